This design comes from an exercise in tuning for small area, a short achievable clock period and few clock cycles on the open sky130 flow, not from production work. Where RTL was checked, it was by simulation tests only, not by an equivalence proof against the original. The runs stand in the order in which they began. Some may have run side by side, so a run need not build on the results above it, and the first need not be the original design. Some runs may be left out. An edit can pass the tests and still lose a function that they never use. No functional check of the RTL was part of runs 2 to 7, 11 and 12.

==> design/flow/design.v <==
module vpha_hash (
    input  wire         clk,
    input  wire         rst,        
    input  wire         start,      
    input  wire [31:0]  len,        
    output reg          busy,
    output reg          done,
    output reg  [31:0]  result,
    output reg          rd_req,
    output reg  [31:0]  rd_addr,    
    output reg  [5:0]   rd_len,     
    input  wire         rd_ready,
    input  wire         rd_valid,
    input  wire [255:0] rd_data     
);
    localparam [31:0] CARRY = 32'h7DD7BC01;    
    function [31:0] coeff;
        input [4:0] p;
        begin
            case (p)
                5'd0:  coeff = 32'h88303FDF;
                5'd1:  coeff = 32'h14E8C841;
                5'd2:  coeff = 32'h00ACAB9F;
                5'd3:  coeff = 32'h294FE481;
                5'd4:  coeff = 32'hF0D1075F;
                5'd5:  coeff = 32'h395110C1;
                5'd6:  coeff = 32'h01D9531F;
                5'd7:  coeff = 32'h84304D01;
                5'd8:  coeff = 32'hFC018EDF;
                5'd9:  coeff = 32'h4A319941;
                5'd10: coeff = 32'h8685BA9F;
                5'd11: coeff = 32'h0C98F581;
                5'd12: coeff = 32'hE7A1D65F;
                5'd13: coeff = 32'hCDAA61C1;
                5'd14: coeff = 32'hC491E21F;
                5'd15: coeff = 32'h50A9DE01;
                5'd16: coeff = 32'hE191DDDF;
                5'd17: coeff = 32'h59DB6A41;
                5'd18: coeff = 32'hE1DDC99F;
                5'd19: coeff = 32'hEE830681;
                5'd20: coeff = 32'h07B1A55F;
                5'd21: coeff = 32'h94E4B2C1;
                5'd22: coeff = 32'hF449711F;
                5'd23: coeff = 32'h94446F01;
                5'd24: coeff = 32'h67E12CDF;
                5'd25: coeff = 32'h34E63B41;
                5'd26: coeff = 32'h01B4D89F;
                5'd27: coeff = 32'h000E1781;
                5'd28: coeff = 32'h0000745F;
                5'd29: coeff = 32'h000003C1;
                5'd30: coeff = 32'h0000001F;
                default: coeff = 32'h00000001;
            endcase
        end
    endfunction
    localparam [2:0] S_IDLE  = 3'd0,
                     S_INIT  = 3'd1,    
                     S_BLOOP = 3'd2,    
                     S_BWAIT = 3'd3,    
                     S_TLOOP = 3'd4,    
                     S_TWAIT = 3'd5;    
    reg [2:0]  state;
    reg [31:0] src_len;
    reg [31:0] offset;
    reg [1:0]  g;                  
    reg [31:0] h [0:31];           
    reg [31:0] sh;                 
    reg [31:0] h_next [0:7];
    integer i;
    always @(*) begin
        for (i = 0; i < 8; i = i + 1)
            h_next[i] = h[{g, i[2:0]}] * CARRY
                      + {24'd0, rd_data[8*i +: 8]} * coeff({g, i[2:0]});
    end
    reg [31:0] h_sum;
    integer k;
    always @(*) begin
        h_sum = 32'd0;
        for (k = 0; k < 32; k = k + 1)
            h_sum = h_sum + h[k];
    end
    wire [32:0] blk_end  = {1'b0, offset} + 33'd32;
    wire        blk_left = (blk_end <= {1'b0, src_len});
    wire        byte_left = (offset < src_len);
    integer j;
    always @(posedge clk) begin
        if (rst) begin
            state   <= S_IDLE;
            busy    <= 1'b0;
            done    <= 1'b0;
            rd_req  <= 1'b0;
            rd_addr <= 32'd0;
            rd_len  <= 6'd0;
            offset  <= 32'd0;
            src_len <= 32'd0;
            g       <= 2'd0;
        end else begin
            case (state)
                S_IDLE: begin
                    if (start) begin
                        src_len <= len;
                        busy    <= 1'b1;
                        done    <= 1'b0;
                        state   <= S_INIT;
                    end
                end
                S_INIT: begin
                    for (j = 0; j < 32; j = j + 1)
                        h[j] <= (j == 0) ? 32'd1 : 32'd0;
                    sh     <= 32'd0;
                    offset <= 32'd0;
                    g      <= 2'd0;
                    state  <= S_BLOOP;
                end
                S_BLOOP: begin
                    if (blk_left) begin
                        rd_req  <= 1'b1;
                        rd_addr <= offset + {27'd0, g, 3'd0};
                        rd_len  <= 6'd8;
                        state   <= S_BWAIT;
                    end else begin
                        sh    <= h_sum;            
                        state <= S_TLOOP;
                    end
                end
                S_BWAIT: begin
                    if (rd_req && rd_ready)
                        rd_req <= 1'b0;
                    if (rd_valid) begin
                        for (j = 0; j < 8; j = j + 1)
                            h[{g, j[2:0]}] <= h_next[j];
                        g <= g + 2'd1;
                        if (g == 2'd3)
                            offset <= offset + 32'd32;
                        state <= S_BLOOP;
                    end
                end
                S_TLOOP: begin
                    if (byte_left) begin
                        rd_req  <= 1'b1;
                        rd_addr <= offset;
                        rd_len  <= 6'd1;
                        state   <= S_TWAIT;
                    end else begin
                        result <= sh;              
                        busy   <= 1'b0;
                        done   <= 1'b1;
                        state  <= S_IDLE;
                    end
                end
                S_TWAIT: begin
                    if (rd_req && rd_ready)
                        rd_req <= 1'b0;
                    if (rd_valid) begin
                        sh     <= sh * 32'd31 + {24'd0, rd_data[7:0]};
                        offset <= offset + 32'd1;
                        state  <= S_TLOOP;
                    end
                end
                default: state <= S_IDLE;
            endcase
        end
    end
endmodule
==> design/flow/run.sh <==
#!/bin/bash
# synth_recipe.tcl (not shown) runs the flow's synth.tcl, then flattens the netlist and writes it again
# the make line also repeats each setting of config.mk as NAME=value (left out here)
make -C /OpenROAD-flow-scripts/flow DESIGN_CONFIG=/design/flow/config.mk WORK_HOME=/design/flow/orfs CLKGATE_MAP_FILE= SYNTH_SCRIPT=/design/flow/synth_recipe.tcl finish
==> design/flow/config.mk <==
export PLATFORM = sky130hd
export DESIGN_NAME = vpha_hash
export DESIGN_NICKNAME = vpha_hash
export VERILOG_FILES = /design/flow/design.v
export SDC_FILE = /design/flow/constraint.sdc
export NUM_CORES = 4
export LEC_CHECK = 0
export CAP_MARGIN = 20
export CORE_MARGIN = 2
export CORE_UTILIZATION = 40
export SLEW_MARGIN = 20
==> design/flow/constraint.sdc <==
create_clock -name core_clock -period 12.0 [get_ports {clk}]
set_input_delay 2.4000 -clock core_clock [delete_from_list [all_inputs] [get_ports {clk}]]
set_output_delay 2.4000 -clock core_clock [all_outputs]
set_load 0.01 [all_outputs]
==> impl_metrics.tcl, run 1 <==
set metrics [dict create \
    outcome "finished clean" \
    cts_resized 0 \
    start_util_pct 40.2 \
    cts_hold_buf 0 \
    rr_worst_depth 30 \
    postRouteAntennaNets 0 \
    port_buffers 169 \
    yosysWarnings 2 \
    antenna_found_initial 22 \
    rows 242 \
    cp_num_buf_inv 6 \
    cts_made_buffers 140 \
    setup_violations 0 \
    synthesis.area_sq_um 174000 \
    cts_root_buf "clkbuf_16" \
    async_flop_share_pct 0 \
    fill_cells 41700 \
    cp_max_fo 10 \
    clkLatencyLatePin_ns 0.83 \
    r2r-start "g[0]$_SDFFE_PP0P_" \
    h-tree-depth 4 \
    seq_area_frac_synth_pct 20.0 \
    cp_slowest_stage_delay_ns 0.87 \
    crit_top_cell "fa_1" \
    dieArea_sq_um 441000 \
    synth_top_area_share_pct 37.4 \
    first_global_vias 120000 \
    hold_path_end "src_len[26]$_SDFFE_PP0P_" \
    hpwlAfterDp_microns 483000 \
    hold_viol 0 \
    grt_use_total_pct 25.9 \
    cp_slowest_cell "clkdlybuf4s50_1" \
    max_slew_margin_pct 15.0 \
    drc 0 \
    holdPathStages 2 \
    hp-start "src_len[26]$_SDFFE_PP0P_" \
    worstHoldPathType "reg -> reg" \
    io_pins 366 \
    first_pass_iters 5 \
    r2r-end "h[4][25]$_SDFFCE_PN0P_" \
    drv_slew 0 \
    seqCellArea_sq_um 34800 \
    cap_violations 0 \
    ys.flop_type "edfxtp_1" \
    multi_input_area_sq_um 121000 \
    cts_sinks 1196 \
    fmax_mhz 98.3 \
    post-cts-setup-buffer-count 0 \
    grt_pass1_wl_microns 828000 \
    synth_edf_count 1088 \
    crit_family "adder cells" \
    die_w_microns 664 \
    period_minus_slack_ns 10.17 \
    period_share_pct 84.8 \
    ff2ff_setup_slack_ns 1.98 \
    synth-seq-cells 1196 \
    viasPerCell 5.14 \
    worst_slew_pin_slew_ns 1.27 \
    drive_gt1_share_pct 4.29 \
    ys_top_cells_by_area "fa_1 (37%), edfxtp_1 (19%), ha_1 (14%)" \
    crit_type "in -> reg" \
    syn_area_per_cell_sq_um 10.9 \
    drt_wl_total_microns 561000 \
    vias 113000 \
    grt_overflow 0 \
    end_kind "flop" \
    cts_tree "done" \
    cp_data_arrival_time_ns 10.71 \
    startpoint_type "input pin" \
    drt_iter0_markers 10900 \
    die_height_microns 664 \
    area_growth_pct 7.74 \
    gp_congestion 1.00 \
    tns_ns 0 \
    required_ns 12.54 \
    wire_per_inst_microns 25.6 \
    cts_buffer_depth 4 \
    skew_ns 0.0607 \
    nets 21700 \
    placeableCoreArea_sq_um 434000 \
    synth_cell_type_count 93 \
    startpoint "rd_data[17]" \
    clkSlewWorstSetupHoldPaths_ns 0.06 \
    synthCells 16000 \
    yosys.area.top_type "fa_1" \
    grt_max_degree 122 \
    rsz0062_at_grt "no" \
]
final cells by class:
cell class | count | share of cell area [%]
timing repair buffer | 327 | 1.62
clock buffer | 170 | 1.96
clock inverter | 71 | 0.309
multi-input combinational | 9697 | 64.2
tap | 5734 | 3.82
antenna | 16 | 0.0213
inverter | 4746 | 9.48
sequential | 1196 | 18.5
synth_stat cells (24+ instances only):
master	count
a31oi_1	38
o21bai_1	46
a211oi_1	53
nand4_1	39
xnor2_1	554
fa_1	3261
nand2_1	347
ha_1	2016
or3_1	24
dfxtp_1	108
and3_1	155
edfxtp_1	1088
nor3_1	96
xor2_1	222
a21oi_1	293
mux4_2	256
nand2b_1	66
nand3_1	79
buf_2	28
o21a_1	42
nor2_1	1219
o21ai_0	149
nor2b_1	102
and2_1	239
a21o_1	146
clkbuf_1	267
inv_1	4744
logic make-up after synthesis:
family,count (synthesis),share of synthesized area (%)
and+or+nand+nor,2427,6.37
buffers and inverters,5074,11.0
xor gates and xnor gates,777,3.91
AOI/OAI and AO/OA,948,3.55
adders and majority gates,5277,51.9
DFF,1196,20.0
other,1,0.00215
muxes,263,3.35
layer usage:
metal	global-route usage (%)	up-vias	share of wire, %
li1	-	49200	-
met2	39.5	4461	44
met4	11.2	12	5.4
met1	36.2	58700	42
met3	4.61	628	8.5
met5	0	-	0.013
how the worst max path moves through the flow:
stage	to	slack (ns)	cells after the start
detailed placement	h[24][28]$_SDFFCE_PN0P_	1.05	26
global placement	h[19][30]$_SDFFCE_PN0P_	1.05	27
CTS	h[18][31]$_SDFFCE_PN0P_	1.91	26
finish	h[18][31]$_SDFFCE_PN0P_	1.83	26
global route	h[10][31]$_SDFFCE_PN0P_	1.47	26
floorplan	h[16][0]$_SDFFCE_PN0P_	2.45	6
state kept, by name, summed over array words and instances, names as in the netlist, named ones only:
register,cells
done,1
rd_addr,32
h,1024
sh,32
rd_req,1
offset,32
src_len,32
rd_len,2
busy,1
state,3
g,2
result,32
worst reg2reg max path: cells and delay by family, from the launching register on:
kind	cells	cell delay, ns
xor+xnor	1	0.53
buf+inv	8	1.35
compound gates	7	1.50
flops	1	0.31
simple gates	4	1.40
fa+ha+maj	10	4.71
cells in the final DEF, fill, tap and decap left out, types with 21 or more instances in the layout:
cell type / synthesis / layout
buf_4: 7 / 145
a211oi_1: 53 / 53
nand4_1: 39 / 39
a21o_1: 146 / 146
mux4_2: 256 / 256
clkbuf_1: 267 / 25
edfxtp_1: 1088 / 1088
nor2b_1: 102 / 102
clkbuf_16: 0 / 142
a21oi_1: 293 / 292
and3_1: 155 / 155
o21bai_1: 46 / 46
dfxtp_1: 108 / 105
nor2_1: 1219 / 1214
o22ai_1: 23 / 23
nor3_1: 96 / 95
clkinv_1: 2 / 31
a31oi_1: 38 / 38
or3_1: 24 / 24
nand2b_1: 66 / 66
nand2_1: 347 / 338
inv_1: 4744 / 4744
ha_1: 2016 / 2009
o21a_1: 42 / 41
and2_1: 239 / 238
or2_2: 21 / 21
xnor2_1: 554 / 550
nand3_1: 79 / 79
xor2_1: 222 / 219
o21ai_0: 149 / 147
fa_1: 3261 / 3261
clkdlybuf4s50_1: 0 / 168
stage by stage:
stage	std cells	setup slack, ns	hold slack, ns	instance area (sq um)	util (%)
after floorplan	16000	2.45	0.436	174000	-
after global placement	21700	1.05	0.446	184000	42.3
after detailed placement	21700	1.05	0.449	184000	42.3
after CTS	21900	1.91	0.456	188000	43.3
after global routing	21900	1.47	0.476	188000	43.3
final	22000	1.83	0.455	188000	43.3
Testbench counts, summed over its fixed seeds: cycles 81,095.
Power of run 1 is not shown: default switching activity piles up to over one toggle a cycle in this logic, so the estimate is an artifact.
==> run 2: changes to the inputs <==
==> design/flow/design.v (replaced) <==
module vpha_hash (
    input  wire         clk,
    input  wire         rst,        
    input  wire         start,      
    input  wire [31:0]  len,        
    output reg          busy,
    output reg          done,
    output wire [31:0]  result,
    output reg          rd_req,
    output wire [31:0]  rd_addr,    
    output reg  [5:0]   rd_len,     
    input  wire         rd_ready,
    input  wire         rd_valid,
    input  wire [255:0] rd_data     
);
    reg [31:0]  h;             
    reg [1:0]   m;             
    reg [26:0]  blk;           
    reg [26:0]  rhi;           
    reg [4:0]   llo;           
    reg [2:0]   qlast;         
    reg         nslot;         
    reg         fdone;         
    reg         flast;         
    reg         fin;           
    reg         outst;         
    reg         ldb, lds;      
    reg [127:0] buf0, buf1;    
    reg [1:0]   full;          
    reg [2:0]   p;             
    reg         pdone;         
    reg [23:0]  prev;          
    reg [22:0]  xw;            
    reg         xv, xl;        
    assign result  = h;
    assign rd_addr = {blk, 5'd0};
    wire [255:0] bufw = {buf1, buf0};
    wire [31:0]  w    = bufw[32*p +: 32];
    wire [7:0] w0 = w[7:0],   w1 = w[15:8],  w2 = w[23:16], w3 = w[31:24];
    wire [7:0] p1 = prev[7:0], p2 = prev[15:8], p3 = prev[23:16];
    reg  [7:0] v0, v1, v2, v3;
    always @(*) begin
        case (m)
            2'd0: begin v0 = w0; v1 = w1; v2 = w2; v3 = w3; end
            2'd1: begin v0 = p3; v1 = w0; v2 = w1; v3 = w2; end
            2'd2: begin v0 = p2; v1 = p3; v2 = w0; v3 = w1; end
            default: begin v0 = p1; v1 = p2; v2 = p3; v3 = w0; end
        endcase
    end
    wire [22:0] xw_n = v0 * 23'd29791 + v1 * 23'd961 + v2 * 23'd31 + v3;
    wire [31:0] h_n  = h * 32'd923521 + {9'd0, xw};
    wire go    = full[p[2]] & ~pdone & busy;        
    wire wlast = fin & (p == qlast);                
    wire       ld0    = rd_valid & outst & (ldb | ~lds);
    wire       ld1    = rd_valid & outst & (ldb |  lds);
    wire       clr0   = go & (p == 3'd3);
    wire       clr1   = go & (p == 3'd7);
    wire       full0a = ld0 | (full[0] & ~clr0);
    wire       full1a = ld1 | (full[1] & ~clr1);
    wire [2:0] p_a    = go ? p + 3'd1 : p;
    wire       slot_free = nslot ? (~full1a | (p_a[2] & p_a[1]))
                                 : (~full0a | (~p_a[2] & p_a[1]));
    wire       acc    = rd_req & rd_ready;
    wire       can_req = busy & ~fdone & ~rd_req & (~outst | rd_valid) & slot_free;
    wire       rz     = (rhi == 27'd0);
    wire       r1     = (rhi == 27'd1);
    wire       le32   = rz | (r1 & (llo == 5'd0));
    wire       le16   = rz & (~llo[4] | (llo[3:0] == 4'd0));
    always @(posedge clk) begin
        if (rst) begin
            busy  <= 1'b0;
            done  <= 1'b0;
            rd_req <= 1'b0;
            outst <= 1'b0;
            full  <= 2'b00;
            xv    <= 1'b0;
            fdone <= 1'b1;
            pdone <= 1'b1;
        end else begin
            if (start & ~busy) begin
                done  <= (len == 32'd0);
                busy  <= (len != 32'd0);
                m     <= -len[1:0];
                case (-len[1:0])
                    2'd0: h <= 32'h00000001;
                    2'd1: h <= 32'hBDEF7BDF;
                    2'd2: h <= 32'hCC520C41;
                    default: h <= 32'hD50AE79F;
                endcase
                blk   <= 27'd0;
                rhi   <= len[31:5];
                llo   <= len[4:0];
                qlast <= len[4:2] - {2'b00, (len[1:0] == 2'd0)};
                nslot <= 1'b0;
                fdone <= (len[31:5] == 27'd0) | ((len[31:5] == 27'd1) & (len[4:0] == 5'd0));
                fin   <= 1'b0;
                full  <= 2'b00;
                p     <= 3'd0;
                pdone <= (len == 32'd0);
                prev  <= 24'd0;
                xv    <= 1'b0;
                rd_req <= (len != 32'd0);
                rd_len <= (len[31:5] != 27'd0) ? 6'd32 : {1'b0, len[4:0]};
                ldb   <= 1'b1;
                lds   <= 1'b0;
                flast <= (len[31:5] == 27'd0) | ((len[31:5] == 27'd1) & (len[4:0] == 5'd0));
            end else begin
                xv <= go;
                if (go) begin
                    xw    <= xw_n;
                    xl    <= wlast;
                    prev  <= w[31:8];
                    p     <= p + 3'd1;
                    if (wlast) pdone <= 1'b1;
                end
                if (xv) begin
                    h <= h_n;
                    if (xl) begin
                        busy <= 1'b0;
                        done <= 1'b1;
                    end
                end
                full <= {full1a, full0a};
                if (ld0) buf0 <= rd_data[127:0];
                if (ld1) buf1 <= rd_data[255:128];
                if (rd_valid & outst) begin
                    outst <= 1'b0;
                    if (flast) fin <= 1'b1;
                end
                if (acc) begin
                    rd_req <= 1'b0;
                    outst  <= 1'b1;
                    if (ldb | lds) begin
                        blk <= blk + 27'd1;
                        rhi <= rhi - 27'd1;
                    end
                end
                if (can_req) begin
                    rd_req <= 1'b1;
                    rd_len <= rz ? {1'b0, llo} : 6'd32;
                    ldb    <= 1'b0;
                    lds    <= nslot;
                    nslot  <= ~nslot;
                    flast  <= nslot ? le32 : le16;
                    fdone  <= nslot ? le32 : le16;
                end
            end
        end
    end
endmodule
==> impl_metrics.tcl, run 2 <==
set metrics [dict create \
    die_w_microns 272 \
    drt_wl_total_microns 73100 \
    postRouteAntennaNets 0 \
    io_pins 366 \
    max_slew_margin_pct 24.9 \
    crit_top_cell "fa_1" \
    worst_slew_pin_slew_ns 1.12 \
    area_growth_pct 21.9 \
    grt_use_total_pct 19.9 \
    stdcell_area_sq_um 35200 \
    start_util_pct 40.3 \
    yosys.area.top_type "edfxtp_1" \
    top_regs "buf0 (128), buf1 (128), h (32)" \
    ff2ff_setup_slack_ns 2.87 \
    cts_buffer_depth 3 \
    syn_area_per_cell_sq_um 12.8 \
    synth_cell_type_count 71 \
    crit_type "reg -> reg" \
    antenna_found_initial 11 \
    synth_common_cells "edfxtp_1 (413), inv_1 (343), ha_1 (277)" \
    placed_cell_area_sq_um 33600 \
    h-tree-depth 2 \
    tns_ns 0 \
    cp_slowest_stage_delay_ns 0.88 \
    first_pass_iters 5 \
    port_buffers 360 \
    cts_made_buffers 47 \
    rows 98 \
    synth_most_common_cell "edfxtp_1" \
    setup_violations 0 \
    clkLatencyLatePin_ns 0.59 \
    async_flop_share_pct 0 \
    rsz0062_at_grt "no" \
    fin_cells 3619 \
    nets 3434 \
    cts_resized 0 \
    cts_tree "done" \
    layout_common_cells "edfxtp_1 (413), clkdlybuf4s50_1 (360), inv_1 (343)" \
    hp-start "fdone$_SDFFE_PP1N_" \
    rr_worst_depth 28 \
    synth_edf_count 413 \
    grt_max_degree 88 \
    holdPathStages 2 \
    post-cts-setup-buffer-count 0 \
    fin_util_pct 49.2 \
    gp_congestion 0.905 \
    wire_per_inst_microns 20.2 \
    layout_commonest_cell "edfxtp_1" \
    drv_slew 0 \
    worstHoldPathType "reg -> reg" \
    first_global_vias 19400 \
    hold_viol 0 \
    drc 0 \
    synthCells 2253 \
    grt_pass1_wl_microns 113000 \
    synth-seq-cells 422 \
    ys_top_cells_by_area "edfxtp_1 (43%), fa_1 (16%), ha_1 (12%)" \
    clkSlewWorstSetupHoldPaths_ns 0.06 \
    hold_path_end "fdone$_SDFFE_PP1N_" \
    drt_iter0_markers 1142 \
    cp_max_fo 26 \
    period_minus_slack_ns 9.13 \
    die_height_microns 272 \
    cap_violations 0 \
    r2r-start "p[0]$_SDFFCE_PP0P_" \
    cts_hold_buf 0 \
    placeableCoreArea_sq_um 71500 \
    end_kind "flop" \
    grt_overflow 0 \
    fmax_mhz 110 \
    skew_ns 0.0199 \
    cts_root_buf "clkbuf_16" \
    ys.flop_type "edfxtp_1" \
    required_ns 12.31 \
    outcome "finished clean" \
    period_share_pct 76.1 \
    synthesis.area_sq_um 28800 \
    r2r-end "xw[22]$_DFFE_PP_" \
    synth_top_area_share_pct 43.0 \
    dieArea_sq_um 74200 \
    cp_data_arrival_time_ns 9.44 \
    hpwlAfterDp_microns 59300 \
    yosysWarnings 1 \
    drive_gt1_share_pct 7.47 \
    viasPerCell 5.03 \
    startpoint_type "flop" \
    cp_slowest_cell "o21ai_0" \
    vias 18200 \
    place_inst 3528 \
    cts_sinks 422 \
    seq_area_frac_synth_pct 43.6 \
]
run 2: cell count changes in the layout (fill, tap and decap cells not counted), sizes merged, moves of 133 or more:
| cell | change |
|---|---|
| inv | -4405 |
| fa | -3024 |
| ha | -1739 |
| nor2 | -1132 |
| edfxtp | -675 |
| xnor2 | -492 |
| and2 | -228 |
| a21oi | -225 |
| clkdlybuf4s50 | +192 |
| mux4 | -192 |
| xor2 | -179 |
| nand2 | -163 |
| and3 | -145 |
| buf | -133 |
run 2: worst max path at each step:
stage                            start           endpoint  slack [ns]  cells past startpoint
finish              p[0]$_SDFFCE_PP0P_   xw[22]$_DFFE_PP_        2.87                     28
global route        p[0]$_SDFFCE_PP0P_   xw[22]$_DFFE_PP_        2.06                     28
CTS                 p[0]$_SDFFCE_PP0P_   xw[22]$_DFFE_PP_        2.72                     28
detailed placement  p[0]$_SDFFCE_PP0P_   xw[22]$_DFFE_PP_        2.77                     28
global placement    p[0]$_SDFFCE_PP0P_   xw[22]$_DFFE_PP_        2.92                     28
floorplan                        start  buf0[0]$_DFFE_PP_        1.23                      5
run 2: through the flow:
step / hold slack (ns) / setup WS, ns
after floorplan: 0.443 / 1.23
after global placement: 0.466 / 2.92
after detailed placement: 0.478 / 2.77
after CTS: 0.490 / 2.72
after global routing: 0.524 / 2.06
final: 0.486 / 2.87
run 2: critical path, delay by kind of cell, from the launching register on:
family,cells,cell delay (ns)
flops,1,0.64
fa+ha+maj,8,3.60
mux,2,0.40
compound gates,7,2.69
simple gates,3,0.26
xor+xnor,1,0.08
buf+inv,7,1.15
run 2: layout make-up:
class,count,area (sq um)
sequential,422,12600
inverter,345,1300
fill,6253,36300
tap,950,1190
clock buffer,57,1230
multi-input combinational,1425,14800
clock inverter,30,290
antenna,4,10.0
timing repair buffer,386,3800
run 2: per-layer routing:
metal	up-vias	global-route usage [%]	wire length, microns
met5	-	0	72
li1	8602	-	-
met4	12	5.26	1730
met1	9021	26.5	31700
met2	468	33.0	35400
met3	100	4.35	4270
run 2: logic make-up (layout without fill, tap and decap cells):
| family | count (synthesis) | after routing | share of synthesized area [%] |
|---|---|---|---|
| AOI/OAI and AO/OA | 264 | 264 | 5.54 |
| xor gates and xnor gates | 106 | 106 | 3.22 |
| adders and majority gates | 514 | 514 | 28.5 |
| buffers and inverters | 410 | 818 | 5.43 |
| DFF | 422 | 422 | 43.6 |
| muxes | 117 | 117 | 6.93 |
| other | 1 | 9 | 0.0130 |
| and+or+nand+nor | 419 | 419 | 6.75 |
Power of run 2 is left out for the same reason.
==> run 3: changes to the inputs <==
==> design/flow/design.v (replaced) <==
module vpha_hash (
    input  wire         clk,
    input  wire         rst,        
    input  wire         start,      
    input  wire [31:0]  len,        
    output reg          busy,
    output reg          done,
    output wire [31:0]  result,
    output reg          rd_req,
    output wire [31:0]  rd_addr,    
    output reg  [5:0]   rd_len,     
    input  wire         rd_ready,
    input  wire         rd_valid,
    input  wire [255:0] rd_data     
);
    reg [31:0]  h;             
    reg [1:0]   m;             
    reg [26:0]  blk;           
    reg [26:0]  rhi;           
    reg [4:0]   llo;           
    reg [2:0]   qlast;         
    reg         nslot;         
    reg         fdone;         
    reg         flast;         
    reg         fin;           
    reg         outst;         
    reg         ldb, lds;      
    reg [127:0] buf0, buf1;    
    reg [1:0]   full;          
    reg [2:0]   p;             
    reg         pdone;         
    reg [23:0]  prev;          
    reg [23:0]  x0, x1;        
    reg         xv, xl;        
    assign result  = h;
    assign rd_addr = {blk, 5'd0};
    wire [255:0] bufw = {buf1, buf0};
    wire [31:0]  w    = bufw[32*p +: 32];
    wire [7:0] w0 = w[7:0],    w1 = w[15:8],  w2 = w[23:16], w3 = w[31:24];
    wire [7:0] p1 = prev[7:0], p2 = prev[15:8], p3 = prev[23:16];
    reg  [7:0] v0, v1, v2, v3;
    always @(*) begin
        case (m)
            2'd0:    begin v0 = w0; v1 = w1; v2 = w2; v3 = w3; end
            2'd1:    begin v0 = p3; v1 = w0; v2 = w1; v3 = w2; end
            2'd2:    begin v0 = p2; v1 = p3; v2 = w0; v3 = w1; end
            default: begin v0 = p1; v1 = p2; v2 = p3; v3 = w0; end
        endcase
    end
    wire [23:0] x0_n, x1_n;
    wire [31:0] h_n;
    vpha_word_sum  u_ws (.v0(v0), .v1(v1), .v2(v2), .v3(v3), .s0(x0_n), .s1(x1_n));
    vpha_state_sum u_ss (.h(h), .x0(x0), .x1(x1), .s(h_n));
    wire go    = busy & full[p[2]] & ~pdone;        
    wire wlast = fin & (p == qlast);                
    wire       vld    = rd_valid & outst;
    wire       full0a = vld & (ldb | ~lds) | full[0] & ~(go & (p == 3'd3));
    wire       full1a = vld & (ldb |  lds) | full[1] & ~(go & (p == 3'd7));
    wire [2:0] p_a    = go ? p + 3'd1 : p;
    wire       slot_free = nslot ? (~full1a | (p_a[2] & p_a[1]))
                                 : (~full0a | (~p_a[2] & p_a[1]));
    wire       can_req = busy & ~fdone & ~rd_req & (~outst | rd_valid) & slot_free;
    wire       r0     = (rhi == 27'd0);
    wire       r1     = (rhi == 27'd1);
    wire       r2     = (rhi == 27'd2);
    wire       llo0   = (llo == 5'd0);
    wire       lle16  = ~llo[4] | (llo[3:0] == 4'd0);
    wire       nz     = nslot ? r0 : r1;                
    wire       last0  = r1 & lle16;                     
    wire       last1  = r0 | (r1 & llo0);               
    always @(posedge clk) begin
        xv <= go & ~rst;
        xl <= wlast;
        x0 <= x0_n;
        x1 <= x1_n;
    end
    always @(posedge clk) begin
        if (vld & (ldb | ~lds)) buf0 <= rd_data[127:0];
        if (vld & (ldb |  lds)) buf1 <= rd_data[255:128];
    end
    always @(posedge clk) begin
        if (rst) begin
            busy   <= 1'b0;
            done   <= 1'b0;
            rd_req <= 1'b0;
            outst  <= 1'b0;
            full   <= 2'b00;
            fdone  <= 1'b1;
            pdone  <= 1'b1;
        end else if (start & ~busy) begin
            done  <= (len == 32'd0);
            busy  <= (len != 32'd0);
            m     <= -len[1:0];
            case (len[1:0])
                2'd0:    h <= 32'h00000001;    
                2'd3:    h <= 32'hBDEF7BDF;    
                2'd2:    h <= 32'hCC520C41;    
                default: h <= 32'hD50AE79F;    
            endcase
            blk   <= 27'd0;
            rhi   <= len[31:5];
            llo   <= len[4:0];
            qlast <= len[4:2] - {2'b00, (len[1:0] == 2'd0)};
            nslot <= 1'b0;
            fin   <= 1'b0;
            full  <= 2'b00;
            p     <= 3'd0;
            pdone <= (len == 32'd0);
            prev  <= 24'd0;
            rd_req <= (len != 32'd0);
            rd_len <= (len[31:5] != 27'd0) ? 6'd32 : {1'b0, len[4:0]};
            ldb   <= 1'b1;
            lds   <= 1'b0;
            fdone <= (len[31:5] == 27'd0) | ((len[31:5] == 27'd1) & (len[4:0] == 5'd0));
            flast <= (len[31:5] == 27'd0) | ((len[31:5] == 27'd1) & (len[4:0] == 5'd0));
        end else begin
            if (go) begin
                prev <= w[31:8];
                p    <= p + 3'd1;
                if (wlast) pdone <= 1'b1;
            end
            if (xv) begin
                h <= h_n;
                if (xl) begin
                    busy <= 1'b0;
                    done <= 1'b1;
                end
            end
            full <= {full1a, full0a};
            if (vld) begin
                outst <= 1'b0;
                if (flast) fin <= 1'b1;
            end
            if (rd_req & rd_ready) begin
                rd_req <= 1'b0;
                outst  <= 1'b1;
            end
            if (can_req) begin
                rd_req <= 1'b1;
                rd_len <= nz ? {1'b0, llo} : 6'd32;
                ldb    <= 1'b0;
                lds    <= nslot;
                nslot  <= ~nslot;
                flast  <= nslot ? last1 : last0;
                fdone  <= nslot ? last1 : last0;
                if (~nslot) begin
                    blk <= blk + 27'd1;
                    rhi <= rhi - 27'd1;
                end
            end
        end
    end
endmodule
module vpha_word_sum (
    input  wire [7:0] v0,
    input  wire [7:0] v1,
    input  wire [7:0] v2,
    input  wire [7:0] v3,
    output wire [23:0] s0,
    output wire [23:0] s1
);
    wire t_1 = v1[6] ^ v2[1];
    wire t_2 = v1[6] & v2[1];
    wire t_3 = v0[0] ^ v1[7] ^ v2[2];
    wire t_4 = (v0[0] & v1[7]) | (v0[0] & v2[2]) | (v1[7] & v2[2]);
    wire t_5 = v3[7] ^ ~v0[2];
    wire t_6 = v3[7] & ~v0[2];
    wire t_7 = v0[2] ^ v0[5];
    wire t_8 = v0[2] & v0[5];
    wire t_9 = v1[5] ^ v2[0] ^ v3[5];
    wire t_10 = (v1[5] & v2[0]) | (v1[5] & v3[5]) | (v2[0] & v3[5]);
    wire t_11 = v3[6] ^ ~v0[1] ^ ~v0[6];
    wire t_12 = (v3[6] & ~v0[1]) | (v3[6] & ~v0[6]) | (~v0[1] & ~v0[6]);
    wire t_13 = ~v1[0] ^ ~v2[6];
    wire t_14 = ~v1[0] & ~v2[6];
    wire t_15 = ~v0[7] ^ ~v1[1] ^ ~v2[7];
    wire t_16 = (~v0[7] & ~v1[1]) | (~v0[7] & ~v2[7]) | (~v1[1] & ~v2[7]);
    wire t_17 = t_2 ^ t_5 ^ t_3;
    wire t_18 = (t_2 & t_5) | (t_2 & t_3) | (t_5 & t_3);
    wire t_19 = v0[1] ^ v2[3] ^ ~v0[3];
    wire t_20 = (v0[1] & v2[3]) | (v0[1] & ~v0[3]) | (v2[3] & ~v0[3]);
    wire t_21 = ~v1[2] ^ t_6 ^ t_4;
    wire t_22 = (~v1[2] & t_6) | (~v1[2] & t_4) | (t_6 & t_4);
    wire t_23 = v0[2] ^ v2[4] ^ ~v0[4];
    wire t_24 = (v0[2] & v2[4]) | (v0[2] & ~v0[4]) | (v2[4] & ~v0[4]);
    wire t_25 = v0[0] ^ v0[3] ^ v1[0];
    wire t_26 = (v0[0] & v0[3]) | (v0[0] & v1[0]) | (v0[3] & v1[0]);
    wire t_27 = v2[5] ^ ~v0[5];
    wire t_28 = v2[5] & ~v0[5];
    wire t_29 = v0[1] ^ v0[4] ^ v1[1];
    wire t_30 = (v0[1] & v0[4]) | (v0[1] & v1[1]) | (v0[4] & v1[1]);
    wire t_31 = v2[6] ^ ~v0[6] ^ ~v1[5];
    wire t_32 = (v2[6] & ~v0[6]) | (v2[6] & ~v1[5]) | (~v0[6] & ~v1[5]);
    wire t_33 = v1[2] ^ v2[7] ^ ~v0[0];
    wire t_34 = (v1[2] & v2[7]) | (v1[2] & ~v0[0]) | (v2[7] & ~v0[0]);
    wire t_35 = ~v0[7] ^ ~v1[6] ^ t_7;
    wire t_36 = (~v0[7] & ~v1[6]) | (~v0[7] & t_7) | (~v1[6] & t_7);
    wire t_37 = v0[3] ^ v0[6] ^ v1[3];
    wire t_38 = (v0[3] & v0[6]) | (v0[3] & v1[3]) | (v0[6] & v1[3]);
    wire t_39 = ~v0[1] ^ ~v1[7] ^ t_8;
    wire t_40 = (~v0[1] & ~v1[7]) | (~v0[1] & t_8) | (~v1[7] & t_8);
    wire t_41 = v0[4] ^ v0[7] ^ v1[4];
    wire t_42 = (v0[4] & v0[7]) | (v0[4] & v1[4]) | (v0[7] & v1[4]);
    wire t_43 = v0[0] ^ v0[5];
    wire t_44 = v0[0] & v0[5];
    wire t_45 = v0[1] ^ v0[6];
    wire t_46 = v0[1] & v0[6];
    wire t_47 = v0[2] ^ v0[7];
    wire t_48 = v0[2] & v0[7];
    wire t_49 = v1[0] ^ v3[0];
    wire t_50 = v1[0] & v3[0];
    wire t_51 = v1[1] ^ v3[1] ^ ~v0[1];
    wire t_52 = (v1[1] & v3[1]) | (v1[1] & ~v0[1]) | (v3[1] & ~v0[1]);
    wire t_53 = v1[2] ^ v3[2] ^ ~v0[2];
    wire t_54 = (v1[2] & v3[2]) | (v1[2] & ~v0[2]) | (v3[2] & ~v0[2]);
    wire t_55 = v1[3] ^ v3[3] ^ ~v0[3];
    wire t_56 = (v1[3] & v3[3]) | (v1[3] & ~v0[3]) | (v3[3] & ~v0[3]);
    wire t_57 = v1[4] ^ v3[4] ^ ~v0[4];
    wire t_58 = (v1[4] & v3[4]) | (v1[4] & ~v0[4]) | (v3[4] & ~v0[4]);
    wire t_59 = ~v0[0] ^ ~v0[5] ^ ~v2[5];
    wire t_60 = (~v0[0] & ~v0[5]) | (~v0[0] & ~v2[5]) | (~v0[5] & ~v2[5]);
    wire t_61 = t_1 ^ t_13 ^ t_10;
    wire t_62 = (t_1 & t_13) | (t_1 & t_10) | (t_13 & t_10);
    wire t_63 = t_14 ^ t_12 ^ t_15;
    wire t_64 = (t_14 & t_12) | (t_14 & t_15) | (t_12 & t_15);
    wire t_65 = t_16 ^ t_19 ^ t_18;
    wire t_66 = (t_16 & t_19) | (t_16 & t_18) | (t_19 & t_18);
    wire t_67 = ~v1[3] ^ t_20 ^ t_23;
    wire t_68 = (~v1[3] & t_20) | (~v1[3] & t_23) | (t_20 & t_23);
    wire t_69 = ~v1[4] ^ t_27 ^ t_24;
    wire t_70 = (~v1[4] & t_27) | (~v1[4] & t_24) | (t_27 & t_24);
    wire t_71 = t_28 ^ t_26 ^ t_29;
    wire t_72 = (t_28 & t_26) | (t_28 & t_29) | (t_26 & t_29);
    wire t_73 = t_30 ^ t_32 ^ t_33;
    wire t_74 = (t_30 & t_32) | (t_30 & t_33) | (t_32 & t_33);
    wire t_75 = t_34 ^ t_37 ^ t_39;
    wire t_76 = (t_34 & t_37) | (t_34 & t_39) | (t_37 & t_39);
    wire t_77 = ~v0[2] ^ t_38 ^ t_41;
    wire t_78 = (~v0[2] & t_38) | (~v0[2] & t_41) | (t_38 & t_41);
    wire t_79 = v1[5] ^ ~v0[3] ^ t_43;
    wire t_80 = (v1[5] & ~v0[3]) | (v1[5] & t_43) | (~v0[3] & t_43);
    wire t_81 = v1[6] ^ ~v0[4] ^ t_44;
    wire t_82 = (v1[6] & ~v0[4]) | (v1[6] & t_44) | (~v0[4] & t_44);
    wire t_83 = v1[7] ^ ~v0[5] ^ t_46;
    wire t_84 = (v1[7] & ~v0[5]) | (v1[7] & t_46) | (~v0[5] & t_46);
    wire t_85 = v0[3] ^ ~v0[6];
    wire t_86 = v0[3] & ~v0[6];
    wire t_87 = ~v0[0] ^ ~v2[0];
    wire t_88 = ~v0[0] & ~v2[0];
    wire t_89 = ~v2[1] ^ t_50 ^ t_51;
    wire t_90 = (~v2[1] & t_50) | (~v2[1] & t_51) | (t_50 & t_51);
    wire t_91 = ~v2[2] ^ t_52 ^ t_53;
    wire t_92 = (~v2[2] & t_52) | (~v2[2] & t_53) | (t_52 & t_53);
    wire t_93 = ~v2[3] ^ t_54 ^ t_55;
    wire t_94 = (~v2[3] & t_54) | (~v2[3] & t_55) | (t_54 & t_55);
    wire t_95 = ~v2[4] ^ t_56 ^ t_57;
    wire t_96 = (~v2[4] & t_56) | (~v2[4] & t_57) | (t_56 & t_57);
    wire t_97 = t_58 ^ t_9 ^ t_59;
    wire t_98 = (t_58 & t_9) | (t_58 & t_59) | (t_9 & t_59);
    wire t_99 = t_60 ^ t_11 ^ t_61;
    wire t_100 = (t_60 & t_11) | (t_60 & t_61) | (t_11 & t_61);
    wire t_101 = t_62 ^ t_17 ^ t_63;
    wire t_102 = (t_62 & t_17) | (t_62 & t_63) | (t_17 & t_63);
    wire t_103 = t_21 ^ t_64 ^ t_65;
    wire t_104 = (t_21 & t_64) | (t_21 & t_65) | (t_64 & t_65);
    wire t_105 = t_22 ^ t_67 ^ t_66;
    wire t_106 = (t_22 & t_67) | (t_22 & t_66) | (t_67 & t_66);
    wire t_107 = t_25 ^ t_68 ^ t_69;
    wire t_108 = (t_25 & t_68) | (t_25 & t_69) | (t_68 & t_69);
    wire t_109 = t_31 ^ t_70 ^ t_71;
    wire t_110 = (t_31 & t_70) | (t_31 & t_71) | (t_70 & t_71);
    wire t_111 = t_35 ^ t_72 ^ t_73;
    wire t_112 = (t_35 & t_72) | (t_35 & t_73) | (t_72 & t_73);
    wire t_113 = t_36 ^ t_74 ^ t_75;
    wire t_114 = (t_36 & t_74) | (t_36 & t_75) | (t_74 & t_75);
    wire t_115 = t_40 ^ t_77 ^ t_76;
    wire t_116 = (t_40 & t_77) | (t_40 & t_76) | (t_77 & t_76);
    wire t_117 = t_42 ^ t_79 ^ t_78;
    wire t_118 = (t_42 & t_79) | (t_42 & t_78) | (t_79 & t_78);
    wire t_119 = t_45 ^ t_81 ^ t_80;
    wire t_120 = (t_45 & t_81) | (t_45 & t_80) | (t_81 & t_80);
    wire t_121 = t_47 ^ t_82 ^ t_83;
    wire t_122 = (t_47 & t_82) | (t_47 & t_83) | (t_82 & t_83);
    wire t_123 = t_48 ^ t_85 ^ t_84;
    wire t_124 = (t_48 & t_85) | (t_48 & t_84) | (t_85 & t_84);
    wire t_125 = v0[4] ^ ~v0[7] ^ t_86;
    wire t_126 = (v0[4] & ~v0[7]) | (v0[4] & t_86) | (~v0[7] & t_86);
    assign s0 = {1'b0, v0[7], v0[6], v0[5], t_125, t_123, t_121, t_119, t_117, t_115, t_113, t_111, t_109, t_107, t_105, t_103, t_101, t_99, t_97, t_95, t_93, t_91, t_89, t_49};
    assign s1 = {1'b0, 1'b0, 1'b0, t_126, t_124, t_122, t_120, t_118, t_116, t_114, t_112, t_110, t_108, t_106, t_104, t_102, t_100, t_98, t_96, t_94, t_92, t_90, t_88, t_87};
endmodule
module vpha_state_sum (
    input  wire [31:0] h,
    input  wire [23:0] x0,
    input  wire [23:0] x1,
    output wire [31:0] s
);
    wire t_1 = 1'b1 ^ h[0];
    wire t_2 = 1'b1 & h[0];
    wire t_3 = h[14] ^ h[1];
    wire t_4 = h[14] & h[1];
    wire t_5 = 1'b1 ^ h[15] ^ h[2];
    wire t_6 = (1'b1 & h[15]) | (1'b1 & h[2]) | (h[15] & h[2]);
    wire t_7 = 1'b1 ^ h[16] ^ h[3];
    wire t_8 = (1'b1 & h[16]) | (1'b1 & h[3]) | (h[16] & h[3]);
    wire t_9 = h[17] ^ h[4] ^ x0[17];
    wire t_10 = (h[17] & h[4]) | (h[17] & x0[17]) | (h[4] & x0[17]);
    wire t_11 = h[18] ^ h[5] ^ x0[18];
    wire t_12 = (h[18] & h[5]) | (h[18] & x0[18]) | (h[5] & x0[18]);
    wire t_13 = h[19] ^ h[6] ^ x0[19];
    wire t_14 = (h[19] & h[6]) | (h[19] & x0[19]) | (h[6] & x0[19]);
    wire t_15 = 1'b1 ^ h[0] ^ h[20];
    wire t_16 = (1'b1 & h[0]) | (1'b1 & h[20]) | (h[0] & h[20]);
    wire t_17 = h[7] ^ x0[20] ^ x1[20];
    wire t_18 = (h[7] & x0[20]) | (h[7] & x1[20]) | (x0[20] & x1[20]);
    wire t_19 = 1'b1 ^ h[1] ^ h[21];
    wire t_20 = (1'b1 & h[1]) | (1'b1 & h[21]) | (h[1] & h[21]);
    wire t_21 = h[8] ^ x0[21] ^ x1[21];
    wire t_22 = (h[8] & x0[21]) | (h[8] & x1[21]) | (x0[21] & x1[21]);
    wire t_23 = ~h[10] ^ ~h[14];
    wire t_24 = ~h[10] & ~h[14];
    wire t_25 = 1'b1 ^ h[22] ^ h[2];
    wire t_26 = (1'b1 & h[22]) | (1'b1 & h[2]) | (h[22] & h[2]);
    wire t_27 = h[9] ^ x0[22] ^ x1[22];
    wire t_28 = (h[9] & x0[22]) | (h[9] & x1[22]) | (x0[22] & x1[22]);
    wire t_29 = ~h[11] ^ ~h[15] ^ ~h[5];
    wire t_30 = (~h[11] & ~h[15]) | (~h[11] & ~h[5]) | (~h[15] & ~h[5]);
    wire t_31 = 1'b1 ^ h[10] ^ h[23];
    wire t_32 = (1'b1 & h[10]) | (1'b1 & h[23]) | (h[10] & h[23]);
    wire t_33 = h[3] ^ x0[23] ^ x1[23];
    wire t_34 = (h[3] & x0[23]) | (h[3] & x1[23]) | (x0[23] & x1[23]);
    wire t_35 = ~h[12] ^ ~h[16] ^ ~h[6];
    wire t_36 = (~h[12] & ~h[16]) | (~h[12] & ~h[6]) | (~h[16] & ~h[6]);
    wire t_37 = 1'b1 ^ h[11] ^ h[24];
    wire t_38 = (1'b1 & h[11]) | (1'b1 & h[24]) | (h[11] & h[24]);
    wire t_39 = h[4] ^ ~h[13] ^ ~h[17];
    wire t_40 = (h[4] & ~h[13]) | (h[4] & ~h[17]) | (~h[13] & ~h[17]);
    wire t_41 = 1'b1 ^ h[12] ^ h[25];
    wire t_42 = (1'b1 & h[12]) | (1'b1 & h[25]) | (h[12] & h[25]);
    wire t_43 = h[5] ^ ~h[14];
    wire t_44 = h[5] & ~h[14];
    wire t_45 = 1'b1 ^ h[13] ^ h[26];
    wire t_46 = (1'b1 & h[13]) | (1'b1 & h[26]) | (h[13] & h[26]);
    wire t_47 = h[6] ^ ~h[15];
    wire t_48 = h[6] & ~h[15];
    wire t_49 = 1'b1 ^ h[14] ^ h[27];
    wire t_50 = (1'b1 & h[14]) | (1'b1 & h[27]) | (h[14] & h[27]);
    wire t_51 = h[7] ^ ~h[10];
    wire t_52 = h[7] & ~h[10];
    wire t_53 = 1'b1 ^ h[15] ^ h[28];
    wire t_54 = (1'b1 & h[15]) | (1'b1 & h[28]) | (h[15] & h[28]);
    wire t_55 = h[8] ^ ~h[11];
    wire t_56 = h[8] & ~h[11];
    wire t_57 = 1'b1 ^ h[16] ^ h[29];
    wire t_58 = (1'b1 & h[16]) | (1'b1 & h[29]) | (h[16] & h[29]);
    wire t_59 = h[9] ^ ~h[12];
    wire t_60 = h[9] & ~h[12];
    wire t_61 = 1'b1 ^ h[10] ^ h[17];
    wire t_62 = (1'b1 & h[10]) | (1'b1 & h[17]) | (h[10] & h[17]);
    wire t_63 = h[30] ^ ~h[13];
    wire t_64 = h[30] & ~h[13];
    wire t_65 = 1'b1 ^ h[11] ^ h[18];
    wire t_66 = h[31] ^ ~h[14];
    wire t_67 = 1'b1 ^ h[7];
    wire t_68 = 1'b1 & h[7];
    wire t_69 = h[8] ^ x0[8];
    wire t_70 = h[8] & x0[8];
    wire t_71 = 1'b1 ^ h[9] ^ x0[9];
    wire t_72 = (1'b1 & h[9]) | (1'b1 & x0[9]) | (h[9] & x0[9]);
    wire t_73 = 1'b1 ^ h[10] ^ x0[10];
    wire t_74 = (1'b1 & h[10]) | (1'b1 & x0[10]) | (h[10] & x0[10]);
    wire t_75 = h[11] ^ x0[11] ^ x1[11];
    wire t_76 = (h[11] & x0[11]) | (h[11] & x1[11]) | (x0[11] & x1[11]);
    wire t_77 = 1'b1 ^ h[12] ^ x0[12];
    wire t_78 = (1'b1 & h[12]) | (1'b1 & x0[12]) | (h[12] & x0[12]);
    wire t_79 = x1[12] ^ ~h[1];
    wire t_80 = x1[12] & ~h[1];
    wire t_81 = h[13] ^ x0[13] ^ x1[13];
    wire t_82 = (h[13] & x0[13]) | (h[13] & x1[13]) | (x0[13] & x1[13]);
    wire t_83 = ~h[2] ^ ~h[6] ^ t_1;
    wire t_84 = (~h[2] & ~h[6]) | (~h[2] & t_1) | (~h[6] & t_1);
    wire t_85 = x0[14] ^ x1[14] ^ ~h[3];
    wire t_86 = (x0[14] & x1[14]) | (x0[14] & ~h[3]) | (x1[14] & ~h[3]);
    wire t_87 = ~h[7] ^ t_2 ^ t_3;
    wire t_88 = (~h[7] & t_2) | (~h[7] & t_3) | (t_2 & t_3);
    wire t_89 = x0[15] ^ x1[15] ^ ~h[4];
    wire t_90 = (x0[15] & x1[15]) | (x0[15] & ~h[4]) | (x1[15] & ~h[4]);
    wire t_91 = ~h[8] ^ t_4 ^ t_5;
    wire t_92 = (~h[8] & t_4) | (~h[8] & t_5) | (t_4 & t_5);
    wire t_93 = x0[16] ^ x1[16] ^ ~h[5];
    wire t_94 = (x0[16] & x1[16]) | (x0[16] & ~h[5]) | (x1[16] & ~h[5]);
    wire t_95 = ~h[9] ^ t_6 ^ t_7;
    wire t_96 = (~h[9] & t_6) | (~h[9] & t_7) | (t_6 & t_7);
    wire t_97 = x1[17] ^ ~h[0] ^ ~h[10];
    wire t_98 = (x1[17] & ~h[0]) | (x1[17] & ~h[10]) | (~h[0] & ~h[10]);
    wire t_99 = ~h[6] ^ t_8 ^ t_9;
    wire t_100 = (~h[6] & t_8) | (~h[6] & t_9) | (t_8 & t_9);
    wire t_101 = x1[18] ^ ~h[11] ^ ~h[1];
    wire t_102 = (x1[18] & ~h[11]) | (x1[18] & ~h[1]) | (~h[11] & ~h[1]);
    wire t_103 = ~h[7] ^ t_10 ^ t_11;
    wire t_104 = (~h[7] & t_10) | (~h[7] & t_11) | (t_10 & t_11);
    wire t_105 = x1[19] ^ ~h[12] ^ ~h[2];
    wire t_106 = (x1[19] & ~h[12]) | (x1[19] & ~h[2]) | (~h[12] & ~h[2]);
    wire t_107 = ~h[8] ^ t_12 ^ t_13;
    wire t_108 = (~h[8] & t_12) | (~h[8] & t_13) | (t_12 & t_13);
    wire t_109 = ~h[13] ^ ~h[3] ^ ~h[9];
    wire t_110 = (~h[13] & ~h[3]) | (~h[13] & ~h[9]) | (~h[3] & ~h[9]);
    wire t_111 = t_14 ^ t_15 ^ t_17;
    wire t_112 = (t_14 & t_15) | (t_14 & t_17) | (t_15 & t_17);
    wire t_113 = ~h[4] ^ t_23 ^ t_16;
    wire t_114 = (~h[4] & t_23) | (~h[4] & t_16) | (t_23 & t_16);
    wire t_115 = t_18 ^ t_19 ^ t_21;
    wire t_116 = (t_18 & t_19) | (t_18 & t_21) | (t_19 & t_21);
    wire t_117 = t_24 ^ t_20 ^ t_22;
    wire t_118 = (t_24 & t_20) | (t_24 & t_22) | (t_20 & t_22);
    wire t_119 = t_25 ^ t_27 ^ t_29;
    wire t_120 = (t_25 & t_27) | (t_25 & t_29) | (t_27 & t_29);
    wire t_121 = t_26 ^ t_28 ^ t_30;
    wire t_122 = (t_26 & t_28) | (t_26 & t_30) | (t_28 & t_30);
    wire t_123 = t_31 ^ t_33 ^ t_35;
    wire t_124 = (t_31 & t_33) | (t_31 & t_35) | (t_33 & t_35);
    wire t_125 = ~h[7] ^ t_32 ^ t_34;
    wire t_126 = (~h[7] & t_32) | (~h[7] & t_34) | (t_32 & t_34);
    wire t_127 = t_36 ^ t_37 ^ t_39;
    wire t_128 = (t_36 & t_37) | (t_36 & t_39) | (t_37 & t_39);
    wire t_129 = ~h[18] ^ ~h[8] ^ t_43;
    wire t_130 = (~h[18] & ~h[8]) | (~h[18] & t_43) | (~h[8] & t_43);
    wire t_131 = t_38 ^ t_40 ^ t_41;
    wire t_132 = (t_38 & t_40) | (t_38 & t_41) | (t_40 & t_41);
    wire t_133 = ~h[19] ^ ~h[9] ^ t_44;
    wire t_134 = (~h[19] & ~h[9]) | (~h[19] & t_44) | (~h[9] & t_44);
    wire t_135 = t_47 ^ t_42 ^ t_45;
    wire t_136 = (t_47 & t_42) | (t_47 & t_45) | (t_42 & t_45);
    wire t_137 = ~h[16] ^ ~h[20] ^ t_48;
    wire t_138 = (~h[16] & ~h[20]) | (~h[16] & t_48) | (~h[20] & t_48);
    wire t_139 = t_51 ^ t_46 ^ t_49;
    wire t_140 = (t_51 & t_46) | (t_51 & t_49) | (t_46 & t_49);
    wire t_141 = ~h[17] ^ ~h[21] ^ t_52;
    wire t_142 = (~h[17] & ~h[21]) | (~h[17] & t_52) | (~h[21] & t_52);
    wire t_143 = t_55 ^ t_50 ^ t_53;
    wire t_144 = (t_55 & t_50) | (t_55 & t_53) | (t_50 & t_53);
    wire t_145 = ~h[18] ^ ~h[22] ^ t_56;
    wire t_146 = (~h[18] & ~h[22]) | (~h[18] & t_56) | (~h[22] & t_56);
    wire t_147 = t_59 ^ t_54 ^ t_57;
    wire t_148 = (t_59 & t_54) | (t_59 & t_57) | (t_54 & t_57);
    wire t_149 = ~h[19] ^ ~h[23] ^ t_60;
    wire t_150 = (~h[19] & ~h[23]) | (~h[19] & t_60) | (~h[23] & t_60);
    wire t_151 = t_63 ^ t_58 ^ t_61;
    wire t_152 = (t_63 & t_58) | (t_63 & t_61) | (t_58 & t_61);
    wire t_153 = ~h[20] ^ ~h[24] ^ t_64;
    wire t_154 = t_66 ^ t_62 ^ t_65;
    wire t_155 = 1'b1 ^ h[1];
    wire t_156 = 1'b1 & h[1];
    wire t_157 = h[2] ^ x0[2];
    wire t_158 = h[2] & x0[2];
    wire t_159 = h[3] ^ x0[3];
    wire t_160 = h[3] & x0[3];
    wire t_161 = h[4] ^ x0[4];
    wire t_162 = h[4] & x0[4];
    wire t_163 = 1'b1 ^ h[5] ^ x0[5];
    wire t_164 = (1'b1 & h[5]) | (1'b1 & x0[5]) | (h[5] & x0[5]);
    wire t_165 = 1'b1 ^ h[6] ^ x0[6];
    wire t_166 = (1'b1 & h[6]) | (1'b1 & x0[6]) | (h[6] & x0[6]);
    wire t_167 = x0[7] ^ x1[7] ^ ~h[0];
    wire t_168 = (x0[7] & x1[7]) | (x0[7] & ~h[0]) | (x1[7] & ~h[0]);
    wire t_169 = x1[8] ^ ~h[1] ^ t_68;
    wire t_170 = (x1[8] & ~h[1]) | (x1[8] & t_68) | (~h[1] & t_68);
    wire t_171 = x1[9] ^ ~h[2] ^ t_70;
    wire t_172 = (x1[9] & ~h[2]) | (x1[9] & t_70) | (~h[2] & t_70);
    wire t_173 = x1[10] ^ ~h[3] ^ t_72;
    wire t_174 = (x1[10] & ~h[3]) | (x1[10] & t_72) | (~h[3] & t_72);
    wire t_175 = ~h[0] ^ ~h[4] ^ t_74;
    wire t_176 = (~h[0] & ~h[4]) | (~h[0] & t_74) | (~h[4] & t_74);
    wire t_177 = ~h[5] ^ t_79 ^ t_76;
    wire t_178 = (~h[5] & t_79) | (~h[5] & t_76) | (t_79 & t_76);
    wire t_179 = t_80 ^ t_78 ^ t_81;
    wire t_180 = (t_80 & t_78) | (t_80 & t_81) | (t_78 & t_81);
    wire t_181 = t_82 ^ t_85 ^ t_84;
    wire t_182 = (t_82 & t_85) | (t_82 & t_84) | (t_85 & t_84);
    wire t_183 = t_86 ^ t_89 ^ t_88;
    wire t_184 = (t_86 & t_89) | (t_86 & t_88) | (t_89 & t_88);
    wire t_185 = t_90 ^ t_93 ^ t_92;
    wire t_186 = (t_90 & t_93) | (t_90 & t_92) | (t_93 & t_92);
    wire t_187 = t_94 ^ t_97 ^ t_96;
    wire t_188 = (t_94 & t_97) | (t_94 & t_96) | (t_97 & t_96);
    wire t_189 = t_98 ^ t_101 ^ t_100;
    wire t_190 = (t_98 & t_101) | (t_98 & t_100) | (t_101 & t_100);
    wire t_191 = t_102 ^ t_105 ^ t_104;
    wire t_192 = (t_102 & t_105) | (t_102 & t_104) | (t_105 & t_104);
    wire t_193 = t_106 ^ t_109 ^ t_108;
    wire t_194 = (t_106 & t_109) | (t_106 & t_108) | (t_109 & t_108);
    wire t_195 = t_110 ^ t_112 ^ t_113;
    wire t_196 = (t_110 & t_112) | (t_110 & t_113) | (t_112 & t_113);
    wire t_197 = t_114 ^ t_116 ^ t_117;
    wire t_198 = (t_114 & t_116) | (t_114 & t_117) | (t_116 & t_117);
    wire t_199 = t_118 ^ t_120 ^ t_121;
    wire t_200 = (t_118 & t_120) | (t_118 & t_121) | (t_120 & t_121);
    wire t_201 = t_122 ^ t_125 ^ t_124;
    wire t_202 = (t_122 & t_125) | (t_122 & t_124) | (t_125 & t_124);
    wire t_203 = t_126 ^ t_129 ^ t_128;
    wire t_204 = (t_126 & t_129) | (t_126 & t_128) | (t_129 & t_128);
    wire t_205 = t_133 ^ t_130 ^ t_132;
    wire t_206 = (t_133 & t_130) | (t_133 & t_132) | (t_130 & t_132);
    wire t_207 = t_134 ^ t_137 ^ t_136;
    wire t_208 = (t_134 & t_137) | (t_134 & t_136) | (t_137 & t_136);
    wire t_209 = t_138 ^ t_141 ^ t_140;
    wire t_210 = (t_138 & t_141) | (t_138 & t_140) | (t_141 & t_140);
    wire t_211 = t_142 ^ t_145 ^ t_144;
    wire t_212 = (t_142 & t_145) | (t_142 & t_144) | (t_145 & t_144);
    wire t_213 = t_146 ^ t_149 ^ t_148;
    wire t_214 = (t_146 & t_149) | (t_146 & t_148) | (t_149 & t_148);
    wire t_215 = t_150 ^ t_153 ^ t_152;
    wire t_216 = h[0] ^ x0[0];
    wire t_217 = h[0] & x0[0];
    wire t_218 = x0[1] ^ x1[1] ^ t_155;
    wire t_219 = (x0[1] & x1[1]) | (x0[1] & t_155) | (x1[1] & t_155);
    wire t_220 = x1[2] ^ t_156 ^ t_157;
    wire t_221 = (x1[2] & t_156) | (x1[2] & t_157) | (t_156 & t_157);
    wire t_222 = x1[3] ^ t_158 ^ t_159;
    wire t_223 = (x1[3] & t_158) | (x1[3] & t_159) | (t_158 & t_159);
    wire t_224 = x1[4] ^ t_160 ^ t_161;
    wire t_225 = (x1[4] & t_160) | (x1[4] & t_161) | (t_160 & t_161);
    wire t_226 = x1[5] ^ t_162 ^ t_163;
    wire t_227 = (x1[5] & t_162) | (x1[5] & t_163) | (t_162 & t_163);
    wire t_228 = x1[6] ^ t_164 ^ t_165;
    wire t_229 = (x1[6] & t_164) | (x1[6] & t_165) | (t_164 & t_165);
    wire t_230 = t_67 ^ t_166 ^ t_167;
    wire t_231 = (t_67 & t_166) | (t_67 & t_167) | (t_166 & t_167);
    wire t_232 = t_69 ^ t_168 ^ t_169;
    wire t_233 = (t_69 & t_168) | (t_69 & t_169) | (t_168 & t_169);
    wire t_234 = t_71 ^ t_170 ^ t_171;
    wire t_235 = (t_71 & t_170) | (t_71 & t_171) | (t_170 & t_171);
    wire t_236 = t_73 ^ t_172 ^ t_173;
    wire t_237 = (t_73 & t_172) | (t_73 & t_173) | (t_172 & t_173);
    wire t_238 = t_75 ^ t_174 ^ t_175;
    wire t_239 = (t_75 & t_174) | (t_75 & t_175) | (t_174 & t_175);
    wire t_240 = t_77 ^ t_176 ^ t_177;
    wire t_241 = (t_77 & t_176) | (t_77 & t_177) | (t_176 & t_177);
    wire t_242 = t_83 ^ t_178 ^ t_179;
    wire t_243 = (t_83 & t_178) | (t_83 & t_179) | (t_178 & t_179);
    wire t_244 = t_87 ^ t_180 ^ t_181;
    wire t_245 = (t_87 & t_180) | (t_87 & t_181) | (t_180 & t_181);
    wire t_246 = t_91 ^ t_182 ^ t_183;
    wire t_247 = (t_91 & t_182) | (t_91 & t_183) | (t_182 & t_183);
    wire t_248 = t_95 ^ t_184 ^ t_185;
    wire t_249 = (t_95 & t_184) | (t_95 & t_185) | (t_184 & t_185);
    wire t_250 = t_99 ^ t_186 ^ t_187;
    wire t_251 = (t_99 & t_186) | (t_99 & t_187) | (t_186 & t_187);
    wire t_252 = t_103 ^ t_188 ^ t_189;
    wire t_253 = (t_103 & t_188) | (t_103 & t_189) | (t_188 & t_189);
    wire t_254 = t_107 ^ t_190 ^ t_191;
    wire t_255 = (t_107 & t_190) | (t_107 & t_191) | (t_190 & t_191);
    wire t_256 = t_111 ^ t_192 ^ t_193;
    wire t_257 = (t_111 & t_192) | (t_111 & t_193) | (t_192 & t_193);
    wire t_258 = t_115 ^ t_194 ^ t_195;
    wire t_259 = (t_115 & t_194) | (t_115 & t_195) | (t_194 & t_195);
    wire t_260 = t_119 ^ t_196 ^ t_197;
    wire t_261 = (t_119 & t_196) | (t_119 & t_197) | (t_196 & t_197);
    wire t_262 = t_123 ^ t_198 ^ t_199;
    wire t_263 = (t_123 & t_198) | (t_123 & t_199) | (t_198 & t_199);
    wire t_264 = t_127 ^ t_200 ^ t_201;
    wire t_265 = (t_127 & t_200) | (t_127 & t_201) | (t_200 & t_201);
    wire t_266 = t_131 ^ t_202 ^ t_203;
    wire t_267 = (t_131 & t_202) | (t_131 & t_203) | (t_202 & t_203);
    wire t_268 = t_135 ^ t_204 ^ t_205;
    wire t_269 = (t_135 & t_204) | (t_135 & t_205) | (t_204 & t_205);
    wire t_270 = t_139 ^ t_206 ^ t_207;
    wire t_271 = (t_139 & t_206) | (t_139 & t_207) | (t_206 & t_207);
    wire t_272 = t_143 ^ t_208 ^ t_209;
    wire t_273 = (t_143 & t_208) | (t_143 & t_209) | (t_208 & t_209);
    wire t_274 = t_147 ^ t_210 ^ t_211;
    wire t_275 = (t_147 & t_210) | (t_147 & t_211) | (t_210 & t_211);
    wire t_276 = t_151 ^ t_212 ^ t_213;
    wire t_277 = (t_151 & t_212) | (t_151 & t_213) | (t_212 & t_213);
    wire t_278 = t_154 ^ t_214 ^ t_215;
    assign s = {t_278, t_276, t_274, t_272, t_270, t_268, t_266, t_264, t_262, t_260, t_258, t_256, t_254, t_252, t_250, t_248, t_246, t_244, t_242, t_240, t_238, t_236, t_234, t_232, t_230, t_228, t_226, t_224, t_222, t_220, t_218, x1[0]} + {t_277, t_275, t_273, t_271, t_269, t_267, t_265, t_263, t_261, t_259, t_257, t_255, t_253, t_251, t_249, t_247, t_245, t_243, t_241, t_239, t_237, t_235, t_233, t_231, t_229, t_227, t_225, t_223, t_221, t_219, t_217, t_216};
endmodule
--- a/design/flow/config.mk
+++ b/design/flow/config.mk
@@ -5,7 +5,9 @@
 export SDC_FILE = /design/flow/constraint.sdc
 export NUM_CORES = 4
 export LEC_CHECK = 0
+export ABC_CLOCK_PERIOD_IN_PS = 3000
 export CAP_MARGIN = 20
 export CORE_MARGIN = 2
 export CORE_UTILIZATION = 40
+export SETUP_SLACK_MARGIN = 5
 export SLEW_MARGIN = 20
==> impl_metrics.tcl, run 3 <==
set metrics [dict create \
    outcome "finished clean" \
    first_pass_iters 7 \
    die_height_microns 252 \
    synth_most_common_cell "edfxtp_1" \
    syn_area_per_cell_sq_um 12.7 \
    fmax_mhz 187 \
    holdPathStages 2 \
    cts_sinks 443 \
    postRouteAntennaNets 0 \
    worstHoldPathType "reg -> reg" \
    area_growth_pct 24.3 \
    crit_type "reg -> reg" \
    cts_resized 0 \
    rows 90 \
    max_slew_margin_pct 30.2 \
    gp_congestion 0.925 \
    layout_commonest_cell "edfxtp_1" \
    cp_num_buf_inv 5 \
    required_ns 12.45 \
    clkLatencyLatePin_ns 0.58 \
    yosysWarnings 1 \
    cap_violations 0 \
    hpwlAfterDp_microns 51300 \
    vias 15900 \
    cts_hold_buf 0 \
    period_minus_slack_ns 5.34 \
    placeableCoreArea_sq_um 60600 \
    synth_cell_type_count 75 \
    path_cells "buf_4 > mux4_2 > nand2_1 > nand2_1 > mux2i_1 > o21ai_0 > inv_1 > fa_1 > inv_1 > fa_1 > inv_1 > fa_1 > inv_1 > fa_1" \
    cts_tree "done" \
    grt_use_total_pct 21.0 \
    rr_worst_depth 14 \
    async_flop_share_pct 0 \
    cp_slowest_cell "edfxtp_1" \
    cp_max_fo 52 \
    drive_gt1_share_pct 8.22 \
    synthCells 1933 \
    crit_cells 14 \
    ys.flop_type "edfxtp_1" \
    r2r-end "x0[8]$_DFF_P_" \
    hold_viol 0 \
    cts_buffer_depth 3 \
    rsz0062_at_grt "no" \
    nets 2820 \
    synthesis.area_sq_um 24600 \
    crit_end "x0[8]$_DFF_P_" \
    startpoint_type "flop" \
    synth_edf_count 389 \
    dieArea_sq_um 63400 \
    die_w_microns 252 \
    cp_slowest_stage_delay_ns 0.85 \
    seq_area_frac_synth_pct 51.9 \
    cts_made_buffers 48 \
    drv_slew 0 \
    synth_top_area_share_pct 47.5 \
    drt_iter0_markers 1224 \
    h-tree-depth 2 \
    cts_root_buf "clkbuf_16" \
    port_buffers 360 \
    post-cts-setup-buffer-count 0 \
    drc 0 \
    layout_common_cells "edfxtp_1 (389), clkdlybuf4s50_1 (360), inv_1 (288)" \
    synth-seq-cells 443 \
    start_util_pct 40.6 \
    grt_max_degree 90 \
    period_share_pct 44.5 \
    drt_wl_total_microns 65800 \
    cp_data_arrival_time_ns 5.79 \
    grt_overflow 0 \
    antenna_found_initial 14 \
    io_pins 366 \
    tns_ns 0 \
    skew_ns 0.0117 \
    viasPerCell 5.12 \
    r2r-start "p[1]$_SDFFCE_PP0N_" \
    worst_slew_pin_slew_ns 1.05 \
    synth_common_cells "edfxtp_1 (389), inv_1 (290), nand2_1 (173)" \
    wire_per_inst_microns 21.1 \
    top_regs "buf0 (128), buf1 (128), h (32)" \
    startpoint "p[1]$_SDFFCE_PP0N_" \
    grt_pass1_wl_microns 100000 \
    clkSlewWorstSetupHoldPaths_ns 0.06 \
    crit_family "adder cells" \
    ys_top_cells_by_area "edfxtp_1 (48%), fa_1 (12%), mux4_2 (5.9%)" \
    yosys.area.top_type "edfxtp_1" \
    end_kind "flop" \
    first_global_vias 17000 \
    ff2ff_setup_slack_ns 6.66 \
    setup_violations 0 \
]
[run 3: logic make-up (layout without fill, tap and decap cells)]
| kind of cell | count (synthesis) | in the layout | share of synthesized area, % |
|---|---|---|---|
| AOI/OAI and AO/OA | 270 | 270 | 6.71 |
| xor gates and xnor gates | 71 | 71 | 2.53 |
| adders and majority gates | 241 | 241 | 16.8 |
| buffers and inverters | 372 | 760 | 5.94 |
| DFF | 443 | 443 | 51.9 |
| muxes | 115 | 115 | 8.03 |
| other | 1 | 10 | 0.0153 |
| and+or+nand+nor | 420 | 420 | 8.00 |
[run 3: layout make-up]
type,count,area [sq um]
flip-flops and latches,443,12800
fillers,5311,30000
diodes,5,12.5
clock buffers,66,1310
well taps,782,978
repair buffers,380,3750
clock inverters,23,243
multi-input cells,1122,10400
inverters,291,1100
[run 3: per-stage QoR]
step	area [sq um]	util, %	std cells	worst slack, ns	hold slack, ns
after floorplan	24600	-	1937	5.41	0.485
after global routing	30600	50.4	3108	6.16	0.543
final	30600	50.4	3112	6.66	0.524
after CTS	30500	50.4	3107	6.55	0.527
after global placement	29000	47.9	3018	6.39	0.501
after detailed placement	29000	47.9	3018	6.34	0.511
[run 3: worst min path at each step]
stage / slack [ns] / endpoint / start
global placement: 0.50 / fdone$_SDFFE_PP1P_ / fdone$_SDFFE_PP1P_
CTS: 0.53 / fdone$_SDFFE_PP1P_ / fdone$_SDFFE_PP1P_
global route: 0.54 / fdone$_SDFFE_PP1P_ / fdone$_SDFFE_PP1P_
finish: 0.52 / fdone$_SDFFE_PP1P_ / fdone$_SDFFE_PP1P_
detailed placement: 0.51 / xl$_DFF_P_ / fin$_SDFFCE_PP0P_
floorplan: 0.49 / fdone$_SDFFE_PP1P_ / fdone$_SDFFE_PP1P_
[run 3: worst reg2reg max path, stage by stage (launching register included)]
cell      delay (ns)
edfxtp_1        0.85
buf_4           0.74
mux4_2          0.37
nand2_1         0.05
nand2_1         0.11
mux2i_1         0.09
o21ai_0         0.75
inv_1           0.26
fa_1            0.60
inv_1           0.06
fa_1            0.35
inv_1           0.07
fa_1            0.41
inv_1           0.09
fa_1            0.41
[run 3: layer usage]
| metal | up-vias | routed length [microns] | track usage, % |
|---|---|---|---|
| met5 | - | 114 | 0 |
| met1 | 7864 | 27400 | 26.8 |
| met3 | 107 | 4530 | 5.42 |
| met2 | 468 | 32300 | 35.8 |
| li1 | 7488 | - | - |
| met4 | 16 | 1420 | 4.97 |
Power of run 3 is left out for the same reason.
==> run 4: changes to the inputs <==
--- a/design/flow/config.mk
+++ b/design/flow/config.mk
@@ -8,6 +8,6 @@
 export ABC_CLOCK_PERIOD_IN_PS = 3000
 export CAP_MARGIN = 20
 export CORE_MARGIN = 2
-export CORE_UTILIZATION = 40
+export CORE_UTILIZATION = 60
 export SETUP_SLACK_MARGIN = 5
 export SLEW_MARGIN = 20
==> impl_metrics.tcl, run 4 <==
set metrics [dict create \
    outcome "finished clean" \
    cts_tree "done" \
    drc 0 \
    ys_top_cells_by_area "edfxtp_1 (48%), fa_1 (12%), mux4_2 (5.9%)" \
    antenna_found_initial 3 \
    worstHoldPathType "reg -> reg" \
    die_w_microns 206 \
    clkSlewWorstSetupHoldPaths_ns 0.06 \
    synth_top_area_share_pct 47.5 \
    fmax_mhz 199 \
    rr_worst_depth 15 \
    hold_viol 0 \
    cts_sinks 443 \
    cp_data_arrival_time_ns 5.49 \
    viasPerCell 5.64 \
    top_regs "buf0 (128), buf1 (128), h (32)" \
    grt_max_degree 84 \
    async_flop_share_pct 0 \
    skew_ns 0.0255 \
    vias 16100 \
    met1Wirelength_microns 23800 \
    synth-seq-cells 443 \
    yosys.area.top_type "edfxtp_1" \
    rsz0062_at_grt "no" \
    cts_buffer_depth 3 \
    dieArea_sq_um 42600 \
    dr_wl_met3_microns 3740 \
    layout_common_cells "edfxtp_1 (389), clkdlybuf4s50_1 (360), inv_1 (288)" \
    cap_violations 0 \
    synthesis.area_sq_um 24600 \
    ys.flop_type "edfxtp_1" \
    postRouteAntennaNets 0 \
    synth_common_cells "edfxtp_1 (389), inv_1 (290), nand2_1 (173)" \
    start_util_pct 60.5 \
    grt_use_total_pct 29.0 \
    cts_resized 0 \
    tns_ns 0 \
    r2r-end "x0[8]$_DFF_P_" \
    port_buffers 360 \
    h-tree-depth 2 \
    cts_made_buffers 47 \
    drive_gt1_share_pct 8.39 \
    drv_slew 0 \
    gp_congestion 0.959 \
    route.met2.wl_microns 30900 \
    period_minus_slack_ns 5.04 \
    ff2ff_setup_slack_ns 6.96 \
    first_global_vias 16700 \
    fin_cells 2856 \
    period_share_pct 42.0 \
    cp_max_fo 44 \
    required_ns 12.45 \
    placeableCoreArea_sq_um 40600 \
    r2r-start "p[0]$_SDFFCE_PP0P_" \
    place_inst 2771 \
    layout_commonest_cell "edfxtp_1" \
    end_kind "flop" \
    top_layer "met5" \
    setup_violations 0 \
    holdPathStages 2 \
    grt_overflow 0 \
    startpoint_type "flop" \
    hold_path_end "done$_SDFFE_PP0P_" \
    synth_edf_count 389 \
    fin_util_pct 74.3 \
    area_growth_pct 22.9 \
    cts_hold_buf 0 \
    synth_cell_type_count 75 \
    seq_area_frac_synth_pct 51.9 \
    die_height_microns 206 \
    crit_type "reg -> reg" \
    clkLatencyLatePin_ns 0.59 \
    wire_per_inst_microns 21.3 \
    post-cts-setup-buffer-count 0 \
    drt_iter0_markers 1196 \
    worst_slew_pin_slew_ns 1.08 \
    drt_wl_total_microns 60800 \
    nets 2822 \
    grt_pass1_wl_microns 92800 \
    rows 74 \
    max_slew_margin_pct 27.5 \
    cts_root_buf "clkbuf_16" \
    syn_area_per_cell_sq_um 12.7 \
    io_pins 366 \
    yosysWarnings 1 \
    first_pass_iters 5 \
    hp-start "done$_SDFFE_PP0P_" \
    synth_most_common_cell "edfxtp_1" \
    hpwlAfterDp_microns 45800 \
    synthCells 1933 \
]
[run 4: worst max path at each step]
stage / from / to / slack (ns)
CTS: p[0]$_SDFFCE_PP0P_ / x0[8]$_DFF_P_ / 6.84
finish: p[0]$_SDFFCE_PP0P_ / x0[8]$_DFF_P_ / 6.96
detailed placement: rd_valid / rhi[13]$_DFFE_PP_ / 6.65
global route: p[0]$_SDFFCE_PP0P_ / x0[8]$_DFF_P_ / 6.53
global placement: rd_valid / blk[20]$_SDFFCE_PP0P_ / 6.73
floorplan: rd_valid / blk[0]$_SDFFCE_PP0P_ / 5.41
[run 4: worst max-delay path, stage by stage, from the launching register on]
cell	delay (ns)
edfxtp_1	0.39
buf_4	0.41
buf_4	0.76
mux4_2	0.36
mux2i_1	0.13
nand2_1	0.11
o21ai_0	0.12
o21ai_0	0.46
inv_1	0.19
fa_1	0.52
inv_1	0.06
fa_1	0.36
inv_1	0.07
fa_1	0.40
inv_1	0.08
fa_1	0.41
[run 4: cell families after synthesis]
| logic type | synth area share (%) |
|---|---|
| adder cells (fa/ha/maj) | 16.8 |
| AO/OA/AOI/OAI | 6.71 |
| flip-flops | 51.9 |
| buffers and inverters | 5.94 |
| multiplexers | 8.03 |
| XOR/XNOR | 2.53 |
| other | 0.0153 |
| AND/OR/NAND/NOR | 8.00 |
[run 4: layout make-up]
class                      instances  area [sq um]
timing repair buffer             383          3780
fill                            2705         10400
multi-input combinational       1122         10400
inverter                         291          1100
clock buffer                      60          1280
antenna                            1          2.50
clock inverter                    24           220
tap                              532           666
sequential                       443         12800
[run 4: metrics by stage]
stage	hold WS, ns	cell area (sq um)	setup WS, ns
finish	0.496	30200	6.96
CTS	0.491	30200	6.84
floorplan	0.485	24600	5.41
global placement	0.480	28700	6.73
detailed placement	0.507	28700	6.65
global route	0.509	30200	6.53
[run 4: routing by layer]
layer,global-route usage [%],vias up
met5,0,-
met4,11.4,4
met3,4.90,128
met2,49.6,563
met1,37.1,7946
li1,-,7478
Power of run 4 is left out for the same reason.
==> run 5: changes to the inputs <==
==> design/flow/flow/run.sh (new file) <==
#!/bin/bash
set -euo pipefail
bash standard.sh SETUP_SLACK_MARGIN=8.5 finish > make_finish.log 2>&1
==> design/flow/standard.sh (new file) <==
#!/bin/bash
# synth_recipe.tcl (not shown) runs the flow's synth.tcl, then flattens the netlist and writes it again
# the make line also repeats each setting of config.mk as NAME=value (left out here)
make -C /OpenROAD-flow-scripts/flow DESIGN_CONFIG=/design/flow/config.mk WORK_HOME=/design/flow/orfs CLKGATE_MAP_FILE= SYNTH_SCRIPT=/design/flow/synth_recipe.tcl "${@:-finish}"
--- a/design/flow/config.mk
+++ b/design/flow/config.mk
@@ -8,6 +8,5 @@
 export ABC_CLOCK_PERIOD_IN_PS = 3000
 export CAP_MARGIN = 20
 export CORE_MARGIN = 2
-export CORE_UTILIZATION = 60
-export SETUP_SLACK_MARGIN = 5
+export CORE_UTILIZATION = 40
 export SLEW_MARGIN = 20
removed: design/flow/run.sh
==> impl_metrics.tcl, run 5 <==
set metrics [dict create \
    period_minus_slack_ns 4.30 \
    ff2ff_setup_slack_ns 7.70 \
    cts_root_buf "clkbuf_16" \
    crit_family "adder cells" \
    hp-start "done$_SDFFE_PP0P_" \
    cp_num_buf_inv 3 \
    rr_worst_depth 13 \
    drt_wl_total_microns 76300 \
    synth_common_cells "edfxtp_1 (389), inv_1 (290), nand2_1 (173)" \
    hold_path_end "done$_SDFFE_PP0P_" \
    grt_overflow 0 \
    r2r-end "h[29]$_DFFE_PP_" \
    rsz0062_at_grt "yes" \
    cts_made_buffers 46 \
    layout_common_cells "edfxtp_1 (389), clkdlybuf4s50_1 (266), inv_1 (233)" \
    period_share_pct 35.8 \
    fmax_mhz 233 \
    grt_use_total_pct 23.7 \
    placeableCoreArea_sq_um 60600 \
    async_flop_share_pct 0 \
    cts_tree "done" \
    tns_ns 0 \
    required_ns 12.32 \
    top_regs "buf0 (128), buf1 (128), h (32)" \
    cp_data_arrival_time_ns 4.62 \
    layout_commonest_cell "edfxtp_1" \
    cap_violations 0 \
    synth_cell_type_count 75 \
    area_growth_pct 45.4 \
    setup_violations 0 \
    gp_congestion 0.922 \
    postRouteAntennaNets 0 \
    io_pins 366 \
    vias 17700 \
    die_height_microns 252 \
    drt_iter0_markers 1187 \
    yosys.area.top_type "edfxtp_1" \
    nets 3127 \
    start_util_pct 40.6 \
    synth_most_common_cell "edfxtp_1" \
    crit_top_cell "fa_1" \
    cts_sinks 443 \
    grt_max_degree 77 \
    startpoint_type "flop" \
    first_pass_iters 7 \
    drv_slew 0 \
    crit_type "reg -> reg" \
    hold_viol 0 \
    synth_top_area_share_pct 47.5 \
    outcome "finished clean" \
    clkSlewWorstSetupHoldPaths_ns 0.06 \
    place_ws_ns 5.99 \
    synthCells 1933 \
    hpwlAfterDp_microns 51300 \
    worst_slew_pin_slew_ns 0.951 \
    die_w_microns 252 \
    h-tree-depth 2 \
    r2r-start "h[16]$_DFFE_PP_" \
    first_global_vias 18700 \
    port_buffers 360 \
    seq_area_frac_synth_pct 51.9 \
    stdcell_area_sq_um 35700 \
    cts_buffer_depth 3 \
    ys.flop_type "edfxtp_1" \
    rows 90 \
    skew_ns 0.0223 \
    antenna_found_initial 14 \
    path_cells "clkinvlp_4 > ha_1 > fa_1 > fa_1 > fa_1 > inv_1 > ha_4 > inv_1 > a221oi_4 > o21ai_4 > o211a_1 > o2111a_1 > a221o_1" \
    ys_top_cells_by_area "edfxtp_1 (48%), fa_1 (12%), mux4_2 (5.9%)" \
    worstHoldPathType "reg -> reg" \
    max_slew_margin_pct 36.6 \
    clkLatencyLatePin_ns 0.59 \
    cp_slowest_cell "fa_1" \
    synth_edf_count 389 \
    fin_hold_ws_ns 0.504 \
    yosysWarnings 1 \
    holdPathStages 2 \
    drive_gt1_share_pct 33.4 \
    syn_area_per_cell_sq_um 12.7 \
    setup_ws_ns 7.70 \
    viasPerCell 5.19 \
    synth-seq-cells 443 \
    startpoint "h[16]$_DFFE_PP_" \
    cp_max_fo 8 \
    drc 0 \
    synthesis.area_sq_um 24600 \
    end_kind "flop" \
    cts_hold_buf 0 \
    cp_slowest_stage_delay_ns 0.51 \
    wire_per_inst_microns 22.3 \
    placed_cell_area_sq_um 29400 \
    dieArea_sq_um 63400 \
    grt_pass1_wl_microns 112000 \
]
## run 5: cell types whose count changed in the layout (fill, tap and decap cells not counted), sizes merged, moves of 5 or more
cell and delta:
clkdlybuf4s50 -94, clkinv +6, dlygate4sd2 +17, clkbuf -7, bufbuf +6, buf +356
clkinvlp +5, dlymetal6s2s +6, diode +5
## run 5: metal layers
layer / up-vias / track usage, % / part of all wire, %
met1: 8793 / 28.7 / 38
li1: 8135 / - / -
met4: 18 / 7.95 / 3.4
met5: - / 0 / 0.16
met2: 623 / 41.6 / 51
met3: 149 / 5.72 / 7.4
## run 5: worst max path at each step
stage	end	cells after the start
6_report	h[29]$_DFFE_PP_	13
5_1_grt	h[29]$_DFFE_PP_	15
2_1_floorplan	blk[0]$_SDFFCE_PP0P_	6
3_3_place_gp	rhi[18]$_DFFE_PP_	7
3_5_place_dp	rhi[18]$_DFFE_PP_	7
4_1_cts	h[29]$_DFFE_PP_	17
## run 5: metrics by stage
step	std cells	util, %
2_1_floorplan	1937	-
4_1_cts	3336	56.9
5_1_grt	3413	59.0
3_5_place_dp	3015	48.5
6_report	3417	59.0
3_3_place_gp	3015	48.5
## run 5: what timing repair did
action,in CTS,in global routing
resized for setup,690,185
endpoints found under the setup margin,619,269
setup buffers,214,71
gates cloned,23,4
pin swaps,94,94
## run 5: cell type report
cell class / count / area [sq um]
sequential: 443 / 12800
tap: 782 / 978
timing repair inverter: 7 / 73.8
inverter: 291 / 1170
antenna: 6 / 15.0
timing repair buffer: 679 / 6910
clock buffer: 48 / 1160
clock inverter: 36 / 337
fill: 4753 / 24800
multi-input combinational: 1125 / 12300
## run 5: kinds of logic (layout without fill, tap and decap cells)
| group | Yosys count | after routing | synth area share, % |
|---|---|---|---|
| other | 1 | 11 | 0.0153 |
| adder cells (fa/ha/maj) | 241 | 241 | 16.8 |
| flip-flops | 443 | 443 | 51.9 |
| XOR/XNOR | 71 | 71 | 2.53 |
| multiplexers | 115 | 115 | 8.03 |
| AND/OR/NAND/NOR | 420 | 423 | 8.00 |
| buffers and inverters | 372 | 1061 | 5.94 |
| AO/OA/AOI/OAI | 270 | 270 | 6.71 |
## run 5: worst register-to-register path: cells and delay by family, from the launching register on
kind | cells | cell delay [ns]
AOI/OAI and AO/OA | 5 | 1.06
adders and majority gates | 5 | 2.11
buffers and inverters | 3 | 0.47
DFF | 1 | 0.43
Power of run 5 is left out for the same reason.
==> run 6: changes to the inputs <==
==> design/flow/run.sh (new file) <==
#!/bin/bash
# synth_recipe.tcl (not shown) runs the flow's synth.tcl, then flattens the netlist and writes it again
# the make line also repeats each setting of config.mk as NAME=value (left out here)
make -C /OpenROAD-flow-scripts/flow DESIGN_CONFIG=/design/flow/config.mk WORK_HOME=/design/flow/orfs CLKGATE_MAP_FILE= SYNTH_SCRIPT=/design/flow/synth_recipe.tcl finish
--- a/design/flow/config.mk
+++ b/design/flow/config.mk
@@ -8,5 +8,6 @@
 export ABC_CLOCK_PERIOD_IN_PS = 3000
 export CAP_MARGIN = 20
 export CORE_MARGIN = 2
-export CORE_UTILIZATION = 40
+export CORE_UTILIZATION = 70
+export SETUP_SLACK_MARGIN = 5
 export SLEW_MARGIN = 20
removed: design/flow/flow/run.sh
removed: design/flow/standard.sh
==> impl_metrics.tcl, run 6 <==
set metrics [dict create \
    clkLatencyLatePin_ns 0.58 \
    async_flop_share_pct 0 \
    cts_root_buf "clkbuf_16" \
    yosysWarnings 1 \
    postRouteAntennaNets 0 \
    first_global_vias 19100 \
    drv_slew 0 \
    drt_iter0_markers 2237 \
    seqCellArea_sq_um 12800 \
    stdcell_area_sq_um 30100 \
    period_minus_slack_ns 5.82 \
    drive_gt1_share_pct 8.03 \
    layout_commonest_cell "edfxtp_1" \
    viasPerCell 6.49 \
    die_w_microns 191 \
    nets 2818 \
    gp_congestion 0.951 \
    rows 68 \
    wire_per_inst_microns 27.1 \
    vias 18000 \
    max_slew_margin_pct 17.2 \
    synth_top_area_share_pct 47.5 \
    start_util_pct 71.2 \
    layout_common_cells "edfxtp_1 (389), clkdlybuf4s50_1 (360), inv_1 (288)" \
    synthCells 1933 \
    synth_most_common_cell "edfxtp_1" \
    ys.flop_type "edfxtp_1" \
    cp_data_arrival_time_ns 6.26 \
    h-tree-depth 2 \
    hpwlAfterDp_microns 49000 \
    fin_hold_ws_ns 0.493 \
    placed_cell_area_sq_um 28600 \
    drt_wl_total_microns 75000 \
    drc 0 \
    grt_use_total_pct 41.4 \
    worst_slew_pin_slew_ns 1.23 \
    worstHoldPathType "reg -> reg" \
    crit_type "reg -> reg" \
    dieArea_sq_um 36600 \
    period_share_pct 48.5 \
    skew_ns 0.0207 \
    grt_max_degree 91 \
    synthesis.area_sq_um 24600 \
    clkSlewWorstSetupHoldPaths_ns 0.06 \
    io_pins 366 \
    rsz0062_at_grt "no" \
    cts_resized 0 \
    grt_pass1_wl_microns 111000 \
    grt_overflow 0 \
    syn_area_per_cell_sq_um 12.7 \
    setup_violations 0 \
    cts_tree "done" \
    die_height_microns 191 \
    seq_area_frac_synth_pct 51.9 \
    cts_buffer_depth 3 \
    ys_top_cells_by_area "edfxtp_1 (48%), fa_1 (12%), mux4_2 (5.9%)" \
    fmax_mhz 172 \
    outcome "finished clean" \
    synth_common_cells "edfxtp_1 (389), inv_1 (290), nand2_1 (173)" \
    first_pass_iters 7 \
    startpoint_type "flop" \
    cts_hold_buf 0 \
    fill_cells 1449 \
    hold_viol 0 \
    cts_sinks 443 \
    rr_worst_depth 15 \
    post-cts-setup-buffer-count 0 \
    tns_ns 0 \
    antenna_found_initial 2 \
    cts_made_buffers 45 \
    end_kind "flop" \
    synth_cell_type_count 75 \
    placeableCoreArea_sq_um 34500 \
    yosys.area.top_type "edfxtp_1" \
    multi_input_area_sq_um 10400 \
    cp_max_fo 46 \
    top_regs "buf0 (128), buf1 (128), h (32)" \
    synth_edf_count 389 \
    area_growth_pct 22.4 \
    required_ns 12.45 \
    cap_violations 0 \
    synth-seq-cells 443 \
    holdPathStages 2 \
    port_buffers 360 \
]
run 6: cell type report:
type	count	share of cell area, %
Sequential cell	443	42.4
Multi-Input combinational cell	1122	34.6
Timing Repair Buffer	381	12.6
Clock buffer	64	4.29
Inverter	291	3.65
Tap cell	455	1.89
Clock inverter	15	0.611
Antenna cell	3	0.0249
run 6: path summary, 6_finish.rpt:
check / start / endpoint / slack (ns)
max: p[0]$_SDFFCE_PP0P_ / x0[8]$_DFF_P_ / 6.18
min: done$_SDFFE_PP0P_ / done$_SDFFE_PP0P_ / 0.49
max reg2reg: p[0]$_SDFFCE_PP0P_ / x0[8]$_DFF_P_ / 6.18
min reg2reg: done$_SDFFE_PP0P_ / done$_SDFFE_PP0P_ / 0.49
run 6: metrics by stage:
step / setup WS, ns / cells / util [%]
after floorplan: 5.41 / 1937 / -
after global placement: 6.14 / 2691 / 82.8
after detailed placement: 6.07 / 2691 / 82.8
after CTS: 6.39 / 2770 / 87.0
after global routing: 6.02 / 2773 / 87.1
final: 6.18 / 2774 / 87.1
run 6: worst max-delay path: stages (launching register included):
cell      delay, ns
edfxtp_1       0.36
buf_4          0.39
buf_4          0.80
mux4_2         0.40
mux2i_1        0.17
nand2_1        0.19
o21ai_0        0.16
o21ai_0        0.58
inv_1          0.38
fa_1           0.63
inv_1          0.09
fa_1           0.42
inv_1          0.09
fa_1           0.41
inv_1          0.11
fa_1           0.44
run 6: layer usage:
metal | GRT usage, % | routed length [microns]
met4 | 24.0 | 5300
met5 | 0 | 0
met2 | 71.3 | 37600
met3 | 8.81 | 7770
met1 | 48.2 | 24300
run 6: cells by family (layout without fill, tap and decap cells):
logic type	Yosys count	after routing	synth area share, %
flip-flops	443	443	51.9
AND/OR/NAND/NOR	420	420	8.00
buffers and inverters	372	751	5.94
AO/OA/AOI/OAI	270	270	6.71
adder cells (fa/ha/maj)	241	241	16.8
multiplexers	115	115	8.03
XOR/XNOR	71	71	2.53
other	1	8	0.0153
Power of run 6 is left out for the same reason.
==> run 7: changes to the inputs <==
==> design/flow/flow/run.sh (new file) <==
#!/bin/bash
set -euo pipefail
bash standard.sh SETUP_SLACK_MARGIN=8.5 finish > make_finish.log 2>&1
==> design/flow/standard.sh (new file) <==
#!/bin/bash
# synth_recipe.tcl (not shown) runs the flow's synth.tcl, then flattens the netlist and writes it again
# the make line also repeats each setting of config.mk as NAME=value (left out here)
make -C /OpenROAD-flow-scripts/flow DESIGN_CONFIG=/design/flow/config.mk WORK_HOME=/design/flow/orfs CLKGATE_MAP_FILE= SYNTH_SCRIPT=/design/flow/synth_recipe.tcl "${@:-finish}"
--- a/design/flow/config.mk
+++ b/design/flow/config.mk
@@ -8,6 +8,6 @@
 export ABC_CLOCK_PERIOD_IN_PS = 3000
 export CAP_MARGIN = 20
 export CORE_MARGIN = 2
-export CORE_UTILIZATION = 70
-export SETUP_SLACK_MARGIN = 5
+export CORE_UTILIZATION = 60
 export SLEW_MARGIN = 20
+export TNS_END_PERCENT = 0
removed: design/flow/run.sh
==> impl_metrics.tcl, run 7 <==
set metrics [dict create \
    outcome "finished clean" \
    nets 2903 \
    synth_top_area_share_pct 47.5 \
    first_pass_iters 7 \
    synth_compound_area_share_pct 6.71 \
    cp_slowest_cell "fa_1" \
    required_ns 12.32 \
    dieArea_sq_um 42600 \
    grt_overflow 0 \
    setup_violations 0 \
    period_minus_slack_ns 4.31 \
    worstHoldPathType "reg -> reg" \
    die_w_microns 206 \
    synth_cell_type_count 75 \
    drt_wl_total_microns 65100 \
    cts_root_buf "clkbuf_16" \
    max_slew_margin_pct 32.6 \
    area_growth_pct 28.0 \
    synth_fa_ha_area_share_pct 16.8 \
    crit_type "reg -> reg" \
    layout_commonest_cell "edfxtp_1" \
    hpwlAfterDp_microns 46600 \
    skew_ns 0.0361 \
    grt_max_degree 80 \
    synth_xor_xnor_area_share_pct 2.53 \
    hold_viol 0 \
    fmax_mhz 232 \
    layout_common_cells "edfxtp_1 (389), clkdlybuf4s50_1 (355), inv_1 (271)" \
    cts_tree "done" \
    synth_mux_area_share_pct 8.03 \
    grt_pass1_wl_microns 98300 \
    cp_max_fo 4 \
    clkSlewWorstSetupHoldPaths_ns 0.06 \
    async_flop_share_pct 0 \
    synth_edf_count 389 \
    rows 74 \
    ys.flop_type "edfxtp_1" \
    synthCells 1933 \
    synth-simple-area-share_pct 8.00 \
    gp_congestion 0.915 \
    die_height_microns 206 \
    wire_per_inst_microns 22.1 \
    start_util_pct 60.5 \
    syn_area_per_cell_sq_um 12.7 \
    worst_slew_pin_slew_ns 1.01 \
    end_kind "flop" \
    rsz0062_at_grt "yes" \
    tns_ns 0 \
    yosysWarnings 1 \
    crit_top_cell "fa_1" \
    ys_top_cells_by_area "edfxtp_1 (48%), fa_1 (12%), mux4_2 (5.9%)" \
    cap_violations 0 \
    vias 16800 \
    synth-seq-cells 443 \
    synthesis.area_sq_um 24600 \
    cts_hold_buf 0 \
    first_global_vias 17600 \
    cp_slowest_stage_delay_ns 0.51 \
    synth_common_cells "edfxtp_1 (389), inv_1 (290), nand2_1 (173)" \
    period_share_pct 35.9 \
    startpoint_type "flop" \
    path_cells "inv_2 > fa_1 > inv_1 > fa_2 > inv_2 > fa_1 > fa_1 > inv_1 > ha_4 > a2111oi_4 > buf_4 > a221oi_4 > o21ai_4 > o211a_1 > o2111a_1 > a221o_1" \
    antenna_found_initial 0 \
    placeableCoreArea_sq_um 40600 \
    cp_num_buf_inv 5 \
    ff2ff_setup_slack_ns 7.69 \
    synth_comb_area_leader "adder cells" \
    drt_iter0_markers 1234 \
    yosys.area.top_type "edfxtp_1" \
    cp_data_arrival_time_ns 4.62 \
    cts_sinks 443 \
    cts_made_buffers 46 \
    cts_buffer_depth 3 \
    drive_gt1_share_pct 14.2 \
    postRouteAntennaNets 0 \
    top_regs "buf0 (128), buf1 (128), h (32)" \
    io_pins 366 \
    port_buffers 360 \
    clkLatencyLatePin_ns 0.60 \
    drv_slew 0 \
    seq_area_frac_synth_pct 51.9 \
    h-tree-depth 2 \
    grt_use_total_pct 31.1 \
    drc 0 \
    crit_family "adder cells" \
    synth_most_common_cell "edfxtp_1" \
    viasPerCell 5.70 \
]
run 7: cell types whose count changed in the layout (fill, tap and decap cells not counted), moves of 7 or more:
cell	delta
fa_2	+7
inv_1	-17
buf_6	+9
fa_1	-7
inv_2	+12
buf_4	+65
ha_4	+12
ha_1	-15
o21ai_0	-13
run 7: kinds of logic (layout without fill, tap and decap cells):
kind of cell             after synthesis  after routing
AND/OR/NAND/NOR                      420            420
buffers and inverters                372            842
adder cells (fa/ha/maj)              241            241
multiplexers                         115            115
flip-flops                           443            443
other                                  1              6
XOR/XNOR                              71             71
AO/OA/AOI/OAI                        270            270
run 7: worst reg2reg max path, cell delays in order, from the launching register on:
cell and delay (ns):
edfxtp_1 0.44, inv_2 0.09, fa_1 0.52, inv_1 0.05, fa_2 0.33, inv_2 0.06, fa_1 0.43, fa_1 0.49
inv_1 0.06, ha_4 0.30, a2111oi_4 0.08, buf_4 0.15, a221oi_4 0.27, o21ai_4 0.13, o211a_1 0.26, o2111a_1 0.14
a221o_1 0.26
run 7: cell type report:
type | count | area, sq um
multi-input cells | 1122 | 10800
flip-flops and latches | 443 | 12800
well taps | 532 | 666
clock inverters | 24 | 233
diodes | 1 | 2.50
repair buffers | 465 | 4600
inverters | 291 | 1130
clock buffers | 62 | 1240
fillers | 2489 | 9190
run 7: final timing paths:
kind | from | endpoint | cells past startpoint
setup / recovery | h[19]$_DFFE_PP_ | h[29]$_DFFE_PP_ | 16
hold reg to reg | done$_SDFFE_PP0P_ | done$_SDFFE_PP0P_ | 2
setup reg to reg | h[19]$_DFFE_PP_ | h[29]$_DFFE_PP_ | 16
hold / removal | done$_SDFFE_PP0P_ | done$_SDFFE_PP0P_ | 2
run 7: timing repair:
item,CTS,global route
endpoints found under the hold margin,0,0
endpoints found under the setup margin,569,522
pin swaps,27,9
cloned,4,0
setup buffers,74,4
resized for setup,129,22
run 7: metal layers:
metal  up-vias  global-route usage, %  share of wire [%]
li1       7640                      -                  -
met3       157                   4.78                5.8
met1      8309                   39.1                 39
met5         -                      0                  0
met4         0                   13.3                4.7
met2       662                   53.6                 51
run 7: through the flow:
step	worst slack, ns	hold slack [ns]	util, %	instances	instance area (sq um)
floorplan	5.41	0.485	-	1937	24600
global placement	6.68	0.479	70.6	2771	28700
detailed placement	6.58	0.526	70.6	2771	28700
CTS	7.79	0.534	77.1	2935	31300
global route	7.58	0.579	77.4	2939	31500
finish	7.69	0.527	77.4	2940	31500
Power of run 7 is left out for the same reason.
==> run 8: changes to the inputs <==
--- a/design/flow/design.v
+++ b/design/flow/design.v
@@ -8,32 +8,34 @@
     output wire [31:0]  result,
     output reg          rd_req,
     output wire [31:0]  rd_addr,    
-    output reg  [5:0]   rd_len,     
+    output wire [5:0]   rd_len,     
     input  wire         rd_ready,
     input  wire         rd_valid,
     input  wire [255:0] rd_data     
 );
     reg [31:0]  h;             
     reg [1:0]   m;             
-    reg [26:0]  blk;           
-    reg [26:0]  rhi;           
-    reg [4:0]   llo;           
+    reg [27:0]  blk;           
+    reg [27:0]  rhi;           
+    reg [3:0]   llo;           
     reg [2:0]   qlast;         
     reg         nslot;         
     reg         fdone;         
     reg         flast;         
     reg         fin;           
     reg         outst;         
-    reg         ldb, lds;      
+    reg         lds;           
     reg [127:0] buf0, buf1;    
     reg [1:0]   full;          
+    reg [4:0]   rlen;          
     reg [2:0]   p;             
     reg         pdone;         
     reg [23:0]  prev;          
     reg [23:0]  x0, x1;        
     reg         xv, xl;        
     assign result  = h;
-    assign rd_addr = {blk, 5'd0};
+    assign rd_addr = {blk, 4'd0};
+    assign rd_len  = {1'b0, rlen};
     wire [255:0] bufw = {buf1, buf0};
     wire [31:0]  w    = bufw[32*p +: 32];
     wire [7:0] w0 = w[7:0],    w1 = w[15:8],  w2 = w[23:16], w3 = w[31:24];
@@ -54,20 +56,15 @@
     wire go    = busy & full[p[2]] & ~pdone;        
     wire wlast = fin & (p == qlast);                
     wire       vld    = rd_valid & outst;
-    wire       full0a = vld & (ldb | ~lds) | full[0] & ~(go & (p == 3'd3));
-    wire       full1a = vld & (ldb |  lds) | full[1] & ~(go & (p == 3'd7));
+    wire       full0a = vld & ~lds | full[0] & ~(go & (p == 3'd3));
+    wire       full1a = vld &  lds | full[1] & ~(go & (p == 3'd7));
     wire [2:0] p_a    = go ? p + 3'd1 : p;
     wire       slot_free = nslot ? (~full1a | (p_a[2] & p_a[1]))
                                  : (~full0a | (~p_a[2] & p_a[1]));
     wire       can_req = busy & ~fdone & ~rd_req & (~outst | rd_valid) & slot_free;
-    wire       r0     = (rhi == 27'd0);
-    wire       r1     = (rhi == 27'd1);
-    wire       r2     = (rhi == 27'd2);
-    wire       llo0   = (llo == 5'd0);
-    wire       lle16  = ~llo[4] | (llo[3:0] == 4'd0);
-    wire       nz     = nslot ? r0 : r1;                
-    wire       last0  = r1 & lle16;                     
-    wire       last1  = r0 | (r1 & llo0);               
+    wire       r1     = (rhi == 28'd1);
+    wire       r2     = (rhi == 28'd2);
+    wire       last   = r1 | (r2 & (llo == 4'd0));    
     always @(posedge clk) begin
         xv <= go & ~rst;
         xl <= wlast;
@@ -75,8 +72,8 @@
         x1 <= x1_n;
     end
     always @(posedge clk) begin
-        if (vld & (ldb | ~lds)) buf0 <= rd_data[127:0];
-        if (vld & (ldb |  lds)) buf1 <= rd_data[255:128];
+        if (vld & ~lds) buf0 <= rd_data[127:0];
+        if (vld &  lds) buf1 <= rd_data[127:0];
     end
     always @(posedge clk) begin
         if (rst) begin
@@ -97,22 +94,21 @@
                 2'd2:    h <= 32'hCC520C41;    
                 default: h <= 32'hD50AE79F;    
             endcase
-            blk   <= 27'd0;
-            rhi   <= len[31:5];
-            llo   <= len[4:0];
+            blk   <= 28'd0;
+            rhi   <= len[31:4];
+            llo   <= len[3:0];
             qlast <= len[4:2] - {2'b00, (len[1:0] == 2'd0)};
-            nslot <= 1'b0;
+            nslot <= 1'b1;
             fin   <= 1'b0;
             full  <= 2'b00;
             p     <= 3'd0;
             pdone <= (len == 32'd0);
             prev  <= 24'd0;
             rd_req <= (len != 32'd0);
-            rd_len <= (len[31:5] != 27'd0) ? 6'd32 : {1'b0, len[4:0]};
-            ldb   <= 1'b1;
+            rlen  <= (len[31:4] != 28'd0) ? 5'd16 : {1'b0, len[3:0]};
             lds   <= 1'b0;
-            fdone <= (len[31:5] == 27'd0) | ((len[31:5] == 27'd1) & (len[4:0] == 5'd0));
-            flast <= (len[31:5] == 27'd0) | ((len[31:5] == 27'd1) & (len[4:0] == 5'd0));
+            fdone <= (len[31:4] == 28'd0) | ((len[31:4] == 28'd1) & (len[3:0] == 4'd0));
+            flast <= (len[31:4] == 28'd0) | ((len[31:4] == 28'd1) & (len[3:0] == 4'd0));
         end else begin
             if (go) begin
                 prev <= w[31:8];
@@ -137,16 +133,13 @@
             end
             if (can_req) begin
                 rd_req <= 1'b1;
-                rd_len <= nz ? {1'b0, llo} : 6'd32;
-                ldb    <= 1'b0;
+                rlen   <= r1 ? {1'b0, llo} : 5'd16;
                 lds    <= nslot;
                 nslot  <= ~nslot;
-                flast  <= nslot ? last1 : last0;
-                fdone  <= nslot ? last1 : last0;
-                if (~nslot) begin
-                    blk <= blk + 27'd1;
-                    rhi <= rhi - 27'd1;
-                end
+                flast  <= last;
+                fdone  <= last;
+                blk    <= blk + 28'd1;
+                rhi    <= rhi - 28'd1;
             end
         end
     end
==> design/flow/run.sh (new file) <==
#!/bin/bash
# synth_recipe.tcl (not shown) runs the flow's synth.tcl, then flattens the netlist and writes it again
# the make line also repeats each setting of config.mk as NAME=value (left out here)
make -C /OpenROAD-flow-scripts/flow DESIGN_CONFIG=/design/flow/config.mk WORK_HOME=/design/flow/orfs CLKGATE_MAP_FILE= SYNTH_SCRIPT=/design/flow/synth_recipe.tcl finish
--- a/design/flow/config.mk
+++ b/design/flow/config.mk
@@ -9,5 +9,5 @@
 export CAP_MARGIN = 20
 export CORE_MARGIN = 2
 export CORE_UTILIZATION = 60
+export SETUP_SLACK_MARGIN = 5
 export SLEW_MARGIN = 20
-export TNS_END_PERCENT = 0
removed: design/flow/flow/run.sh
removed: design/flow/standard.sh
==> impl_metrics.tcl, run 8 <==
set metrics [dict create \
    ff2ff_setup_slack_ns 6.82 \
    viasPerCell 5.53 \
    r2r-start "p[0]$_SDFFCE_PP0P_" \
    drt_wl_total_microns 53400 \
    cap_violations 0 \
    post-cts-setup-buffer-count 0 \
    grt_use_total_pct 26.1 \
    h-tree-depth 2 \
    tns_ns 0 \
    first_global_vias 15300 \
    worst_slew_pin_slew_ns 0.994 \
    vias 14800 \
    fin_util_pct 71.9 \
    async_flop_share_pct 0 \
    grt_overflow 0 \
    max_slew_margin_pct 33.0 \
    fin_cells 2673 \
    hpwlAfterDp_microns 39300 \
    worstHoldPathType "reg -> reg" \
    start_util_pct 60.8 \
    synth_most_common_cell "edfxtp_1" \
    yosysWarnings 1 \
    die_w_microns 205 \
    synth_edf_count 388 \
    layout_commonest_cell "edfxtp_1" \
    outcome "finished clean" \
    skew_ns 0.0233 \
    cts_tree "done" \
    fmax_mhz 193 \
    grt_pass1_wl_microns 83000 \
    clkSlewWorstSetupHoldPaths_ns 0.07 \
    cts_root_buf "clkbuf_16" \
    synth_xor_xnor_area_share_pct 3.15 \
    synth_compound_area_share_pct 5.98 \
    synthesis.area_sq_um 24200 \
    drc 0 \
    ys.flop_type "edfxtp_1" \
    cp_max_fo 38 \
    synth_cell_type_count 60 \
    startpoint_type "flop" \
    synth_mux_area_share_pct 8.08 \
    hold_path_end "pdone$_SDFFE_PP1P_" \
    synth-simple-area-share_pct 7.14 \
    wire_per_inst_microns 20.0 \
    synthCells 1873 \
    setup_violations 0 \
    hp-start "pdone$_SDFFE_PP1P_" \
    ys_top_cells_by_area "edfxtp_1 (48%), fa_1 (12%), mux4_2 (6.0%)" \
    layout_common_cells "edfxtp_1 (388), inv_1 (290), clkdlybuf4s50_1 (232)" \
    top_regs "buf0 (128), buf1 (128), h (32)" \
    crit_type "reg -> reg" \
    port_buffers 232 \
    io_pins 366 \
    seq_area_frac_synth_pct 52.7 \
    placeableCoreArea_sq_um 39700 \
    required_ns 12.47 \
    cts_made_buffers 46 \
    antenna_found_initial 3 \
    cts_sinks 442 \
    area_growth_pct 18.3 \
    r2r-end "x0[8]$_DFF_P_" \
    drive_gt1_share_pct 8.85 \
    cts_buffer_depth 3 \
    first_pass_iters 5 \
    die_height_microns 205 \
    path_cells "buf_4 > buf_4 > mux4_2 > mux2i_1 > nand2_1 > o21ai_0 > o21ai_0 > inv_1 > fa_1 > inv_1 > fa_1 > inv_1 > fa_1 > inv_1 > fa_1" \
    nets 2647 \
    synth_top_area_share_pct 48.2 \
    dieArea_sq_um 41900 \
    hold_viol 0 \
    gp_congestion 0.913 \
    period_share_pct 43.1 \
    place_inst 2589 \
    syn_area_per_cell_sq_um 12.9 \
    rows 73 \
    synth-seq-cells 442 \
    rr_worst_depth 15 \
    grt_max_degree 76 \
    end_kind "flop" \
    period_minus_slack_ns 5.18 \
    clkLatencyLatePin_ns 0.59 \
    cp_data_arrival_time_ns 5.65 \
    synth_fa_ha_area_share_pct 17.2 \
    rsz0062_at_grt "no" \
    holdPathStages 2 \
    cp_slowest_stage_delay_ns 0.71 \
    cp_slowest_cell "buf_4" \
    synth_common_cells "edfxtp_1 (388), inv_1 (290), nand2_1 (174)" \
    drv_slew 0 \
    cts_resized 0 \
    drt_iter0_markers 1020 \
    yosys.area.top_type "edfxtp_1" \
    synth_comb_area_leader "adder cells" \
    postRouteAntennaNets 0 \
    cts_hold_buf 0 \
]
[run 8: cell count changes after synthesis, sizes merged, moves of 5 or more]
cell,change
o31ai,+7
xnor2,+10
a221oi,-5
a2111oi,-5
buf,-8
nand4,-7
and3,-8
o21ai,-8
a21o,+7
nor2,-8
xor2,+6
nand2b,-8
nor3,-12
[run 8: per-layer routing]
| metal | GRT usage (%) | vias to the layer above | part of all wire, % |
|---|---|---|---|
| met5 | 0 | - | 0.073 |
| met4 | 11.3 | 6 | 4.0 |
| met3 | 4.77 | 120 | 5.5 |
| met2 | 43.8 | 394 | 50 |
| met1 | 33.3 | 7299 | 41 |
| li1 | - | 6954 | - |
[run 8: layout make-up]
cell class                 count  area, sq um
sequential                   442        12700
fill                        2828        11100
multi-input combinational   1074        10100
timing repair buffer         257         2510
clock buffer                  64         1310
inverter                     291         1090
tap                          525          657
clock inverter                19          190
antenna                        1         2.50
[run 8: logic make-up after synthesis]
| family | after synthesis |
|---|---|
| flops | 442 |
| xor+xnor | 87 |
| buf+inv | 361 |
| compound gates | 246 |
| other cells | 1 |
| fa+ha+maj | 242 |
| simple gates | 381 |
| mux | 113 |
[run 8: per-stage QoR]
step	area [sq um]	hold WS (ns)	worst slack, ns
final	28600	0.479	6.82
after global placement	27100	0.454	6.42
after detailed placement	27100	0.465	6.39
after CTS	28600	0.481	6.73
after global routing	28600	0.506	6.47
after floorplan	24200	0.440	5.65
[run 8: how the worst max path moves through the flow]
stage	start	endpoint	cells past startpoint
2_1_floorplan	rd_valid	blk[0]$_SDFFCE_PP0P_	6
3_3_place_gp	rd_valid	rhi[20]$_DFFE_PP_	9
3_5_place_dp	rd_valid	rhi[21]$_DFFE_PP_	9
4_1_cts	p[0]$_SDFFCE_PP0P_	x0[8]$_DFF_P_	15
5_1_grt	p[0]$_SDFFCE_PP0P_	x0[8]$_DFF_P_	14
6_report	p[0]$_SDFFCE_PP0P_	x0[8]$_DFF_P_	15
[run 8: critical path: cells and delay by family, from the launching register on]
kind            cells  cell delay (ns)
mux                 2             1.18
fa+ha+maj           4             1.49
simple gates        1             0.12
buf+inv             6             1.57
flops               1             0.37
compound gates      2             0.32
Testbench counts for the RTL of run 8, summed over its fixed seeds: cycles 23,130.
Power of run 8 is left out for the same reason.
==> run 9: changes to the inputs <==
==> design/flow/flow/run.sh (new file) <==
#!/bin/bash
set -euo pipefail
bash standard.sh SETUP_SLACK_MARGIN=8.5 finish > make_finish.log 2>&1
==> design/flow/standard.sh (new file) <==
#!/bin/bash
# synth_recipe.tcl (not shown) runs the flow's synth.tcl, then flattens the netlist and writes it again
# the make line also repeats each setting of config.mk as NAME=value (left out here)
make -C /OpenROAD-flow-scripts/flow DESIGN_CONFIG=/design/flow/config.mk WORK_HOME=/design/flow/orfs CLKGATE_MAP_FILE= SYNTH_SCRIPT=/design/flow/synth_recipe.tcl "${@:-finish}"
--- a/design/flow/config.mk
+++ b/design/flow/config.mk
@@ -9,5 +9,6 @@
 export CAP_MARGIN = 20
 export CORE_MARGIN = 2
 export CORE_UTILIZATION = 60
-export SETUP_SLACK_MARGIN = 5
+export CTS_BUF_LIST = sky130_fd_sc_hd__clkbuf_4 sky130_fd_sc_hd__clkbuf_8
 export SLEW_MARGIN = 20
+export TNS_END_PERCENT = 0
removed: design/flow/run.sh
==> impl_metrics.tcl, run 9 <==
set metrics [dict create \
    outcome "finished clean" \
    worst_slew_pin_slew_ns 1.01 \
    path_cells "buf_4 > inv_2 > ha_1 > inv_1 > fa_1 > fa_1 > inv_1 > fa_1 > inv_1 > ha_2 > a21oi_1 > o211ai_1 > o31ai_4 > o31a_1 > xnor2_1 > a21oi_1" \
    startpoint_type "flop" \
    dieArea_sq_um 41900 \
    cp_max_fo 6 \
    tns_ns 0 \
    drc 0 \
    fmax_mhz 227 \
    yosysWarnings 1 \
    ys_top_cells_by_area "edfxtp_1 (48%), fa_1 (12%), mux4_2 (6.0%)" \
    ys.flop_type "edfxtp_1" \
    grt_max_degree 74 \
    rsz0062_at_grt "yes" \
    port_buffers 232 \
    synth_common_cells "edfxtp_1 (388), inv_1 (290), nand2_1 (174)" \
    required_ns 12.34 \
    crit_type "reg -> reg" \
    synth_most_common_cell "edfxtp_1" \
    layout_common_cells "edfxtp_1 (388), inv_1 (271), clkdlybuf4s50_1 (231)" \
    h-tree-depth 3 \
    max_slew_margin_pct 32.4 \
    drv_slew 0 \
    first_pass_iters 7 \
    grt_overflow 0 \
    fin_hold_ws_ns 0.473 \
    synth_edf_count 388 \
    clkSlewWorstSetupHoldPaths_ns 0.06 \
    nets 2743 \
    cts_sinks 442 \
    period_minus_slack_ns 4.40 \
    cts_root_buf "clkbuf_8" \
    cp_data_arrival_time_ns 4.74 \
    cp_slowest_cell "fa_1" \
    seq_area_frac_synth_pct 52.7 \
    synth_cell_type_count 60 \
    yosys.area.top_type "edfxtp_1" \
    io_pins 366 \
    top_regs "buf0 (128), buf1 (128), h (32)" \
    placeableCoreArea_sq_um 39700 \
    worstHoldPathType "reg -> reg" \
    viasPerCell 5.53 \
    hold_viol 0 \
    period_share_pct 36.7 \
    layout_commonest_cell "edfxtp_1" \
    clkLatencyLatePin_ns 0.63 \
    skew_ns 0.0234 \
    vias 15400 \
    antenna_found_initial 3 \
    cap_violations 0 \
    rows 73 \
    cts_made_buffers 72 \
    drt_wl_total_microns 56800 \
    hpwlAfterDp_microns 40000 \
    start_util_pct 60.8 \
    synthCells 1873 \
    die_height_microns 205 \
    end_kind "flop" \
    cts_buffer_depth 3 \
    area_growth_pct 22.5 \
    async_flop_share_pct 0 \
    first_global_vias 16200 \
    gp_congestion 0.899 \
    synthesis.area_sq_um 24200 \
    synth_top_area_share_pct 48.2 \
    cts_tree "done" \
    die_w_microns 205 \
    grt_use_total_pct 27.7 \
    postRouteAntennaNets 0 \
    cp_slowest_stage_delay_ns 0.55 \
    grt_pass1_wl_microns 87600 \
    drt_iter0_markers 1030 \
    drive_gt1_share_pct 17.3 \
    syn_area_per_cell_sq_um 12.9 \
    wire_per_inst_microns 20.3 \
    cts_hold_buf 0 \
    synth-seq-cells 442 \
    setup_violations 0 \
]
==> run 9: cell counts after synthesis <==
No cell type changed its count.
==> run 9: cells by family (layout without fill, tap and decap cells) <==
logic type,Yosys count,count (layout),share of synthesized area [%]
simple gates,381,384,7.14
fa+ha+maj,242,242,17.2
buf+inv,361,746,5.77
flops,442,442,52.7
other cells,1,6,0.0155
xor+xnor,87,87,3.15
mux,113,113,8.08
compound gates,246,246,5.98
==> run 9: what timing repair did <==
item | in CTS | in global routing
cloned | 3 | 0
setup buffers | 63 | 10
setup endpoints to repair | 564 | 503
gates resized for setup | 126 | 5
hold endpoints to repair | 0 | 0
pin swaps | 56 | 10
==> run 9: worst paths after layout <==
kind | to | slack, ns | depth (start not counted) | start
max | h[31]$_DFFE_PP_ | 7.60 | 16 | h[1]$_DFFE_PP_
min | pdone$_SDFFE_PP1P_ | 0.47 | 2 | pdone$_SDFFE_PP1P_
max reg2reg | h[31]$_DFFE_PP_ | 7.60 | 16 | h[1]$_DFFE_PP_
min reg2reg | pdone$_SDFFE_PP1P_ | 0.47 | 2 | pdone$_SDFFE_PP1P_
==> run 9: through the flow <==
| step | cell area (sq um) | setup WS [ns] | util, % | cells |
|---|---|---|---|---|
| 2_1_floorplan | 24200 | 6.45 | - | 1877 |
| 3_3_place_gp | 27000 | 6.67 | 68.1 | 2583 |
| 3_5_place_dp | 27000 | 6.66 | 68.1 | 2583 |
| 4_1_cts | 29500 | 7.66 | 74.2 | 2780 |
| 5_1_grt | 29600 | 7.41 | 74.5 | 2791 |
| 6_report | 29600 | 7.60 | 74.5 | 2791 |
==> run 9: layer usage <==
metal  global-route usage (%)  routed length, microns
met5                        0                      29
met3                     6.33                    3750
met2                     45.9                   28300
met4                     12.4                    2290
met1                     35.2                   22400
==> run 9: area by class of cell <==
cell class	instances	area (sq um)
sequential	442	12700
multi-input combinational	1077	10500
fill	2630	10100
timing repair buffer	324	3110
clock buffer	103	1260
inverter	291	1120
tap	525	657
clock inverter	28	206
antenna	1	2.50
==> run 9: critical path, delay by kind of cell, from the launching register on <==
kind                       cells  cell delay [ns]
AOI/OAI and AO/OA              5             1.07
xor gates and xnor gates       1             0.13
adders and majority gates      5             2.04
buffers and inverters          5             0.47
DFF                            1             0.40
Power of run 9 is left out for the same reason.
==> run 10: changes to the inputs <==
--- a/design/flow/config.mk
+++ b/design/flow/config.mk
@@ -9,6 +9,5 @@
 export CAP_MARGIN = 20
 export CORE_MARGIN = 2
 export CORE_UTILIZATION = 60
-export CTS_BUF_LIST = sky130_fd_sc_hd__clkbuf_4 sky130_fd_sc_hd__clkbuf_8
 export SLEW_MARGIN = 20
 export TNS_END_PERCENT = 0
==> impl_metrics.tcl, run 10 <==
set metrics [dict create \
    outcome "finished clean" \
    required_ns 12.32 \
    path_cells "fa_1 > inv_1 > fa_2 > fa_1 > fa_1 > inv_1 > ha_4 > a21o_1 > a21oi_1 > o21a_1 > o21bai_4 > o41a_1 > xor2_1 > nor2_1" \
    startpoint_type "flop" \
    h-tree-depth 2 \
    skew_ns 0.0115 \
    first_global_vias 16000 \
    cp_max_fo 6 \
    rsz0062_at_grt "yes" \
    syn_area_per_cell_sq_um 12.9 \
    max_slew_margin_pct 31.1 \
    crit_type "reg -> reg" \
    top_regs "buf0 (128), buf1 (128), h (32)" \
    clkSlewWorstSetupHoldPaths_ns 0.07 \
    antennaDiodeCount 0 \
    grt_max_degree 74 \
    cp_num_buf_inv 2 \
    crit_family "adder cells" \
    die_w_microns 205 \
    ff2ff_setup_slack_ns 7.55 \
    cp_data_arrival_time_ns 4.77 \
    first_pass_iters 5 \
    area_growth_pct 22.5 \
    worstHoldPathType "reg -> reg" \
    yosys.area.top_type "edfxtp_1" \
    nets 2707 \
    layout_common_cells "edfxtp_1 (388), inv_1 (275), clkdlybuf4s50_1 (232)" \
    ys_top_cells_by_area "edfxtp_1 (48%), fa_1 (12%), mux4_2 (6.0%)" \
    grt_overflow 0 \
    startpoint "h[4]$_DFFE_PP_" \
    dieArea_sq_um 41900 \
    crit_top_cell "fa_1" \
    seq_area_frac_synth_pct 52.7 \
    rows 73 \
    cap_violations 0 \
    synth_most_common_cell "edfxtp_1" \
    cts_tree "done" \
    hold_path_end "pdone$_SDFFE_PP1P_" \
    layout_commonest_cell "edfxtp_1" \
    drv_slew 0 \
    async_flop_share_pct 0 \
    holdPathStages 2 \
    clkLatencyLatePin_ns 0.59 \
    synth_cell_type_count 60 \
    cp_slowest_stage_delay_ns 0.59 \
    hold_viol 0 \
    fmax_mhz 225 \
    die_height_microns 205 \
    cts_root_buf "clkbuf_16" \
    tns_ns 0 \
    drt_wl_total_microns 56300 \
    yosysWarnings 1 \
    synth_top_area_share_pct 48.2 \
    io_pins 366 \
    synth_edf_count 388 \
    period_minus_slack_ns 4.45 \
    grt_use_total_pct 27.6 \
    end_kind "flop" \
    postRouteAntennaNets 0 \
    wire_per_inst_microns 20.6 \
    fill_cells 2599 \
    antenna_found_initial 2 \
    hp-start "pdone$_SDFFE_PP1P_" \
    placeableCoreArea_sq_um 39700 \
    synthCells 1873 \
    rr_worst_depth 14 \
    r2r-start "h[4]$_DFFE_PP_" \
    grt_pass1_wl_microns 87500 \
    hpwlAfterDp_microns 40000 \
    cts_buffer_depth 3 \
    ys.flop_type "edfxtp_1" \
    drc 0 \
    viasPerCell 5.60 \
    cts_sinks 442 \
    synth_common_cells "edfxtp_1 (388), inv_1 (290), nand2_1 (174)" \
    synthesis.area_sq_um 24200 \
    worst_slew_pin_slew_ns 1.03 \
    vias 15300 \
    synth-seq-cells 442 \
    gp_congestion 0.899 \
    r2r-end "h[25]$_SDFFCE_PP0P_" \
    drive_gt1_share_pct 14.9 \
    drt_iter0_markers 1088 \
    port_buffers 232 \
    cp_slowest_cell "fa_1" \
    setup_violations 0 \
    start_util_pct 60.8 \
    cts_made_buffers 46 \
    period_share_pct 37.1 \
]
-- run 10: cell count changes in the layout (fill, tap and decap cells not counted), sizes merged --
cell,previous run,this run
clkbuf,103,56
buf,92,82
clkinv,23,17
bufinv,2,6
inv,286,289
clkdlybuf4s50,231,232
diode,1,0
dlygate4sd2,1,0
-- run 10: kinds of logic (layout without fill, tap and decap cells) --
kind of cell	after synthesis	count (layout)	synth area share, %
XOR/XNOR	87	87	3.15
flip-flops	442	442	52.7
AO/OA/AOI/OAI	246	246	5.98
multiplexers	113	113	8.08
adder cells (fa/ha/maj)	242	242	17.2
AND/OR/NAND/NOR	381	384	7.14
other	1	5	0.0155
buffers and inverters	361	690	5.77
-- run 10: worst reg2reg max path, cell delays in order, from the launching register on --
cell,delay [ns]
edfxtp_1,0.53
fa_1,0.59
inv_1,0.05
fa_2,0.35
fa_1,0.50
fa_1,0.50
inv_1,0.07
ha_4,0.30
a21o_1,0.15
a21oi_1,0.06
o21a_1,0.22
o21bai_4,0.19
o41a_1,0.44
xor2_1,0.19
nor2_1,0.06
-- run 10: final cells by class --
type | count | area, sq um | area share [%]
Sequential cell | 442 | 12700 | 43.0
Tap cell | 525 | 657 | 2.22
Multi-Input combinational cell | 1077 | 10500 | 35.5
Clock inverter | 29 | 318 | 1.07
Inverter | 291 | 1120 | 3.77
Timing Repair Buffer | 314 | 3010 | 10.2
Clock buffer | 56 | 1280 | 4.33
-- run 10: repair_timing --
item                       4_1_cts  5_1_grt
setup buffers                   53       10
setup endpoints to repair      564      562
pin swaps                       40       13
hold buffers                     0        0
cloned                           3        0
gates resized for setup        104       16
-- run 10: layer usage --
metal | GRT usage (%) | up-vias | wire, microns | part of all wire [%]
met4 | 10.6 | 4 | 2020 | 3.6
met1 | 35.8 | 7664 | 22700 | 40
met3 | 4.31 | 125 | 2970 | 5.3
met5 | 0 | - | 29 | 0.052
li1 | - | 7102 | - | -
met2 | 47.0 | 422 | 28600 | 51
-- run 10: stage by stage --
| stage | instance area [sq um] | std cells | setup WS [ns] | hold WS [ns] | util [%] |
|---|---|---|---|---|---|
| floorplan | 24200 | 1877 | 6.45 | 0.440 | - |
| detailed placement | 27000 | 2583 | 6.66 | 0.461 | 68.1 |
| global route | 29600 | 2734 | 7.40 | 0.503 | 74.5 |
| CTS | 29500 | 2724 | 7.61 | 0.475 | 74.2 |
| finish | 29600 | 2734 | 7.55 | 0.473 | 74.5 |
| global placement | 27000 | 2583 | 6.67 | 0.453 | 68.1 |
-- run 10: how the worst max path moves through the flow --
stage	end	cells past startpoint	slack, ns
final	h[25]$_SDFFCE_PP0P_	14	7.55
after detailed placement	blk[10]$_SDFFCE_PP0P_	7	6.66
after global routing	h[28]$_DFFE_PP_	16	7.40
after global placement	h[28]$_DFFE_PP_	7	6.67
after floorplan	blk[0]$_SDFFCE_PP0P_	6	6.45
after CTS	h[28]$_DFFE_PP_	15	7.61
Power of run 10 is left out for the same reason.
==> run 11: changes to the inputs <==
==> design/flow/design.v (replaced) <==
module vpha_hash (
    input  wire         clk,
    input  wire         rst,        
    input  wire         start,      
    input  wire [31:0]  len,        
    output reg          busy,
    output reg          done,
    output wire [31:0]  result,
    output reg          rd_req,
    output wire [31:0]  rd_addr,    
    output wire [5:0]   rd_len,     
    input  wire         rd_ready,
    input  wire         rd_valid,
    input  wire [255:0] rd_data     
);
    reg [31:0]  h;             
    reg [1:0]   m;             
    reg [27:0]  blk;           
    reg [27:0]  rhi;           
    reg [3:0]   llo;           
    reg [2:0]   qlast;         
    reg         nslot;         
    reg         fdone;         
    reg         flast;         
    reg         fin;           
    reg         outst;         
    reg         lds;           
    reg [127:0] buf0, buf1;    
    reg [1:0]   full;          
    reg [4:0]   rlen;          
    reg [2:0]   p;             
    reg         pdone;         
    reg [23:0]  prev;          
    reg [31:0]  x0, x1;        
    reg         xv, xl;        
    assign result  = h;
    assign rd_addr = {blk, 4'd0};
    assign rd_len  = {1'b0, rlen};
    wire [255:0] bufw = {buf1, buf0};
    wire [31:0]  w    = bufw[32*p +: 32];
    wire [7:0] w0 = w[7:0],    w1 = w[15:8],  w2 = w[23:16], w3 = w[31:24];
    wire [7:0] p1 = prev[7:0], p2 = prev[15:8], p3 = prev[23:16];
    reg  [7:0] v0, v1, v2, v3;
    always @(*) begin
        case (m)
            2'd0:    begin v0 = w0; v1 = w1; v2 = w2; v3 = w3; end
            2'd1:    begin v0 = p3; v1 = w0; v2 = w1; v3 = w2; end
            2'd2:    begin v0 = p2; v1 = p3; v2 = w0; v3 = w1; end
            default: begin v0 = p1; v1 = p2; v2 = p3; v3 = w0; end
        endcase
    end
    wire [31:0] x0_n, x1_n;
    wire [31:0] h_n;
    vpha_word_sum  u_ws (.v0(v0), .v1(v1), .v2(v2), .v3(v3), .s0(x0_n), .s1(x1_n));
    vpha_state_sum u_ss (.h(h), .x0(x0), .x1(x1), .s(h_n));
    wire go    = busy & full[p[2]] & ~pdone;        
    wire wlast = fin & (p == qlast);                
    wire       vld    = rd_valid & outst;
    wire       full0a = vld & ~lds | full[0] & ~(go & (p == 3'd3));
    wire       full1a = vld &  lds | full[1] & ~(go & (p == 3'd7));
    wire [2:0] p_a    = go ? p + 3'd1 : p;
    wire       slot_free = nslot ? (~full1a | (p_a[2] & p_a[1]))
                                 : (~full0a | (~p_a[2] & p_a[1]));
    wire       can_req = busy & ~fdone & ~rd_req & (~outst | rd_valid) & slot_free;
    wire       r1     = (rhi == 28'd1);
    wire       r2     = (rhi == 28'd2);
    wire       last   = r1 | (r2 & (llo == 4'd0));    
    always @(posedge clk) begin
        xv <= go & ~rst;
        xl <= wlast;
        x0 <= x0_n;
        x1 <= x1_n;
    end
    always @(posedge clk) begin
        if (vld & ~lds) buf0 <= rd_data[127:0];
        if (vld &  lds) buf1 <= rd_data[127:0];
    end
    always @(posedge clk) begin
        if (rst) begin
            busy   <= 1'b0;
            done   <= 1'b0;
            rd_req <= 1'b0;
            outst  <= 1'b0;
            full   <= 2'b00;
            fdone  <= 1'b1;
            pdone  <= 1'b1;
        end else if (start & ~busy) begin
            done  <= (len == 32'd0);
            busy  <= (len != 32'd0);
            m     <= -len[1:0];
            case (len[1:0])
                2'd0:    h <= 32'h00000001;    
                2'd3:    h <= 32'hBDEF7BDF;    
                2'd2:    h <= 32'hCC520C41;    
                default: h <= 32'hD50AE79F;    
            endcase
            blk   <= 28'd0;
            rhi   <= len[31:4];
            llo   <= len[3:0];
            qlast <= len[4:2] - {2'b00, (len[1:0] == 2'd0)};
            nslot <= 1'b1;
            fin   <= 1'b0;
            full  <= 2'b00;
            p     <= 3'd0;
            pdone <= (len == 32'd0);
            prev  <= 24'd0;
            rd_req <= (len != 32'd0);
            rlen  <= (len[31:4] != 28'd0) ? 5'd16 : {1'b0, len[3:0]};
            lds   <= 1'b0;
            fdone <= (len[31:4] == 28'd0) | ((len[31:4] == 28'd1) & (len[3:0] == 4'd0));
            flast <= (len[31:4] == 28'd0) | ((len[31:4] == 28'd1) & (len[3:0] == 4'd0));
        end else begin
            if (go) begin
                prev <= w[31:8];
                p    <= p + 3'd1;
                if (wlast) pdone <= 1'b1;
            end
            if (xv) begin
                h <= h_n;
                if (xl) begin
                    busy <= 1'b0;
                    done <= 1'b1;
                end
            end
            full <= {full1a, full0a};
            if (vld) begin
                outst <= 1'b0;
                if (flast) fin <= 1'b1;
            end
            if (rd_req & rd_ready) begin
                rd_req <= 1'b0;
                outst  <= 1'b1;
            end
            if (can_req) begin
                rd_req <= 1'b1;
                rlen   <= r1 ? {1'b0, llo} : 5'd16;
                lds    <= nslot;
                nslot  <= ~nslot;
                flast  <= last;
                fdone  <= last;
                blk    <= blk + 28'd1;
                rhi    <= rhi - 28'd1;
            end
        end
    end
endmodule
module vpha_word_sum (
    input  wire [7:0] v0,
    input  wire [7:0] v1,
    input  wire [7:0] v2,
    input  wire [7:0] v3,
    output wire [31:0] s0,
    output wire [31:0] s1
);
    wire t_1 = 1'b1 ^ v1[5];
    wire t_2 = 1'b1 & v1[5];
    wire t_3 = 1'b1 ^ v1[6] ^ v2[1];
    wire t_4 = (1'b1 & v1[6]) | (1'b1 & v2[1]) | (v1[6] & v2[1]);
    wire t_5 = v3[6] ^ ~v0[1];
    wire t_6 = v3[6] & ~v0[1];
    wire t_7 = 1'b1 ^ v0[0] ^ v1[7];
    wire t_8 = (1'b1 & v0[0]) | (1'b1 & v1[7]) | (v0[0] & v1[7]);
    wire t_9 = v2[2] ^ v3[7] ^ ~v0[2];
    wire t_10 = (v2[2] & v3[7]) | (v2[2] & ~v0[2]) | (v3[7] & ~v0[2]);
    wire t_11 = ~v0[7] ^ ~v1[1];
    wire t_12 = ~v0[7] & ~v1[1];
    wire t_13 = v0[1] ^ v2[3];
    wire t_14 = v0[1] & v2[3];
    wire t_15 = 1'b1 ^ v0[0];
    wire t_16 = 1'b1 & v0[0];
    wire t_17 = v0[1] ^ v0[4];
    wire t_18 = v0[1] & v0[4];
    wire t_19 = 1'b1 ^ v0[2] ^ v0[5];
    wire t_20 = (1'b1 & v0[2]) | (1'b1 & v0[5]) | (v0[2] & v0[5]);
    wire t_21 = v1[2] ^ v2[7];
    wire t_22 = v1[2] & v2[7];
    wire t_23 = 1'b1 ^ v0[3] ^ v0[6];
    wire t_24 = (1'b1 & v0[3]) | (1'b1 & v0[6]) | (v0[3] & v0[6]);
    wire t_25 = 1'b1 ^ v1[1];
    wire t_26 = 1'b1 & v1[1];
    wire t_27 = v1[2] ^ v3[2];
    wire t_28 = v1[2] & v3[2];
    wire t_29 = v1[3] ^ v3[3];
    wire t_30 = v1[3] & v3[3];
    wire t_31 = v1[4] ^ v3[4];
    wire t_32 = v1[4] & v3[4];
    wire t_33 = v2[0] ^ v3[5] ^ ~v0[0];
    wire t_34 = (v2[0] & v3[5]) | (v2[0] & ~v0[0]) | (v3[5] & ~v0[0]);
    wire t_35 = ~v0[5] ^ ~v2[5];
    wire t_36 = ~v0[5] & ~v2[5];
    wire t_37 = ~v0[6] ^ ~v1[0] ^ ~v2[6];
    wire t_38 = (~v0[6] & ~v1[0]) | (~v0[6] & ~v2[6]) | (~v1[0] & ~v2[6]);
    wire t_39 = t_2 ^ t_5 ^ t_3;
    wire t_40 = (t_2 & t_5) | (t_2 & t_3) | (t_5 & t_3);
    wire t_41 = ~v2[7] ^ t_6 ^ t_11;
    wire t_42 = (~v2[7] & t_6) | (~v2[7] & t_11) | (t_6 & t_11);
    wire t_43 = t_4 ^ t_7 ^ t_9;
    wire t_44 = (t_4 & t_7) | (t_4 & t_9) | (t_7 & t_9);
    wire t_45 = ~v0[3] ^ ~v1[2] ^ t_12;
    wire t_46 = (~v0[3] & ~v1[2]) | (~v0[3] & t_12) | (~v1[2] & t_12);
    wire t_47 = t_13 ^ t_8 ^ t_10;
    wire t_48 = (t_13 & t_8) | (t_13 & t_10) | (t_8 & t_10);
    wire t_49 = 1'b1 ^ v0[2] ^ v2[4];
    wire t_50 = (1'b1 & v0[2]) | (1'b1 & v2[4]) | (v0[2] & v2[4]);
    wire t_51 = ~v0[4] ^ ~v1[3] ^ t_14;
    wire t_52 = (~v0[4] & ~v1[3]) | (~v0[4] & t_14) | (~v1[3] & t_14);
    wire t_53 = v0[3] ^ v1[0] ^ v2[5];
    wire t_54 = (v0[3] & v1[0]) | (v0[3] & v2[5]) | (v1[0] & v2[5]);
    wire t_55 = ~v0[5] ^ ~v1[4] ^ t_15;
    wire t_56 = (~v0[5] & ~v1[4]) | (~v0[5] & t_15) | (~v1[4] & t_15);
    wire t_57 = v1[1] ^ v2[6] ^ ~v0[6];
    wire t_58 = (v1[1] & v2[6]) | (v1[1] & ~v0[6]) | (v2[6] & ~v0[6]);
    wire t_59 = ~v1[5] ^ t_16 ^ t_17;
    wire t_60 = (~v1[5] & t_16) | (~v1[5] & t_17) | (t_16 & t_17);
    wire t_61 = ~v0[0] ^ ~v0[7] ^ ~v1[6];
    wire t_62 = (~v0[0] & ~v0[7]) | (~v0[0] & ~v1[6]) | (~v0[7] & ~v1[6]);
    wire t_63 = t_18 ^ t_21 ^ t_19;
    wire t_64 = (t_18 & t_21) | (t_18 & t_19) | (t_21 & t_19);
    wire t_65 = v1[3] ^ ~v0[1] ^ ~v1[7];
    wire t_66 = (v1[3] & ~v0[1]) | (v1[3] & ~v1[7]) | (~v0[1] & ~v1[7]);
    wire t_67 = t_22 ^ t_20 ^ t_23;
    wire t_68 = (t_22 & t_20) | (t_22 & t_23) | (t_20 & t_23);
    wire t_69 = v0[4] ^ v0[7] ^ v1[4];
    wire t_70 = (v0[4] & v0[7]) | (v0[4] & v1[4]) | (v0[7] & v1[4]);
    wire t_71 = ~v0[2] ^ t_24;
    wire t_72 = ~v0[2] & t_24;
    wire t_73 = 1'b1 ^ v0[0] ^ v0[5];
    wire t_74 = (1'b1 & v0[0]) | (1'b1 & v0[5]) | (v0[0] & v0[5]);
    wire t_75 = v1[5] ^ ~v0[3];
    wire t_76 = v1[5] & ~v0[3];
    wire t_77 = 1'b1 ^ v0[1] ^ v0[6];
    wire t_78 = (1'b1 & v0[1]) | (1'b1 & v0[6]) | (v0[1] & v0[6]);
    wire t_79 = v1[6] ^ ~v0[4];
    wire t_80 = v1[6] & ~v0[4];
    wire t_81 = v0[2] ^ v0[7] ^ v1[7];
    wire t_82 = (v0[2] & v0[7]) | (v0[2] & v1[7]) | (v0[7] & v1[7]);
    wire t_83 = v1[0] ^ v3[0];
    wire t_84 = v1[0] & v3[0];
    wire t_85 = v3[1] ^ ~v0[1] ^ ~v2[1];
    wire t_86 = (v3[1] & ~v0[1]) | (v3[1] & ~v2[1]) | (~v0[1] & ~v2[1]);
    wire t_87 = ~v0[2] ^ ~v2[2] ^ t_26;
    wire t_88 = (~v0[2] & ~v2[2]) | (~v0[2] & t_26) | (~v2[2] & t_26);
    wire t_89 = ~v0[3] ^ ~v2[3] ^ t_28;
    wire t_90 = (~v0[3] & ~v2[3]) | (~v0[3] & t_28) | (~v2[3] & t_28);
    wire t_91 = ~v0[4] ^ ~v2[4] ^ t_30;
    wire t_92 = (~v0[4] & ~v2[4]) | (~v0[4] & t_30) | (~v2[4] & t_30);
    wire t_93 = t_32 ^ t_1 ^ t_35;
    wire t_94 = (t_32 & t_1) | (t_32 & t_35) | (t_1 & t_35);
    wire t_95 = t_36 ^ t_34 ^ t_37;
    wire t_96 = (t_36 & t_34) | (t_36 & t_37) | (t_34 & t_37);
    wire t_97 = t_38 ^ t_41 ^ t_40;
    wire t_98 = (t_38 & t_41) | (t_38 & t_40) | (t_41 & t_40);
    wire t_99 = t_45 ^ t_42 ^ t_44;
    wire t_100 = (t_45 & t_42) | (t_45 & t_44) | (t_42 & t_44);
    wire t_101 = t_49 ^ t_46 ^ t_51;
    wire t_102 = (t_49 & t_46) | (t_49 & t_51) | (t_46 & t_51);
    wire t_103 = t_50 ^ t_53 ^ t_52;
    wire t_104 = (t_50 & t_53) | (t_50 & t_52) | (t_53 & t_52);
    wire t_105 = t_54 ^ t_57 ^ t_56;
    wire t_106 = (t_54 & t_57) | (t_54 & t_56) | (t_57 & t_56);
    wire t_107 = t_58 ^ t_61 ^ t_60;
    wire t_108 = (t_58 & t_61) | (t_58 & t_60) | (t_61 & t_60);
    wire t_109 = t_62 ^ t_65 ^ t_64;
    wire t_110 = (t_62 & t_65) | (t_62 & t_64) | (t_65 & t_64);
    wire t_111 = t_66 ^ t_69 ^ t_71;
    wire t_112 = (t_66 & t_69) | (t_66 & t_71) | (t_69 & t_71);
    wire t_113 = t_75 ^ t_70 ^ t_73;
    wire t_114 = (t_75 & t_70) | (t_75 & t_73) | (t_70 & t_73);
    wire t_115 = t_76 ^ t_79 ^ t_74;
    wire t_116 = (t_76 & t_79) | (t_76 & t_74) | (t_79 & t_74);
    wire t_117 = ~v0[5] ^ t_80 ^ t_78;
    wire t_118 = (~v0[5] & t_80) | (~v0[5] & t_78) | (t_80 & t_78);
    wire t_119 = v0[3] ^ ~v0[6];
    wire t_120 = v0[3] & ~v0[6];
    wire t_121 = ~v0[0] ^ ~v2[0];
    wire t_122 = ~v0[0] & ~v2[0];
    wire t_123 = t_84 ^ t_25 ^ t_85;
    wire t_124 = (t_84 & t_25) | (t_84 & t_85) | (t_25 & t_85);
    wire t_125 = t_27 ^ t_86 ^ t_87;
    wire t_126 = (t_27 & t_86) | (t_27 & t_87) | (t_86 & t_87);
    wire t_127 = t_29 ^ t_88 ^ t_89;
    wire t_128 = (t_29 & t_88) | (t_29 & t_89) | (t_88 & t_89);
    wire t_129 = t_31 ^ t_90 ^ t_91;
    wire t_130 = (t_31 & t_90) | (t_31 & t_91) | (t_90 & t_91);
    wire t_131 = t_33 ^ t_92 ^ t_93;
    wire t_132 = (t_33 & t_92) | (t_33 & t_93) | (t_92 & t_93);
    wire t_133 = t_94 ^ t_39 ^ t_95;
    wire t_134 = (t_94 & t_39) | (t_94 & t_95) | (t_39 & t_95);
    wire t_135 = t_96 ^ t_43 ^ t_97;
    wire t_136 = (t_96 & t_43) | (t_96 & t_97) | (t_43 & t_97);
    wire t_137 = t_47 ^ t_98 ^ t_99;
    wire t_138 = (t_47 & t_98) | (t_47 & t_99) | (t_98 & t_99);
    wire t_139 = t_48 ^ t_101 ^ t_100;
    wire t_140 = (t_48 & t_101) | (t_48 & t_100) | (t_101 & t_100);
    wire t_141 = t_55 ^ t_102 ^ t_103;
    wire t_142 = (t_55 & t_102) | (t_55 & t_103) | (t_102 & t_103);
    wire t_143 = t_59 ^ t_104 ^ t_105;
    wire t_144 = (t_59 & t_104) | (t_59 & t_105) | (t_104 & t_105);
    wire t_145 = t_63 ^ t_106 ^ t_107;
    wire t_146 = (t_63 & t_106) | (t_63 & t_107) | (t_106 & t_107);
    wire t_147 = t_67 ^ t_108 ^ t_109;
    wire t_148 = (t_67 & t_108) | (t_67 & t_109) | (t_108 & t_109);
    wire t_149 = t_68 ^ t_111 ^ t_110;
    wire t_150 = (t_68 & t_111) | (t_68 & t_110) | (t_111 & t_110);
    wire t_151 = t_72 ^ t_113 ^ t_112;
    wire t_152 = (t_72 & t_113) | (t_72 & t_112) | (t_113 & t_112);
    wire t_153 = t_77 ^ t_114 ^ t_115;
    wire t_154 = (t_77 & t_114) | (t_77 & t_115) | (t_114 & t_115);
    wire t_155 = t_81 ^ t_116 ^ t_117;
    wire t_156 = (t_81 & t_116) | (t_81 & t_117) | (t_116 & t_117);
    wire t_157 = t_119 ^ t_82 ^ t_118;
    wire t_158 = (t_119 & t_82) | (t_119 & t_118) | (t_82 & t_118);
    wire t_159 = v0[4] ^ ~v0[7] ^ t_120;
    wire t_160 = (v0[4] & ~v0[7]) | (v0[4] & t_120) | (~v0[7] & t_120);
    wire t_161 = 1'b1 ^ v0[5];
    wire t_162 = 1'b1 & v0[5];
    wire t_163 = 1'b1 ^ v0[6];
    wire t_164 = 1'b1 & v0[6];
    wire t_165 = 1'b1 ^ v0[7];
    wire t_166 = 1'b1 & v0[7];
    assign s0 = {1'b1, 1'b1, 1'b1, 1'b1, 1'b1, 1'b1, 1'b1, 1'b1, 1'b1, t_165, t_163, t_161, t_159, t_157, t_155, t_153, t_151, t_149, t_147, t_145, t_143, t_141, t_139, t_137, t_135, t_133, t_131, t_129, t_127, t_125, t_123, t_83};
    assign s1 = {1'b0, 1'b0, 1'b0, 1'b0, 1'b0, 1'b0, 1'b0, 1'b0, t_166, t_164, t_162, t_160, t_158, t_156, t_154, t_152, t_150, t_148, t_146, t_144, t_142, t_140, t_138, t_136, t_134, t_132, t_130, t_128, t_126, t_124, t_122, t_121};
endmodule
module vpha_state_sum (
    input  wire [31:0] h,
    input  wire [31:0] x0,
    input  wire [31:0] x1,
    output wire [31:0] s
);
    wire t_1 = h[17] ^ h[4];
    wire t_2 = h[17] & h[4];
    wire t_3 = h[18] ^ h[5] ^ x0[18];
    wire t_4 = (h[18] & h[5]) | (h[18] & x0[18]) | (h[5] & x0[18]);
    wire t_5 = h[19] ^ h[6] ^ x0[19];
    wire t_6 = (h[19] & h[6]) | (h[19] & x0[19]) | (h[6] & x0[19]);
    wire t_7 = h[0] ^ h[20] ^ h[7];
    wire t_8 = (h[0] & h[20]) | (h[0] & h[7]) | (h[20] & h[7]);
    wire t_9 = x0[20] ^ x1[20];
    wire t_10 = x0[20] & x1[20];
    wire t_11 = h[1] ^ h[21] ^ h[8];
    wire t_12 = (h[1] & h[21]) | (h[1] & h[8]) | (h[21] & h[8]);
    wire t_13 = x0[21] ^ x1[21] ^ ~h[10];
    wire t_14 = (x0[21] & x1[21]) | (x0[21] & ~h[10]) | (x1[21] & ~h[10]);
    wire t_15 = h[22] ^ h[2] ^ h[9];
    wire t_16 = (h[22] & h[2]) | (h[22] & h[9]) | (h[2] & h[9]);
    wire t_17 = x0[22] ^ x1[22] ^ ~h[11];
    wire t_18 = (x0[22] & x1[22]) | (x0[22] & ~h[11]) | (x1[22] & ~h[11]);
    wire t_19 = h[10] ^ h[23] ^ h[3];
    wire t_20 = (h[10] & h[23]) | (h[10] & h[3]) | (h[23] & h[3]);
    wire t_21 = x0[23] ^ x1[23] ^ ~h[12];
    wire t_22 = (x0[23] & x1[23]) | (x0[23] & ~h[12]) | (x1[23] & ~h[12]);
    wire t_23 = h[11] ^ h[24] ^ h[4];
    wire t_24 = (h[11] & h[24]) | (h[11] & h[4]) | (h[24] & h[4]);
    wire t_25 = x0[24] ^ x1[24] ^ ~h[13];
    wire t_26 = (x0[24] & x1[24]) | (x0[24] & ~h[13]) | (x1[24] & ~h[13]);
    wire t_27 = h[12] ^ h[25] ^ h[5];
    wire t_28 = (h[12] & h[25]) | (h[12] & h[5]) | (h[25] & h[5]);
    wire t_29 = x0[25] ^ x1[25] ^ ~h[14];
    wire t_30 = (x0[25] & x1[25]) | (x0[25] & ~h[14]) | (x1[25] & ~h[14]);
    wire t_31 = h[13] ^ h[26] ^ h[6];
    wire t_32 = (h[13] & h[26]) | (h[13] & h[6]) | (h[26] & h[6]);
    wire t_33 = x0[26] ^ x1[26] ^ ~h[15];
    wire t_34 = (x0[26] & x1[26]) | (x0[26] & ~h[15]) | (x1[26] & ~h[15]);
    wire t_35 = h[14] ^ h[27] ^ h[7];
    wire t_36 = (h[14] & h[27]) | (h[14] & h[7]) | (h[27] & h[7]);
    wire t_37 = x0[27] ^ x1[27] ^ ~h[10];
    wire t_38 = (x0[27] & x1[27]) | (x0[27] & ~h[10]) | (x1[27] & ~h[10]);
    wire t_39 = h[15] ^ h[28] ^ h[8];
    wire t_40 = (h[15] & h[28]) | (h[15] & h[8]) | (h[28] & h[8]);
    wire t_41 = x0[28] ^ x1[28] ^ ~h[11];
    wire t_42 = (x0[28] & x1[28]) | (x0[28] & ~h[11]) | (x1[28] & ~h[11]);
    wire t_43 = h[16] ^ h[29] ^ h[9];
    wire t_44 = (h[16] & h[29]) | (h[16] & h[9]) | (h[29] & h[9]);
    wire t_45 = x0[29] ^ x1[29] ^ ~h[12];
    wire t_46 = (x0[29] & x1[29]) | (x0[29] & ~h[12]) | (x1[29] & ~h[12]);
    wire t_47 = h[10] ^ h[17] ^ h[30];
    wire t_48 = (h[10] & h[17]) | (h[10] & h[30]) | (h[17] & h[30]);
    wire t_49 = x0[30] ^ x1[30] ^ ~h[13];
    wire t_50 = (x0[30] & x1[30]) | (x0[30] & ~h[13]) | (x1[30] & ~h[13]);
    wire t_51 = h[11] ^ h[18] ^ h[31];
    wire t_52 = (h[11] & h[18]) | (h[11] & h[31]) | (h[18] & h[31]);
    wire t_53 = x0[31] ^ x1[31] ^ ~h[14];
    wire t_54 = (x0[31] & x1[31]) | (x0[31] & ~h[14]) | (x1[31] & ~h[14]);
    wire t_55 = h[11] ^ x0[11];
    wire t_56 = h[11] & x0[11];
    wire t_57 = h[12] ^ x0[12] ^ x1[12];
    wire t_58 = (h[12] & x0[12]) | (h[12] & x1[12]) | (x0[12] & x1[12]);
    wire t_59 = h[0] ^ h[13] ^ x0[13];
    wire t_60 = (h[0] & h[13]) | (h[0] & x0[13]) | (h[13] & x0[13]);
    wire t_61 = x1[13] ^ ~h[2];
    wire t_62 = x1[13] & ~h[2];
    wire t_63 = h[14] ^ h[1] ^ x0[14];
    wire t_64 = (h[14] & h[1]) | (h[14] & x0[14]) | (h[1] & x0[14]);
    wire t_65 = x1[14] ^ ~h[3] ^ ~h[7];
    wire t_66 = (x1[14] & ~h[3]) | (x1[14] & ~h[7]) | (~h[3] & ~h[7]);
    wire t_67 = h[15] ^ h[2] ^ x0[15];
    wire t_68 = (h[15] & h[2]) | (h[15] & x0[15]) | (h[2] & x0[15]);
    wire t_69 = x1[15] ^ ~h[4] ^ ~h[8];
    wire t_70 = (x1[15] & ~h[4]) | (x1[15] & ~h[8]) | (~h[4] & ~h[8]);
    wire t_71 = h[16] ^ h[3] ^ x0[16];
    wire t_72 = (h[16] & h[3]) | (h[16] & x0[16]) | (h[3] & x0[16]);
    wire t_73 = x1[16] ^ ~h[5] ^ ~h[9];
    wire t_74 = (x1[16] & ~h[5]) | (x1[16] & ~h[9]) | (~h[5] & ~h[9]);
    wire t_75 = x0[17] ^ x1[17] ^ ~h[0];
    wire t_76 = (x0[17] & x1[17]) | (x0[17] & ~h[0]) | (x1[17] & ~h[0]);
    wire t_77 = ~h[10] ^ ~h[6] ^ t_1;
    wire t_78 = (~h[10] & ~h[6]) | (~h[10] & t_1) | (~h[6] & t_1);
    wire t_79 = x1[18] ^ ~h[11] ^ ~h[1];
    wire t_80 = (x1[18] & ~h[11]) | (x1[18] & ~h[1]) | (~h[11] & ~h[1]);
    wire t_81 = ~h[7] ^ t_2 ^ t_3;
    wire t_82 = (~h[7] & t_2) | (~h[7] & t_3) | (t_2 & t_3);
    wire t_83 = x1[19] ^ ~h[12] ^ ~h[2];
    wire t_84 = (x1[19] & ~h[12]) | (x1[19] & ~h[2]) | (~h[12] & ~h[2]);
    wire t_85 = ~h[8] ^ t_4 ^ t_5;
    wire t_86 = (~h[8] & t_4) | (~h[8] & t_5) | (t_4 & t_5);
    wire t_87 = ~h[13] ^ ~h[3] ^ ~h[9];
    wire t_88 = (~h[13] & ~h[3]) | (~h[13] & ~h[9]) | (~h[3] & ~h[9]);
    wire t_89 = t_9 ^ t_6 ^ t_7;
    wire t_90 = (t_9 & t_6) | (t_9 & t_7) | (t_6 & t_7);
    wire t_91 = ~h[14] ^ ~h[4] ^ t_10;
    wire t_92 = (~h[14] & ~h[4]) | (~h[14] & t_10) | (~h[4] & t_10);
    wire t_93 = t_8 ^ t_11 ^ t_13;
    wire t_94 = (t_8 & t_11) | (t_8 & t_13) | (t_11 & t_13);
    wire t_95 = ~h[15] ^ ~h[5] ^ t_12;
    wire t_96 = (~h[15] & ~h[5]) | (~h[15] & t_12) | (~h[5] & t_12);
    wire t_97 = t_14 ^ t_15 ^ t_17;
    wire t_98 = (t_14 & t_15) | (t_14 & t_17) | (t_15 & t_17);
    wire t_99 = ~h[16] ^ ~h[6] ^ t_16;
    wire t_100 = (~h[16] & ~h[6]) | (~h[16] & t_16) | (~h[6] & t_16);
    wire t_101 = t_18 ^ t_19 ^ t_21;
    wire t_102 = (t_18 & t_19) | (t_18 & t_21) | (t_19 & t_21);
    wire t_103 = ~h[17] ^ ~h[7] ^ t_20;
    wire t_104 = (~h[17] & ~h[7]) | (~h[17] & t_20) | (~h[7] & t_20);
    wire t_105 = t_22 ^ t_23 ^ t_25;
    wire t_106 = (t_22 & t_23) | (t_22 & t_25) | (t_23 & t_25);
    wire t_107 = ~h[18] ^ ~h[8] ^ t_24;
    wire t_108 = (~h[18] & ~h[8]) | (~h[18] & t_24) | (~h[8] & t_24);
    wire t_109 = t_26 ^ t_27 ^ t_29;
    wire t_110 = (t_26 & t_27) | (t_26 & t_29) | (t_27 & t_29);
    wire t_111 = ~h[19] ^ ~h[9] ^ t_28;
    wire t_112 = (~h[19] & ~h[9]) | (~h[19] & t_28) | (~h[9] & t_28);
    wire t_113 = t_30 ^ t_31 ^ t_33;
    wire t_114 = (t_30 & t_31) | (t_30 & t_33) | (t_31 & t_33);
    wire t_115 = ~h[16] ^ ~h[20] ^ t_32;
    wire t_116 = (~h[16] & ~h[20]) | (~h[16] & t_32) | (~h[20] & t_32);
    wire t_117 = t_34 ^ t_35 ^ t_37;
    wire t_118 = (t_34 & t_35) | (t_34 & t_37) | (t_35 & t_37);
    wire t_119 = ~h[17] ^ ~h[21] ^ t_36;
    wire t_120 = (~h[17] & ~h[21]) | (~h[17] & t_36) | (~h[21] & t_36);
    wire t_121 = t_38 ^ t_39 ^ t_41;
    wire t_122 = (t_38 & t_39) | (t_38 & t_41) | (t_39 & t_41);
    wire t_123 = ~h[18] ^ ~h[22] ^ t_40;
    wire t_124 = (~h[18] & ~h[22]) | (~h[18] & t_40) | (~h[22] & t_40);
    wire t_125 = t_42 ^ t_43 ^ t_45;
    wire t_126 = (t_42 & t_43) | (t_42 & t_45) | (t_43 & t_45);
    wire t_127 = ~h[19] ^ ~h[23] ^ t_44;
    wire t_128 = (~h[19] & ~h[23]) | (~h[19] & t_44) | (~h[23] & t_44);
    wire t_129 = t_46 ^ t_47 ^ t_49;
    wire t_130 = (t_46 & t_47) | (t_46 & t_49) | (t_47 & t_49);
    wire t_131 = ~h[20] ^ ~h[24] ^ t_48;
    wire t_132 = (~h[20] & ~h[24]) | (~h[20] & t_48) | (~h[24] & t_48);
    wire t_133 = t_50 ^ t_51 ^ t_53;
    wire t_134 = (t_50 & t_51) | (t_50 & t_53) | (t_51 & t_53);
    wire t_135 = h[7] ^ x0[7];
    wire t_136 = h[7] & x0[7];
    wire t_137 = h[8] ^ x0[8] ^ x1[8];
    wire t_138 = (h[8] & x0[8]) | (h[8] & x1[8]) | (x0[8] & x1[8]);
    wire t_139 = h[9] ^ x0[9] ^ x1[9];
    wire t_140 = (h[9] & x0[9]) | (h[9] & x1[9]) | (x0[9] & x1[9]);
    wire t_141 = h[10] ^ x0[10] ^ x1[10];
    wire t_142 = (h[10] & x0[10]) | (h[10] & x1[10]) | (x0[10] & x1[10]);
    wire t_143 = x1[11] ^ ~h[0] ^ ~h[4];
    wire t_144 = (x1[11] & ~h[0]) | (x1[11] & ~h[4]) | (~h[0] & ~h[4]);
    wire t_145 = ~h[1] ^ ~h[5] ^ t_56;
    wire t_146 = (~h[1] & ~h[5]) | (~h[1] & t_56) | (~h[5] & t_56);
    wire t_147 = ~h[6] ^ t_61 ^ t_58;
    wire t_148 = (~h[6] & t_61) | (~h[6] & t_58) | (t_61 & t_58);
    wire t_149 = t_62 ^ t_60 ^ t_63;
    wire t_150 = (t_62 & t_60) | (t_62 & t_63) | (t_60 & t_63);
    wire t_151 = t_64 ^ t_66 ^ t_67;
    wire t_152 = (t_64 & t_66) | (t_64 & t_67) | (t_66 & t_67);
    wire t_153 = t_68 ^ t_70 ^ t_71;
    wire t_154 = (t_68 & t_70) | (t_68 & t_71) | (t_70 & t_71);
    wire t_155 = t_72 ^ t_74 ^ t_75;
    wire t_156 = (t_72 & t_74) | (t_72 & t_75) | (t_74 & t_75);
    wire t_157 = t_76 ^ t_79 ^ t_78;
    wire t_158 = (t_76 & t_79) | (t_76 & t_78) | (t_79 & t_78);
    wire t_159 = t_80 ^ t_83 ^ t_82;
    wire t_160 = (t_80 & t_83) | (t_80 & t_82) | (t_83 & t_82);
    wire t_161 = t_84 ^ t_87 ^ t_86;
    wire t_162 = (t_84 & t_87) | (t_84 & t_86) | (t_87 & t_86);
    wire t_163 = t_88 ^ t_91 ^ t_90;
    wire t_164 = (t_88 & t_91) | (t_88 & t_90) | (t_91 & t_90);
    wire t_165 = t_92 ^ t_95 ^ t_94;
    wire t_166 = (t_92 & t_95) | (t_92 & t_94) | (t_95 & t_94);
    wire t_167 = t_96 ^ t_99 ^ t_98;
    wire t_168 = (t_96 & t_99) | (t_96 & t_98) | (t_99 & t_98);
    wire t_169 = t_100 ^ t_103 ^ t_102;
    wire t_170 = (t_100 & t_103) | (t_100 & t_102) | (t_103 & t_102);
    wire t_171 = t_104 ^ t_107 ^ t_106;
    wire t_172 = (t_104 & t_107) | (t_104 & t_106) | (t_107 & t_106);
    wire t_173 = t_108 ^ t_111 ^ t_110;
    wire t_174 = (t_108 & t_111) | (t_108 & t_110) | (t_111 & t_110);
    wire t_175 = t_112 ^ t_115 ^ t_114;
    wire t_176 = (t_112 & t_115) | (t_112 & t_114) | (t_115 & t_114);
    wire t_177 = t_116 ^ t_119 ^ t_118;
    wire t_178 = (t_116 & t_119) | (t_116 & t_118) | (t_119 & t_118);
    wire t_179 = t_120 ^ t_123 ^ t_122;
    wire t_180 = (t_120 & t_123) | (t_120 & t_122) | (t_123 & t_122);
    wire t_181 = t_124 ^ t_127 ^ t_126;
    wire t_182 = (t_124 & t_127) | (t_124 & t_126) | (t_127 & t_126);
    wire t_183 = t_128 ^ t_131 ^ t_130;
    wire t_184 = (t_128 & t_131) | (t_128 & t_130) | (t_131 & t_130);
    wire t_185 = h[0] ^ x0[0];
    wire t_186 = h[0] & x0[0];
    wire t_187 = h[1] ^ x0[1] ^ x1[1];
    wire t_188 = (h[1] & x0[1]) | (h[1] & x1[1]) | (x0[1] & x1[1]);
    wire t_189 = h[2] ^ x0[2] ^ x1[2];
    wire t_190 = (h[2] & x0[2]) | (h[2] & x1[2]) | (x0[2] & x1[2]);
    wire t_191 = h[3] ^ x0[3] ^ x1[3];
    wire t_192 = (h[3] & x0[3]) | (h[3] & x1[3]) | (x0[3] & x1[3]);
    wire t_193 = h[4] ^ x0[4] ^ x1[4];
    wire t_194 = (h[4] & x0[4]) | (h[4] & x1[4]) | (x0[4] & x1[4]);
    wire t_195 = h[5] ^ x0[5] ^ x1[5];
    wire t_196 = (h[5] & x0[5]) | (h[5] & x1[5]) | (x0[5] & x1[5]);
    wire t_197 = h[6] ^ x0[6] ^ x1[6];
    wire t_198 = (h[6] & x0[6]) | (h[6] & x1[6]) | (x0[6] & x1[6]);
    wire t_199 = x1[7] ^ ~h[0] ^ t_135;
    wire t_200 = (x1[7] & ~h[0]) | (x1[7] & t_135) | (~h[0] & t_135);
    wire t_201 = ~h[1] ^ t_136 ^ t_137;
    wire t_202 = (~h[1] & t_136) | (~h[1] & t_137) | (t_136 & t_137);
    wire t_203 = ~h[2] ^ t_138 ^ t_139;
    wire t_204 = (~h[2] & t_138) | (~h[2] & t_139) | (t_138 & t_139);
    wire t_205 = ~h[3] ^ t_140 ^ t_141;
    wire t_206 = (~h[3] & t_140) | (~h[3] & t_141) | (t_140 & t_141);
    wire t_207 = t_55 ^ t_142 ^ t_143;
    wire t_208 = (t_55 & t_142) | (t_55 & t_143) | (t_142 & t_143);
    wire t_209 = t_144 ^ t_57 ^ t_145;
    wire t_210 = (t_144 & t_57) | (t_144 & t_145) | (t_57 & t_145);
    wire t_211 = t_59 ^ t_146 ^ t_147;
    wire t_212 = (t_59 & t_146) | (t_59 & t_147) | (t_146 & t_147);
    wire t_213 = t_65 ^ t_148 ^ t_149;
    wire t_214 = (t_65 & t_148) | (t_65 & t_149) | (t_148 & t_149);
    wire t_215 = t_69 ^ t_150 ^ t_151;
    wire t_216 = (t_69 & t_150) | (t_69 & t_151) | (t_150 & t_151);
    wire t_217 = t_73 ^ t_152 ^ t_153;
    wire t_218 = (t_73 & t_152) | (t_73 & t_153) | (t_152 & t_153);
    wire t_219 = t_77 ^ t_154 ^ t_155;
    wire t_220 = (t_77 & t_154) | (t_77 & t_155) | (t_154 & t_155);
    wire t_221 = t_156 ^ t_81 ^ t_157;
    wire t_222 = (t_156 & t_81) | (t_156 & t_157) | (t_81 & t_157);
    wire t_223 = t_85 ^ t_158 ^ t_159;
    wire t_224 = (t_85 & t_158) | (t_85 & t_159) | (t_158 & t_159);
    wire t_225 = t_89 ^ t_160 ^ t_161;
    wire t_226 = (t_89 & t_160) | (t_89 & t_161) | (t_160 & t_161);
    wire t_227 = t_93 ^ t_162 ^ t_163;
    wire t_228 = (t_93 & t_162) | (t_93 & t_163) | (t_162 & t_163);
    wire t_229 = t_97 ^ t_164 ^ t_165;
    wire t_230 = (t_97 & t_164) | (t_97 & t_165) | (t_164 & t_165);
    wire t_231 = t_101 ^ t_166 ^ t_167;
    wire t_232 = (t_101 & t_166) | (t_101 & t_167) | (t_166 & t_167);
    wire t_233 = t_105 ^ t_168 ^ t_169;
    wire t_234 = (t_105 & t_168) | (t_105 & t_169) | (t_168 & t_169);
    wire t_235 = t_109 ^ t_170 ^ t_171;
    wire t_236 = (t_109 & t_170) | (t_109 & t_171) | (t_170 & t_171);
    wire t_237 = t_113 ^ t_172 ^ t_173;
    wire t_238 = (t_113 & t_172) | (t_113 & t_173) | (t_172 & t_173);
    wire t_239 = t_117 ^ t_174 ^ t_175;
    wire t_240 = (t_117 & t_174) | (t_117 & t_175) | (t_174 & t_175);
    wire t_241 = t_121 ^ t_176 ^ t_177;
    wire t_242 = (t_121 & t_176) | (t_121 & t_177) | (t_176 & t_177);
    wire t_243 = t_125 ^ t_178 ^ t_179;
    wire t_244 = (t_125 & t_178) | (t_125 & t_179) | (t_178 & t_179);
    wire t_245 = t_129 ^ t_180 ^ t_181;
    wire t_246 = (t_129 & t_180) | (t_129 & t_181) | (t_180 & t_181);
    wire t_247 = t_133 ^ t_182 ^ t_183;
    wire t_248 = (t_133 & t_182) | (t_133 & t_183) | (t_182 & t_183);
    assign s = {t_247, t_245, t_243, t_241, t_239, t_237, t_235, t_233, t_231, t_229, t_227, t_225, t_223, t_221, t_219, t_217, t_215, t_213, t_211, t_209, t_207, t_205, t_203, t_201, t_199, t_197, t_195, t_193, t_191, t_189, t_187, x1[0]} + {t_246, t_244, t_242, t_240, t_238, t_236, t_234, t_232, t_230, t_228, t_226, t_224, t_222, t_220, t_218, t_216, t_214, t_212, t_210, t_208, t_206, t_204, t_202, t_200, t_198, t_196, t_194, t_192, t_190, t_188, t_186, t_185};
endmodule
==> impl_metrics.tcl, run 11 <==
set metrics [dict create \
    wire_per_inst_microns 20.9 \
    synth_edf_count 388 \
    setup_violations 0 \
    skew_ns 0.0192 \
    max_slew_margin_pct 31.2 \
    synth_most_common_cell "edfxtp_1" \
    crit_top_cell "fa_1" \
    vias 15100 \
    path_cells "inv_2 > buf_4 > fa_1 > inv_1 > fa_1 > inv_1 > fa_1 > inv_2 > ha_4 > and2_4 > a221o_1 > and2_4 > or3b_4 > or2_4 > a311o_1 > o211ai_1" \
    viasPerCell 5.63 \
    antennaDiodeCount 0 \
    worstHoldPathType "reg -> reg" \
    setup_ws_ns 7.43 \
    synth_cell_type_count 68 \
    drt_iter0_markers 920 \
    seq_area_frac_synth_pct 53.1 \
    fmax_mhz 219 \
    cts_made_buffers 45 \
    cp_slowest_cell "edfxtp_1" \
    synth_common_cells "edfxtp_1 (388), inv_1 (242), nand2_1 (171)" \
    cts_buffer_depth 3 \
    fill_cells 2631 \
    synthesis.area_sq_um 24100 \
    die_height_microns 204 \
    cp_max_fo 4 \
    crit_family "adder cells" \
    drive_gt1_share_pct 15.7 \
    port_buffers 232 \
    area_growth_pct 21.8 \
    drc 0 \
    start_util_pct 60.7 \
    tns_ns 0 \
    startpoint_type "flop" \
    period_minus_slack_ns 4.57 \
    required_ns 12.35 \
    synthCells 1826 \
    drv_slew 0 \
    nets 2660 \
    place_inst 2534 \
    placeableCoreArea_sq_um 39700 \
    cp_slowest_stage_delay_ns 0.50 \
    grt_overflow 0 \
    cts_sinks 445 \
    io_pins 366 \
    grt_max_degree 91 \
    postRouteAntennaNets 0 \
    layout_commonest_cell "edfxtp_1" \
    fin_cells 2690 \
    h-tree-depth 2 \
    cp_data_arrival_time_ns 4.92 \
    yosys.area.top_type "edfxtp_1" \
    first_global_vias 15900 \
    rows 73 \
    end_kind "flop" \
    yosysWarnings 1 \
    ys_top_cells_by_area "edfxtp_1 (48%), fa_1 (13%), mux4_2 (6.0%)" \
    period_share_pct 38.1 \
    crit_type "reg -> reg" \
    hold_viol 0 \
    die_w_microns 204 \
    antenna_found_initial 0 \
    grt_pass1_wl_microns 87900 \
    hpwlAfterDp_microns 39100 \
    outcome "finished clean" \
    place_ws_ns 6.04 \
    drt_wl_total_microns 56300 \
    gp_congestion 0.931 \
    clkSlewWorstSetupHoldPaths_ns 0.06 \
    ys.flop_type "edfxtp_1" \
    cp_num_buf_inv 5 \
    ff2ff_setup_slack_ns 7.43 \
    syn_area_per_cell_sq_um 13.2 \
    grt_use_total_pct 27.8 \
    rsz0062_at_grt "yes" \
    synth-seq-cells 445 \
    worst_slew_pin_slew_ns 1.02 \
    synth_top_area_share_pct 48.3 \
    cap_violations 0 \
    top_regs "buf0 (128), buf1 (128), h (32)" \
    cts_root_buf "clkbuf_16" \
    layout_common_cells "edfxtp_1 (388), clkdlybuf4s50_1 (232), inv_1 (220)" \
    first_pass_iters 6 \
    async_flop_share_pct 0 \
    dieArea_sq_um 41800 \
    clkLatencyLatePin_ns 0.57 \
    cts_tree "done" \
]
run 11: stage by stage:
step | instance area, sq um | utilization [%] | hold slack (ns)
final | 29400 | 73.9 | 0.473
after global routing | 29400 | 73.9 | 0.496
after CTS | 29200 | 73.5 | 0.477
after detailed placement | 27000 | 67.9 | 0.463
after global placement | 27000 | 67.9 | 0.456
after floorplan | 24100 | - | 0.442
run 11: logic make-up (layout without fill, tap and decap cells):
kind of cell	after synthesis	count (layout)	share of synthesized area (%)
AO/OA/AOI/OAI	240	240	5.90
other	1	5	0.0156
flip-flops	445	445	53.1
adder cells (fa/ha/maj)	235	235	17.2
buffers and inverters	316	648	5.13
multiplexers	116	116	8.23
XOR/XNOR	80	80	2.91
AND/OR/NAND/NOR	393	396	7.58
run 11: metal layers:
layer / global-route usage, % / share of wire, % / up-vias
li1: - / - / 6996
met1: 35.9 / 40 / 7536
met2: 47.2 / 50 / 482
met3: 4.75 / 5.7 / 124
met4: 11.0 / 4.0 / 0
met5: 0 / 0 / -
run 11: what timing repair did:
item                       4_1_cts  5_1_grt
setup buffers                   60       13
setup endpoints to repair      567      578
pin swaps                       50       24
resized for setup              104       14
hold buffers                     0        0
gates cloned                     3        0
run 11: final timing paths:
check,start,endpoint,cells past startpoint
setup / recovery,h[2]$_DFFE_PP_,h[29]$_DFFE_PP_,16
hold / removal,pdone$_SDFFE_PP1P_,pdone$_SDFFE_PP1P_,2
setup reg to reg,h[2]$_DFFE_PP_,h[29]$_DFFE_PP_,16
hold reg to reg,pdone$_SDFFE_PP1P_,pdone$_SDFFE_PP1P_,2
run 11: worst reg2reg max path, cell delays in order, from the launching register on:
cell and delay (ns):
edfxtp_1 0.50, inv_2 0.11, buf_4 0.15, fa_1 0.48, inv_1 0.05, fa_1 0.47
inv_1 0.05, fa_1 0.50, inv_2 0.05, ha_4 0.25, and2_4 0.17, a221o_1 0.32
and2_4 0.17, or3b_4 0.40, or2_4 0.27, a311o_1 0.27, o211ai_1 0.16
run 11: layout make-up:
type / count / area (sq um) / area share [%]
sequential: 445 / 12800 / 43.6
multi-input combinational: 1072 / 10500 / 35.6
timing repair buffer: 324 / 3090 / 10.5
clock buffer: 56 / 1210 / 4.12
inverter: 244 / 935 / 3.18
tap: 525 / 657 / 2.24
clock inverter: 24 / 214 / 0.728
Power of run 11 is left out for the same reason.
==> run 12: changes to the inputs <==
--- a/design/flow/config.mk
+++ b/design/flow/config.mk
@@ -9,5 +9,6 @@
 export CAP_MARGIN = 20
 export CORE_MARGIN = 2
 export CORE_UTILIZATION = 60
+export PLACE_DENSITY = 0.75
 export SLEW_MARGIN = 20
 export TNS_END_PERCENT = 0
==> impl_metrics.tcl, run 12 <==
set metrics [dict create \
    cp_slowest_stage_delay_ns 0.53 \
    period_share_pct 37.5 \
    skew_ns 0.0228 \
    async_flop_share_pct 0 \
    crit_family "adder cells" \
    yosys.area.top_type "edfxtp_1" \
    rr_worst_depth 16 \
    yosysWarnings 1 \
    fmax_mhz 222 \
    synth-seq-cells 445 \
    end_kind "flop" \
    hold_viol 0 \
    cp_slowest_cell "fa_1" \
    setup_violations 0 \
    r2r-start "h[15]$_DFFE_PP_" \
    startpoint_type "flop" \
    grt_pass1_wl_microns 90800 \
    wire_per_inst_microns 21.7 \
    max_slew_margin_pct 44.8 \
    layout_commonest_cell "edfxtp_1" \
    first_global_vias 16100 \
    antenna_found_initial 6 \
    viasPerCell 5.75 \
    cts_buffer_depth 3 \
    die_height_microns 204 \
    layout_common_cells "edfxtp_1 (388), clkdlybuf4s50_1 (232), inv_1 (214)" \
    crit_cells 16 \
    cp_num_buf_inv 5 \
    vias 15500 \
    cts_tree "done" \
    placeableCoreArea_sq_um 39700 \
    syn_area_per_cell_sq_um 13.2 \
    nets 2657 \
    dieArea_sq_um 41800 \
    drc 0 \
    cp_max_fo 4 \
    die_w_microns 204 \
    place_ws_ns 6.58 \
    ys_top_cells_by_area "edfxtp_1 (48%), fa_1 (13%), mux4_2 (6.0%)" \
    required_ns 12.39 \
    cts_made_buffers 45 \
    drv_slew 0 \
    fill_cells 2626 \
    port_buffers 232 \
    setup_ws_ns 7.49 \
    path_cells "inv_4 > fa_1 > inv_1 > fa_1 > inv_2 > fa_1 > inv_2 > ha_4 > buf_6 > and2_4 > a221o_1 > and2_4 > or3b_4 > or2_4 > a311o_1 > o211ai_1" \
    grt_use_total_pct 28.8 \
    synth_top_area_share_pct 48.3 \
    first_pass_iters 5 \
    startpoint "h[15]$_DFFE_PP_" \
    worstHoldPathType "reg -> reg" \
    clkLatencyLatePin_ns 0.58 \
    grt_max_degree 83 \
    crit_end "h[29]$_DFFE_PP_" \
    synth_most_common_cell "edfxtp_1" \
    r2r-end "h[29]$_DFFE_PP_" \
    drt_wl_total_microns 58500 \
    io_pins 366 \
    outcome "finished clean" \
    cts_root_buf "clkbuf_16" \
    top_regs "buf0 (128), buf1 (128), h (32)" \
    start_util_pct 60.7 \
    cap_violations 0 \
    synth_edf_count 388 \
    postRouteAntennaNets 0 \
    cts_sinks 445 \
    gp_congestion 0.945 \
    crit_type "reg -> reg" \
    ys.flop_type "edfxtp_1" \
    grt_overflow 0 \
    area_growth_pct 21.8 \
    period_minus_slack_ns 4.51 \
    hpwlAfterDp_microns 40900 \
    worst_slew_pin_slew_ns 0.819 \
    h-tree-depth 2 \
    cp_data_arrival_time_ns 4.90 \
    tns_ns 0 \
    seq_area_frac_synth_pct 53.1 \
    rows 73 \
    drt_iter0_markers 1235 \
    clkSlewWorstSetupHoldPaths_ns 0.06 \
    ff2ff_setup_slack_ns 7.49 \
    synth_common_cells "edfxtp_1 (388), inv_1 (242), nand2_1 (171)" \
    drive_gt1_share_pct 15.9 \
    synthCells 1826 \
    synth_cell_type_count 68 \
    crit_top_cell "fa_1" \
    rsz0062_at_grt "yes" \
    cts_hold_buf 0 \
    synthesis.area_sq_um 24100 \
]
==> run 12: how the worst min path moves through the flow <==
stage / startpoint / cells after the start / endpoint
2_1_floorplan: fdone$_SDFFE_PP1P_ / 2 / fdone$_SDFFE_PP1P_
3_3_place_gp: fdone$_SDFFE_PP1P_ / 2 / fdone$_SDFFE_PP1P_
3_5_place_dp: fdone$_SDFFE_PP1P_ / 2 / fdone$_SDFFE_PP1P_
4_1_cts: fdone$_SDFFE_PP1P_ / 2 / fdone$_SDFFE_PP1P_
5_1_grt: fdone$_SDFFE_PP1P_ / 2 / fdone$_SDFFE_PP1P_
6_report: fdone$_SDFFE_PP1P_ / 2 / fdone$_SDFFE_PP1P_
==> run 12: metal layers <==
| layer | share of wire (%) | GRT usage (%) | vias to the layer above |
|---|---|---|---|
| met4 | 3.3 | 9.39 | 8 |
| met2 | 49 | 46.9 | 569 |
| met1 | 40 | 39.1 | 7761 |
| li1 | - | - | 7011 |
| met3 | 7.5 | 6.17 | 127 |
| met5 | 0.099 | 0 | - |
==> run 12: cell type report <==
cell class | count | area, sq um | area share (%)
antenna | 2 | 5.00 | 0.0170
clock buffer | 62 | 1200 | 4.09
clock inverter | 20 | 203 | 0.690
inverter | 244 | 930 | 3.17
multi-input combinational | 1073 | 10500 | 35.7
sequential | 445 | 12800 | 43.6
tap | 525 | 657 | 2.24
timing repair buffer | 320 | 3090 | 10.5
==> run 12: logic make-up (layout without fill, tap and decap cells) <==
group,after synthesis,count (layout),synth area share (%)
compound gates,240,240,5.90
xor+xnor,80,80,2.91
fa+ha+maj,235,235,17.2
buf+inv,316,646,5.13
flops,445,445,53.1
mux,116,116,8.23
other cells,1,7,0.0156
simple gates,393,397,7.58
==> run 12: worst register-to-register path: cells and delay by family (launching register included) <==
family | cells | cell delay [ns]
adder cells (fa/ha/maj) | 4 | 1.77
AND/OR/NAND/NOR | 4 | 1.02
AO/OA/AOI/OAI | 3 | 0.76
flip-flops | 1 | 0.44
buffers and inverters | 5 | 0.33
==> run 12: what timing repair did <==
item	CTS	global route
pin swaps	56	40
cloned	4	1
setup endpoints to repair	574	545
setup buffers	50	19
resized for setup	114	21
==> run 12: metrics by stage <==
stage / cell area, sq um / util (%) / instances / hold slack, ns
floorplan: 24100 / - / 1830 / 0.442
global placement: 26900 / 67.8 / 2532 / 0.460
detailed placement: 27000 / 67.8 / 2533 / 0.463
CTS: 29200 / 73.4 / 2669 / 0.489
global route: 29400 / 73.9 / 2691 / 0.520
finish: 29400 / 73.9 / 2691 / 0.490
Power of run 12 is left out for the same reason.
==> run 13: changes to the inputs <==
--- a/design/flow/design.v
+++ b/design/flow/design.v
@@ -59,8 +59,10 @@
     wire       full0a = vld & ~lds | full[0] & ~(go & (p == 3'd3));
     wire       full1a = vld &  lds | full[1] & ~(go & (p == 3'd7));
     wire [2:0] p_a    = go ? p + 3'd1 : p;
-    wire       slot_free = nslot ? (~full1a | (p_a[2] & p_a[1]))
-                                 : (~full0a | (~p_a[2] & p_a[1]));
+    wire       full0r = full[0] & ~(go & (p == 3'd3));
+    wire       full1r = full[1] & ~(go & (p == 3'd7));
+    wire       slot_free = nslot ? (~full1r | (p_a[2] & p_a[1]))
+                                 : (~full0r | (~p_a[2] & p_a[1]));
     wire       can_req = busy & ~fdone & ~rd_req & (~outst | rd_valid) & slot_free;
     wire       r1     = (rhi == 28'd1);
     wire       r2     = (rhi == 28'd2);
--- a/design/flow/config.mk
+++ b/design/flow/config.mk
@@ -9,6 +9,7 @@
 export CAP_MARGIN = 20
 export CORE_MARGIN = 2
 export CORE_UTILIZATION = 60
-export PLACE_DENSITY = 0.75
+export CTS_CLUSTER_DIAMETER = 100
+export CTS_CLUSTER_SIZE = 22
 export SLEW_MARGIN = 20
 export TNS_END_PERCENT = 0
==> impl_metrics.tcl, run 13 <==
set metrics [dict create \
    r2r-start "h[0]$_SDFFCE_PP1P_" \
    cp_data_arrival_time_ns 4.79 \
    postRouteAntennaNets 0 \
    grt_use_met3_pct 3.58 \
    area_growth_pct 18.7 \
    die_height_microns 205 \
    place_inst 2558 \
    clkSlewWorstSetupHoldPaths_ns 0.10 \
    vias 15200 \
    hpwlAfterDp_microns 39600 \
    antenna_found_initial 0 \
    max_slew_margin_pct 29.1 \
    synth_edf_count 388 \
    crit_type "reg -> reg" \
    gp_congestion 0.954 \
    clkLatencyLatePin_ns 0.59 \
    synth_most_common_cell "edfxtp_1" \
    drive_gt1_share_pct 12.7 \
    skew_ns 0.0267 \
    nets 2652 \
    drt_wl_total_microns 56800 \
    rsz0062_at_grt "yes" \
    tns_ns 0 \
    worst_slew_pin_slew_ns 1.06 \
    period_share_pct 37.0 \
    setup_violations 0 \
    hp-start "fdone$_SDFFE_PP1P_" \
    cts_hold_buf 0 \
    rows 73 \
    synthCells 1855 \
    outcome "finished clean" \
    hold_viol 0 \
    start_util_pct 60.9 \
    use_met1_pct 35.0 \
    io_pins 366 \
    dieArea_sq_um 42000 \
    synth_common_cells "edfxtp_1 (388), inv_1 (246), nand2_1 (164)" \
    grt_overflow 0 \
    grt_max_degree 86 \
    die_w_microns 205 \
    placed_cell_area_sq_um 27100 \
    fin_cells 2667 \
    antennaDiodeCount 0 \
    cts_made_buffers 24 \
    place_ws_ns 5.99 \
    cp_slowest_cell "edfxtp_1" \
    stdcell_area_sq_um 28800 \
    fmax_mhz 225 \
    worstHoldPathType "reg -> reg" \
    startpoint "h[0]$_SDFFCE_PP1P_" \
    synth_cell_type_count 71 \
    layout_commonest_cell "edfxtp_1" \
    path_cells "clkinvlp_4 > fa_1 > fa_2 > fa_1 > fa_1 > inv_2 > ha_4 > inv_4 > nor4_4 > buf_4 > a221oi_4 > buf_4 > nand3_1 > a21boi_0 > o31a_1" \
    crit_top_cell "fa_1" \
    port_buffers 232 \
    seq_area_frac_synth_pct 52.7 \
    cp_max_fo 5 \
    cap_violations 0 \
    top_usage_layer "met2" \
    ys_top_cells_by_area "edfxtp_1 (48%), fa_1 (13%), mux4_2 (5.9%)" \
    first_global_vias 15900 \
    cts_root_buf "clkbuf_16" \
    cts_buffer_depth 3 \
    first_pass_iters 5 \
    required_ns 12.35 \
    synth_top_area_share_pct 48.0 \
    yosys.area.top_type "edfxtp_1" \
    grtUsageMet2_pct 48.4 \
    drt_iter0_markers 1156 \
    wire_per_inst_microns 21.3 \
    grt_pass1_wl_microns 87600 \
    h-tree-depth 1 \
    cp_slowest_stage_delay_ns 0.55 \
    cts_tree "done" \
    placeableCoreArea_sq_um 39800 \
    period_minus_slack_ns 4.44 \
    synthesis.area_sq_um 24300 \
    cts_sinks 445 \
    async_flop_share_pct 0 \
    grt_use_total_pct 27.4 \
    layout_common_cells "edfxtp_1 (388), clkdlybuf4s50_1 (232), inv_1 (229)" \
    setup_ws_ns 7.56 \
    syn_area_per_cell_sq_um 13.1 \
    end_kind "flop" \
    top_regs "buf0 (128), buf1 (128), h (32)" \
    drc 0 \
    startpoint_type "flop" \
    drv_slew 0 \
    yosysWarnings 1 \
    synth-seq-cells 445 \
    viasPerCell 5.70 \
    ys.flop_type "edfxtp_1" \
]
==> run 13: critical path, delay by kind of cell (launching register included) <==
kind / cells / cell delay [ns]
DFF: 1 / 0.55
adders and majority gates: 5 / 2.15
and+or+nand+nor: 2 / 0.40
AOI/OAI and AO/OA: 3 / 0.44
buffers and inverters: 5 / 0.65
==> run 13: repair_timing <==
| item | 4_1_cts | 5_1_grt |
|---|---|---|
| setup buffers | 55 | 5 |
| cloned | 4 | 1 |
| pin swaps | 42 | 19 |
| endpoints found under the setup margin | 628 | 623 |
| gates resized for setup | 97 | 14 |
==> run 13: cells by family (layout without fill, tap and decap cells) <==
family / after synthesis / after routing / synth area share (%)
compound gates: 242 / 242 / 6.15
simple gates: 415 / 418 / 7.86
xor+xnor: 77 / 77 / 2.78
flops: 445 / 445 / 52.7
buf+inv: 325 / 605 / 5.23
mux: 115 / 115 / 8.14
other cells: 1 / 5 / 0.0155
fa+ha+maj: 235 / 235 / 17.1
==> run 13: final cells by class <==
class                   instances  area (sq um)
flip-flops and latches        445         12800
clock buffers                  41           664
repair buffers                313          3060
multi-input cells            1092         10600
well taps                     525           657
fillers                      2769         11000
clock inverters                 3          50.0
inverters                     248           945
==> run 13: worst paths after layout <==
| check | endpoint | slack (ns) | depth (start not counted) |
|---|---|---|---|
| setup / recovery | h[30]$_DFFE_PP_ | 7.56 | 15 |
| hold / removal | fdone$_SDFFE_PP1P_ | 0.49 | 2 |
| setup reg to reg | h[30]$_DFFE_PP_ | 7.56 | 15 |
| hold reg to reg | fdone$_SDFFE_PP1P_ | 0.49 | 2 |
==> run 13: metrics by stage <==
step	hold WS [ns]	utilization, %
floorplan	0.446	-
global placement	0.461	68.0
detailed placement	0.464	68.0
CTS	0.489	72.0
global route	0.521	72.3
finish	0.489	72.3
==> run 13: per-layer routing <==
metal | vias up | wire (microns) | share of wire [%]
met4 | 0 | 2410 | 4.2
li1 | 7014 | - | -
met5 | - | 0 | 0
met2 | 445 | 28800 | 51
met1 | 7633 | 22800 | 40
met3 | 117 | 2730 | 4.8
Testbench counts for the RTL of run 13, summed over its fixed seeds: cycles 23,130.
Power of run 13 is left out for the same reason.
==> run 14: changes to the inputs <==
--- a/design/flow/config.mk
+++ b/design/flow/config.mk
@@ -9,7 +9,7 @@
 export CAP_MARGIN = 20
 export CORE_MARGIN = 2
 export CORE_UTILIZATION = 60
-export CTS_CLUSTER_DIAMETER = 100
-export CTS_CLUSTER_SIZE = 22
+export CTS_CLUSTER_DIAMETER = 80
+export CTS_CLUSTER_SIZE = 26
 export SLEW_MARGIN = 20
 export TNS_END_PERCENT = 0
==> impl_metrics.tcl, run 14 <==
set metrics [dict create \
    clkSlewWorstSetupHoldPaths_ns 0.09 \
    crit_type "reg -> out" \
    fmax_mhz 227 \
    dieArea_sq_um 42000 \
    place_ws_ns 5.99 \
    r2r-end "h[28]$_DFFE_PP_" \
    placeableCoreArea_sq_um 39800 \
    synth_edf_count 388 \
    start_util_pct 60.9 \
    cts_tree "done" \
    ys_top_cells_by_area "edfxtp_1 (48%), fa_1 (13%), mux4_2 (5.9%)" \
    synth_top_area_share_pct 48.0 \
    worstHoldPathType "reg -> reg" \
    cp_max_fo 4 \
    rows 73 \
    cts_sinks 445 \
    area_growth_pct 19.5 \
    seqCellArea_sq_um 12800 \
    max_slew_margin_pct 31.2 \
    r2r-start "h[0]$_SDFFCE_PP1P_" \
    multi_input_area_sq_um 10600 \
    layout_common_cells "edfxtp_1 (388), clkdlybuf4s50_1 (230), inv_1 (226)" \
    postRouteAntennaNets 0 \
    skew_ns 0.0197 \
    seq_area_frac_synth_pct 52.7 \
    drc 0 \
    outcome "finished clean" \
    syn_area_per_cell_sq_um 13.1 \
    setup_ws_ns 7.59 \
    hpwlAfterDp_microns 39600 \
    synth-seq-cells 445 \
    drive_gt1_share_pct 14.0 \
    startpoint "h[6]$_DFFE_PP_" \
    cp_data_arrival_time_ns 2.01 \
    synth_cell_type_count 71 \
    top_regs "buf0 (128), buf1 (128), h (32)" \
    ff2ff_setup_slack_ns 7.60 \
    viasPerCell 5.68 \
    cts_root_buf "clkbuf_16" \
    h-tree-depth 1 \
    first_pass_iters 7 \
    yosysWarnings 1 \
    fill_cells 2745 \
    period_share_pct 36.7 \
    async_flop_share_pct 0 \
    grt_pass1_wl_microns 87700 \
    startpoint_type "flop" \
    synth_most_common_cell "edfxtp_1" \
    worst_slew_pin_slew_ns 1.03 \
    yosys.area.top_type "edfxtp_1" \
    hold_viol 0 \
    grt_use_total_pct 27.5 \
    cts_made_buffers 26 \
    cts_buffer_depth 3 \
    layout_commonest_cell "edfxtp_1" \
    nets 2660 \
    first_global_vias 15900 \
    clkLatencyLatePin_ns 0.59 \
    io_pins 366 \
    ys.flop_type "edfxtp_1" \
    period_minus_slack_ns 4.41 \
    grt_max_degree 86 \
    vias 15200 \
    tns_ns 0 \
    gp_congestion 0.954 \
    drt_iter0_markers 1225 \
    drv_slew 0 \
    synthCells 1855 \
    end_kind "output pin" \
    synthesis.area_sq_um 24300 \
    crit_end "result[6]" \
    wire_per_inst_microns 21.2 \
    port_buffers 232 \
    setup_violations 0 \
    antennaDiodeCount 0 \
    die_height_microns 205 \
    rsz0062_at_grt "yes" \
    antenna_found_initial 0 \
    synth_common_cells "edfxtp_1 (388), inv_1 (246), nand2_1 (164)" \
    cap_violations 0 \
    drt_wl_total_microns 56600 \
    die_w_microns 205 \
    rr_worst_depth 13 \
    grt_overflow 0 \
    required_ns 9.60 \
]
-- run 14: logic make-up (layout without fill, tap and decap cells) --
| logic type | Yosys count | after routing | synth area share, % |
|---|---|---|---|
| buf+inv | 325 | 610 | 5.23 |
| mux | 115 | 115 | 8.14 |
| flops | 445 | 445 | 52.7 |
| fa+ha+maj | 235 | 235 | 17.1 |
| xor+xnor | 77 | 77 | 2.78 |
| simple gates | 415 | 418 | 7.86 |
| compound gates | 242 | 242 | 6.15 |
| other cells | 1 | 5 | 0.0155 |
-- run 14: cell type report --
| class | instances | area share, % |
|---|---|---|
| sequential | 445 | 44.1 |
| multi-input combinational | 1092 | 36.7 |
| timing repair buffer | 319 | 10.6 |
| inverter | 248 | 3.27 |
| tap | 525 | 2.27 |
| clock buffer | 27 | 2.26 |
| clock inverter | 16 | 0.794 |
-- run 14: per-layer routing --
| layer | routed length, microns | vias to the layer above | track usage, % |
|---|---|---|---|
| met3 | 2910 | 121 | 3.93 |
| met5 | 0 | - | 0 |
| met1 | 22500 | 7571 | 34.9 |
| li1 | - | 7024 | - |
| met2 | 29000 | 464 | 48.7 |
| met4 | 2220 | 0 | 9.30 |
-- run 14: critical path: stages (launching register included) --
cell and delay (ns):
edfxtp_1 0.55, buf_4 0.17, buf_4 0.16, clkdlybuf4s50_1 0.55
-- run 14: repair_timing --
item / in CTS / in global routing
setup buffers: 60 / 7
pin swaps: 59 / 15
gates resized for setup: 108 / 16
hold buffers: 0 / 0
endpoints found under the setup margin: 610 / 623
cloned: 4 / 0
-- run 14: worst min path at each step --
stage / from / endpoint / slack [ns] / cells after the start
2_1_floorplan: fdone$_SDFFE_PP1P_ / fdone$_SDFFE_PP1P_ / 0.45 / 2
3_3_place_gp: fdone$_SDFFE_PP1P_ / fdone$_SDFFE_PP1P_ / 0.46 / 2
3_5_place_dp: fdone$_SDFFE_PP1P_ / fdone$_SDFFE_PP1P_ / 0.46 / 2
4_1_cts: fdone$_SDFFE_PP1P_ / fdone$_SDFFE_PP1P_ / 0.49 / 2
5_1_grt: fdone$_SDFFE_PP1P_ / fdone$_SDFFE_PP1P_ / 0.52 / 2
6_report: fdone$_SDFFE_PP1P_ / fdone$_SDFFE_PP1P_ / 0.48 / 2
-- run 14: through the flow --
step	utilization, %	std cells	cell area [sq um]	hold slack (ns)
after floorplan	-	1859	24300	0.446
after global placement	68.0	2558	27100	0.461
after detailed placement	68.0	2558	27100	0.464
after CTS	72.6	2665	28900	0.485
after global routing	72.8	2672	29000	0.517
final	72.8	2672	29000	0.484
Power of run 14 is left out for the same reason.
==> run 15: changes to the inputs <==
==> design/flow/config.mk (replaced) <==
export PLATFORM = sky130hd
export DESIGN_NAME = vpha_hash
export DESIGN_NICKNAME = vpha_hash
export VERILOG_FILES = /design/flow/design.v
export SDC_FILE = /design/flow/constraint.sdc
export NUM_CORES = 4
export LEC_CHECK = 0
export ABC_CLOCK_PERIOD_IN_PS = 4500
export CAP_MARGIN = 20
export CORE_MARGIN = 2
export CORE_UTILIZATION = 60
export CTS_CLUSTER_DIAMETER = 100
export CTS_CLUSTER_SIZE = 22
export SLEW_MARGIN = 20
export TNS_END_PERCENT = 0
==> impl_metrics.tcl, run 15 <==
set metrics [dict create \
    outcome "finished clean" \
    die_w_microns 205 \
    crit_type "reg -> reg" \
    async_flop_share_pct 0 \
    drive_gt1_share_pct 12.7 \
    drv_slew 0 \
    postRouteAntennaNets 0 \
    grt_use_total_pct 27.4 \
    cts_root_buf "clkbuf_16" \
    dieArea_sq_um 42000 \
    tns_ns 0 \
    fin_cells 2667 \
    top_regs "buf0 (128), buf1 (128), h (32)" \
    io_pins 366 \
    cts_tree "done" \
    grt_pass1_wl_microns 87600 \
    drt_wl_total_microns 56800 \
    ff2ff_setup_slack_ns 7.56 \
    synth-seq-cells 445 \
    grt_overflow 0 \
    worstHoldPathType "reg -> reg" \
    gp_congestion 0.954 \
    placeableCoreArea_sq_um 39800 \
    placed_cell_area_sq_um 27100 \
    seq_area_frac_synth_pct 52.7 \
    port_buffers 232 \
    synthCells 1855 \
    worst_slew_pin_slew_ns 1.06 \
    area_growth_pct 18.7 \
    h-tree-depth 1 \
    cap_violations 0 \
    yosys.area.top_type "edfxtp_1" \
    clkSlewWorstSetupHoldPaths_ns 0.10 \
    layout_commonest_cell "edfxtp_1" \
    drc 0 \
    synth_common_cells "edfxtp_1 (388), inv_1 (246), nand2_1 (164)" \
    ys_top_cells_by_area "edfxtp_1 (48%), fa_1 (13%), mux4_2 (5.9%)" \
    first_pass_iters 5 \
    synth_cell_type_count 71 \
    place_inst 2558 \
    die_height_microns 205 \
    syn_area_per_cell_sq_um 13.1 \
    multi_input_area_sq_um 10600 \
    max_slew_margin_pct 29.1 \
    setup_ws_ns 7.56 \
    synthesis.area_sq_um 24300 \
    skew_ns 0.0267 \
    seqCellArea_sq_um 12800 \
    fmax_mhz 225 \
    stdcell_area_sq_um 28800 \
    startpoint_type "flop" \
    cp_max_fo 5 \
    synth_most_common_cell "edfxtp_1" \
    cts_made_buffers 24 \
    place_ws_ns 5.99 \
    synth_top_area_share_pct 48.0 \
    hpwlAfterDp_microns 39600 \
    first_global_vias 15900 \
    layout_common_cells "edfxtp_1 (388), clkdlybuf4s50_1 (232), inv_1 (229)" \
    fill_cells 2769 \
    wire_per_inst_microns 21.3 \
    antenna_found_initial 0 \
    cts_buffer_depth 3 \
    yosysWarnings 1 \
    hold_viol 0 \
    start_util_pct 60.9 \
    rsz0062_at_grt "yes" \
    grt_max_degree 86 \
    period_share_pct 37.0 \
    viasPerCell 5.70 \
    synth_edf_count 388 \
    setup_violations 0 \
    clkLatencyLatePin_ns 0.59 \
    end_kind "flop" \
    drt_iter0_markers 1156 \
    vias 15200 \
    ys.flop_type "edfxtp_1" \
    rows 73 \
    cts_sinks 445 \
    cp_data_arrival_time_ns 4.79 \
    antennaDiodeCount 0 \
    period_minus_slack_ns 4.44 \
    required_ns 12.35 \
    nets 2652 \
]
run 15: cell counts after synthesis:
No cell type changed its count.
run 15: cell type report:
| cell class | count | share of cell area, % |
|---|---|---|
| inverter | 248 | 3.28 |
| clock buffer | 41 | 2.31 |
| sequential | 445 | 44.4 |
| tap | 525 | 2.28 |
| timing repair buffer | 313 | 10.6 |
| clock inverter | 3 | 0.174 |
| multi-input combinational | 1092 | 36.9 |
run 15: critical path: stages, from the launching register on:
cell,delay [ns]
edfxtp_1,0.55
clkinvlp_4,0.20
fa_1,0.48
fa_2,0.38
fa_1,0.46
fa_1,0.52
inv_2,0.05
ha_4,0.31
inv_4,0.05
nor4_4,0.33
buf_4,0.20
a221oi_4,0.06
buf_4,0.15
nand3_1,0.07
a21boi_0,0.10
o31a_1,0.28
run 15: repair_timing:
action	CTS	global route
pin swaps	42	19
hold buffers	0	0
resized for setup	97	14
cloned	4	1
setup endpoints to repair	628	623
setup buffers	55	5
run 15: cells by family (layout without fill, tap and decap cells):
logic type	after synthesis	after routing	synth area share, %
flip-flops	445	445	52.7
AND/OR/NAND/NOR	415	418	7.86
buffers and inverters	325	605	5.23
AO/OA/AOI/OAI	242	242	6.15
adder cells (fa/ha/maj)	235	235	17.1
multiplexers	115	115	8.14
XOR/XNOR	77	77	2.78
other	1	5	0.0155
run 15: final timing paths:
path | startpoint | end | depth (start not counted)
worst min-delay path | fdone$_SDFFE_PP1P_ | fdone$_SDFFE_PP1P_ | 2
worst max-delay path | h[0]$_SDFFCE_PP1P_ | h[30]$_DFFE_PP_ | 15
worst min register to register | fdone$_SDFFE_PP1P_ | fdone$_SDFFE_PP1P_ | 2
worst max register to register | h[0]$_SDFFCE_PP1P_ | h[30]$_DFFE_PP_ | 15
run 15: per-stage QoR:
step | hold slack [ns] | utilization, %
after floorplan | 0.446 | -
after global routing | 0.521 | 72.3
final | 0.489 | 72.3
after CTS | 0.489 | 72.0
after global placement | 0.461 | 68.0
after detailed placement | 0.464 | 68.0
run 15: metal layers:
| metal | track usage, % | wire, microns | vias to the layer above |
|---|---|---|---|
| met5 | 0 | 0 | - |
| met4 | 9.74 | 2410 | 0 |
| met3 | 3.58 | 2730 | 117 |
| met2 | 48.4 | 28800 | 445 |
| met1 | 35.0 | 22800 | 7633 |
| li1 | - | - | 7014 |
Power of run 15 is left out for the same reason.
==> run 16: changes to the inputs <==
==> design/flow/flow/run.sh (replaced) <==
#!/bin/bash
set -euo pipefail
bash standard.sh SETUP_SLACK_MARGIN=9.0 finish > make_finish.log 2>&1
--- a/design/flow/config.mk
+++ b/design/flow/config.mk
@@ -5,7 +5,7 @@
 export SDC_FILE = /design/flow/constraint.sdc
 export NUM_CORES = 4
 export LEC_CHECK = 0
-export ABC_CLOCK_PERIOD_IN_PS = 4500
+export ABC_CLOCK_PERIOD_IN_PS = 3000
 export CAP_MARGIN = 20
 export CORE_MARGIN = 2
 export CORE_UTILIZATION = 60
==> impl_metrics.tcl, run 16 <==
set metrics [dict create \
    cts_made_buffers 24 \
    seqCellArea_sq_um 12800 \
    tns_ns 0 \
    layout_common_cells "edfxtp_1 (388), clkdlybuf4s50_1 (232), inv_1 (229)" \
    worstHoldPathType "reg -> reg" \
    r2r-start "h[0]$_SDFFCE_PP1P_" \
    synth_most_common_cell "edfxtp_1" \
    cts_buffer_depth 3 \
    cp_data_arrival_time_ns 4.79 \
    ys.flop_type "edfxtp_1" \
    drc 0 \
    yosysWarnings 1 \
    clkSlewWorstSetupHoldPaths_ns 0.10 \
    cts_sinks 445 \
    outcome "finished clean" \
    async_flop_share_pct 0 \
    end_kind "flop" \
    cp_slowest_stage_delay_ns 0.55 \
    io_pins 366 \
    crit_type "reg -> reg" \
    hold_path_end "fdone$_SDFFE_PP1P_" \
    port_buffers 232 \
    grt_use_total_pct 27.4 \
    ys_top_cells_by_area "edfxtp_1 (48%), fa_1 (13%), mux4_2 (5.9%)" \
    r2r-end "h[30]$_DFFE_PP_" \
    place_inst 2558 \
    rr_worst_depth 15 \
    rows 73 \
    clkLatencyLatePin_ns 0.59 \
    max_slew_margin_pct 29.1 \
    antennaDiodeCount 0 \
    fill_cells 2769 \
    hold_viol 0 \
    fmax_mhz 225 \
    skew_ns 0.0267 \
    grt_max_degree 86 \
    synth_cell_type_count 71 \
    wire_per_inst_microns 21.3 \
    vias 15200 \
    fin_cells 2667 \
    synthCells 1855 \
    grt_overflow 0 \
    drive_gt1_share_pct 12.7 \
    synth_common_cells "edfxtp_1 (388), inv_1 (246), nand2_1 (164)" \
    placeableCoreArea_sq_um 39800 \
    gp_congestion 0.954 \
    cp_max_fo 5 \
    required_ns 12.35 \
    cp_num_buf_inv 5 \
    synthesis.area_sq_um 24300 \
    period_minus_slack_ns 4.44 \
    cap_violations 0 \
    top_layer "met4" \
    area_growth_pct 18.7 \
    cts_hold_buf 0 \
    synth-seq-cells 445 \
    syn_area_per_cell_sq_um 13.1 \
    cp_slowest_cell "edfxtp_1" \
    startpoint_type "flop" \
    drv_slew 0 \
    cts_tree "done" \
    crit_family "adder cells" \
    dr_wl_met3_microns 2730 \
    rsz0062_at_grt "yes" \
    hpwlAfterDp_microns 39600 \
    first_global_vias 15900 \
    layout_commonest_cell "edfxtp_1" \
    postRouteAntennaNets 0 \
    die_height_microns 205 \
    ff2ff_setup_slack_ns 7.56 \
    h-tree-depth 1 \
    setup_violations 0 \
    seq_area_frac_synth_pct 52.7 \
    path_cells "clkinvlp_4 > fa_1 > fa_2 > fa_1 > fa_1 > inv_2 > ha_4 > inv_4 > nor4_4 > buf_4 > a221oi_4 > buf_4 > nand3_1 > a21boi_0 > o31a_1" \
    hp-start "fdone$_SDFFE_PP1P_" \
    route.met2.wl_microns 28800 \
    start_util_pct 60.9 \
    met1Wirelength_microns 22800 \
    viasPerCell 5.70 \
    holdPathStages 2 \
    synth_edf_count 388 \
    synth_top_area_share_pct 48.0 \
    drt_iter0_markers 1156 \
    crit_top_cell "fa_1" \
    die_w_microns 205 \
    yosys.area.top_type "edfxtp_1" \
    cts_root_buf "clkbuf_16" \
    antenna_found_initial 0 \
    dieArea_sq_um 42000 \
    top_regs "buf0 (128), buf1 (128), h (32)" \
    nets 2652 \
    period_share_pct 37.0 \
    grt_pass1_wl_microns 87600 \
    first_pass_iters 5 \
    worst_slew_pin_slew_ns 1.06 \
    multi_input_area_sq_um 10600 \
    drt_wl_total_microns 56800 \
]
[run 16: logic make-up (layout without fill, tap and decap cells)]
kind of cell,count (synthesis),after routing,share of synthesized area (%)
compound gates,242,242,6.15
fa+ha+maj,235,235,17.1
xor+xnor,77,77,2.78
mux,115,115,8.14
simple gates,415,418,7.86
buf+inv,325,605,5.23
flops,445,445,52.7
other cells,1,5,0.0155
[run 16: metrics by stage]
| step | setup WS (ns) | utilization, % | hold slack [ns] | cell area [sq um] |
|---|---|---|---|---|
| after CTS | 7.62 | 72.0 | 0.489 | 28700 |
| after global placement | 5.96 | 68.0 | 0.461 | 27100 |
| after detailed placement | 5.99 | 68.0 | 0.464 | 27100 |
| after global routing | 7.48 | 72.3 | 0.521 | 28800 |
| final | 7.56 | 72.3 | 0.489 | 28800 |
| after floorplan | 7.23 | - | 0.446 | 24300 |
[run 16: worst max-delay path by stage]
stage | startpoint | end | slack [ns] | cells after the start
2_1_floorplan | rd_valid | buf0[0]$_DFFE_PP_ | 7.23 | 2
3_3_place_gp | start | blk[26]$_SDFFCE_PP0P_ | 5.96 | 6
3_5_place_dp | start | blk[23]$_SDFFCE_PP0P_ | 5.99 | 6
4_1_cts | h[0]$_SDFFCE_PP1P_ | h[26]$_DFFE_PP_ | 7.62 | 14
5_1_grt | h[0]$_SDFFCE_PP1P_ | h[30]$_DFFE_PP_ | 7.48 | 15
6_report | h[0]$_SDFFCE_PP1P_ | h[30]$_DFFE_PP_ | 7.56 | 15
[run 16: area by class of cell]
class	instances	share of cell area, %
tap	525	2.28
timing repair buffer	313	10.6
sequential	445	44.4
clock inverter	3	0.174
multi-input combinational	1092	36.9
inverter	248	3.28
clock buffer	41	2.31
[run 16: worst reg2reg max path, cell delays in order, from the launching register on]
cell        delay [ns]
edfxtp_1          0.55
clkinvlp_4        0.20
fa_1              0.49
fa_2              0.38
fa_1              0.46
fa_1              0.52
inv_2             0.05
ha_4              0.31
inv_4             0.06
nor4_4            0.33
buf_4             0.20
a221oi_4          0.06
buf_4             0.15
nand3_1           0.07
a21boi_0          0.10
o31a_1            0.28
[run 16: what timing repair did]
| item | 4_1_cts | 5_1_grt |
|---|---|---|
| pin swaps | 42 | 19 |
| hold endpoints to repair | 0 | 0 |
| setup buffers | 55 | 5 |
| gates cloned | 4 | 1 |
| gates resized for setup | 97 | 14 |
| endpoints found under the setup margin | 638 | 631 |
[run 16: per-layer routing]
metal	vias up	track usage [%]
met5	-	0
met4	0	9.74
met3	117	3.58
met2	445	48.4
met1	7633	35.0
li1	7014	-
Power of run 16 is left out for the same reason.
==> run 17: changes to the inputs <==
==> design/flow/flow/run.sh (replaced) <==
#!/bin/bash
set -euo pipefail
bash standard.sh SETUP_SLACK_MARGIN=8.5 finish > make_finish.log 2>&1
--- a/design/flow/config.mk
+++ b/design/flow/config.mk
@@ -6,10 +6,10 @@
 export NUM_CORES = 4
 export LEC_CHECK = 0
 export ABC_CLOCK_PERIOD_IN_PS = 3000
-export CAP_MARGIN = 20
+export CAP_MARGIN = 5
 export CORE_MARGIN = 2
 export CORE_UTILIZATION = 60
 export CTS_CLUSTER_DIAMETER = 100
 export CTS_CLUSTER_SIZE = 22
-export SLEW_MARGIN = 20
+export SLEW_MARGIN = 5
 export TNS_END_PERCENT = 0
==> impl_metrics.tcl, run 17 <==
set metrics [dict create \
    tns_ns 0 \
    cap_violations 0 \
    yosysWarnings 1 \
    clkSlewWorstSetupHoldPaths_ns 0.10 \
    drive_gt1_share_pct 12.7 \
    skew_ns 0.0267 \
    synth-seq-cells 445 \
    area_growth_pct 18.7 \
    h-tree-depth 1 \
    yosys.area.top_type "edfxtp_1" \
    first_global_vias 15900 \
    startpoint_type "flop" \
    grt_use_total_pct 27.4 \
    vias 15200 \
    viasPerCell 5.70 \
    cts_sinks 445 \
    synthesis.area_sq_um 24300 \
    die_height_microns 205 \
    antenna_found_initial 0 \
    synth_common_cells "edfxtp_1 (388), inv_1 (246), nand2_1 (164)" \
    layout_common_cells "edfxtp_1 (388), clkdlybuf4s50_1 (232), inv_1 (229)" \
    grt_max_degree 86 \
    cts_tree "done" \
    dieArea_sq_um 42000 \
    path_cells "clkinvlp_4 > fa_1 > fa_2 > fa_1 > fa_1 > inv_2 > ha_4 > inv_4 > nor4_4 > buf_4 > a221oi_4 > buf_4 > nand3_1 > a21boi_0 > o31a_1" \
    synth_top_area_share_pct 48.0 \
    cts_root_buf "clkbuf_16" \
    grt_overflow 0 \
    syn_area_per_cell_sq_um 13.1 \
    cp_slowest_cell "edfxtp_1" \
    worstHoldPathType "reg -> reg" \
    first_pass_iters 5 \
    setup_violations 0 \
    synth_edf_count 388 \
    io_pins 366 \
    cp_max_fo 5 \
    drv_slew 0 \
    postRouteAntennaNets 0 \
    placed_cell_area_sq_um 27100 \
    synth_cell_type_count 71 \
    hpwlAfterDp_microns 39600 \
    period_minus_slack_ns 4.44 \
    start_util_pct 60.9 \
    clkLatencyLatePin_ns 0.59 \
    grt_pass1_wl_microns 87600 \
    seq_area_frac_synth_pct 52.7 \
    stdcell_area_sq_um 28800 \
    worst_slew_pin_slew_ns 1.06 \
    synth_most_common_cell "edfxtp_1" \
    cp_data_arrival_time_ns 4.79 \
    async_flop_share_pct 0 \
    wire_per_inst_microns 21.3 \
    period_share_pct 37.0 \
    synthCells 1855 \
    gp_congestion 0.954 \
    fmax_mhz 225 \
    antennaDiodeCount 0 \
    end_kind "flop" \
    rows 73 \
    layout_commonest_cell "edfxtp_1" \
    nets 2652 \
    rsz0062_at_grt "yes" \
    max_slew_margin_pct 29.1 \
    ys_top_cells_by_area "edfxtp_1 (48%), fa_1 (13%), mux4_2 (5.9%)" \
    drt_wl_total_microns 56800 \
    hold_viol 0 \
    port_buffers 232 \
    outcome "finished clean" \
    placeableCoreArea_sq_um 39800 \
    drt_iter0_markers 1156 \
    crit_type "reg -> reg" \
    die_w_microns 205 \
    ys.flop_type "edfxtp_1" \
    cp_slowest_stage_delay_ns 0.55 \
    cts_made_buffers 24 \
    crit_top_cell "fa_1" \
    required_ns 12.35 \
    cts_buffer_depth 3 \
    top_regs "buf0 (128), buf1 (128), h (32)" \
    drc 0 \
]
## run 17: cell counts after synthesis
No cell type changed its count.
## run 17: path summary, 6_finish.rpt
check        slack (ns)                 end          startpoint  depth (start not counted)
min                0.49  fdone$_SDFFE_PP1P_  fdone$_SDFFE_PP1P_                          2
max                7.56     h[30]$_DFFE_PP_  h[0]$_SDFFCE_PP1P_                         15
max reg2reg        7.56     h[30]$_DFFE_PP_  h[0]$_SDFFCE_PP1P_                         15
min reg2reg        0.49  fdone$_SDFFE_PP1P_  fdone$_SDFFE_PP1P_                          2
## run 17: worst max-delay path: cells and delay by family (launching register included)
kind / cells / cell delay, ns
AO/OA/AOI/OAI: 3 / 0.44
adder cells (fa/ha/maj): 5 / 2.15
buffers and inverters: 5 / 0.65
flip-flops: 1 / 0.55
AND/OR/NAND/NOR: 2 / 0.40
## run 17: final cells by class
class                      count  area (sq um)
sequential                   445         12800
inverter                     248           945
clock inverter                 3          50.0
fill                        2769         11000
clock buffer                  41           664
timing repair buffer         313          3060
tap                          525           657
multi-input combinational   1092         10600
## run 17: cell families after synthesis
group	share of synthesized area, %
compound gates	6.15
xor+xnor	2.78
fa+ha+maj	17.1
buf+inv	5.23
flops	52.7
mux	8.14
other cells	0.0155
simple gates	7.86
## run 17: layer usage
metal | up-vias | share of wire (%) | global-route usage, %
li1 | 7014 | - | -
met1 | 7633 | 40 | 35.0
met2 | 445 | 51 | 48.4
met3 | 117 | 4.8 | 3.58
met4 | 0 | 4.2 | 9.74
met5 | - | 0 | 0
## run 17: repair_timing
item                       in CTS  in global routing
setup buffers                  55                  5
resized for setup              97                 14
setup endpoints to repair     628                623
pin swaps                      42                 19
hold buffers                    0                  0
cloned                          4                  1
## run 17: through the flow
| stage | instances | util [%] | setup WS [ns] | hold slack, ns |
|---|---|---|---|---|
| 6_report | 2667 | 72.3 | 7.56 | 0.489 |
| 2_1_floorplan | 1859 | - | 7.23 | 0.446 |
| 3_5_place_dp | 2558 | 68.0 | 5.99 | 0.464 |
| 4_1_cts | 2661 | 72.0 | 7.62 | 0.489 |
| 3_3_place_gp | 2558 | 68.0 | 5.96 | 0.461 |
| 5_1_grt | 2667 | 72.3 | 7.48 | 0.521 |
Power of run 17 is left out for the same reason.
==> run 18: changes to the inputs <==
--- a/design/flow/config.mk
+++ b/design/flow/config.mk
@@ -6,10 +6,10 @@
 export NUM_CORES = 4
 export LEC_CHECK = 0
 export ABC_CLOCK_PERIOD_IN_PS = 3000
-export CAP_MARGIN = 5
+export CAP_MARGIN = 20
 export CORE_MARGIN = 2
-export CORE_UTILIZATION = 60
+export CORE_UTILIZATION = 65
 export CTS_CLUSTER_DIAMETER = 100
 export CTS_CLUSTER_SIZE = 22
-export SLEW_MARGIN = 5
+export SLEW_MARGIN = 20
 export TNS_END_PERCENT = 0
==> impl_metrics.tcl, run 18 <==
set metrics [dict create \
    synth_fa_ha_area_share_pct 17.1 \
    drive_gt1_share_pct 13.6 \
    clkSlewWorstSetupHoldPaths_ns 0.09 \
    synth-seq-cells 445 \
    vias 15300 \
    port_buffers 232 \
    cp_max_fo 5 \
    viasPerCell 5.86 \
    r2r-start "h[4]$_DFFE_PP_" \
    period_share_pct 36.4 \
    die_height_microns 197 \
    synth_compound_area_share_pct 6.15 \
    cts_root_buf "clkbuf_16" \
    grt_overflow 0 \
    period_minus_slack_ns 4.36 \
    hold_viol 0 \
    grt_use_total_pct 29.6 \
    fmax_mhz 229 \
    syn_area_per_cell_sq_um 13.1 \
    synth_comb_area_leader "adder cells" \
    wire_per_inst_microns 21.2 \
    cp_data_arrival_time_ns 4.80 \
    synth_common_cells "edfxtp_1 (388), inv_1 (246), nand2_1 (164)" \
    yosys.area.top_type "edfxtp_1" \
    dieArea_sq_um 38900 \
    max_slew_margin_pct 35.4 \
    synth_cell_type_count 71 \
    drt_wl_total_microns 55400 \
    cp_slowest_cell "fa_1" \
    drt_iter0_markers 965 \
    synth_xor_xnor_area_share_pct 2.78 \
    synth_most_common_cell "edfxtp_1" \
    ys_top_cells_by_area "edfxtp_1 (48%), fa_1 (13%), mux4_2 (5.9%)" \
    cts_tree "done" \
    holdPathStages 2 \
    drc 0 \
    rows 70 \
    placeableCoreArea_sq_um 36700 \
    rsz0062_at_grt "yes" \
    required_ns 12.43 \
    end_kind "flop" \
    tns_ns 0 \
    cts_buffer_depth 3 \
    worst_slew_pin_slew_ns 0.962 \
    hp-start "done$_SDFFE_PP0P_" \
    r2r-end "h[28]$_DFFE_PP_" \
    cap_violations 0 \
    hold_path_end "done$_SDFFE_PP0P_" \
    area_growth_pct 18.7 \
    drv_slew 0 \
    fin_cells 2616 \
    cts_sinks 445 \
    h-tree-depth 1 \
    synthCells 1855 \
    grt_pass1_wl_microns 87700 \
    layout_common_cells "edfxtp_1 (388), clkdlybuf4s50_1 (228), inv_1 (224)" \
    io_pins 366 \
    postRouteAntennaNets 0 \
    start_util_pct 66.1 \
    antenna_found_initial 0 \
    setup_violations 0 \
    gp_congestion 0.928 \
    grt_max_degree 100 \
    clkLatencyLatePin_ns 0.57 \
    skew_ns 0.0225 \
    die_w_microns 197 \
    first_global_vias 16100 \
    hpwlAfterDp_microns 39300 \
    outcome "finished clean" \
    synth-simple-area-share_pct 7.86 \
    synthesis.area_sq_um 24300 \
    antennaDiodeCount 0 \
    nets 2658 \
    ff2ff_setup_slack_ns 7.64 \
    startpoint_type "flop" \
    async_flop_share_pct 0 \
    synth_edf_count 388 \
    cts_hold_buf 0 \
    cts_made_buffers 24 \
    fin_hold_ws_ns 0.499 \
    crit_family "adder cells" \
    seq_area_frac_synth_pct 52.7 \
    place_inst 2502 \
    path_cells "buf_6 > clkinvlp_4 > buf_4 > fa_1 > inv_1 > fa_1 > fa_1 > inv_1 > ha_4 > a21o_1 > a21o_1 > a221o_1 > a21o_1 > a311o_1 > nand3_1" \
    yosysWarnings 1 \
    cp_num_buf_inv 5 \
    worstHoldPathType "reg -> reg" \
    synth_mux_area_share_pct 8.14 \
    layout_commonest_cell "edfxtp_1" \
    cp_slowest_stage_delay_ns 0.54 \
    top_regs "buf0 (128), buf1 (128), h (32)" \
    crit_type "reg -> reg" \
    first_pass_iters 5 \
    rr_worst_depth 15 \
    ys.flop_type "edfxtp_1" \
    synth_top_area_share_pct 48.0 \
]
==> run 18: cell counts after synthesis <==
No cell type changed its count.
==> run 18: tightest hold or removal path: stages, from the launching register on <==
cell and delay (ns):
dfxtp_1 0.32, nor2_1 0.10, nor3_1 0.05
==> run 18: layout make-up <==
class	instances	area (sq um)
repair buffers	322	3140
multi-input cells	1089	10600
clock buffers	43	714
inverters	248	953
clock inverters	1	16.3
flip-flops and latches	445	12800
well taps	468	586
fillers	2262	7900
==> run 18: repair_timing <==
item / CTS / global route
setup buffers: 67 / 1
gates resized for setup: 120 / 8
hold endpoints to repair: 0 / 0
endpoints found under the setup margin: 596 / 596
gates cloned: 2 / 0
pin swaps: 59 / 6
==> run 18: worst max-delay path by stage <==
stage,slack [ns],cells past startpoint,startpoint,end
2_1_floorplan,7.23,2,rd_valid,buf0[0]$_DFFE_PP_
6_report,7.64,15,h[4]$_DFFE_PP_,h[28]$_DFFE_PP_
3_5_place_dp,6.59,8,start,h[28]$_DFFE_PP_
5_1_grt,7.52,14,h[5]$_SDFFCE_PP0P_,h[26]$_DFFE_PP_
4_1_cts,7.70,15,h[0]$_SDFFCE_PP1P_,h[26]$_DFFE_PP_
3_3_place_gp,6.60,8,start,h[28]$_DFFE_PP_
==> run 18: kinds of logic after synthesis <==
group / Yosys count
xor+xnor: 77
buf+inv: 325
fa+ha+maj: 235
flops: 445
compound gates: 242
other cells: 1
simple gates: 415
mux: 115
==> run 18: metrics by stage <==
stage	worst slack, ns	util, %	cell area (sq um)
final	7.64	78.5	28800
after detailed placement	6.59	73.7	27000
after floorplan	7.23	-	24300
after CTS	7.70	78.4	28800
after global routing	7.52	78.5	28800
after global placement	6.60	73.7	27000
==> run 18: routing by layer <==
metal | vias up | global-route usage (%) | wire length, microns
li1 | 7030 | - | -
met1 | 7604 | 37.7 | 21400
met2 | 553 | 52.0 | 28200
met3 | 146 | 3.21 | 3140
met4 | 0 | 12.5 | 2660
met5 | - | 0 | 0
Power of run 18 is left out for the same reason.
==> run 19: changes to the inputs <==
--- a/design/flow/design.v
+++ b/design/flow/design.v
@@ -14,26 +14,24 @@
     input  wire [255:0] rd_data     
 );
     reg [31:0]  h;             
-    reg [1:0]   m;             
     reg [27:0]  blk;           
     reg [27:0]  rhi;           
     reg [3:0]   llo;           
     reg [2:0]   qlast;         
     reg         nslot;         
     reg         fdone;         
-    reg         flast;         
-    reg         fin;           
     reg         outst;         
-    reg         lds;           
     reg [127:0] buf0, buf1;    
     reg [1:0]   full;          
     reg [4:0]   rlen;          
     reg [2:0]   p;             
-    reg         pdone;         
     reg [23:0]  prev;          
     reg [31:0]  x0, x1;        
     reg         xv, xl;        
     assign result  = h;
+    wire [1:0] m   = -llo[1:0];                 
+    wire       lds = ~nslot;                    
+    wire       fin = fdone & ~outst & ~rd_req;  
     assign rd_addr = {blk, 4'd0};
     assign rd_len  = {1'b0, rlen};
     wire [255:0] bufw = {buf1, buf0};
@@ -53,7 +51,7 @@
     wire [31:0] h_n;
     vpha_word_sum  u_ws (.v0(v0), .v1(v1), .v2(v2), .v3(v3), .s0(x0_n), .s1(x1_n));
     vpha_state_sum u_ss (.h(h), .x0(x0), .x1(x1), .s(h_n));
-    wire go    = busy & full[p[2]] & ~pdone;        
+    wire go    = busy & full[p[2]] & ~(xv & xl);   
     wire wlast = fin & (p == qlast);                
     wire       vld    = rd_valid & outst;
     wire       full0a = vld & ~lds | full[0] & ~(go & (p == 3'd3));
@@ -85,11 +83,9 @@
             outst  <= 1'b0;
             full   <= 2'b00;
             fdone  <= 1'b1;
-            pdone  <= 1'b1;
         end else if (start & ~busy) begin
             done  <= (len == 32'd0);
             busy  <= (len != 32'd0);
-            m     <= -len[1:0];
             case (len[1:0])
                 2'd0:    h <= 32'h00000001;    
                 2'd3:    h <= 32'hBDEF7BDF;    
@@ -101,21 +97,16 @@
             llo   <= len[3:0];
             qlast <= len[4:2] - {2'b00, (len[1:0] == 2'd0)};
             nslot <= 1'b1;
-            fin   <= 1'b0;
             full  <= 2'b00;
             p     <= 3'd0;
-            pdone <= (len == 32'd0);
             prev  <= 24'd0;
             rd_req <= (len != 32'd0);
             rlen  <= (len[31:4] != 28'd0) ? 5'd16 : {1'b0, len[3:0]};
-            lds   <= 1'b0;
             fdone <= (len[31:4] == 28'd0) | ((len[31:4] == 28'd1) & (len[3:0] == 4'd0));
-            flast <= (len[31:4] == 28'd0) | ((len[31:4] == 28'd1) & (len[3:0] == 4'd0));
         end else begin
             if (go) begin
                 prev <= w[31:8];
                 p    <= p + 3'd1;
-                if (wlast) pdone <= 1'b1;
             end
             if (xv) begin
                 h <= h_n;
@@ -127,7 +118,6 @@
             full <= {full1a, full0a};
             if (vld) begin
                 outst <= 1'b0;
-                if (flast) fin <= 1'b1;
             end
             if (rd_req & rd_ready) begin
                 rd_req <= 1'b0;
@@ -136,9 +126,7 @@
             if (can_req) begin
                 rd_req <= 1'b1;
                 rlen   <= r1 ? {1'b0, llo} : 5'd16;
-                lds    <= nslot;
                 nslot  <= ~nslot;
-                flast  <= last;
                 fdone  <= last;
                 blk    <= blk + 28'd1;
                 rhi    <= rhi - 28'd1;
==> impl_metrics.tcl, run 19 <==
set metrics [dict create \
    first_global_vias 15300 \
    worstHoldPathType "reg -> reg" \
    clkSlewWorstSetupHoldPaths_ns 0.09 \
    fmax_mhz 227 \
    fin_cells 2588 \
    area_growth_pct 17.9 \
    drt_iter0_markers 959 \
    start_util_pct 65.9 \
    placed_cell_area_sq_um 26900 \
    grt_max_degree 99 \
    antenna_found_initial 0 \
    period_share_pct 36.8 \
    rows 70 \
    h-tree-depth 1 \
    outcome "finished clean" \
    cp_max_fo 3 \
    seq_area_frac_synth_pct 52.4 \
    cp_data_arrival_time_ns 4.71 \
    die_w_microns 197 \
    ys.flop_type "edfxtp_1" \
    period_minus_slack_ns 4.41 \
    placeableCoreArea_sq_um 36600 \
    cts_hold_buf 0 \
    drive_gt1_share_pct 13.0 \
    viasPerCell 5.77 \
    antennaDiodeCount 0 \
    synthCells 1840 \
    port_buffers 232 \
    postRouteAntennaNets 0 \
    syn_area_per_cell_sq_um 13.1 \
    clkLatencyLatePin_ns 0.58 \
    ys_top_cells_by_area "edfxtp_1 (48%), fa_1 (13%), mux4_2 (6.0%)" \
    die_height_microns 197 \
    drv_slew 0 \
    synth_top_area_share_pct 47.8 \
    cap_violations 0 \
    cts_root_buf "clkbuf_16" \
    yosys.area.top_type "edfxtp_1" \
    drc 0 \
    worst_slew_pin_slew_ns 0.820 \
    top_regs "buf0 (128), buf1 (128), h (32)" \
    required_ns 12.30 \
    crit_type "reg -> reg" \
    wire_per_inst_microns 20.9 \
    cts_sinks 440 \
    stdcell_area_sq_um 28400 \
    rsz0062_at_grt "yes" \
    fin_hold_ws_ns 0.500 \
    cts_buffer_depth 3 \
    grt_pass1_wl_microns 84400 \
    skew_ns 0.0299 \
    hold_viol 0 \
    layout_commonest_cell "edfxtp_1" \
    drt_wl_total_microns 54200 \
    setup_violations 0 \
    synth_common_cells "edfxtp_1 (384), inv_1 (257), fa_1 (160)" \
    synthesis.area_sq_um 24100 \
    cts_tree "done" \
    grt_overflow 0 \
    grt_use_total_pct 28.6 \
    tns_ns 0 \
    hpwlAfterDp_microns 38400 \
    place_inst 2490 \
    max_slew_margin_pct 45.3 \
    end_kind "flop" \
    vias 14900 \
    fill_cells 2213 \
    synth_most_common_cell "edfxtp_1" \
    synth_edf_count 384 \
    gp_congestion 0.919 \
    first_pass_iters 5 \
    cts_made_buffers 24 \
    synth_cell_type_count 78 \
    async_flop_share_pct 0 \
    yosysWarnings 1 \
    startpoint_type "flop" \
    dieArea_sq_um 38700 \
    layout_common_cells "edfxtp_1 (384), inv_1 (236), clkdlybuf4s50_1 (232)" \
    nets 2630 \
    synth-seq-cells 440 \
    io_pins 366 \
]
## run 19: cell count changes in the layout (fill, tap and decap cells not counted), sizes merged, moves of 14 or more
cell / delta
buf: -17
mux2: -16
mux2i: -14
nand2: -32
o211ai: +15
o21ai: +27
## run 19: cell families (layout without fill, tap and decap cells)
kind of cell | Yosys count | in the layout | synth area share, %
AOI/OAI and AO/OA | 275 | 275 | 7.22
xor gates and xnor gates | 86 | 86 | 3.12
adders and majority gates | 235 | 235 | 17.2
buffers and inverters | 332 | 608 | 5.47
DFF | 440 | 440 | 52.4
muxes | 85 | 85 | 6.85
other | 1 | 5 | 0.0155
and+or+nand+nor | 386 | 386 | 7.71
## run 19: final timing paths
check                           end  slack (ns)  cells after the start               from
setup / recovery    h[31]$_DFFE_PP_        7.59                     15    h[10]$_DFFE_PP_
hold / removal    done$_SDFFE_PP0P_        0.50                      2  done$_SDFFE_PP0P_
setup reg to reg    h[31]$_DFFE_PP_        7.59                     15    h[10]$_DFFE_PP_
hold reg to reg   done$_SDFFE_PP0P_        0.50                      2  done$_SDFFE_PP0P_
## run 19: per-stage QoR
step / utilization (%) / worst slack [ns]
detailed placement: 73.5 / 6.62
CTS: 77.1 / 7.55
global placement: 73.5 / 6.65
floorplan: - / 7.23
finish: 77.7 / 7.59
global route: 77.7 / 7.42
## run 19: cell type report
class                           instances  area (sq um)  area share (%)
Clock buffer                           41           664            2.34
Clock inverter                          3          41.3           0.145
Inverter                              258           988            3.48
Multi-Input combinational cell       1072         10500            36.9
Sequential cell                       440         12700            44.5
Tap cell                              468           586            2.06
Timing Repair Buffer                  305          3000            10.5
Timing Repair inverter                  1          7.51          0.0264
## run 19: worst max-delay path: stages, from the launching register on
cell and delay [ns]:
edfxtp_1 0.48, inv_2 0.11, fa_2 0.54, inv_2 0.04, fa_2 0.38, fa_1 0.56
fa_1 0.47, ha_4 0.26, a21o_1 0.15, a21o_1 0.17, a21oi_2 0.15, nand2b_4 0.14
a211oi_2 0.06, a2111oi_2 0.35, o31a_1 0.20, o211ai_1 0.07
## run 19: what timing repair did
| action | in CTS | in global routing |
|---|---|---|
| endpoints found under the setup margin | 585 | 551 |
| pin swaps | 17 | 14 |
| resized for setup | 77 | 25 |
| cloned | 3 | 0 |
| setup buffers | 41 | 10 |
| hold endpoints to repair | 0 | 0 |
## run 19: layer usage
metal | vias up | wire length [microns] | track usage, %
met5 | - | 0 | 0
met2 | 480 | 27400 | 49.4
met4 | 0 | 1410 | 7.18
met1 | 7443 | 22300 | 39.4
li1 | 6932 | - | -
met3 | 76 | 3060 | 3.27
Testbench counts for the RTL of run 19, summed over its fixed seeds: cycles 23,130.
Power of run 19 is left out for the same reason.
==> run 20: changes to the inputs <==
--- a/design/flow/config.mk
+++ b/design/flow/config.mk
@@ -8,7 +8,7 @@
 export ABC_CLOCK_PERIOD_IN_PS = 3000
 export CAP_MARGIN = 20
 export CORE_MARGIN = 2
-export CORE_UTILIZATION = 65
+export CORE_UTILIZATION = 70
 export CTS_CLUSTER_DIAMETER = 100
 export CTS_CLUSTER_SIZE = 22
 export SLEW_MARGIN = 20
==> impl_metrics.tcl, run 20 <==
set metrics [dict create \
    period_share_pct 38.5 \
    hpwlAfterDp_microns 40000 \
    path_cells "buf_4 > fa_1 > fa_2 > fa_1 > inv_1 > fa_1 > inv_1 > ha_2 > and3_4 > nand2_1 > nor3_2 > a2111oi_4 > o31a_1 > o211ai_1" \
    synth_common_cells "edfxtp_1 (384), inv_1 (257), fa_1 (160)" \
    die_height_microns 190 \
    synth_top_area_share_pct 47.8 \
    cts_buffer_depth 3 \
    cp_data_arrival_time_ns 4.91 \
    drc 0 \
    hold_viol 0 \
    yosysWarnings 1 \
    vias 15700 \
    nets 2620 \
    r2r-end "h[31]$_DFFE_PP_" \
    io_pins 366 \
    fin_cells 2558 \
    rows 67 \
    port_buffers 232 \
    cts_tree "done" \
    place_inst 2468 \
    route.met2.wl_microns 30600 \
    async_flop_share_pct 0 \
    crit_type "reg -> reg" \
    grt_max_degree 102 \
    wire_per_inst_microns 23.2 \
    antennaDiodeCount 0 \
    cts_root_buf "clkbuf_16" \
    first_pass_iters 6 \
    syn_area_per_cell_sq_um 13.1 \
    drive_gt1_share_pct 12.6 \
    yosys.area.top_type "edfxtp_1" \
    cts_sinks 440 \
    max_slew_margin_pct 28.4 \
    holdPathStages 2 \
    top_layer "met5" \
    met1Wirelength_microns 22000 \
    outcome "finished clean" \
    hold_path_end "done$_SDFFE_PP0P_" \
    cp_slowest_cell "fa_1" \
    startpoint_type "flop" \
    layout_commonest_cell "edfxtp_1" \
    clkLatencyLatePin_ns 0.58 \
    h-tree-depth 1 \
    skew_ns 0.0430 \
    drt_wl_total_microns 59400 \
    synth_edf_count 384 \
    synth_cell_type_count 78 \
    cp_max_fo 10 \
    die_w_microns 190 \
    worst_slew_pin_slew_ns 1.06 \
    dr_wl_met3_microns 4450 \
    end_kind "flop" \
    grt_use_total_pct 33.6 \
    synth-seq-cells 440 \
    synthesis.area_sq_um 24100 \
    fmax_mhz 216 \
    hp-start "done$_SDFFE_PP0P_" \
    top_regs "buf0 (128), buf1 (128), h (32)" \
    area_growth_pct 17.4 \
    start_util_pct 71.6 \
    rr_worst_depth 14 \
    tns_ns 0 \
    worstHoldPathType "reg -> reg" \
    postRouteAntennaNets 0 \
    first_global_vias 16500 \
    cap_violations 0 \
    ys.flop_type "edfxtp_1" \
    ys_top_cells_by_area "edfxtp_1 (48%), fa_1 (13%), mux4_2 (6.0%)" \
    synth_most_common_cell "edfxtp_1" \
    dieArea_sq_um 36000 \
    antenna_found_initial 1 \
    rsz0062_at_grt "yes" \
    viasPerCell 6.15 \
    layout_common_cells "edfxtp_1 (384), inv_1 (242), clkdlybuf4s50_1 (232)" \
    cts_hold_buf 0 \
    period_minus_slack_ns 4.62 \
    cp_slowest_stage_delay_ns 0.54 \
    placeableCoreArea_sq_um 33700 \
    crit_top_cell "fa_1" \
    ff2ff_setup_slack_ns 7.38 \
    cts_made_buffers 24 \
    r2r-start "h[5]$_SDFFCE_PP0P_" \
    synthCells 1840 \
    seq_area_frac_synth_pct 52.4 \
    drv_slew 0 \
    clkSlewWorstSetupHoldPaths_ns 0.09 \
    grt_overflow 0 \
    gp_congestion 0.926 \
    required_ns 12.29 \
    grt_pass1_wl_microns 91400 \
    fin_util_pct 84.0 \
    drt_iter0_markers 1441 \
    setup_violations 0 \
]
[run 20: cell counts after synthesis]
Identical to the previous run, type by type.
[run 20: worst max-delay path by stage]
stage                       start             endpoint  slack, ns  depth (start not counted)
6_report       h[5]$_SDFFCE_PP0P_      h[31]$_DFFE_PP_       7.38                         14
5_1_grt        h[5]$_SDFFCE_PP0P_      h[31]$_DFFE_PP_       7.29                         14
4_1_cts           h[10]$_DFFE_PP_      h[31]$_DFFE_PP_       7.50                         15
3_5_place_dp                start  h[25]$_SDFFCE_PP0P_       6.48                          6
3_3_place_gp                start      h[24]$_DFFE_PP_       6.49                          6
2_1_floorplan            rd_valid    buf1[0]$_DFFE_PP_       7.23                          2
[run 20: repair_timing]
item,4_1_cts,5_1_grt
setup buffers,40,4
gates resized for setup,75,19
pin swaps,21,5
endpoints found under the setup margin,559,600
gates cloned,1,1
[run 20: through the flow]
step	cell area (sq um)	setup slack, ns	hold WS (ns)
2_1_floorplan	24200	7.23	0.464
3_3_place_gp	26800	6.49	0.480
3_5_place_dp	26900	6.48	0.484
4_1_cts	28200	7.50	0.497
5_1_grt	28300	7.29	0.532
6_report	28300	7.38	0.496
[run 20: cell type report]
| class | count | area (sq um) |
|---|---|---|
| Clock buffer | 41 | 696 |
| Sequential cell | 440 | 12700 |
| Multi-Input combinational cell | 1073 | 10500 |
| Tap cell | 448 | 561 |
| Fill cell | 1720 | 5380 |
| Clock inverter | 3 | 62.6 |
| Inverter | 258 | 980 |
| Timing Repair Buffer | 295 | 2890 |
[run 20: per-layer routing]
metal	GRT usage, %	vias to the layer above
met5	0	-
met4	12.5	2
met3	4.54	159
met2	58.9	805
met1	43.5	7836
li1	-	6928
[run 20: cell families after synthesis]
| group | after synthesis | synth area share, % |
|---|---|---|
| adder cells (fa/ha/maj) | 235 | 17.2 |
| AND/OR/NAND/NOR | 386 | 7.71 |
| flip-flops | 440 | 52.4 |
| multiplexers | 85 | 6.85 |
| buffers and inverters | 332 | 5.47 |
| XOR/XNOR | 86 | 3.12 |
| AO/OA/AOI/OAI | 275 | 7.22 |
| other | 1 | 0.0155 |
[run 20: critical path: cells and delay by family, from the launching register on]
family	cells	cell delay, ns
flip-flops	1	0.53
adder cells (fa/ha/maj)	5	2.22
AND/OR/NAND/NOR	3	0.60
AO/OA/AOI/OAI	3	0.68
buffers and inverters	3	0.31
Power of run 20 is left out for the same reason.
==> run 21: changes to the inputs <==
--- a/design/flow/config.mk
+++ b/design/flow/config.mk
@@ -8,8 +8,8 @@
 export ABC_CLOCK_PERIOD_IN_PS = 3000
 export CAP_MARGIN = 20
 export CORE_MARGIN = 2
-export CORE_UTILIZATION = 70
+export CORE_UTILIZATION = 65
 export CTS_CLUSTER_DIAMETER = 100
 export CTS_CLUSTER_SIZE = 22
 export SLEW_MARGIN = 20
-export TNS_END_PERCENT = 0
+export TNS_END_PERCENT = 5
==> impl_metrics.tcl, run 21 <==
set metrics [dict create \
    yosys.area.top_type "edfxtp_1" \
    synth_common_cells "edfxtp_1 (384), inv_1 (257), fa_1 (160)" \
    cts_sinks 440 \
    cts_made_buffers 24 \
    gp_congestion 0.919 \
    io_pins 366 \
    multi_input_area_sq_um 11200 \
    period_share_pct 37.1 \
    outcome "finished clean" \
    postRouteAntennaNets 0 \
    max_slew_margin_pct 37.6 \
    nets 2731 \
    seqCellArea_sq_um 12700 \
    cp_slowest_stage_delay_ns 0.55 \
    setup_violations 0 \
    drv_slew 0 \
    first_pass_iters 6 \
    crit_family "adder cells" \
    fmax_mhz 224 \
    synthCells 1840 \
    ys_top_cells_by_area "edfxtp_1 (48%), fa_1 (13%), mux4_2 (6.0%)" \
    end_kind "flop" \
    tns_ns 0 \
    syn_area_per_cell_sq_um 13.1 \
    area_growth_pct 25.8 \
    synth_edf_count 384 \
    drive_gt1_share_pct 22.5 \
    cp_data_arrival_time_ns 4.75 \
    antenna_found_initial 0 \
    cap_violations 0 \
    crit_cells 15 \
    die_height_microns 197 \
    ys.flop_type "edfxtp_1" \
    crit_type "reg -> reg" \
    synthesis.area_sq_um 24100 \
    start_util_pct 65.9 \
    dieArea_sq_um 38700 \
    grt_use_total_pct 31.2 \
    required_ns 12.29 \
    viasPerCell 5.92 \
    layout_common_cells "edfxtp_1 (384), clkdlybuf4s50_1 (231), inv_1 (211)" \
    drc 0 \
    cts_root_buf "clkbuf_16" \
    hold_viol 0 \
    top_regs "buf0 (128), buf1 (128), h (32)" \
    rsz0062_at_grt "yes" \
    async_flop_share_pct 0 \
    drt_wl_total_microns 61100 \
    grt_overflow 0 \
    rows 70 \
    cts_hold_buf 0 \
    grt_max_degree 99 \
    worstHoldPathType "reg -> reg" \
    synth_top_area_share_pct 47.8 \
    cp_slowest_cell "fa_2" \
    first_global_vias 16500 \
    wire_per_inst_microns 22.7 \
    path_cells "inv_2 > fa_2 > inv_2 > fa_2 > fa_1 > fa_1 > ha_4 > a21o_1 > a21o_1 > a21oi_2 > nand2b_4 > a211oi_2 > a2111oi_2 > o31a_1 > o211ai_1" \
    cts_tree "done" \
    synth-seq-cells 440 \
    drt_iter0_markers 1406 \
    die_w_microns 197 \
    synth_most_common_cell "edfxtp_1" \
    fill_cells 1957 \
    cp_max_fo 3 \
    cp_num_buf_inv 2 \
    vias 15900 \
    grt_pass1_wl_microns 91800 \
    h-tree-depth 1 \
    rr_worst_depth 15 \
    antennaDiodeCount 0 \
    seq_area_frac_synth_pct 52.4 \
    period_minus_slack_ns 4.46 \
    cts_buffer_depth 3 \
    placeableCoreArea_sq_um 36600 \
    layout_commonest_cell "edfxtp_1" \
    hpwlAfterDp_microns 38400 \
    synth_cell_type_count 78 \
    port_buffers 232 \
    holdPathStages 2 \
    clkSlewWorstSetupHoldPaths_ns 0.09 \
    skew_ns 0.0399 \
    worst_slew_pin_slew_ns 0.936 \
    clkLatencyLatePin_ns 0.59 \
    yosysWarnings 1 \
    startpoint_type "flop" \
]
-- run 21: cell types whose count changed in the layout (fill, tap and decap cells not counted), sizes merged --
cell and delta:
buf +104, nor2b -1, dlymetal6s2s +1, bufinv -1
clkinv -1, clkinvlp +4, clkdlybuf4s50 -1, bufbuf +2
clkbuf +4
-- run 21: worst paths after layout --
kind	from	to	slack, ns
setup / recovery	h[10]$_DFFE_PP_	h[31]$_DFFE_PP_	7.54
hold / removal	done$_SDFFE_PP0P_	done$_SDFFE_PP0P_	0.50
setup reg to reg	h[10]$_DFFE_PP_	h[31]$_DFFE_PP_	7.54
hold reg to reg	done$_SDFFE_PP0P_	done$_SDFFE_PP0P_	0.50
-- run 21: repair_timing --
item                                   4_1_cts  5_1_grt
setup endpoints to repair                  585      537
setup buffers                              130       12
resized for setup                          293       55
endpoints found under the hold margin        0        0
cloned                                       7        6
pin swaps                                  106       28
-- run 21: cell type report --
type	count	share of cell area [%]
clock buffers	41	2.19
inverters	258	3.28
repair buffers	405	14.0
flip-flops and latches	440	41.7
well taps	468	1.93
multi-input cells	1072	36.8
clock inverters	3	0.136
repair inverters	2	0.0412
-- run 21: logic make-up after synthesis --
logic type,count (synthesis),share of synthesized area [%]
DFF,440,52.4
and+or+nand+nor,386,7.71
muxes,85,6.85
adders and majority gates,235,17.2
xor gates and xnor gates,86,3.12
AOI/OAI and AO/OA,275,7.22
buffers and inverters,332,5.47
other,1,0.0155
-- run 21: worst min-delay path, stage by stage (launching register included) --
cell and delay, ns:
dfxtp_1 0.32, nor2_1 0.10, nor3_1 0.04
-- run 21: routing by layer --
layer / part of all wire [%] / GRT usage (%)
met1: 38 / 40.2
met2: 51 / 54.9
met3: 6.4 / 4.18
met4: 4.1 / 11.5
met5: 0 / 0
-- run 21: metrics by stage --
stage / utilization [%] / area [sq um] / cells / hold slack (ns) / worst slack [ns]
finish: 82.9 / 30400 / 2689 / 0.500 / 7.54
global route: 82.9 / 30400 / 2689 / 0.526 / 7.42
CTS: 81.7 / 29900 / 2671 / 0.498 / 7.57
detailed placement: 73.5 / 26900 / 2490 / 0.481 / 6.62
global placement: 73.5 / 26900 / 2490 / 0.485 / 6.65
floorplan: - / 24200 / 1844 / 0.464 / 7.23
Power of run 21 is left out for the same reason.
==> run 22: changes to the inputs <==
==> design/flow/flow/run.sh (replaced) <==
#!/bin/bash
set -euo pipefail
bash standard.sh SYNTH_ARGS=-noabc SETUP_SLACK_MARGIN=8.5 finish > make_finish.log 2>&1
--- a/design/flow/config.mk
+++ b/design/flow/config.mk
@@ -12,4 +12,4 @@
 export CTS_CLUSTER_DIAMETER = 100
 export CTS_CLUSTER_SIZE = 22
 export SLEW_MARGIN = 20
-export TNS_END_PERCENT = 5
+export TNS_END_PERCENT = 0
==> impl_metrics.tcl, run 22 <==
set metrics [dict create \
    ys.flop_type "edfxtp_1" \
    rsz0062_at_grt "yes" \
    drv_slew 0 \
    cp_slowest_cell "fa_1" \
    multi_input_area_sq_um 10200 \
    startpoint_type "flop" \
    ys_top_cells_by_area "edfxtp_1 (49%), fa_1 (14%), mux4_2 (6.1%)" \
    drive_gt1_share_pct 11.8 \
    cp_num_buf_inv 1 \
    tns_ns 0 \
    worst_slew_pin_slew_ns 1.01 \
    cts_buffer_depth 3 \
    r2r-start "h[7]$_DFFE_PP_" \
    drc 0 \
    wire_per_inst_microns 21.9 \
    grt_overflow 0 \
    synth_most_common_cell "edfxtp_1" \
    cts_root_buf "clkbuf_16" \
    seq_area_frac_synth_pct 53.4 \
    port_buffers 232 \
    gp_congestion 0.940 \
    period_share_pct 38.4 \
    placeableCoreArea_sq_um 35700 \
    cap_violations 0 \
    dieArea_sq_um 38000 \
    io_pins 366 \
    synthCells 1743 \
    hold_path_end "xl$_DFF_P_" \
    holdPathStages 2 \
    synth_top_area_share_pct 48.6 \
    fmax_mhz 217 \
    antenna_found_initial 1 \
    cp_max_fo 3 \
    seqCellArea_sq_um 12700 \
    start_util_pct 66.3 \
    async_flop_share_pct 0 \
    synth_cell_type_count 68 \
    hpwlAfterDp_microns 37300 \
    synth_common_cells "edfxtp_1 (384), inv_1 (223), fa_1 (160)" \
    worstHoldPathType "reg -> reg" \
    synth_edf_count 384 \
    vias 14700 \
    cts_sinks 440 \
    hold_viol 0 \
    cp_data_arrival_time_ns 5.02 \
    syn_area_per_cell_sq_um 13.6 \
    required_ns 12.42 \
    crit_type "reg -> reg" \
    synthesis.area_sq_um 23700 \
    max_slew_margin_pct 32.7 \
    top_regs "buf0 (128), buf1 (128), h (32)" \
    yosys.area.top_type "edfxtp_1" \
    viasPerCell 5.92 \
    ff2ff_setup_slack_ns 7.40 \
    r2r-end "h[28]$_DFFE_PP_" \
    skew_ns 0.0403 \
    cp_slowest_stage_delay_ns 0.53 \
    layout_commonest_cell "edfxtp_1" \
    grt_max_degree 78 \
    drt_wl_total_microns 54600 \
    outcome "finished clean" \
    crit_cells 13 \
    end_kind "flop" \
    die_height_microns 195 \
    layout_common_cells "edfxtp_1 (384), clkdlybuf4s50_1 (232), inv_1 (220)" \
    grt_use_total_pct 29.1 \
    crit_family "adder cells" \
    first_global_vias 15500 \
    crit_top_cell "fa_1" \
    drt_iter0_markers 1250 \
    cts_tree "done" \
    clkSlewWorstSetupHoldPaths_ns 0.10 \
    h-tree-depth 1 \
    yosysWarnings 1 \
    cts_made_buffers 23 \
    setup_violations 0 \
    path_cells "buf_4 > fa_1 > fa_2 > fa_1 > fa_1 > ha_4 > nand3_4 > or4b_4 > a21oi_4 > o221ai_2 > a21o_1 > or4_1 > nand4_1" \
    first_pass_iters 5 \
    synth-seq-cells 440 \
    clkLatencyLatePin_ns 0.58 \
    rows 69 \
    hp-start "fdone$_SDFFE_PP1P_" \
    period_minus_slack_ns 4.60 \
    die_w_microns 195 \
    nets 2544 \
    grt_pass1_wl_microns 85000 \
    area_growth_pct 18.1 \
    postRouteAntennaNets 0 \
    rr_worst_depth 13 \
    fill_cells 2181 \
]
## run 22: cell count changes after synthesis, sizes merged, moves of 9 or more
cell,change
inv,-35
nand2,-25
o21ai,-23
mux2,+15
o211ai,-15
a221oi,+12
nor2b,-10
a21oi,-9
nand2b,-9
## run 22: cell type report
class                           instances  area share [%]
Timing Repair Buffer                  308            10.9
Tap cell                              461            2.06
Clock buffer                           41            2.30
Timing Repair inverter                  1          0.0179
Clock inverter                          1          0.0715
Sequential cell                       440            45.2
Inverter                              223            3.02
Multi-Input combinational cell       1015            36.5
Antenna cell                            1         0.00894
## run 22: repair_timing
item                       in CTS  in global routing
hold buffers                    0                  0
resized for setup              54                 16
pin swaps                      34                 12
gates cloned                    2                  1
setup endpoints to repair     570                551
setup buffers                  45                 10
## run 22: worst max-delay path by stage
stage | from | end
2_1_floorplan | rd_valid | buf1[0]$_DFFE_PP_
3_3_place_gp | start | h[18]$_DFFE_PP_
3_5_place_dp | p[0]$_SDFFCE_PP0P_ | x0[12]$_DFF_P_
4_1_cts | h[6]$_DFFE_PP_ | h[30]$_DFFE_PP_
5_1_grt | h[4]$_DFFE_PP_ | h[29]$_DFFE_PP_
6_report | h[7]$_DFFE_PP_ | h[28]$_DFFE_PP_
## run 22: worst min-delay path, delay by kind of cell, from the launching register on
| family | cells | cell delay [ns] |
|---|---|---|
| flops | 1 | 0.34 |
| simple gates | 2 | 0.14 |
## run 22: cell families after synthesis
kind of cell	count (synthesis)	share of synthesized area (%)
buffers and inverters	293	4.85
and+or+nand+nor	349	6.93
AOI/OAI and AO/OA	234	6.24
adders and majority gates	239	17.7
other	1	0.0158
xor gates and xnor gates	84	3.10
muxes	103	7.81
DFF	440	53.4
## run 22: stage by stage
step / cell area (sq um) / setup slack (ns) / util (%) / hold WS (ns) / cells
global placement: 26500 / 6.44 / 74.2 / 0.485 / 2390
global route: 28000 / 7.32 / 78.3 / 0.539 / 2491
CTS: 27800 / 7.46 / 77.9 / 0.511 / 2479
floorplan: 23800 / 7.22 / - / 0.465 / 1747
detailed placement: 26500 / 6.41 / 74.2 / 0.493 / 2390
finish: 28000 / 7.40 / 78.3 / 0.509 / 2491
## run 22: metal layers
metal | vias to the layer above | global-route usage, % | share of wire, %
li1 | 6704 | - | -
met1 | 7331 | 37.6 | 38
met2 | 600 | 51.3 | 52
met3 | 114 | 3.32 | 6.2
met4 | 0 | 11.0 | 4.3
met5 | - | 0 | 0
Power of run 22 is left out for the same reason.
==> run 23: changes to the inputs <==
==> design/flow/flow/run.sh (replaced) <==
#!/bin/bash
set -euo pipefail
bash standard.sh SETUP_SLACK_MARGIN=8.5 finish > make_finish.log 2>&1
--- a/design/flow/config.mk
+++ b/design/flow/config.mk
@@ -9,7 +9,7 @@
 export CAP_MARGIN = 20
 export CORE_MARGIN = 2
 export CORE_UTILIZATION = 65
-export CTS_CLUSTER_DIAMETER = 100
-export CTS_CLUSTER_SIZE = 22
+export CTS_CLUSTER_DIAMETER = 110
+export CTS_CLUSTER_SIZE = 25
 export SLEW_MARGIN = 20
 export TNS_END_PERCENT = 0
==> impl_metrics.tcl, run 23 <==
set metrics [dict create \
    rr_worst_depth 16 \
    h-tree-depth 1 \
    layout_common_cells "edfxtp_1 (384), inv_1 (240), clkdlybuf4s50_1 (232)" \
    cp_data_arrival_time_ns 4.72 \
    grt_pass1_wl_microns 84300 \
    top_layer "met4" \
    die_w_microns 197 \
    synthesis.area_sq_um 24100 \
    yosysWarnings 1 \
    period_minus_slack_ns 4.44 \
    synth_top_area_share_pct 47.8 \
    crit_family "adder cells" \
    crit_top_cell "fa_1" \
    async_flop_share_pct 0 \
    required_ns 12.28 \
    cp_num_buf_inv 3 \
    cts_made_buffers 21 \
    vias 14900 \
    r2r-end "h[29]$_DFFE_PP_" \
    rows 70 \
    cp_slowest_stage_delay_ns 0.55 \
    multi_input_area_sq_um 10500 \
    area_growth_pct 17.0 \
    placeableCoreArea_sq_um 36600 \
    antenna_found_initial 0 \
    port_buffers 232 \
    tns_ns 0 \
    io_pins 366 \
    cp_max_fo 6 \
    seq_area_frac_synth_pct 52.4 \
    crit_cells 16 \
    grt_max_degree 99 \
    synth_common_cells "edfxtp_1 (384), inv_1 (257), fa_1 (160)" \
    synth-seq-cells 440 \
    dieArea_sq_um 38700 \
    period_share_pct 37.0 \
    clkLatencyLatePin_ns 0.55 \
    setup_violations 0 \
    skew_ns 0.0196 \
    drv_slew 0 \
    first_global_vias 15300 \
    wire_per_inst_microns 20.9 \
    ff2ff_setup_slack_ns 7.56 \
    synth_most_common_cell "edfxtp_1" \
    startpoint "h[6]$_DFFE_PP_" \
    hpwlAfterDp_microns 38400 \
    max_slew_margin_pct 46.0 \
    clkSlewWorstSetupHoldPaths_ns 0.10 \
    layout_commonest_cell "edfxtp_1" \
    fmax_mhz 225 \
    postRouteAntennaNets 0 \
    dr_wl_met3_microns 3160 \
    hp-start "done$_SDFFE_PP0P_" \
    end_kind "flop" \
    worst_slew_pin_slew_ns 0.810 \
    cts_hold_buf 0 \
    cts_root_buf "clkbuf_16" \
    antennaDiodeCount 0 \
    ys.flop_type "edfxtp_1" \
    worstHoldPathType "reg -> reg" \
    synth_cell_type_count 78 \
    synthCells 1840 \
    die_height_microns 197 \
    startpoint_type "flop" \
    route.met2.wl_microns 26800 \
    synth_edf_count 384 \
    top_regs "buf0 (128), buf1 (128), h (32)" \
    gp_congestion 0.919 \
    first_pass_iters 6 \
    rsz0062_at_grt "yes" \
    drt_wl_total_microns 53800 \
    hold_viol 0 \
    crit_type "reg -> reg" \
    cts_sinks 440 \
    grt_use_total_pct 28.5 \
    start_util_pct 65.9 \
    drc 0 \
    drt_iter0_markers 1045 \
    crit_end "h[29]$_DFFE_PP_" \
    yosys.area.top_type "edfxtp_1" \
    met1Wirelength_microns 22400 \
    r2r-start "h[6]$_DFFE_PP_" \
    ys_top_cells_by_area "edfxtp_1 (48%), fa_1 (13%), mux4_2 (6.0%)" \
    outcome "finished clean" \
    cts_tree "done" \
    cts_buffer_depth 3 \
    seqCellArea_sq_um 12700 \
    grt_overflow 0 \
    nets 2621 \
    syn_area_per_cell_sq_um 13.1 \
    path_cells "buf_4 > fa_1 > fa_1 > inv_1 > fa_1 > fa_1 > inv_1 > ha_4 > a21oi_2 > o21ai_0 > a21oi_1 > o221ai_1 > and3_1 > a311oi_2 > xor2_1 > o21ai_0" \
    drive_gt1_share_pct 12.5 \
    cp_slowest_cell "fa_1" \
    fill_cells 2272 \
    viasPerCell 5.78 \
    cap_violations 0 \
]
-- run 23: what timing repair did --
item                       CTS  global route
resized for setup           78            13
pin swaps                   19             5
gates cloned                 3             0
setup endpoints to repair  602           552
setup buffers               44             1
-- run 23: per-stage QoR --
| step | hold WS, ns | cells | util [%] | worst slack (ns) | instance area (sq um) |
|---|---|---|---|---|---|
| after floorplan | 0.464 | 1844 | - | 7.23 | 24200 |
| final | 0.499 | 2576 | 77.1 | 7.56 | 28200 |
| after global routing | 0.527 | 2576 | 77.1 | 7.40 | 28200 |
| after global placement | 0.485 | 2490 | 73.5 | 6.65 | 26900 |
| after CTS | 0.499 | 2575 | 76.9 | 7.56 | 28200 |
| after detailed placement | 0.481 | 2490 | 73.5 | 6.62 | 26900 |
-- run 23: kinds of logic after synthesis --
group                    count (synthesis)  share of synthesized area, %
flip-flops                             440                          52.4
AND/OR/NAND/NOR                        386                          7.71
buffers and inverters                  332                          5.47
AO/OA/AOI/OAI                          275                          7.22
adder cells (fa/ha/maj)                235                          17.2
XOR/XNOR                                86                          3.12
multiplexers                            85                          6.85
other                                    1                        0.0155
-- run 23: final cells by class --
cell class	count	share of cell area, %
Clock buffer	34	2.03
Clock inverter	4	0.0842
Inverter	258	3.50
Multi-Input combinational cell	1072	37.0
Sequential cell	440	44.8
Tap cell	468	2.07
Timing Repair Buffer	299	10.4
Timing Repair inverter	1	0.0266
-- run 23: worst min path at each step --
stage | to | slack (ns) | cells after the start
final | done$_SDFFE_PP0P_ | 0.50 | 2
after global placement | done$_SDFFE_PP0P_ | 0.48 | 2
after CTS | done$_SDFFE_PP0P_ | 0.50 | 2
after detailed placement | done$_SDFFE_PP0P_ | 0.48 | 2
after floorplan | xl$_DFF_P_ | 0.46 | 2
after global routing | done$_SDFFE_PP0P_ | 0.53 | 2
-- run 23: routing by layer --
metal / GRT usage, % / vias to the layer above
met1: 39.1 / 7424
met3: 3.61 / 72
li1: - / 6924
met4: 7.52 / 0
met5: 0 / -
met2: 49.1 / 471
-- run 23: worst reg2reg max path, delay by kind of cell (launching register included) --
family                   cells  cell delay, ns
buffers and inverters        3            0.33
flip-flops                   1            0.39
AO/OA/AOI/OAI                6            0.90
adder cells (fa/ha/maj)      5            2.14
AND/OR/NAND/NOR              1            0.22
XOR/XNOR                     1            0.17
Power of run 23 is left out for the same reason.

## port drivers added, routing unchanged
The results above use ideal ports. As a check the final layouts listed here were re-extracted and re-timed, cells and wires unchanged. Step 1 (the two cells are an assumption about what drives the block):
set clk [get_ports {clk}]
set_driving_cell -lib_cell sky130_fd_sc_hd__clkbuf_16 $clk
set_driving_cell -lib_cell sky130_fd_sc_hd__buf_2 [delete_from_list [all_inputs] $clk]
Step 2 moves the port delays by t, midway between the first and last clock arrival at a register: inputs arrive t later, outputs are due t later. That takes back most of the time a late clock gives input paths. a / b / c = ideal / step 1 / step 2; a / b = the first two.
run	shift t [ns]	setup slack, ns	worst slew at a driven data input, ns
run 1	0.887	1.829 / 1.855 / 0.968	0.12
run 2	0.641	2.869 / 2.869 / 2.869	0.11
run 3	0.637	6.657 / 6.657 / 6.352	0.12
run 4	0.638	6.962 / 6.962 / 6.589	0.07
run 5	0.637	7.703 / 7.703 / 7.589	0.10
run 6	0.633	6.184 / 6.184 / 5.904	0.10
run 7	0.641	7.693 / 7.693 / 7.157	0.08
run 8	0.633	6.822 / 6.822 / 6.387	0.07
run 9	0.672	7.600 / 7.600 / 6.975	0.08
run 10	0.638	7.554 / 7.554 / 6.950	0.07
run 11	0.623	7.430 / 7.430 / 6.960	0.08
run 12	0.627	7.494 / 7.494 / 6.945	0.08
run 13	0.633	7.557 / 7.557 / 7.034	0.08
run 14	0.641	7.593 / 7.532 / 7.070	0.08
run 15	0.633	7.557 / 7.557 / 7.034	0.08
run 16	0.633	7.557 / 7.557 / 7.034	0.08
run 17	0.633	7.557 / 7.557 / 7.034	0.08
run 18	0.613	7.637 / 7.637 / 7.085	0.08
run 19	0.617	7.585 / 7.585 / 7.044	0.06
run 20	0.611	7.377 / 7.377 / 6.989	0.07
run 21	0.620	7.544 / 7.544 / 7.498	0.07
run 22	0.619	7.396 / 7.396 / 6.864	0.08
run 23	0.598	7.559 / 7.559 / 7.064	0.07
After both steps setup and hold are still met in every run listed. The setup slack of run 1, which loses most, moves by +0.026 ns with the drivers and by -0.861 ns with both steps.
